Background: an optimization exercise with open tools, aiming at small area, a short achievable clock period and few clock cycles. Do not read the settings as production practice. Where RTL was checked, it was by simulation tests only, not by an equivalence proof against the original. The runs stand in the order in which they began. Some may have run side by side, so a run need not build on the results above it, and the first need not be the original design. Some runs may be left out. An edit can pass the tests and still lose a function that they never use. Function not checked in runs 6 to 8, 12, 17 and 20: the RTL went through the layout flow alone. Power and IR drop assume default switching activity.

### design/flow/run.sh
#!/bin/bash
# synth_recipe.tcl (not shown) runs the flow's synth.tcl, then flattens the netlist and writes it again
# the make line also repeats each setting of config.mk as NAME=value (left out here)
make -C /OpenROAD-flow-scripts/flow DESIGN_CONFIG=/design/flow/config.mk WORK_HOME=/design/flow/orfs CLKGATE_MAP_FILE= SYNTH_SCRIPT=/design/flow/synth_recipe.tcl finish
### design/flow/config.mk
export PLATFORM = sky130hd
export DESIGN_NAME = fde_enc
export DESIGN_NICKNAME = fde_enc
export VERILOG_FILES = /design/flow/design.v
export SDC_FILE = /design/flow/constraint.sdc
export NUM_CORES = 4
export LEC_CHECK = 0
export CAP_MARGIN = 20
export CORE_MARGIN = 2
export CORE_UTILIZATION = 40
export SLEW_MARGIN = 20
### design/flow/constraint.sdc
create_clock -name core_clock -period 10.0 [get_ports {clk}]
set_input_delay 2.0000 -clock core_clock [delete_from_list [all_inputs] [get_ports {clk}]]
set_output_delay 2.0000 -clock core_clock [all_outputs]
set_load 0.01 [all_outputs]
### design/flow/design.v
module fde_enc (
    input  wire        clk,
    input  wire        rst,           
    input  wire [1:0]  cfg_rot,       
    input  wire        cfg_mir,
    input  wire        cfg_inv,
    input  wire        cfg_typeb,     
    input  wire        cfg_flush,     
    input  wire [31:0] cfg_addr,      
    input  wire        pix_valid,
    output wire        pix_ready,
    input  wire [31:0] pix_data,
    output wire        out_valid,
    input  wire        out_ready,
    output reg  [7:0]  out_data,
    output wire        out_last,
    output wire        frame_done,
    output wire        frame_dup
);
    localparam S_IN   = 2'd0;
    localparam S_CHK  = 2'd1;
    localparam S_OUT  = 2'd2;
    localparam S_DONE = 2'd3;
    reg  [1:0]   state;
    reg  [7:0]   pix_idx;
    reg  [255:0] fb;             
    reg  [31:0]  crc;
    reg  [31:0]  last_fp;
    reg          last_fp_ok;
    reg          dup;
    reg  [1:0]   rot;
    reg          mir, inv, typeb, flush;
    reg  [31:0]  addr;
    reg  [1:0]   panel;          
    reg  [4:0]   pos;            
    reg  [7:0]   sum;            
    wire [7:0]  pr = pix_data[7:0];
    wire [7:0]  pg = pix_data[15:8];
    wire [7:0]  pb = pix_data[23:16];
    wire [21:0] luma = 22'd2126 * pr + 22'd7152 * pg + 22'd722 * pb;
    wire        pix_bit = (luma >= 22'd1275000);
    function [31:0] crc32_word;
        input [31:0] c;
        input [31:0] d;
        integer i;
        reg [31:0] x;
        begin
            x = c;
            for (i = 0; i < 32; i = i + 1) begin
                if (x[0] ^ d[i])
                    x = (x >> 1) ^ 32'hEDB88320;
                else
                    x = x >> 1;
            end
            crc32_word = x;
        end
    endfunction
    wire pix_fire = pix_valid && pix_ready;
    wire out_fire = out_valid && out_ready;
    assign pix_ready  = (state == S_IN);
    assign out_valid  = (state == S_OUT);
    assign frame_done = (state == S_DONE);
    assign frame_dup  = (state == S_DONE) && dup;
    wire [4:0] last_pos = typeb ? 5'd23 : 5'd11;
    assign out_last = out_valid && (panel == 2'd3) && (pos == last_pos);
    wire [31:0] fp = ~crc;
    always @(posedge clk) begin
        if (rst) begin
            state      <= S_IN;
            pix_idx    <= 8'd0;
            crc        <= 32'hFFFFFFFF;
            last_fp_ok <= 1'b0;
            dup        <= 1'b0;
            panel      <= 2'd0;
            pos        <= 5'd0;
            sum        <= 8'd0;
        end else begin
            case (state)
                S_IN: if (pix_fire) begin
                    if (pix_idx == 8'd0) begin
                        rot   <= cfg_rot;
                        mir   <= cfg_mir;
                        inv   <= cfg_inv;
                        typeb <= cfg_typeb;
                        flush <= cfg_flush;
                        addr  <= cfg_addr;
                    end
                    fb[pix_idx] <= pix_bit;
                    crc         <= crc32_word(crc, pix_data);
                    pix_idx     <= pix_idx + 8'd1;
                    if (pix_idx == 8'd255)
                        state <= S_CHK;
                end
                S_CHK: begin
                    if (last_fp_ok && last_fp == fp) begin
                        dup   <= 1'b1;
                        state <= S_DONE;
                    end else begin
                        dup        <= 1'b0;
                        last_fp    <= fp;
                        last_fp_ok <= 1'b1;
                        panel      <= 2'd0;
                        pos        <= 5'd0;
                        sum        <= 8'd0;
                        state      <= S_OUT;
                    end
                end
                S_OUT: if (out_fire) begin
                    if (typeb && pos >= 5'd1 && pos <= 5'd20)
                        sum <= sum + out_data;
                    if (pos == last_pos) begin
                        pos <= 5'd0;
                        sum <= 8'd0;
                        panel <= panel + 2'd1;
                        if (panel == 2'd3)
                            state <= S_DONE;
                    end else begin
                        pos <= pos + 5'd1;
                    end
                end
                S_DONE: begin
                    crc   <= 32'hFFFFFFFF;
                    state <= S_IN;
                end
            endcase
        end
    end
    function dev_pixel;
        input [255:0] f;
        input [1:0]   r;
        input         m;
        input         v;
        input [3:0]   i;
        input [3:0]   j;
        reg   [3:0]   jm;
        reg   [3:0]   sy, sx;
        begin
            jm = m ? 4'd15 - j : j;
            case (r)
                2'd0: begin sy = i;            sx = jm;           end
                2'd1: begin sy = 4'd15 - jm;   sx = i;            end
                2'd2: begin sy = 4'd15 - i;    sx = 4'd15 - jm;   end
                default: begin sy = jm;        sx = 4'd15 - i;    end
            endcase
            dev_pixel = f[{sy, sx}] ^ v;
        end
    endfunction
    wire [4:0] pos_b = pos - 5'd5;     
    wire [4:0] pos_a = pos - 5'd3;     
    wire [2:0] col = typeb ? pos_b[3:1] : pos_a[2:0];
    wire [3:0] dev_col = {panel[0], col};
    reg [7:0] col_byte;
    reg [2:0] row;
    integer k;
    always @(*) begin
        for (k = 0; k < 8; k = k + 1) begin
            row = k;
            col_byte[7 - k] = dev_pixel(fb, rot, mir, inv, {panel[1], row}, dev_col);
        end
    end
    wire [7:0] paddr = addr[8 * panel +: 8];
    function [7:0] hexdig;
        input [3:0] n;
        begin
            hexdig = (n <= 4'd9) ? 8'h30 + n : 8'h57 + n;
        end
    endfunction
    wire [7:0] chk = ((sum ^ 8'hFF) + 8'd3);
    always @(*) begin
        if (!typeb) begin
            case (pos)
                5'd0:    out_data = 8'h80;
                5'd1:    out_data = flush ? 8'h83 : 8'h84;
                5'd2:    out_data = paddr;
                5'd11:   out_data = 8'h8F;
                default: out_data = col_byte;
            endcase
        end else begin
            case (pos)
                5'd0:    out_data = 8'h02;
                5'd1:    out_data = hexdig(paddr[7:4]);
                5'd2:    out_data = hexdig(paddr[3:0]);
                5'd3:    out_data = 8'h30;           
                5'd4:    out_data = 8'h38;           
                5'd21:   out_data = 8'h03;
                5'd22:   out_data = hexdig(chk[7:4]);
                5'd23:   out_data = hexdig(chk[3:0]);
                default: out_data = pos[0] ? hexdig(col_byte[7:4]) : hexdig(col_byte[3:0]);
            endcase
        end
    end
endmodule
==> flow_metrics.tcl, run 1 <==
set metrics [dict create \
    dieArea_um2 113000 \
    hp-class "register to register" \
    crit_arrival_ns 7.78 \
    slew_headroom 0.165 \
    path_max_fanout 60 \
    syn_nets 5939 \
    holdWs_ns 0.473 \
    period_minus_slack_ns 9.78 \
    syn_area_per_cell_um2 7.87 \
    initial_core_util 0.405 \
    die-height_um 336 \
    whs_endpoint "dup" \
    routed_wl_um 233000 \
    placementRows 121 \
    num_vias 47400 \
    wire_per_inst_um 32.5 \
    ctsLongestPathBuffers 3 \
    grt_pass1_vias 43000 \
    rsz0062_at_grt "false" \
    crit_required_ns 8.00 \
    cts.htree.levels 2 \
    design_area_um2 50000 \
    antenna_found_initial 16 \
    crit_type "register to primary output" \
    yosys-top-cells-area "edfxtp_1 (22%), nand2_1 (7.9%), xnor2_1 (5.3%)" \
    whs_path_depth 2 \
    synth_edf_count 326 \
    seq_area_um2 11000 \
    grt_pass1_wl_um 326000 \
    cts.sinks 385 \
    worst_pin_slew_ns 1.25 \
    port_buffers 86 \
    vias_per_cell 6.60 \
    antenna_left 0 \
    synth_seq_cells 385 \
    ios 87 \
    syn_to_final_growth_pct 13.3 \
    rr_worst_depth 28 \
    grt_start_max_net_pins 150 \
    synth.top_cell.area_share 0.222 \
    place_area_um2 48300 \
    synthArstFlopShare 0 \
    rrSetupSlack_ns 1.49 \
    slew_violations 0 \
    dr.pass1.iters 7 \
    synth_flop_cell "edfxtp_1" \
    root_buffer "clkbuf_16" \
    cts_buffers 50 \
    yosysUniqueCellTypes 89 \
    clk_pin_slew_worst_paths_ns 0.06 \
    clock_skew_ns 0.0493 \
    multi_input_area_um2 31000 \
    outcome "finished clean" \
    routabilityCongestion 1.09 \
    dpl.hpwl_um 180000 \
    die_w_um 336 \
    hp-start "dup" \
    coreArea_um2 109000 \
    r2r-start "rot[1]" \
    fin_setup_tns_ns 0 \
    drv_cap 0 \
    fmax_mhz 102 \
    cts_hold_buf 0 \
    seq_area_frac_synth 0.248 \
    startpoint_type "register" \
    cts_tree "built" \
    grt_overflow 0 \
    post-route-drc-count 0 \
    worst_setup_path_end_kind "primary output" \
    drtIter0Drc 7038 \
    yosysWarnings 1 \
    netlist_area_um2 44200 \
    drive_above_1_share 0.106 \
    yosysTopAreaCell "edfxtp_1" \
    setup_viol 0 \
    timing.rr.end "sum[7]" \
    synth_cells 5615 \
    fin_crit_sh 0.978 \
    clock_latency_ns 0.67 \
    nets 5975 \
    nFillCells 10800 \
    track_usage 0.401 \
    hold_violations 0 \
]
sequential cells by signal, summed over array words and instances, names as in the netlist:
name,count
fb,256
pix_idx,8
last_fp_ok,1
inv,1
typeb,1
state,2
last_fp,32
pos,5
addr,32
crc,32
sum,8
flush,1
panel,2
rot,2
mir,1
dup,1
worst max path at each step:
stage	slack [ns]	to	startpoint	cells past startpoint
final	0.22	out_data[0]	pos[1]	24
after CTS	0.04	out_data[0]	pos[1]	22
after global routing	0.001	out_data[0]	pos[1]	25
after global placement	0.41	fb[221]	pix_data[3]	32
after floorplan	0.49	fb[0]	rst	3
after detailed placement	0.35	fb[184]	pix_data[3]	32
through the flow:
step | setup slack [ns] | utilization | instances
finish | 0.218 | 0.459 | 7177
global route | 0.00112 | 0.458 | 7172
CTS | 0.0364 | 0.457 | 7163
detailed placement | 0.348 | 0.442 | 7070
global placement | 0.411 | 0.442 | 7070
floorplan | 0.492 | - | 5615
timing repair:
action                                  CTS  global route
endpoints found under the setup margin    0             5
setup buffers                             0             4
gates resized for setup                   0             8
logic make-up (layout without fill, tap and decap cells):
| logic type | Yosys count | count (layout) | synth area share |
|---|---|---|---|
| AOI/OAI and AO/OA | 1850 | 1850 | 0.285 |
| xor gates and xnor gates | 411 | 411 | 0.0935 |
| adders and majority gates | 250 | 250 | 0.0819 |
| buffers and inverters | 638 | 715 | 0.0584 |
| DFF | 385 | 385 | 0.248 |
| muxes | 148 | 148 | 0.0422 |
| other | 0 | 9 | 0 |
| and+or+nand+nor | 1933 | 1933 | 0.190 |
routing by layer:
| layer | up-vias | global-route usage | routed length [um] |
|---|---|---|---|
| li1 | 21000 | - | - |
| met1 | 22900 | 0.546 | 96700 |
| met2 | 2898 | 0.584 | 96400 |
| met3 | 555 | 0.0903 | 24300 |
| met4 | 24 | 0.224 | 15800 |
| met5 | - | 0 | 173 |
placed cells by master, fill, tap and decap left out, types with 107 or more instances in the layout:
cell	instances
nand2_1	926
nor2_1	413
o21ai_0	342
edfxtp_1	326
buf_4	310
a211oi_1	306
a21oi_1	267
xnor2_1	261
a22oi_1	214
nor3_1	198
inv_1	186
ha_1	185
o31ai_1	156
nand3_1	107
critical path, cell delays in order, from the launching register on:
cell	delay, ns
dfxtp_1	0.43
inv_1	0.11
ha_1	0.33
mux2i_2	0.40
xnor2_2	0.32
buf_12	0.38
buf_4	0.37
a211oi_1	0.08
nor2_1	0.43
nand2_1	0.10
a32o_1	0.33
o311ai_0	0.39
buf_4	0.21
o21a_1	0.16
o32a_1	0.36
xnor2_1	0.19
inv_1	0.07
ha_1	0.20
or2_2	0.35
a221oi_1	0.33
buf_4	0.18
o41ai_1	0.06
mux2_2	0.27
a311oi_1	0.38
clkdlybuf4s50_1	0.61
cell type report:
class,instances,area share
Multi-Input combinational cell,4592,0.619
Sequential cell,385,0.219
Timing Repair Buffer,430,0.0772
Tap cell,1476,0.0369
Clock buffer,64,0.0269
Inverter,192,0.0147
Clock inverter,29,0.00567
Antenna cell,9,0.000450
synthesized netlist by cell type (all sizes together), types with 12 or more instances:
library cell / instances
nand2: 928
buf: 198
nand2b: 31
o31ai: 156
nand3: 114
inv: 190
a21o: 29
a311oi: 19
and3: 35
nand4: 37
a31oi: 90
o211ai: 50
edfxtp: 326
dfxtp: 59
a32oi: 28
and2: 26
a2111oi: 39
a21oi: 268
a211oi: 308
xor2: 100
mux4: 28
a22o: 21
nor2: 422
or3: 31
a211o: 33
o22ai: 54
fa: 65
a221oi: 25
nor2b: 30
clkbuf: 248
or2: 12
mux2i: 93
a22oi: 214
nor3: 209
o21bai: 20
xnor2: 309
mux2: 27
o21a: 12
o21ai: 355
nor4: 23
o2111ai: 12
ha: 185
Testbench counts, summed over its fixed seeds: cycles 61,920.
Power of run 1 is left out: the tool's default activity adds up to more than one toggle a clock period on the data nets, which glitch-free logic cannot reach.
==> run 2: changes to the inputs <==
==> design/flow/design.v (replaced) <==
module fde_enc (
    input  wire        clk,
    input  wire        rst,           
    input  wire [1:0]  cfg_rot,       
    input  wire        cfg_mir,
    input  wire        cfg_inv,
    input  wire        cfg_typeb,     
    input  wire        cfg_flush,     
    input  wire [31:0] cfg_addr,      
    input  wire        pix_valid,
    output wire        pix_ready,
    input  wire [31:0] pix_data,
    output wire        out_valid,
    input  wire        out_ready,
    output wire [7:0]  out_data,
    output wire        out_last,
    output wire        frame_done,
    output wire        frame_dup
);
    reg          trn;            
    reg          rrev;           
    reg          desc;           
    reg          inv, typeb, flush;
    reg  [31:0]  addr;
    reg          pix_rdy;
    reg  [7:0]   idx;
    wire         fire0 = pix_valid & pix_rdy;
    wire         first0 = (idx == 8'd0);
    wire         rr0 = first0 ? cfg_rot[1] : rrev;
    wire [3:0]   row0 = (trn ? idx[3:0] : idx[7:4]) ^ {4{rr0}};
    reg          v1, last1;
    reg  [3:0]   row1;
    reg  [31:0]  d1;
    reg          v2, last2;
    reg  [3:0]   row2;
    reg  [21:0]  lsum2;
    reg  [31:0]  crc;
    reg  [31:0]  last_fp;
    reg          last_ok;
    function [31:0] crc32_word;
        input [31:0] c;
        input [31:0] d;
        integer i;
        reg [31:0] x;
        begin
            x = c;
            for (i = 0; i < 32; i = i + 1) begin
                if (x[0] ^ d[i])
                    x = (x >> 1) ^ 32'hEDB88320;
                else
                    x = x >> 1;
            end
            crc32_word = x;
        end
    endfunction
    wire [7:0]  pr = d1[7:0];
    wire [7:0]  pg = d1[15:8];
    wire [7:0]  pb = d1[23:16];
    wire [21:0] luma1 = 22'd2126 * pr + 22'd7152 * pg + 22'd722 * pb;
    wire        pix_bit = (lsum2 >= 22'd1275000) ^ inv;
    reg  [15:0]  st [0:15];      
    reg          gen_on;
    reg  [1:0]   panel;
    reg  [4:0]   pos;
    reg  [2:0]   col;            
    reg  [7:0]   nsum;           
    reg  [7:0]   gbyte;
    reg          o_v, o_l, s_v, s_l;
    reg  [7:0]   o_d, s_d;
    reg          done_r, dup_r, dupw;
    assign pix_ready  = pix_rdy;
    assign out_valid  = o_v;
    assign out_data   = o_d;
    assign out_last   = o_l;
    assign frame_done = done_r;
    assign frame_dup  = dup_r;
    wire gen_fire = gen_on & ~s_v;
    wire [4:0] last_pos = typeb ? 5'd23 : 5'd11;
    wire gen_end  = gen_fire & (panel == 2'd3) & (pos == last_pos);
    wire col_end  = typeb ? (pos[0] == 1'b0 && pos >= 5'd6 && pos <= 5'd20)
                          : (pos >= 5'd3 && pos <= 5'd10);
    wire rot_step = gen_fire & col_end;
    wire [3:0] place = desc ? {~col, 1'b1} : 4'd0;
    reg  [7:0] cbyte;
    integer k;
    always @(*) begin
        for (k = 0; k < 8; k = k + 1)
            cbyte[7 - k] = st[{panel[1], k[2:0]}][place];
    end
    wire [7:0] paddr = addr[8 * panel +: 8];
    function [7:0] hexdig;
        input [3:0] n;
        begin
            hexdig = (n <= 4'd9) ? {4'h3, n} : 8'h57 + {4'h0, n};
        end
    endfunction
    always @(*) begin
        if (!typeb) begin
            case (pos)
                5'd0:    gbyte = 8'h80;
                5'd1:    gbyte = flush ? 8'h83 : 8'h84;
                5'd2:    gbyte = paddr;
                5'd11:   gbyte = 8'h8F;
                default: gbyte = cbyte;
            endcase
        end else begin
            case (pos)
                5'd0:    gbyte = 8'h02;
                5'd1:    gbyte = hexdig(paddr[7:4]);
                5'd2:    gbyte = hexdig(paddr[3:0]);
                5'd3:    gbyte = 8'h30;
                5'd4:    gbyte = 8'h38;
                5'd21:   gbyte = 8'h03;
                5'd22:   gbyte = hexdig(nsum[7:4]);
                5'd23:   gbyte = hexdig(nsum[3:0]);
                default: gbyte = pos[0] ? hexdig(cbyte[7:4]) : hexdig(cbyte[3:0]);
            endcase
        end
    end
    wire summed = typeb && pos >= 5'd1 && pos <= 5'd20;
    wire [31:0] fp  = ~crc;
    wire        dup = last_ok && (last_fp == fp);
    wire        o_free = ~o_v | out_ready;
    always @(posedge clk) begin
        d1    <= pix_data;
        lsum2 <= luma1;
        row1  <= row0;
        row2  <= row1;
        if (fire0 && first0) begin
            trn   <= cfg_rot[0];
            rrev  <= cfg_rot[1];
            desc  <= cfg_rot[0] ^ cfg_rot[1] ^ cfg_mir;
            inv   <= cfg_inv;
            typeb <= cfg_typeb;
            flush <= cfg_flush;
            addr  <= cfg_addr;
        end
        if (rst) begin
            pix_rdy <= 1'b1;
            idx     <= 8'd0;
            v1      <= 1'b0;
            last1   <= 1'b0;
            v2      <= 1'b0;
            last2   <= 1'b0;
            crc     <= 32'hFFFFFFFF;
            last_ok <= 1'b0;
            gen_on  <= 1'b0;
            panel   <= 2'd0;
            pos     <= 5'd0;
            col     <= 3'd0;
            o_v     <= 1'b0;
            s_v     <= 1'b0;
            done_r  <= 1'b0;
            dup_r   <= 1'b0;
            dupw    <= 1'b0;
        end else begin
            if (fire0) begin
                idx <= idx + 8'd1;
                if (idx == 8'd255)
                    pix_rdy <= 1'b0;
            end
            v1    <= fire0;
            last1 <= fire0 & (idx == 8'd255);
            v2    <= v1;
            last2 <= last1;
            if (v1)
                crc <= crc32_word(crc, d1);
            if (last2) begin
                crc <= 32'hFFFFFFFF;
                if (!dup) begin
                    last_fp <= fp;
                    last_ok <= 1'b1;
                    gen_on  <= 1'b1;
                end
            end
            done_r <= 1'b0;
            dup_r  <= 1'b0;
            if (o_v && out_ready && o_l) begin
                done_r <= 1'b1;
                if (last2 && dup)
                    dupw <= 1'b1;
            end else if ((last2 && dup) || dupw) begin
                if (!o_v) begin
                    done_r  <= 1'b1;
                    dup_r   <= 1'b1;
                    dupw    <= 1'b0;
                    pix_rdy <= 1'b1;
                end else begin
                    dupw <= 1'b1;
                end
            end
            if (gen_fire) begin
                if (pos == 5'd0)
                    nsum <= 8'd2;
                else if (summed)
                    nsum <= nsum - gbyte;
                if (rot_step)
                    col <= col + 3'd1;
                if (pos == last_pos) begin
                    pos   <= 5'd0;
                    panel <= panel + 2'd1;
                    if (panel == 2'd3) begin
                        gen_on  <= 1'b0;
                        pix_rdy <= 1'b1;
                    end
                end else begin
                    pos <= pos + 5'd1;
                end
            end
            if (o_free) begin
                if (s_v) begin
                    o_v <= 1'b1;
                    s_v <= 1'b0;
                end else begin
                    o_v <= gen_fire;
                end
            end else if (gen_fire) begin
                s_v <= 1'b1;
            end
        end
        if (o_free) begin
            if (s_v) begin
                o_d <= s_d;
                o_l <= s_l;
            end else begin
                o_d <= gbyte;
                o_l <= gen_end;
            end
        end else if (gen_fire) begin
            s_d <= gbyte;
            s_l <= gen_end;
        end
    end
    genvar r;
    generate
        for (r = 0; r < 16; r = r + 1) begin : g_row
            wire ld = v2 && (row2 == r);
            always @(posedge clk) begin
                if (ld || rot_step)
                    st[r] <= {ld ? pix_bit : st[r][0], st[r][15:1]};
            end
        end
    endgenerate
endmodule
==> run 2 against run 1 <==
Effect of this change:
- still clean
- core utilization up 0.44 points
- via count down 68%
- global-route usage down 23 points
- sequential share of layout area up 22 points
- first-iteration DRC count down 86%
- critical path depth up 1
- die area down 40%
- critical endpoint is now lsum2[20]
==> flow_metrics.tcl, run 2 <==
set metrics [dict create \
    outcome "finished clean" \
    num_vias 15200 \
    nets 2433 \
    crit_required_ns 10.50 \
    synth.top_cell.area_share 0.404 \
    dr.pass1.iters 7 \
    die_w_um 260 \
    grt_pass1_wl_um 90800 \
    setup_viol 0 \
    yosysWarnings 2 \
    largest_reg_flops 256 \
    worst_pin_slew_ns 0.985 \
    slew_violations 0 \
    routed_wl_um 57100 \
    syn_nets 2328 \
    netlist_area_um2 26100 \
    synth_most_common_cell "edfxtp_1" \
    fmax_mhz 157 \
    fin_crit_sh 0.638 \
    cts_buffers 52 \
    drv_cap 0 \
    clock_latency_ns 0.62 \
    synth_cells 2013 \
    syn_to_final_growth_pct 14.3 \
    rsz0062_at_grt "false" \
    dpl.hpwl_um 42700 \
    synth_seq_cells 475 \
    grt_overflow 0 \
    routabilityCongestion 0.881 \
    track_usage 0.173 \
    slew_headroom 0.338 \
    final_cell_mix "edfxtp_1 (352), xnor2_1 (217), inv_1 (215)" \
    post_cts_buffers 0 \
    die-height_um 260 \
    cts.htree.levels 2 \
    vias_per_cell 5.02 \
    syn_area_per_cell_um2 13.0 \
    cts-resized-gates 0 \
    cts_tree "built" \
    cts.sinks 475 \
    synthArstFlopShare 0 \
    root_buffer "clkbuf_16" \
    synth_edf_count 352 \
    hp-class "register to register" \
    synth_flop_cell "edfxtp_1" \
    antenna_left 0 \
    ctsLongestPathBuffers 3 \
    clk_pin_slew_worst_paths_ns 0.07 \
    yosysTopAreaCell "edfxtp_1" \
    drive_above_1_share 0.103 \
    crit_arrival_ns 6.88 \
    dieArea_um2 67400 \
    worst_setup_path_end_kind "register" \
    clock_skew_ns 0.0402 \
    synthTopCellsByCount "edfxtp_1 (352), xnor2_1 (217), inv_1 (215)" \
    critPathMostFrequentCell "a21oi_1" \
    max_stage_delay_ns 0.53 \
    startpoint_type "register" \
    crit_type "register to register" \
    wire_per_inst_um 18.9 \
    initial_core_util 0.405 \
    grt_start_max_net_pins 51 \
    placementRows 93 \
    cp_top_family "adder cells" \
    cts_hold_buf 0 \
    yosysUniqueCellTypes 66 \
    largest_register "st" \
    ios 87 \
    path_max_fanout 5 \
    coreArea_um2 64600 \
    seq_area_frac_synth 0.498 \
    hold_violations 0 \
    yosys-top-cells-area "edfxtp_1 (40%), dfxtp_1 (9.4%), ha_1 (8.6%)" \
    slowest_stage "fa_1" \
    grt_pass1_vias 15800 \
    worst-path-buf-inv 3 \
    drtIter0Drc 1014 \
    antenna_found_initial 0 \
    final_common_cell "edfxtp_1" \
    fin_setup_tns_ns 0 \
    post-route-drc-count 0 \
    port_buffers 86 \
    period_minus_slack_ns 6.38 \
]
[run 2: layout make-up]
cell class / instances / area (um2)
fill: 5759 / 34700
sequential: 475 / 13000
multi-input combinational: 1273 / 12100
clock buffer: 62 / 1360
tap: 855 / 1070
timing repair buffer: 101 / 981
inverter: 215 / 807
clock inverter: 36 / 523
antenna: 1 / 2.50
[run 2: cells by family (layout without fill, tap and decap cells)]
family,after synthesis,count (layout),synth area share
compound gates,253,253,0.0606
xor+xnor,385,385,0.157
fa+ha+maj,241,241,0.133
buf+inv,265,414,0.0389
flops,475,475,0.498
mux,89,89,0.0579
other cells,0,1,0
simple gates,305,305,0.0544
[run 2: per-stage QoR]
step / cell area (um2) / cells / utilization / setup slack [ns] / hold WS, ns
3_3_place_gp: 28000 / 2918 / 0.433 / 3.73 / 0.332
5_1_grt: 29900 / 3017 / 0.463 / 3.07 / 0.348
6_report: 29900 / 3018 / 0.463 / 3.62 / 0.339
3_5_place_dp: 28000 / 2918 / 0.433 / 3.64 / 0.325
2_1_floorplan: 26100 / 2013 / - / 4.11 / 0.310
4_1_cts: 29900 / 3016 / 0.463 / 3.62 / 0.325
[run 2: worst paths after layout]
check,startpoint,to,slack (ns),cells past startpoint
max,d1[18],lsum2[20],3.62,25
min,row1[3],row2[3],0.34,0
max reg2reg,d1[18],lsum2[20],3.62,25
min reg2reg,row1[3],row2[3],0.34,0
[run 2: metal layers]
layer,global-route usage,vias up,wire [um]
met1,0.244,7544,26700
met4,0.0465,0,1380
met2,0.278,276,26600
li1,-,7268,-
met3,0.0288,70,2390
met5,0,-,0
Testbench counts for the RTL of run 2, summed over its fixed seeds: cycles 61,936.
Power of run 2 is left out for the same reason.
==> run 3: changes to the inputs <==
--- a/design/flow/config.mk
+++ b/design/flow/config.mk
@@ -10,2 +10,3 @@
 export CORE_UTILIZATION = 40
+export SETUP_SLACK_MARGIN = 5
 export SLEW_MARGIN = 20
==> run 3 against run 2 <==
Effect of this change:
- final area up 4.0%
- setup slack better by 0.79 ns
- area after synthesis unchanged
- sequential share of layout area down 1.5 points
- fmax up 14%
- worst hold slack worse by 0.0055 ns
- critical path type unchanged
- critical endpoint unchanged
==> flow_metrics.tcl, run 3 <==
set metrics [dict create \
    outcome "finished clean" \
    synth_cells 2013 \
    cts_tree "built" \
    placementRows 93 \
    dr.pass1.iters 4 \
    synthMuxAreaShare 0.0579 \
    final_common_cell "edfxtp_1" \
    root_buffer "clkbuf_16" \
    synth_seq_cells 475 \
    cts.sinks 475 \
    fin_setup_tns_ns 0 \
    antenna_left 0 \
    antenna_found_initial 0 \
    fin_crit_sh 0.559 \
    dpl.hpwl_um 41900 \
    worst_pin_slew_ns 0.962 \
    setup_viol 0 \
    drtIter0Drc 996 \
    hp-class "register to register" \
    ios 87 \
    synthTopCellsByCount "edfxtp_1 (352), xnor2_1 (217), inv_1 (215)" \
    dieArea_um2 67400 \
    hp-start "row1[1]" \
    syn_area_per_cell_um2 13.0 \
    clk_pin_slew_worst_paths_ns 0.07 \
    routed_wl_um 58700 \
    cts_hold_buf 0 \
    synth_flop_cell "edfxtp_1" \
    coreArea_um2 64600 \
    synth-xor-area-share 0.157 \
    whs_path_depth 0 \
    track_usage 0.177 \
    cts.htree.levels 2 \
    whs_endpoint "row2[1]" \
    grt_start_max_net_pins 51 \
    initial_core_util 0.405 \
    crit_arrival_ns 6.07 \
    synth_compound_area_frac 0.0606 \
    post-route-drc-count 0 \
    grt_overflow 0 \
    synthAdderAreaFrac 0.133 \
    yosysUniqueCellTypes 66 \
    grt_pass1_wl_um 92600 \
    clock_latency_ns 0.63 \
    synth_most_common_cell "edfxtp_1" \
    slew_headroom 0.359 \
    cts_buffers 50 \
    crit_required_ns 10.48 \
    path_max_fanout 5 \
    clock_skew_ns 0.0543 \
    nets 2494 \
    synth.top_cell.area_share 0.404 \
    slew_violations 0 \
    seq_area_frac_synth 0.498 \
    synthSimpleGateAreaFrac 0.0544 \
    rsz0062_at_grt "true" \
    synthArstFlopShare 0 \
    rr_worst_depth 23 \
    die-height_um 260 \
    syn_to_final_growth_pct 18.8 \
    largest_reg_flops 256 \
    period_minus_slack_ns 5.59 \
    r2r-start "d1[15]" \
    yosysTopAreaCell "edfxtp_1" \
    startpoint_type "register" \
    routabilityCongestion 0.880 \
    rrSetupSlack_ns 4.41 \
    crit_type "register to register" \
    worst_setup_path_end_kind "register" \
    yosys-top-cells-area "edfxtp_1 (40%), dfxtp_1 (9.4%), ha_1 (8.6%)" \
    die_w_um 260 \
    nFillCells 5641 \
    yosysWarnings 2 \
    timing.rr.end "lsum2[20]" \
    port_buffers 86 \
    vias_per_cell 5.05 \
    wire_per_inst_um 19.1 \
    drv_cap 0 \
    hold_violations 0 \
    num_vias 15500 \
    final_cell_mix "edfxtp_1 (352), xnor2_1 (211), inv_1 (199)" \
    ctsLongestPathBuffers 3 \
    netlist_area_um2 26100 \
    grt_pass1_vias 16100 \
    drive_above_1_share 0.184 \
    syn_nets 2328 \
    fmax_mhz 179 \
    largest_register "st" \
    synth_edf_count 352 \
    synth_comb_area_leader "XOR/XNOR gates" \
    insertedDiodeCount 0 \
]
## run 3: stage by stage
stage | instance area [um2] | hold slack [ns] | util | worst slack (ns) | std cells
2_1_floorplan | 26300 | 0.310 | - | 4.64 | 2013
3_3_place_gp | 28200 | 0.315 | 0.436 | 3.60 | 2915
3_5_place_dp | 28200 | 0.313 | 0.436 | 3.54 | 2915
4_1_cts | 30700 | 0.333 | 0.475 | 4.43 | 3053
5_1_grt | 31100 | 0.341 | 0.481 | 4.22 | 3076
6_report | 31100 | 0.333 | 0.481 | 4.41 | 3076
## run 3: worst max path at each step
stage	startpoint	endpoint	slack, ns	depth (start not counted)
3_3_place_gp	panel[1]	nsum[7]	3.60	24
4_1_cts	d1[13]	lsum2[20]	4.43	25
6_report	d1[15]	lsum2[20]	4.41	23
5_1_grt	d1[15]	lsum2[20]	4.22	25
2_1_floorplan	d1[15]	lsum2[20]	4.64	22
3_5_place_dp	panel[1]	nsum[7]	3.54	24
## run 3: area by class of cell
type | instances | area (um2) | area share
flip-flops and latches | 475 | 13100 | 0.421
multi-input cells | 1273 | 12800 | 0.411
repair buffers | 164 | 1550 | 0.0497
clock buffers | 67 | 1380 | 0.0443
well taps | 855 | 1070 | 0.0344
inverters | 215 | 810 | 0.0261
clock inverters | 27 | 395 | 0.0127
## run 3: critical path, stage by stage (launching register included)
cell,delay (ns)
dfxtp_4,0.35
fa_2,0.59
buf_4,0.14
xor2_4,0.19
ha_1,0.25
inv_1,0.08
fa_1,0.42
fa_1,0.55
inv_1,0.04
ha_1,0.31
a21oi_2,0.17
o21bai_1,0.11
a21oi_2,0.15
nor2b_1,0.06
o21a_1,0.21
or3_1,0.39
nand2_2,0.08
fa_1,0.43
inv_2,0.08
ha_4,0.21
and3_4,0.16
a211oi_4,0.26
a21oi_2,0.08
xor2_1,0.16
## run 3: logic make-up after synthesis
family,after synthesis
compound gates,253
xor+xnor,385
fa+ha+maj,241
buf+inv,265
flops,475
mux,89
simple gates,305
## run 3: timing repair
action | 4_1_cts | 5_1_grt
resized for setup | 82 | 49
pin swaps | 40 | 53
cloned | 0 | 1
setup buffers | 44 | 21
endpoints found under the setup margin | 18 | 13
## run 3: routing by layer
metal	vias to the layer above	track usage	routed length, um
li1	7380	-	-
met1	7777	0.253	27900
met2	293	0.280	27100
met3	89	0.0258	2190
met4	0	0.0496	1500
met5	-	0	0
Power of run 3 is left out for the same reason.
==> run 4: changes to the inputs <==
--- a/design/flow/design.v
+++ b/design/flow/design.v
@@ -35,3 +35,3 @@
     reg  [3:0]   row2;
-    reg  [21:0]  lsum2;
+    reg          lbit2;
     reg  [31:0]  crc;
@@ -55,7 +55,168 @@
     endfunction
-    wire [7:0]  pr = d1[7:0];
-    wire [7:0]  pg = d1[15:8];
-    wire [7:0]  pb = d1[23:16];
-    wire [21:0] luma1 = 22'd2126 * pr + 22'd7152 * pg + 22'd722 * pb;
-    wire        pix_bit = (lsum2 >= 22'd1275000) ^ inv;
+    wire [7:0]  lr = d1[7:0];
+    wire [7:0]  lg = d1[15:8];
+    wire [7:0]  lb = d1[23:16];
+    wire lt1 = ~lr[5] ^ lr[2];
+    wire lt2 = ~lr[5] & lr[2];
+    wire lt3 = ~lr[6] ^ lr[3] ^ lr[1];
+    wire lt4 = (~lr[6] & lr[3]) | (~lr[6] & lr[1]) | (lr[3] & lr[1]);
+    wire lt5 = ~lg[3] ^ lb[6] ^ lb[3];
+    wire lt6 = (~lg[3] & lb[6]) | (~lg[3] & lb[3]) | (lb[6] & lb[3]);
+    wire lt7 = ~lr[7] ^ lr[4] ^ lr[2];
+    wire lt8 = (~lr[7] & lr[4]) | (~lr[7] & lr[2]) | (lr[4] & lr[2]);
+    wire lt9 = ~lg[4] ^ lb[7] ^ lb[4];
+    wire lt10 = (~lg[4] & lb[7]) | (~lg[4] & lb[4]) | (lb[7] & lb[4]);
+    wire lt11 = lb[2] ^ lb[1];
+    wire lt12 = lb[2] & lb[1];
+    wire lt13 = lr[5] ^ lr[3] ^ ~lg[5];
+    wire lt14 = (lr[5] & lr[3]) | (lr[5] & ~lg[5]) | (lr[3] & ~lg[5]);
+    wire lt15 = lb[5] ^ lb[3] ^ lb[2];
+    wire lt16 = (lb[5] & lb[3]) | (lb[5] & lb[2]) | (lb[3] & lb[2]);
+    wire lt17 = lr[6] ^ lr[4] ^ ~lg[6];
+    wire lt18 = (lr[6] & lr[4]) | (lr[6] & ~lg[6]) | (lr[4] & ~lg[6]);
+    wire lt19 = ~lg[0] ^ lb[6] ^ lb[4];
+    wire lt20 = (~lg[0] & lb[6]) | (~lg[0] & lb[4]) | (lb[6] & lb[4]);
+    wire lt21 = lb[3] ^ lb[1];
+    wire lt22 = lb[3] & lb[1];
+    wire lt23 = lr[7] ^ lr[5] ^ ~lr[0];
+    wire lt24 = (lr[7] & lr[5]) | (lr[7] & ~lr[0]) | (lr[5] & ~lr[0]);
+    wire lt25 = ~lg[7] ^ ~lg[1] ^ lb[7];
+    wire lt26 = (~lg[7] & ~lg[1]) | (~lg[7] & lb[7]) | (~lg[1] & lb[7]);
+    wire lt27 = lb[5] ^ lb[4] ^ lb[2];
+    wire lt28 = (lb[5] & lb[4]) | (lb[5] & lb[2]) | (lb[4] & lb[2]);
+    wire lt29 = lr[6] ^ ~lr[1] ^ lr[0];
+    wire lt30 = (lr[6] & ~lr[1]) | (lr[6] & lr[0]) | (~lr[1] & lr[0]);
+    wire lt31 = ~lg[2] ^ lb[6] ^ lb[5];
+    wire lt32 = (~lg[2] & lb[6]) | (~lg[2] & lb[5]) | (lb[6] & lb[5]);
+    wire lt33 = lr[7] ^ ~lr[2] ^ lr[1];
+    wire lt34 = (lr[7] & ~lr[2]) | (lr[7] & lr[1]) | (~lr[2] & lr[1]);
+    wire lt35 = ~lg[3] ^ lg[0] ^ lb[7];
+    wire lt36 = (~lg[3] & lg[0]) | (~lg[3] & lb[7]) | (lg[0] & lb[7]);
+    wire lt37 = ~lr[3] ^ lr[2] ^ ~lg[4];
+    wire lt38 = (~lr[3] & lr[2]) | (~lr[3] & ~lg[4]) | (lr[2] & ~lg[4]);
+    wire lt39 = ~lr[4] ^ lr[3];
+    wire lt40 = ~lr[4] & lr[3];
+    wire lt41 = ~lr[3] ^ lr[0] ^ ~lg[0];
+    wire lt42 = (~lr[3] & lr[0]) | (~lr[3] & ~lg[0]) | (lr[0] & ~lg[0]);
+    wire lt43 = ~lr[4] ^ lr[1] ^ ~lg[1];
+    wire lt44 = (~lr[4] & lr[1]) | (~lr[4] & ~lg[1]) | (lr[1] & ~lg[1]);
+    wire lt45 = lt1 ^ lr[0] ^ ~lg[2];
+    wire lt46 = (lt1 & lr[0]) | (lt1 & ~lg[2]) | (lr[0] & ~lg[2]);
+    wire lt47 = lb[5] ^ lb[2];
+    wire lt48 = lb[5] & lb[2];
+    wire lt49 = lt3 ^ lt5 ^ lb[1];
+    wire lt50 = (lt3 & lt5) | (lt3 & lb[1]) | (lt5 & lb[1]);
+    wire lt51 = lb[0] ^ 1'b1 ^ lt2;
+    wire lt52 = (lb[0] & 1'b1) | (lb[0] & lt2) | (1'b1 & lt2);
+    wire lt53 = lt7 ^ lt9 ^ lt11;
+    wire lt54 = (lt7 & lt9) | (lt7 & lt11) | (lt9 & lt11);
+    wire lt55 = 1'b1 ^ lt4 ^ lt6;
+    wire lt56 = (1'b1 & lt4) | (1'b1 & lt6) | (lt4 & lt6);
+    wire lt57 = lt13 ^ lt15 ^ lb[0];
+    wire lt58 = (lt13 & lt15) | (lt13 & lb[0]) | (lt15 & lb[0]);
+    wire lt59 = lt8 ^ lt10 ^ lt12;
+    wire lt60 = (lt8 & lt10) | (lt8 & lt12) | (lt10 & lt12);
+    wire lt61 = lt17 ^ lt19 ^ lt21;
+    wire lt62 = (lt17 & lt19) | (lt17 & lt21) | (lt19 & lt21);
+    wire lt63 = 1'b1 ^ lt14 ^ lt16;
+    wire lt64 = (1'b1 & lt14) | (1'b1 & lt16) | (lt14 & lt16);
+    wire lt65 = lt23 ^ lt25 ^ lt27;
+    wire lt66 = (lt23 & lt25) | (lt23 & lt27) | (lt25 & lt27);
+    wire lt67 = lt18 ^ lt20 ^ lt22;
+    wire lt68 = (lt18 & lt20) | (lt18 & lt22) | (lt20 & lt22);
+    wire lt69 = lt29 ^ lt31 ^ lb[3];
+    wire lt70 = (lt29 & lt31) | (lt29 & lb[3]) | (lt31 & lb[3]);
+    wire lt71 = lt24 ^ lt26 ^ lt28;
+    wire lt72 = (lt24 & lt26) | (lt24 & lt28) | (lt26 & lt28);
+    wire lt73 = lt33 ^ lt35 ^ lb[6];
+    wire lt74 = (lt33 & lt35) | (lt33 & lb[6]) | (lt35 & lb[6]);
+    wire lt75 = lb[4] ^ lt30 ^ lt32;
+    wire lt76 = (lb[4] & lt30) | (lb[4] & lt32) | (lt30 & lt32);
+    wire lt77 = lt37 ^ lg[1] ^ lb[7];
+    wire lt78 = (lt37 & lg[1]) | (lt37 & lb[7]) | (lg[1] & lb[7]);
+    wire lt79 = lb[5] ^ lt34 ^ lt36;
+    wire lt80 = (lb[5] & lt34) | (lb[5] & lt36) | (lt34 & lt36);
+    wire lt81 = lt39 ^ ~lg[5] ^ lg[2];
+    wire lt82 = (lt39 & ~lg[5]) | (lt39 & lg[2]) | (~lg[5] & lg[2]);
+    wire lt83 = lb[6] ^ 1'b1 ^ lt38;
+    wire lt84 = (lb[6] & 1'b1) | (lb[6] & lt38) | (1'b1 & lt38);
+    wire lt85 = ~lr[5] ^ lr[4] ^ ~lg[6];
+    wire lt86 = (~lr[5] & lr[4]) | (~lr[5] & ~lg[6]) | (lr[4] & ~lg[6]);
+    wire lt87 = lg[3] ^ lb[7] ^ lt40;
+    wire lt88 = (lg[3] & lb[7]) | (lg[3] & lt40) | (lb[7] & lt40);
+    wire lt89 = ~lr[6] ^ lr[5] ^ ~lg[7];
+    wire lt90 = (~lr[6] & lr[5]) | (~lr[6] & ~lg[7]) | (lr[5] & ~lg[7]);
+    wire lt91 = lt41 ^ lb[3];
+    wire lt92 = lt41 & lb[3];
+    wire lt93 = lt43 ^ lb[4] ^ lb[1];
+    wire lt94 = (lt43 & lb[4]) | (lt43 & lb[1]) | (lb[4] & lb[1]);
+    wire lt95 = lt45 ^ lt47 ^ lb[0];
+    wire lt96 = (lt45 & lt47) | (lt45 & lb[0]) | (lt47 & lb[0]);
+    wire lt97 = lt49 ^ lt51 ^ lt46;
+    wire lt98 = (lt49 & lt51) | (lt49 & lt46) | (lt51 & lt46);
+    wire lt99 = lt53 ^ lt55 ^ lt50;
+    wire lt100 = (lt53 & lt55) | (lt53 & lt50) | (lt55 & lt50);
+    wire lt101 = lt57 ^ lt59 ^ lt54;
+    wire lt102 = (lt57 & lt59) | (lt57 & lt54) | (lt59 & lt54);
+    wire lt103 = lt61 ^ lt63 ^ lt58;
+    wire lt104 = (lt61 & lt63) | (lt61 & lt58) | (lt63 & lt58);
+    wire lt105 = lt65 ^ lt67 ^ lt62;
+    wire lt106 = (lt65 & lt67) | (lt65 & lt62) | (lt67 & lt62);
+    wire lt107 = lt69 ^ lt71 ^ lt66;
+    wire lt108 = (lt69 & lt71) | (lt69 & lt66) | (lt71 & lt66);
+    wire lt109 = lt73 ^ lt75 ^ lt70;
+    wire lt110 = (lt73 & lt75) | (lt73 & lt70) | (lt75 & lt70);
+    wire lt111 = lt77 ^ lt79 ^ lt74;
+    wire lt112 = (lt77 & lt79) | (lt77 & lt74) | (lt79 & lt74);
+    wire lt113 = lt81 ^ lt83 ^ lt78;
+    wire lt114 = (lt81 & lt83) | (lt81 & lt78) | (lt83 & lt78);
+    wire lt115 = lt85 ^ lt87 ^ lt82;
+    wire lt116 = (lt85 & lt87) | (lt85 & lt82) | (lt87 & lt82);
+    wire lt117 = lt89 ^ lg[4] ^ lt86;
+    wire lt118 = (lt89 & lg[4]) | (lt89 & lt86) | (lg[4] & lt86);
+    wire lt119 = ~lr[7] ^ lr[6] ^ lg[5];
+    wire lt120 = (~lr[7] & lr[6]) | (~lr[7] & lg[5]) | (lr[6] & lg[5]);
+    wire lt121 = ~lr[0] ^ lb[0];
+    wire lt122 = ~lr[0] & lb[0];
+    wire lt123 = ~lr[1] ^ lb[1];
+    wire lt124 = ~lr[1] & lb[1];
+    wire lt125 = ~lr[2] ^ lb[2] ^ 1'b1;
+    wire lt126 = (~lr[2] & lb[2]) | (~lr[2] & 1'b1) | (lb[2] & 1'b1);
+    wire lt127 = lt91 ^ lb[0] ^ 1'b1;
+    wire lt128 = (lt91 & lb[0]) | (lt91 & 1'b1) | (lb[0] & 1'b1);
+    wire lt129 = lt93 ^ lt42 ^ lt92;
+    wire lt130 = (lt93 & lt42) | (lt93 & lt92) | (lt42 & lt92);
+    wire lt131 = lt95 ^ lt44 ^ lt94;
+    wire lt132 = (lt95 & lt44) | (lt95 & lt94) | (lt44 & lt94);
+    wire lt133 = lt97 ^ lt48 ^ lt96;
+    wire lt134 = (lt97 & lt48) | (lt97 & lt96) | (lt48 & lt96);
+    wire lt135 = lt99 ^ lt52 ^ lt98;
+    wire lt136 = (lt99 & lt52) | (lt99 & lt98) | (lt52 & lt98);
+    wire lt137 = lt101 ^ lt56 ^ lt100;
+    wire lt138 = (lt101 & lt56) | (lt101 & lt100) | (lt56 & lt100);
+    wire lt139 = lt103 ^ lt60 ^ lt102;
+    wire lt140 = (lt103 & lt60) | (lt103 & lt102) | (lt60 & lt102);
+    wire lt141 = lt105 ^ lt64 ^ lt104;
+    wire lt142 = (lt105 & lt64) | (lt105 & lt104) | (lt64 & lt104);
+    wire lt143 = lt107 ^ lt68 ^ lt106;
+    wire lt144 = (lt107 & lt68) | (lt107 & lt106) | (lt68 & lt106);
+    wire lt145 = lt109 ^ lt72 ^ lt108;
+    wire lt146 = (lt109 & lt72) | (lt109 & lt108) | (lt72 & lt108);
+    wire lt147 = lt111 ^ lt76 ^ lt110;
+    wire lt148 = (lt111 & lt76) | (lt111 & lt110) | (lt76 & lt110);
+    wire lt149 = lt113 ^ lt80 ^ lt112;
+    wire lt150 = (lt113 & lt80) | (lt113 & lt112) | (lt80 & lt112);
+    wire lt151 = lt115 ^ lt84 ^ lt114;
+    wire lt152 = (lt115 & lt84) | (lt115 & lt114) | (lt84 & lt114);
+    wire lt153 = lt117 ^ lt88 ^ lt116;
+    wire lt154 = (lt117 & lt88) | (lt117 & lt116) | (lt88 & lt116);
+    wire lt155 = lt119 ^ lt90 ^ lt118;
+    wire lt156 = (lt119 & lt90) | (lt119 & lt118) | (lt90 & lt118);
+    wire lt157 = lr[7] ^ lg[6] ^ lt120;
+    wire lt158 = (lr[7] & lg[6]) | (lr[7] & lt120) | (lg[6] & lt120);
+    wire [22:0] lx = {1'b0, 1'b1, lg[7], lt157, lt155, lt153, lt151, lt149, lt147, lt145, lt143, lt141, lt139, lt137, lt135, lt133, lt131, lt129, lt127, lt125, lt123, lt121, 1'b0};
+    wire [22:0] ly = {1'b0, 1'b0, lt158, lt156, lt154, lt152, lt150, lt148, lt146, lt144, lt142, lt140, lt138, lt136, lt134, lt132, lt130, lt128, lt126, lt124, lt122, 1'b1, 1'b0};
+    wire [22:0] ls = lx + ly;
+    wire        luma_ge = ls[22];
+    wire        pix_bit = lbit2 ^ inv;
     reg  [15:0]  st [0:15];      
@@ -66,2 +227,5 @@
     reg  [7:0]   nsum;           
+    reg  [7:0]   cb;             
+    reg  [7:0]   sb;             
+    reg          sb_v;
     reg  [7:0]   gbyte;
@@ -79,5 +243,5 @@
     wire gen_end  = gen_fire & (panel == 2'd3) & (pos == last_pos);
-    wire col_end  = typeb ? (pos[0] == 1'b0 && pos >= 5'd6 && pos <= 5'd20)
-                          : (pos >= 5'd3 && pos <= 5'd10);
-    wire rot_step = gen_fire & col_end;
+    wire col_next = typeb ? (pos[0] == 1'b0 && pos >= 5'd4 && pos <= 5'd18)
+                          : (pos >= 5'd2 && pos <= 5'd9);
+    wire rot_step = gen_fire & col_next;
     wire [3:0] place = desc ? {~col, 1'b1} : 4'd0;
@@ -103,3 +267,3 @@
                 5'd11:   gbyte = 8'h8F;
-                default: gbyte = cbyte;
+                default: gbyte = cb;
             endcase
@@ -115,3 +279,3 @@
                 5'd23:   gbyte = hexdig(nsum[3:0]);
-                default: gbyte = pos[0] ? hexdig(cbyte[7:4]) : hexdig(cbyte[3:0]);
+                default: gbyte = pos[0] ? hexdig(cb[7:4]) : hexdig(cb[3:0]);
             endcase
@@ -125,3 +289,3 @@
         d1    <= pix_data;
-        lsum2 <= luma1;
+        lbit2 <= luma_ge;
         row1  <= row0;
@@ -152,2 +316,3 @@
             s_v     <= 1'b0;
+            sb_v    <= 1'b0;
             done_r  <= 1'b0;
@@ -191,2 +356,5 @@
             end
+            sb_v <= gen_fire & summed;
+            if (sb_v)
+                nsum <= nsum - sb;
             if (gen_fire) begin
@@ -194,6 +362,6 @@
                     nsum <= 8'd2;
-                else if (summed)
-                    nsum <= nsum - gbyte;
-                if (rot_step)
+                if (rot_step) begin
                     col <= col + 3'd1;
+                    cb  <= cbyte;
+                end
                 if (pos == last_pos) begin
@@ -220,2 +388,3 @@
         end
+        sb <= gbyte;
         if (o_free) begin
==> run 4 against run 3 <==
Effect of this change:
- clock skew decreased by 0.033 ns
- global-route usage shrank 0.74 points
- area after synthesis down 11%
==> flow_metrics.tcl, run 4 <==
set metrics [dict create \
    crit_arrival_ns 4.73 \
    final_common_cell "edfxtp_1" \
    syn_area_per_cell_um2 14.0 \
    synth_most_common_cell "edfxtp_1" \
    clock_skew_ns 0.0216 \
    whs_path_depth 0 \
    ctsLongestPathBuffers 3 \
    yosysUniqueCellTypes 64 \
    synth_seq_cells 472 \
    crit_required_ns 10.48 \
    seq_area_frac_synth 0.563 \
    track_usage 0.169 \
    port_buffers 86 \
    hp-start "row1[3]" \
    startpoint "d1[5]" \
    post_cts_buffers 0 \
    synth_flop_cell "edfxtp_1" \
    fin_crit_sh 0.425 \
    synthTopCellsByCount "edfxtp_1 (360), xnor2_1 (204), inv_1 (156)" \
    cts_tree "built" \
    netlist_area_um2 23200 \
    die_w_um 245 \
    largest_reg_flops 256 \
    coreArea_um2 57500 \
    post-route-drc-count 0 \
    die-height_um 245 \
    slew_violations 0 \
    yosysWarnings 2 \
    synth_cells 1656 \
    grt_pass1_wl_um 78200 \
    path_max_fanout 7 \
    insertedDiodeCount 0 \
    dpl.hpwl_um 35000 \
    num_vias 12800 \
    synthArstFlopShare 0 \
    cts.htree.levels 2 \
    synthSimpleGateAreaFrac 0.0545 \
    grt_overflow 0 \
    ios 87 \
    antenna_found_initial 0 \
    worst_setup_path_end_kind "register" \
    vias_per_cell 4.98 \
    rsz0062_at_grt "false" \
    setup_viol 0 \
    routabilityCongestion 0.897 \
    yosys-top-cells-area "edfxtp_1 (47%), dfxtp_1 (9.7%), xnor2_1 (7.7%)" \
    syn_nets 1856 \
    drive_above_1_share 0.108 \
    slew_headroom 0.326 \
    outcome "finished clean" \
    clk_pin_slew_worst_paths_ns 0.06 \
    root_buffer "clkbuf_16" \
    rr_worst_depth 11 \
    hold_violations 0 \
    initial_core_util 0.403 \
    r2r-start "d1[5]" \
    synth-xor-area-share 0.149 \
    syn_to_final_growth_pct 15.4 \
    period_minus_slack_ns 4.25 \
    fmax_mhz 235 \
    worst_pin_slew_ns 1.01 \
    largest_register "st" \
    synthAdderAreaFrac 0.0893 \
    dieArea_um2 59900 \
    antenna_left 0 \
    routed_wl_um 49500 \
    yosysTopAreaCell "edfxtp_1" \
    synth_comb_area_leader "XOR/XNOR gates" \
    synth_compound_area_frac 0.0426 \
    nets 1961 \
    placementRows 88 \
    crit_type "register to register" \
    cts.sinks 472 \
    cts_buffers 50 \
    startpoint_type "register" \
    hp-class "register to register" \
    final_cell_mix "edfxtp_1 (360), xnor2_1 (204), inv_1 (156)" \
    fin_setup_tns_ns 0 \
    drv_cap 0 \
    drtIter0Drc 874 \
    synth.top_cell.area_share 0.466 \
    synth_edf_count 360 \
    grt_start_max_net_pins 53 \
    dr.pass1.iters 5 \
    clock_latency_ns 0.61 \
    grt_pass1_vias 13300 \
    cts-resized-gates 0 \
    wire_per_inst_um 19.3 \
    synthMuxAreaShare 0.0691 \
    cts_hold_buf 0 \
]
[run 4: layout make-up]
type / instances / area [um2]
clock buffer: 61 / 1310
clock inverter: 33 / 483
fill: 5085 / 30700
inverter: 157 / 589
multi-input combinational: 980 / 9380
sequential: 472 / 13100
tap: 765 / 957
timing repair buffer: 100 / 973
[run 4: kinds of logic after synthesis]
| kind of cell | count (synthesis) |
|---|---|
| xor+xnor | 326 |
| flops | 472 |
| buf+inv | 204 |
| mux | 97 |
| compound gates | 164 |
| fa+ha+maj | 126 |
| simple gates | 267 |
[run 4: worst paths after layout]
kind | to | slack, ns
worst max register to register | crc[19] | 5.75
worst min-delay path | row2[3] | 0.34
worst max-delay path | crc[19] | 5.75
worst min register to register | row2[3] | 0.34
[run 4: layer usage]
metal | track usage | share of wire
met3 | 0.0248 | 0.041
met1 | 0.240 | 0.47
met5 | 0 | 0
met4 | 0.0624 | 0.032
met2 | 0.264 | 0.46
[run 4: worst max-delay path, cell delays in order (launching register included)]
cell and delay [ns]:
dfxtp_1 0.49, xor2_2 0.47, xnor3_1 0.59, xnor2_2 0.25, xnor2_1 0.60, xnor3_1 0.55, xnor2_2 0.40, xnor2_2 0.20
xor2_2 0.25, xnor2_1 0.11, mux2i_1 0.14, nand2_1 0.07
[run 4: stage by stage]
stage / hold slack [ns] / util / area (um2) / setup WS [ns] / std cells
final: 0.344 / 0.465 / 26800 / 5.75 / 2568
after global routing: 0.349 / 0.465 / 26800 / 5.51 / 2568
after CTS: 0.340 / 0.465 / 26700 / 5.74 / 2567
after detailed placement: 0.316 / 0.434 / 24900 / 5.79 / 2473
after global placement: 0.317 / 0.434 / 24900 / 5.82 / 2473
after floorplan: 0.310 / - / 23200 / 5.87 / 1656
Testbench counts for the RTL of run 4, summed over its fixed seeds: cycles 61,936.
Power of run 4 is left out for the same reason.
==> run 5: changes to the inputs <==
==> design/flow/flow/run.sh (new file) <==
#!/bin/bash
set -euo pipefail
bash standard.sh SETUP_SLACK_MARGIN=6.5 finish > standard_flow.log 2>&1
==> design/flow/standard.sh (new file) <==
#!/bin/bash
# synth_recipe.tcl (not shown) runs the flow's synth.tcl, then flattens the netlist and writes it again
# the make line also repeats each setting of config.mk as NAME=value (left out here)
make -C /OpenROAD-flow-scripts/flow DESIGN_CONFIG=/design/flow/config.mk WORK_HOME=/design/flow/orfs CLKGATE_MAP_FILE= SYNTH_SCRIPT=/design/flow/synth_recipe.tcl "${@:-finish}"
--- a/design/flow/config.mk
+++ b/design/flow/config.mk
@@ -10,3 +10,2 @@
 export CORE_UTILIZATION = 40
-export SETUP_SLACK_MARGIN = 5
 export SLEW_MARGIN = 20
removed: design/flow/run.sh
==> run 5 against run 4 <==
Effect of this change:
- critical path depth up 2
- synthesized cell count unchanged
- non-clock buffer count up 69
- worst hold slack worse by 0.0089 ns
- register-to-register slack better by 0.57 ns
- flip-flop and latch count unchanged
- area after synthesis unchanged
- die area unchanged
- via count up 4.1%
- wire length up 4.0%
- setup slack better by 0.57 ns
- sequential share of layout area down 2.3 points
- critical endpoint is now lbit2
- highest routed layer is now met5
==> flow_metrics.tcl, run 5 <==
set metrics [dict create \
    track_usage 0.172 \
    dpl.hpwl_um 35400 \
    die-height_um 245 \
    placementRows 88 \
    vias_per_cell 5.04 \
    worst-path-buf-inv 2 \
    syn_nets 1856 \
    yosysUniqueCellTypes 64 \
    worst_setup_path_end_kind "register" \
    netlist_area_um2 23200 \
    yosysWarnings 2 \
    antenna_left 0 \
    rrSetupSlack_ns 6.32 \
    crit_arrival_ns 4.17 \
    max_stage_delay_ns 0.49 \
    hp-class "register to register" \
    hold_violations 0 \
    port_buffers 86 \
    synth_edf_count 360 \
    wire_per_inst_um 19.5 \
    multi_input_area_um2 10100 \
    syn_area_per_cell_um2 14.0 \
    cts_buffers 52 \
    ios 87 \
    crit_required_ns 10.49 \
    nets 2032 \
    largest_reg_flops 256 \
    cp.depth 13 \
    dieArea_um2 59900 \
    slew_violations 0 \
    nFillCells 4914 \
    rr_worst_depth 13 \
    outcome "finished clean" \
    synth_most_common_cell "edfxtp_1" \
    routabilityCongestion 0.931 \
    clock_skew_ns 0.0551 \
    clock_latency_ns 0.62 \
    synthTopCellsByCount "edfxtp_1 (360), xnor2_1 (204), inv_1 (156)" \
    place_area_um2 25000 \
    final_common_cell "edfxtp_1" \
    design_area_um2 28200 \
    die_w_um 245 \
    fmax_mhz 272 \
    num_vias 13300 \
    grt_overflow 0 \
    worstPathCellList "inv_4 > fa_1 > fa_1 > fa_1 > inv_1 > fa_1 > ha_1 > a21o_1 > a21o_1 > a21o_1 > a21oi_2 > o21a_1 > o211ai_1" \
    clk_pin_slew_worst_paths_ns 0.06 \
    fin_crit_sh 0.368 \
    cts.sinks 472 \
    insertedDiodeCount 0 \
    synthArstFlopShare 0 \
    coreArea_um2 57500 \
    drtIter0Drc 802 \
    root_buffer "clkbuf_16" \
    yosysTopAreaCell "edfxtp_1" \
    grt_pass1_vias 13400 \
    drive_above_1_share 0.204 \
    grt_start_max_net_pins 53 \
    critPathMostFrequentCell "fa_1" \
    largest_register "st" \
    timing.rr.end "lbit2" \
    r2r-start "d1[22]" \
    antenna_found_initial 1 \
    fin_setup_tns_ns 0 \
    drv_cap 0 \
    synth_seq_cells 472 \
    endpoint "lbit2" \
    slowest_stage "fa_1" \
    worst_pin_slew_ns 1.07 \
    grt_pass1_wl_um 79200 \
    synth.top_cell.area_share 0.466 \
    post-route-drc-count 0 \
    startpoint "d1[22]" \
    rsz0062_at_grt "true" \
    synth_cells 1656 \
    crit_type "register to register" \
    yosys-top-cells-area "edfxtp_1 (47%), dfxtp_1 (9.7%), xnor2_1 (7.7%)" \
    initial_core_util 0.403 \
    path_max_fanout 4 \
    ctsLongestPathBuffers 3 \
    startpoint_type "register" \
    routed_wl_um 51500 \
    final_cell_mix "edfxtp_1 (360), xnor2_1 (159), inv_1 (146)" \
    period_minus_slack_ns 3.68 \
    setup_viol 0 \
    synth_flop_cell "edfxtp_1" \
    cts.htree.levels 2 \
    cts_tree "built" \
    dr.pass1.iters 7 \
    syn_to_final_growth_pct 21.6 \
    slew_headroom 0.287 \
    seq_area_frac_synth 0.563 \
    seq_area_um2 13100 \
    cp_top_family "adder cells" \
]
==> run 5: cell counts after synthesis <==
No cell type changed its count.
==> run 5: cells by family (layout without fill, tap and decap cells) <==
logic type | Yosys count | count (layout) | synth area share
DFF | 472 | 472 | 0.563
buffers and inverters | 204 | 424 | 0.0331
AOI/OAI and AO/OA | 164 | 164 | 0.0426
muxes | 97 | 97 | 0.0691
xor gates and xnor gates | 326 | 326 | 0.149
and+or+nand+nor | 267 | 267 | 0.0545
adders and majority gates | 126 | 126 | 0.0893
==> run 5: metal layers <==
layer,wire length [um],vias to the layer above,track usage
li1,-,6195,-
met1,23400,6662,0.244
met2,23500,346,0.268
met3,2800,103,0.0321
met4,1800,2,0.0531
met5,13,-,0
==> run 5: worst reg2reg max path: cells and delay by family, from the launching register on <==
| family | cells | cell delay, ns |
|---|---|---|
| compound gates | 6 | 0.91 |
| fa+ha+maj | 5 | 2.16 |
| flops | 1 | 0.40 |
| buf+inv | 2 | 0.12 |
==> run 5: how the worst min path moves through the flow <==
stage | startpoint | endpoint | cells past startpoint
after CTS | row1[3] | row2[3] | 0
after global placement | row1[2] | row2[2] | 0
after floorplan | row1[0] | row2[0] | 0
after detailed placement | row1[3] | row2[3] | 0
final | row1[0] | row2[0] | 0
after global routing | row1[2] | row2[2] | 0
==> run 5: repair_timing <==
action	in CTS	in global routing
pin swaps	8	45
setup buffers	32	39
gates resized for setup	79	63
hold buffers	0	0
setup endpoints to repair	43	40
==> run 5: stage by stage <==
stage               setup slack (ns)  hold slack (ns)  instances  utilization
floorplan                       6.51            0.310       1656            -
global placement                5.95            0.316       2472        0.436
detailed placement              5.90            0.314       2472        0.436
CTS                             6.28            0.336       2602        0.478
global route                    6.18            0.342       2641        0.491
finish                          6.32            0.335       2641        0.491
==> run 5: cell type report <==
type,instances,share of cell area
sequential,472,0.465
timing repair buffer,169,0.0552
clock inverter,38,0.0159
tap,765,0.0339
inverter,157,0.0218
multi-input combinational,980,0.359
clock buffer,60,0.0487
Power of run 5 is left out for the same reason.
==> run 6: changes to the inputs <==
--- a/design/flow/design.v
+++ b/design/flow/design.v
@@ -35,22 +35,41 @@
     reg  [3:0]   row2;
-    reg          lbit2;
-    reg  [31:0]  crc;
+    reg  [31:0]  crc;            
     reg  [31:0]  last_fp;
     reg          last_ok;
-    function [31:0] crc32_word;
-        input [31:0] c;
-        input [31:0] d;
-        integer i;
-        reg [31:0] x;
-        begin
-            x = c;
-            for (i = 0; i < 32; i = i + 1) begin
-                if (x[0] ^ d[i])
-                    x = (x >> 1) ^ 32'hEDB88320;
-                else
-                    x = x >> 1;
-            end
-            crc32_word = x;
-        end
-    endfunction
+    wire ce0 = d1[0] ^ d1[2] ^ d1[10] ^ d1[11] ^ d1[15] ^ d1[16] ^ d1[17] ^ d1[18] ^ d1[20] ^ d1[23] ^ d1[24] ^ d1[26] ^ d1[30];
+    wire ce1 = d1[2] ^ d1[3] ^ d1[13] ^ d1[14] ^ d1[16] ^ d1[17] ^ d1[21] ^ d1[22] ^ d1[23] ^ d1[24] ^ d1[25] ^ d1[26] ^ d1[27] ^ d1[29] ^ d1[30];
+    wire ce2 = d1[0] ^ d1[4] ^ d1[7] ^ d1[8] ^ d1[10] ^ d1[11] ^ d1[12] ^ d1[13] ^ d1[15] ^ d1[16] ^ d1[18] ^ d1[22] ^ d1[24] ^ d1[27] ^ d1[29] ^ d1[30] ^ d1[31];
+    wire ce3 = d1[7] ^ d1[9] ^ d1[10] ^ d1[13] ^ d1[14] ^ d1[16] ^ d1[18] ^ d1[19] ^ d1[22] ^ d1[24] ^ d1[25] ^ d1[28] ^ d1[29] ^ d1[30] ^ d1[31];
+    wire ce4 = d1[0] ^ d1[1] ^ d1[5] ^ d1[8] ^ d1[9] ^ d1[16] ^ d1[18] ^ d1[21] ^ d1[23] ^ d1[24] ^ d1[29] ^ d1[30];
+    wire ce5 = d1[9] ^ d1[11] ^ d1[12] ^ d1[13] ^ d1[17] ^ d1[18] ^ d1[21] ^ d1[22] ^ d1[25] ^ d1[26] ^ d1[30];
+    wire ce6 = d1[0] ^ d1[4] ^ d1[5] ^ d1[8] ^ d1[9] ^ d1[10] ^ d1[11] ^ d1[13] ^ d1[14] ^ d1[15] ^ d1[17] ^ d1[20] ^ d1[21] ^ d1[22] ^ d1[23] ^ d1[27] ^ d1[28];
+    wire ce7 = d1[1] ^ d1[3] ^ d1[5] ^ d1[9] ^ d1[11] ^ d1[13] ^ d1[15] ^ d1[16] ^ d1[17] ^ d1[19] ^ d1[20] ^ d1[21] ^ d1[23] ^ d1[26] ^ d1[27] ^ d1[28] ^ d1[30];
+    wire ce8 = d1[0] ^ d1[1] ^ d1[2] ^ d1[8] ^ d1[9] ^ d1[10] ^ d1[11] ^ d1[12] ^ d1[16] ^ d1[17] ^ d1[18] ^ d1[20] ^ d1[23] ^ d1[24] ^ d1[27] ^ d1[28] ^ d1[29];
+    wire ce9 = d1[2] ^ d1[5] ^ d1[6] ^ d1[9] ^ d1[10] ^ d1[11] ^ d1[13] ^ d1[20] ^ d1[27] ^ d1[30] ^ d1[31];
+    wire ce10 = d1[1] ^ d1[2] ^ d1[4] ^ d1[8] ^ d1[10] ^ d1[12] ^ d1[13] ^ d1[14] ^ d1[16] ^ d1[20] ^ d1[22] ^ d1[28] ^ d1[29] ^ d1[30];
+    wire ce11 = d1[2] ^ d1[3] ^ d1[4] ^ d1[9] ^ d1[18] ^ d1[23] ^ d1[24] ^ d1[26] ^ d1[27] ^ d1[28];
+    wire ce12 = d1[4] ^ d1[6] ^ d1[8] ^ d1[9] ^ d1[10] ^ d1[15] ^ d1[16] ^ d1[17] ^ d1[18] ^ d1[21] ^ d1[22] ^ d1[23] ^ d1[25] ^ d1[26] ^ d1[28] ^ d1[29] ^ d1[30] ^ d1[31];
+    wire ce13 = d1[1] ^ d1[3] ^ d1[4] ^ d1[5] ^ d1[6] ^ d1[8] ^ d1[14] ^ d1[16] ^ d1[17] ^ d1[18] ^ d1[19] ^ d1[24] ^ d1[26] ^ d1[31];
+    wire ce14 = d1[0] ^ d1[4] ^ d1[5] ^ d1[6] ^ d1[7] ^ d1[9] ^ d1[10] ^ d1[12] ^ d1[15] ^ d1[18] ^ d1[20] ^ d1[22] ^ d1[24] ^ d1[25] ^ d1[27] ^ d1[28];
+    wire ce15 = d1[0] ^ d1[1] ^ d1[2] ^ d1[3] ^ d1[7] ^ d1[11] ^ d1[13] ^ d1[16] ^ d1[19] ^ d1[24] ^ d1[27] ^ d1[30];
+    wire ce16 = d1[3] ^ d1[5] ^ d1[7] ^ d1[10] ^ d1[11] ^ d1[16] ^ d1[27];
+    wire ce17 = d1[0] ^ d1[1] ^ d1[7] ^ d1[9] ^ d1[11] ^ d1[13] ^ d1[14] ^ d1[15] ^ d1[17] ^ d1[18] ^ d1[20] ^ d1[21] ^ d1[22] ^ d1[25] ^ d1[26] ^ d1[28] ^ d1[29] ^ d1[30];
+    wire ce18 = d1[0] ^ d1[2] ^ d1[5] ^ d1[6] ^ d1[9] ^ d1[13] ^ d1[16] ^ d1[29] ^ d1[31];
+    wire ce19 = d1[2] ^ d1[7] ^ d1[8] ^ d1[9] ^ d1[13] ^ d1[17] ^ d1[19] ^ d1[20] ^ d1[21] ^ d1[25] ^ d1[29] ^ d1[30];
+    wire ce20 = d1[0] ^ d1[2] ^ d1[4] ^ d1[6] ^ d1[12] ^ d1[14] ^ d1[17] ^ d1[18] ^ d1[20] ^ d1[29] ^ d1[31];
+    wire ce21 = d1[0] ^ d1[8] ^ d1[9] ^ d1[18] ^ d1[24] ^ d1[26] ^ d1[27] ^ d1[31];
+    wire ce22 = d1[0] ^ d1[1] ^ d1[3] ^ d1[4] ^ d1[5] ^ d1[6] ^ d1[8] ^ d1[10] ^ d1[12] ^ d1[13] ^ d1[14] ^ d1[16] ^ d1[17] ^ d1[19] ^ d1[25] ^ d1[26] ^ d1[29];
+    wire ce23 = d1[0] ^ d1[3] ^ d1[5] ^ d1[6] ^ d1[8] ^ d1[12] ^ d1[13] ^ d1[19] ^ d1[21] ^ d1[22] ^ d1[23] ^ d1[24] ^ d1[26] ^ d1[29] ^ d1[30] ^ d1[31];
+    wire ce24 = d1[0] ^ d1[1] ^ d1[3] ^ d1[5] ^ d1[10] ^ d1[13] ^ d1[20] ^ d1[24] ^ d1[25] ^ d1[27] ^ d1[28];
+    wire ce25 = d1[1] ^ d1[2] ^ d1[3] ^ d1[7] ^ d1[8] ^ d1[10] ^ d1[14] ^ d1[15] ^ d1[16] ^ d1[19] ^ d1[25] ^ d1[27] ^ d1[28];
+    wire ce26 = d1[0] ^ d1[1] ^ d1[2] ^ d1[7] ^ d1[8] ^ d1[9] ^ d1[10] ^ d1[11] ^ d1[13] ^ d1[15] ^ d1[16] ^ d1[17] ^ d1[19] ^ d1[22] ^ d1[23] ^ d1[25] ^ d1[26];
+    wire ce27 = d1[0] ^ d1[4] ^ d1[5] ^ d1[8] ^ d1[11] ^ d1[16] ^ d1[17] ^ d1[19] ^ d1[20] ^ d1[22] ^ d1[23] ^ d1[24] ^ d1[25] ^ d1[26] ^ d1[28];
+    wire ce28 = d1[1] ^ d1[2] ^ d1[3] ^ d1[4] ^ d1[7] ^ d1[11] ^ d1[13] ^ d1[14] ^ d1[16] ^ d1[17] ^ d1[18] ^ d1[20] ^ d1[21] ^ d1[23] ^ d1[26] ^ d1[27] ^ d1[31];
+    wire ce29 = d1[0] ^ d1[6] ^ d1[7] ^ d1[11] ^ d1[12] ^ d1[13] ^ d1[14] ^ d1[15] ^ d1[16] ^ d1[18] ^ d1[19] ^ d1[21] ^ d1[22] ^ d1[23] ^ d1[24] ^ d1[25] ^ d1[26] ^ d1[27] ^ d1[28] ^ d1[29] ^ d1[30];
+    wire ce30 = d1[2] ^ d1[3] ^ d1[5] ^ d1[6] ^ d1[8] ^ d1[10] ^ d1[14] ^ d1[17] ^ d1[20] ^ d1[21] ^ d1[23] ^ d1[25] ^ d1[27] ^ d1[31];
+    wire ce31 = d1[1] ^ d1[5] ^ d1[8] ^ d1[10] ^ d1[11] ^ d1[13] ^ d1[15] ^ d1[19] ^ d1[22] ^ d1[23] ^ d1[25] ^ d1[31];
+    wire [31:0] ce = {ce31, ce30, ce29, ce28, ce27, ce26, ce25, ce24, ce23, ce22, ce21, ce20, ce19, ce18, ce17, ce16, ce15, ce14, ce13, ce12, ce11, ce10, ce9, ce8, ce7, ce6, ce5, ce4, ce3, ce2, ce1, ce0};
+    wire [31:0] cy = crc ^ ce;
+    wire [31:0] cnext = (cy >> 1) ^ (cy[0] ? 32'hEDB88320 : 32'h0);
+    localparam [31:0] CRC_INIT = 32'h3F5503EF;
     wire [7:0]  lr = d1[7:0];
@@ -218,5 +237,36 @@
     wire [22:0] ly = {1'b0, 1'b0, lt158, lt156, lt154, lt152, lt150, lt148, lt146, lt144, lt142, lt140, lt138, lt136, lt134, lt132, lt130, lt128, lt126, lt124, lt122, 1'b1, 1'b0};
-    wire [22:0] ls = lx + ly;
-    wire        luma_ge = ls[22];
-    wire        pix_bit = lbit2 ^ inv;
+    wire lg0 = (lx[1] & ly[1]) | ((lx[1] ^ ly[1]) & lx[0] & ly[0]);
+    wire lp0 = (lx[1] ^ ly[1]) & (lx[0] ^ ly[0]);
+    wire lg1 = (lx[3] & ly[3]) | ((lx[3] ^ ly[3]) & lx[2] & ly[2]);
+    wire lp1 = (lx[3] ^ ly[3]) & (lx[2] ^ ly[2]);
+    wire lg2 = (lx[5] & ly[5]) | ((lx[5] ^ ly[5]) & lx[4] & ly[4]);
+    wire lp2 = (lx[5] ^ ly[5]) & (lx[4] ^ ly[4]);
+    wire lg3 = (lx[7] & ly[7]) | ((lx[7] ^ ly[7]) & lx[6] & ly[6]);
+    wire lp3 = (lx[7] ^ ly[7]) & (lx[6] ^ ly[6]);
+    wire lg4 = (lx[9] & ly[9]) | ((lx[9] ^ ly[9]) & lx[8] & ly[8]);
+    wire lp4 = (lx[9] ^ ly[9]) & (lx[8] ^ ly[8]);
+    wire lg5 = (lx[11] & ly[11]) | ((lx[11] ^ ly[11]) & lx[10] & ly[10]);
+    wire lp5 = (lx[11] ^ ly[11]) & (lx[10] ^ ly[10]);
+    wire lg6 = (lx[13] & ly[13]) | ((lx[13] ^ ly[13]) & lx[12] & ly[12]);
+    wire lp6 = (lx[13] ^ ly[13]) & (lx[12] ^ ly[12]);
+    wire lg7 = (lx[15] & ly[15]) | ((lx[15] ^ ly[15]) & lx[14] & ly[14]);
+    wire lp7 = (lx[15] ^ ly[15]) & (lx[14] ^ ly[14]);
+    wire lg8 = (lx[17] & ly[17]) | ((lx[17] ^ ly[17]) & lx[16] & ly[16]);
+    wire lp8 = (lx[17] ^ ly[17]) & (lx[16] ^ ly[16]);
+    wire lg9 = (lx[19] & ly[19]) | ((lx[19] ^ ly[19]) & lx[18] & ly[18]);
+    wire lp9 = (lx[19] ^ ly[19]) & (lx[18] ^ ly[18]);
+    wire lg10 = (lx[21] & ly[21]) | ((lx[21] ^ ly[21]) & lx[20] & ly[20]);
+    wire lp10 = (lx[21] ^ ly[21]) & (lx[20] ^ ly[20]);
+    wire [10:0] lgen = {lg10, lg9, lg8, lg7, lg6, lg5, lg4, lg3, lg2, lg1, lg0};
+    wire [10:0] lprop = {lp10, lp9, lp8, lp7, lp6, lp5, lp4, lp3, lp2, lp1, lp0};
+    localparam LNG = 11;
+    reg  [LNG-1:0] lgen2, lprop2;
+    reg  luma_ge2;
+    integer q;
+    always @(*) begin
+        luma_ge2 = 1'b0;
+        for (q = 0; q < LNG; q = q + 1)
+            luma_ge2 = lgen2[q] | (lprop2[q] & luma_ge2);
+    end
+    wire        pix_bit = luma_ge2 ^ inv;
     reg  [15:0]  st [0:15];      
@@ -284,3 +334,3 @@
     wire summed = typeb && pos >= 5'd1 && pos <= 5'd20;
-    wire [31:0] fp  = ~crc;
+    wire [31:0] fp  = crc;      
     wire        dup = last_ok && (last_fp == fp);
@@ -289,3 +339,4 @@
         d1    <= pix_data;
-        lbit2 <= luma_ge;
+        lgen2 <= lgen;
+        lprop2 <= lprop;
         row1  <= row0;
@@ -308,3 +359,3 @@
             last2   <= 1'b0;
-            crc     <= 32'hFFFFFFFF;
+            crc     <= CRC_INIT;
             last_ok <= 1'b0;
@@ -331,5 +382,5 @@
             if (v1)
-                crc <= crc32_word(crc, d1);
+                crc <= cnext;
             if (last2) begin
-                crc <= 32'hFFFFFFFF;
+                crc <= CRC_INIT;
                 if (!dup) begin
==> design/flow/flow/run.sh (replaced) <==
#!/bin/bash
set -euo pipefail
bash standard.sh SETUP_SLACK_MARGIN=7 finish > standard_flow.log 2>&1
==> run 6 against run 5 <==
Effect of this change:
- critical path type unchanged
- count of clock-buffer cells in the layout is 4 lower
- synthesized cell count grew 1.9%
- area after synthesis up 0.49%
- highest routed layer is now met4
==> flow_metrics.tcl, run 6 <==
set metrics [dict create \
    power_leakage_uw 0.00961 \
    rrSetupSlack_ns 6.82 \
    outcome "finished clean" \
    use_met1 0.244 \
    dp_slack_ns 6.04 \
    fin_crit_sh 0.318 \
    synth_seq_cells 492 \
    place_area_um2 25000 \
    fmax_mhz 314 \
    slew_headroom 0.277 \
    synth_flop_cell "edfxtp_1" \
    netlist_area_um2 23300 \
    fin_util 0.471 \
    crit_arrival_ns 3.66 \
    internal_power_uw 3990 \
    dpl.hpwl_um 34200 \
    crit_required_ns 10.48 \
    synth.top_cell.area_share 0.464 \
    nets 2009 \
    power_density_nw_per_um2 203 \
    p_clk_frac 0.335 \
    cts.htree.levels 2 \
    grt_overflow 0 \
    drtIter0Drc 993 \
    design_area_um2 27200 \
    cts_buffers 49 \
    synth_cells 1687 \
    coreArea_um2 57700 \
    antenna_left 0 \
    worst_pin_slew_ns 1.08 \
    hp-class "register to register" \
    clock_skew_ns 0.0378 \
    fin_setup_tns_ns 0 \
    startpoint_type "register" \
    largest_register "st" \
    path_max_fanout 3 \
    cts.sinks 492 \
    dr.pass1.iters 7 \
    hp-start "row1[1]" \
    slew_violations 0 \
    initial_core_util 0.404 \
    switching_power_uw 1540 \
    synth_edf_count 360 \
    grt_start_max_net_pins 56 \
    clock_latency_ns 0.62 \
    synth_most_common_cell "edfxtp_1" \
    timing.rr.end "lprop2[6]" \
    routabilityCongestion 0.880 \
    die_w_um 245 \
    wire_per_inst_um 19.1 \
    grt_pass1_wl_um 78600 \
    period_minus_slack_ns 3.18 \
    syn_nets 1888 \
    worst_setup_path_end_kind "register" \
    crit_type "register to register" \
    clk_pin_slew_worst_paths_ns 0.06 \
    switching_share 0.278 \
    grt.busiest_layer "met2" \
    whs_path_depth 0 \
    final_cell_mix "edfxtp_1 (360), xnor2_1 (235), inv_1 (110)" \
    setup_slack_ns 6.82 \
    syn_area_per_cell_um2 13.8 \
    r2r-start "d1[22]" \
    cts_hold_buf 0 \
    die-height_um 245 \
    syn_to_final_growth_pct 16.6 \
    met3_usage 0.0316 \
    p_seq_frac 0.434 \
    post-route-drc-count 0 \
    placementRows 88 \
    antenna_found_initial 1 \
    cts_tree "built" \
    insertedDiodeCount 0 \
    drv_cap 0 \
    dp_cells 2477 \
    synthArstFlopShare 0 \
    fin_cells 2613 \
    largest_reg_flops 256 \
    ctsLongestPathBuffers 3 \
    routed_wl_um 49900 \
    vias_per_cell 4.99 \
    yosysUniqueCellTypes 68 \
    seq_area_frac_synth 0.577 \
    root_buffer "clkbuf_16" \
    synthTopCellsByCount "edfxtp_1 (360), xnor2_1 (235), inv_1 (137)" \
    num_vias 13000 \
    rr_worst_depth 11 \
    yosysWarnings 2 \
    drive_above_1_share 0.179 \
    yosysTopAreaCell "edfxtp_1" \
    port_buffers 86 \
    rsz0062_at_grt "true" \
    yosys-top-cells-area "edfxtp_1 (46%), dfxtp_1 (11%), xnor2_1 (8.8%)" \
    p_comb_frac 0.231 \
    vdd.ir_drop.worst_mv 0.120 \
    final_common_cell "edfxtp_1" \
    dieArea_um2 60200 \
    use_met2 0.269 \
    whs_endpoint "row2[1]" \
    grt_pass1_vias 13300 \
    setup_viol 0 \
    hold_violations 0 \
    track_usage 0.170 \
    ios 87 \
]
-- run 6: changes by cell type after synthesis, sizes merged, moves of 9 or more --
cell / change
mux2i: +9
o21ai: -10
xor2: -10
inv: -19
dfxtp: +20
buf: +13
nor4: -10
a21oi: -20
xnor2: +25
and2: +9
nand2: +18
xnor3: -24
-- run 6: cells by family (layout without fill, tap and decap cells) --
group                      Yosys count  after routing  share of synthesized area
xor gates and xnor gates           317            317                      0.127
adders and majority gates          127            127                     0.0894
and+or+nand+nor                    297            299                     0.0593
buffers and inverters              204            363                     0.0344
AOI/OAI and AO/OA                  143            143                     0.0398
muxes                              107            107                     0.0726
DFF                                492            492                      0.577
-- run 6: final cells by class --
| type | count | area, um2 |
|---|---|---|
| fillers | 5107 | 30500 |
| clock buffers | 56 | 1270 |
| repair buffers | 135 | 1210 |
| inverters | 137 | 557 |
| multi-input cells | 993 | 9270 |
| well taps | 765 | 957 |
| flip-flops and latches | 492 | 13500 |
| clock inverters | 35 | 367 |
-- run 6: worst max-delay path by stage --
stage	start	endpoint	cells after the start
floorplan	d1[0]	lprop2[5]	10
global placement	pix_valid	addr[15]	3
detailed placement	pix_valid	addr[7]	3
CTS	pix_rdy	pix_ready	1
global route	d1[22]	lprop2[6]	11
finish	d1[22]	lprop2[6]	11
-- run 6: power by group through the flow --
stage	logic [uW]	clock network (uW)	registers, uW
floorplan	973	0	2390
global placement	1200	0	2450
detailed placement	1220	0	2460
CTS	1260	1910	2400
global route	1420	1990	2410
finish	1270	1850	2400
-- run 6: critical path, stage by stage, from the launching register on --
cell and delay, ns:
dfxtp_4 0.37, clkinvlp_4 0.12, buf_6 0.14, fa_1 0.51, inv_2 0.05, fa_2 0.54, inv_2 0.04, fa_2 0.37
inv_2 0.06, fa_1 0.40, ha_1 0.31, and2_1 0.16
-- run 6: per-stage QoR --
stage               power [uW]  hold slack [ns]
finish                    5530            0.343
global route              5830            0.360
CTS                       5570            0.345
detailed placement        3680            0.314
global placement          3650            0.319
floorplan                 3370            0.310
-- run 6: repair_timing --
| action | 4_1_cts | 5_1_grt |
|---|---|---|
| setup buffers | 36 | 7 |
| pin swaps | 27 | 16 |
| endpoints found under the setup margin | 368 | 291 |
| cloned | 2 | 0 |
| gates resized for setup | 108 | 40 |
-- run 6: routing by layer --
metal	share of wire	routed length, um
met4	0.018	878
met2	0.47	23300
met3	0.049	2460
met1	0.47	23200
met5	0	0
==> run 7: changes to the inputs <==
--- a/design/flow/design.v
+++ b/design/flow/design.v
@@ -24,3 +24,7 @@
     reg  [31:0]  addr;
+    reg          flip_wr;        
+    reg          typeb_rd, desc_rd, flush_rd, flip_rd;
+    reg  [7:0]   addr3_rd;       
     reg          pix_rdy;
+    reg          in_wait;        
     reg  [7:0]   idx;
@@ -29,3 +33,4 @@
     wire         rr0 = first0 ? cfg_rot[1] : rrev;
-    wire [3:0]   row0 = (trn ? idx[3:0] : idx[7:4]) ^ {4{rr0}};
+    wire         fl0 = first0 ? cfg_rot[1] ^ flip_rd : flip_wr;
+    wire [3:0]   row0 = (trn ? idx[3:0] : idx[7:4]) ^ {4{rr0}} ^ {fl0, 3'b000};
     reg          v1, last1;
@@ -291,8 +296,9 @@
     wire gen_fire = gen_on & ~s_v;
-    wire [4:0] last_pos = typeb ? 5'd23 : 5'd11;
+    wire [4:0] last_pos = typeb_rd ? 5'd23 : 5'd11;
     wire gen_end  = gen_fire & (panel == 2'd3) & (pos == last_pos);
-    wire col_next = typeb ? (pos[0] == 1'b0 && pos >= 5'd4 && pos <= 5'd18)
+    wire col_next = typeb_rd ? (pos[0] == 1'b0 && pos >= 5'd4 && pos <= 5'd18)
                           : (pos >= 5'd2 && pos <= 5'd9);
     wire rot_step = gen_fire & col_next;
-    wire [3:0] place = desc ? {~col, 1'b1} : 4'd0;
+    wire [3:0] place = desc_rd ? {~col, 1'b1} : 4'd0;
+    wire       rhalf = panel[1] ^ flip_rd;       
     reg  [7:0] cbyte;
@@ -301,5 +307,5 @@
         for (k = 0; k < 8; k = k + 1)
-            cbyte[7 - k] = st[{panel[1], k[2:0]}][place];
+            cbyte[7 - k] = st[{rhalf, k[2:0]}][place];
     end
-    wire [7:0] paddr = addr[8 * panel +: 8];
+    wire [7:0] paddr = (panel == 2'd3) ? addr3_rd : addr[8 * panel +: 8];
     function [7:0] hexdig;
@@ -311,6 +317,6 @@
     always @(*) begin
-        if (!typeb) begin
+        if (!typeb_rd) begin
             case (pos)
                 5'd0:    gbyte = 8'h80;
-                5'd1:    gbyte = flush ? 8'h83 : 8'h84;
+                5'd1:    gbyte = flush_rd ? 8'h83 : 8'h84;
                 5'd2:    gbyte = paddr;
@@ -333,3 +339,3 @@
     end
-    wire summed = typeb && pos >= 5'd1 && pos <= 5'd20;
+    wire summed = typeb_rd && pos >= 5'd1 && pos <= 5'd20;
     wire [31:0] fp  = crc;      
@@ -337,2 +343,14 @@
     wire        o_free = ~o_v | out_ready;
+    wire        dispatch = last2 & ~dup;
+    wire        dup_done = ~(o_v & out_ready & o_l) & ((last2 & dup) | dupw) & ~o_v;
+    wire        gen_on_n = (gen_on & ~gen_end) | dispatch;
+    wire        in_wait_n = (in_wait | (fire0 & (idx == 8'd255))) & ~dispatch & ~dup_done;
+    wire [7:0]  idx_n = idx + {7'd0, fire0};
+    wire        trn_n = (fire0 & first0) ? cfg_rot[0] : trn;
+    wire        early = panel[1] & (panel[0] | (pos >= 5'd3));
+    wire        free_n = trn_n ? ~idx_n[3] : ~idx_n[7];
+    wire        rd_done = (panel == 2'd3) & (pos > (typeb_rd ? 5'd18 : 5'd9));
+    wire        pix_rdy_n = ~in_wait_n & (~gen_on_n | (early & free_n) |
+                                          (rd_done & (idx_n != 8'd255)));
+    wire        spec0 = dispatch & o_free & ~s_v;
     always @(posedge clk) begin
@@ -347,2 +365,3 @@
             desc  <= cfg_rot[0] ^ cfg_rot[1] ^ cfg_mir;
+            flip_wr <= cfg_rot[1] ^ flip_rd;
             inv   <= cfg_inv;
@@ -354,2 +373,4 @@
             pix_rdy <= 1'b1;
+            in_wait <= 1'b0;
+            flip_rd <= 1'b0;
             idx     <= 8'd0;
@@ -372,7 +393,5 @@
         end else begin
-            if (fire0) begin
-                idx <= idx + 8'd1;
-                if (idx == 8'd255)
-                    pix_rdy <= 1'b0;
-            end
+            idx     <= idx_n;
+            in_wait <= in_wait_n;
+            pix_rdy <= pix_rdy_n;
             v1    <= fire0;
@@ -389,2 +408,7 @@
                     gen_on  <= 1'b1;
+                    flip_rd <= flip_wr;
+                    if (spec0) begin
+                        pos  <= 5'd1;
+                        nsum <= 8'd2;
+                    end
                 end
@@ -402,3 +426,2 @@
                     dupw    <= 1'b0;
-                    pix_rdy <= 1'b1;
                 end else begin
@@ -420,6 +443,4 @@
                     panel <= panel + 2'd1;
-                    if (panel == 2'd3) begin
+                    if (panel == 2'd3)
                         gen_on  <= 1'b0;
-                        pix_rdy <= 1'b1;
-                    end
                 end else begin
@@ -433,3 +454,3 @@
                 end else begin
-                    o_v <= gen_fire;
+                    o_v <= gen_fire | spec0;
                 end
@@ -439,2 +460,8 @@
         end
+        if (dispatch) begin
+            typeb_rd <= typeb;
+            desc_rd  <= desc;
+            flush_rd <= flush;
+            addr3_rd <= addr[31:24];
+        end
         sb <= gbyte;
@@ -445,3 +472,3 @@
             end else begin
-                o_d <= gbyte;
+                o_d <= gen_on ? gbyte : (typeb ? 8'h02 : 8'h80);
                 o_l <= gen_end;
@@ -457,4 +484,5 @@
             wire ld = v2 && (row2 == r);
+            wire rt = rot_step && (rhalf == r[3]);
             always @(posedge clk) begin
-                if (ld || rot_step)
+                if (ld || rt)
                     st[r] <= {ld ? pix_bit : st[r][0], st[r][15:1]};
==> run 7 against run 6 <==
Effect of this change:
- combinational power hardly changed
- register-to-register slack gained 0.07 ns
- area after synthesis up 3.5%
- worst hold slack got worse by 0.0017 ns
- highest routed layer unchanged
- total power rose by 3.1%
- sequential share of layout area down 1.3 points
- count of clock-buffer cells in the layout up 7
- first-iteration DRC count fell by 1.7%
- global-route usage is 0.47 points higher
- fmax increased by 0.18%
- synthesized cell count is 4.2% higher
==> flow_metrics.tcl, run 7 <==
set metrics [dict create \
    synth_edf_count 372 \
    worst_setup_path_end_kind "primary output" \
    drive_above_1_share 0.193 \
    routed.top_layer "met4" \
    period_minus_slack_ns 3.18 \
    root_buffer "clkbuf_16" \
    path_max_fanout 1 \
    wl_met3_um 2180 \
    largest_reg_flops 256 \
    startpoint_type "register" \
    port_buffers 86 \
    fmax_mhz 315 \
    power_density_nw_per_um2 199 \
    vdd.ir_drop.worst_mv 0.130 \
    p_total_uw 5700 \
    synthArstFlopShare 0 \
    ios 87 \
    netlist_area_um2 24100 \
    worst_pin_slew_ns 0.957 \
    dieArea_um2 62300 \
    crit_arrival_ns 1.18 \
    synth_flop_cell "edfxtp_1" \
    cts_tree "built" \
    synth.top_cell.area_share 0.463 \
    fin_crit_sh 0.318 \
    crit_type "register to primary output" \
    hp-class "register to register" \
    routabilityCongestion 0.908 \
    hold_violations 0 \
    largest_register "st" \
    cts.sinks 506 \
    rsz0062_at_grt "true" \
    ctsLongestPathBuffers 3 \
    seq_area_frac_synth 0.574 \
    drtIter0Drc 976 \
    die-height_um 250 \
    drv_cap 0 \
    yosysTopAreaCell "edfxtp_1" \
    grt_start_max_net_pins 45 \
    syn_area_per_cell_um2 13.7 \
    clock_latency_ns 0.63 \
    vias_per_cell 5.08 \
    post-route-drc-count 0 \
    track_usage 0.175 \
    cts_buffers 54 \
    rr_worst_depth 10 \
    wire_per_inst_um 19.8 \
    cp.depth 1 \
    startpoint "o_d[3]" \
    antenna_found_initial 0 \
    syn_to_final_growth_pct 19.0 \
    yosys-top-cells-area "edfxtp_1 (46%), dfxtp_1 (11%), xnor2_1 (8.9%)" \
    grt_pass1_wl_um 84800 \
    max_stage_delay_ns 0.40 \
    slowest_stage "edfxtp_1" \
    rrSetupSlack_ns 6.89 \
    setup_viol 0 \
    insertedDiodeCount 0 \
    timing.rr.end "lgen2[3]" \
    slew_headroom 0.360 \
    worst-path-buf-inv 1 \
    clock_skew_ns 0.0537 \
    cts.htree.levels 2 \
    grt_pass1_vias 14600 \
    syn_nets 1963 \
    initial_core_util 0.402 \
    synth_seq_cells 506 \
    synth_cells 1758 \
    power_leakage_uw 0.0103 \
    clk_pin_slew_worst_paths_ns 0.06 \
    coreArea_um2 60000 \
    dr.pass1.iters 5 \
    met1Wirelength_um 24600 \
    placementRows 90 \
    worstPathCellList "buf_2" \
    nets 2103 \
    cp_top_family "flip-flops" \
    synthTopCellsByCount "edfxtp_1 (372), xnor2_1 (244), inv_1 (144)" \
    synth_most_common_cell "edfxtp_1" \
    fin_setup_tns_ns 0 \
    endpoint "out_data[3]" \
    antenna_left 0 \
    die_w_um 250 \
    r2r-start "d1[22]" \
    outcome "finished clean" \
    routed_wl_um 54000 \
    final_common_cell "edfxtp_1" \
    num_vias 13800 \
    wl_met2_um 25900 \
    yosysWarnings 2 \
    grt_overflow 0 \
    slew_violations 0 \
    dpl.hpwl_um 37400 \
    crit_required_ns 8.00 \
    yosysUniqueCellTypes 76 \
    final_cell_mix "edfxtp_1 (372), xnor2_1 (243), inv_1 (121)" \
]
-- run 7: cell families (layout without fill, tap and decap cells) --
| logic type | count (synthesis) | in the layout | share of synthesized area |
|---|---|---|---|
| flops | 506 | 506 | 0.574 |
| xor+xnor | 310 | 310 | 0.120 |
| simple gates | 293 | 293 | 0.0583 |
| buf+inv | 214 | 398 | 0.0343 |
| compound gates | 201 | 201 | 0.0554 |
| fa+ha+maj | 131 | 131 | 0.0885 |
| mux | 103 | 103 | 0.0688 |
-- run 7: where the power goes --
| part | total [uW] | internal, uW | switching [uW] |
|---|---|---|---|
| registers | 2460 | 2350 | 105 |
| clock network | 2010 | 1150 | 859 |
| logic | 1240 | 629 | 610 |
| total | 5700 | 4130 | 1570 |
-- run 7: worst min path at each step --
stage	cells past startpoint	to	slack [ns]	startpoint
detailed placement	0	row2[0]	0.31	row1[0]
CTS	0	row2[0]	0.35	row1[0]
floorplan	0	row2[0]	0.31	row1[0]
finish	0	row2[0]	0.34	row1[0]
global route	0	row2[1]	0.36	row1[1]
global placement	0	row2[0]	0.34	row1[0]
-- run 7: metal layers --
metal,up-vias,track usage
li1,6516,-
met1,6944,0.240
met2,299,0.289
met3,83,0.0270
met4,0,0.0511
met5,-,0
-- run 7: layout make-up --
cell class,count,area (um2)
flip-flops and latches,506,14000
inverters,147,606
clock inverters,37,394
fillers,5189,31300
repair buffers,151,1360
clock buffers,63,1440
well taps,782,978
multi-input cells,1038,9990
-- run 7: metrics by stage --
step                 util  worst slack [ns]  cell area (um2)  hold slack, ns  std cells
global placement    0.432              5.68            25900           0.342       2566
finish              0.478              6.82            28700           0.341       2724
detailed placement  0.432              5.57            25900           0.314       2566
CTS                 0.474              6.76            28400           0.352       2715
floorplan               -              6.38            24400           0.310       1758
global route        0.478              6.76            28700           0.364       2724
-- run 7: repair_timing --
| action | CTS | global route |
|---|---|---|
| hold buffers | 0 | 0 |
| setup buffers | 49 | 9 |
| gates resized for setup | 165 | 46 |
| endpoints found under the setup margin | 416 | 305 |
| pin swaps | 12 | 17 |
==> run 8: changes to the inputs <==
==> design/flow/flow/run.sh (replaced) <==
#!/bin/bash
set -euo pipefail
bash standard.sh SETUP_SLACK_MARGIN=7 'BUFFER_PORTS_ARGS=-buffer_cell sky130_fd_sc_hd__buf_1' finish > standard_flow.log 2>&1
--- a/design/flow/config.mk
+++ b/design/flow/config.mk
@@ -10,2 +10,4 @@
 export CORE_UTILIZATION = 40
+export CTS_CLUSTER_DIAMETER = 150
+export CTS_CLUSTER_SIZE = 30
 export SLEW_MARGIN = 20
==> run 8 against run 7 <==
Effect of this change:
- critical path type is now input pin to register
- fmax shrank 2.9%
- highest routed layer unchanged
- critical endpoint is now pix_rdy
- largest cell class unchanged
- combinational power about the same
- clock skew is 0.033 ns lower
- die area did not move
- global-route usage fell by 0.52 points
==> flow_metrics.tcl, run 8 <==
set metrics [dict create \
    outcome "finished clean" \
    period_minus_slack_ns 3.27 \
    worst_pin_slew_ns 1.02 \
    grt_pass1_vias 13800 \
    largest_register "st" \
    ctsLongestPathBuffers 3 \
    clock_latency_ns 0.57 \
    largest_reg_flops 256 \
    fmax_mhz 306 \
    crit_type "input pin to register" \
    hold_violations 0 \
    nFillCells 5313 \
    power_leakage_uw 0.00953 \
    grt_start_max_net_pins 45 \
    crit_required_ns 10.45 \
    synth_cells 1758 \
    synth_flop_cell "edfxtp_1" \
    syn_nets 1963 \
    placementRows 90 \
    synth_most_common_cell "edfxtp_1" \
    hp-class "register to register" \
    rr_worst_depth 9 \
    vdd.ir_drop.worst_mv 0.101 \
    die-height_um 250 \
    yosysWarnings 2 \
    initial_core_util 0.402 \
    slew_headroom 0.318 \
    vias_per_cell 5.12 \
    synth.top_cell.area_share 0.463 \
    antenna_found_initial 1 \
    syn_area_per_cell_um2 13.7 \
    switching_share 0.285 \
    multi_input_area_um2 9880 \
    cts_buffers 20 \
    drv_cap 0 \
    yosys-top-cells-area "edfxtp_1 (46%), dfxtp_1 (11%), xnor2_1 (8.9%)" \
    switching_power_uw 1340 \
    synthTopCellsByCount "edfxtp_1 (372), xnor2_1 (244), inv_1 (144)" \
    cts.sinks 506 \
    clock_skew_ns 0.0206 \
    internal_power_uw 3360 \
    p_seq_frac 0.522 \
    dr.pass1.iters 7 \
    grt_overflow 0 \
    port_buffers 86 \
    drive_above_1_share 0.172 \
    setup_viol 0 \
    cts.htree.levels 1 \
    power_density_nw_per_um2 174 \
    crit_arrival_ns 3.72 \
    die_w_um 250 \
    grt_pass1_wl_um 82300 \
    cts_tree "built" \
    yosysUniqueCellTypes 76 \
    synth_seq_cells 506 \
    ios 87 \
    p_comb_frac 0.262 \
    fin_setup_tns_ns 0 \
    rrSetupSlack_ns 6.87 \
    routed_wl_um 53000 \
    timing.rr.end "lprop2[5]" \
    design_area_um2 27000 \
    synth_edf_count 372 \
    final_cell_mix "edfxtp_1 (372), xnor2_1 (243), inv_1 (114)" \
    startpoint_type "input pin" \
    seq_area_um2 13900 \
    num_vias 13700 \
    track_usage 0.170 \
    cts_hold_buf 0 \
    path_max_fanout 4 \
    worst_setup_path_end_kind "register" \
    post-route-drc-count 0 \
    dpl.hpwl_um 37600 \
    r2r-start "d1[18]" \
    fin_util 0.449 \
    clk_pin_slew_worst_paths_ns 0.11 \
    netlist_area_um2 24100 \
    nets 2072 \
    slew_violations 0 \
    antenna_left 0 \
    rsz0062_at_grt "true" \
    place_area_um2 25400 \
    endpoint "pix_rdy" \
    synthArstFlopShare 0 \
    coreArea_um2 60000 \
    routabilityCongestion 0.893 \
    root_buffer "clkbuf_16" \
    p_clk_frac 0.216 \
    syn_to_final_growth_pct 11.7 \
    dieArea_um2 62300 \
    final_common_cell "edfxtp_1" \
    fin_crit_sh 0.327 \
    seq_area_frac_synth 0.574 \
    drtIter0Drc 846 \
    wire_per_inst_um 19.9 \
    startpoint "pix_valid" \
    yosysTopAreaCell "edfxtp_1" \
]
## run 8: cell types whose count changed in the layout (fill, tap and decap cells not counted), sizes merged
cell           previous run  this run
buf                      79       146
clkinvlp                  4         1
clkdlybuf4s50            71         0
diode                     0         1
bufinv                    4         0
clkinv                   32         3
clkbuf                   64        43
## run 8: worst min path at each step
| stage | from | end | slack, ns | cells after the start |
|---|---|---|---|---|
| floorplan | row1[0] | row2[0] | 0.31 | 0 |
| global placement | row1[0] | row2[0] | 0.32 | 0 |
| detailed placement | row1[1] | row2[1] | 0.32 | 0 |
| CTS | row1[0] | row2[0] | 0.35 | 0 |
| global route | row1[0] | row2[0] | 0.36 | 0 |
| finish | row1[0] | row2[0] | 0.35 | 0 |
## run 8: area by class of cell
class / instances / share of cell area
Sequential cell: 506 / 0.518
Clock inverter: 1 / 0.000603
Antenna cell: 1 / 0.0000928
Clock buffer: 35 / 0.0214
Tap cell: 782 / 0.0363
Inverter: 147 / 0.0226
Multi-Input combinational cell: 1038 / 0.367
Timing Repair Buffer: 154 / 0.0347
## run 8: through the flow
step | hold WS, ns | std cells | total power [uW] | worst slack (ns)
after floorplan | 0.310 | 1758 | 3380 | 6.38
after global placement | 0.318 | 2566 | 3660 | 5.94
after detailed placement | 0.320 | 2566 | 3680 | 5.87
after CTS | 0.351 | 2650 | 4740 | 6.76
after global routing | 0.360 | 2664 | 4960 | 6.70
final | 0.349 | 2664 | 4700 | 6.73
## run 8: cell families after synthesis
| group | count (synthesis) | synth area share |
|---|---|---|
| flip-flops | 506 | 0.574 |
| XOR/XNOR | 310 | 0.120 |
| AND/OR/NAND/NOR | 293 | 0.0583 |
| buffers and inverters | 214 | 0.0343 |
| AO/OA/AOI/OAI | 201 | 0.0554 |
| adder cells (fa/ha/maj) | 131 | 0.0885 |
| multiplexers | 103 | 0.0688 |
## run 8: power by group through the flow
stage / Sequential (uW) / Combinational, uW / Clock [uW]
2_1_floorplan: 2460 / 929 / 0
3_3_place_gp: 2520 / 1140 / 0
3_5_place_dp: 2520 / 1170 / 0
4_1_cts: 2460 / 1220 / 1070
5_1_grt: 2470 / 1370 / 1120
6_report: 2460 / 1230 / 1020
## run 8: metal layers
layer,wire [um],global-route usage,vias to the layer above
met5,0,0,-
met4,1410,0.0449,0
met3,1790,0.0179,70
met2,25300,0.279,265
met1,24500,0.241,6897
li1,-,-,6419
## run 8: what timing repair did
action                                  CTS  global route
setup buffers                            48            13
pin swaps                                24            20
resized for setup                       115            49
endpoints found under the setup margin  377           306
## run 8: worst max-delay path, cell delays in order
cell and delay (ns):
buf_4 0.13, nand2_8 0.09, inv_4 0.04, ha_4 0.17
ha_4 0.26, nand4_1 0.08, or4_4 0.53, o22ai_2 0.15
o221ai_1 0.12, a2bb2oi_1 0.15
==> run 9: changes to the inputs <==
--- a/design/flow/design.v
+++ b/design/flow/design.v
@@ -242,35 +242,5 @@
     wire [22:0] ly = {1'b0, 1'b0, lt158, lt156, lt154, lt152, lt150, lt148, lt146, lt144, lt142, lt140, lt138, lt136, lt134, lt132, lt130, lt128, lt126, lt124, lt122, 1'b1, 1'b0};
-    wire lg0 = (lx[1] & ly[1]) | ((lx[1] ^ ly[1]) & lx[0] & ly[0]);
-    wire lp0 = (lx[1] ^ ly[1]) & (lx[0] ^ ly[0]);
-    wire lg1 = (lx[3] & ly[3]) | ((lx[3] ^ ly[3]) & lx[2] & ly[2]);
-    wire lp1 = (lx[3] ^ ly[3]) & (lx[2] ^ ly[2]);
-    wire lg2 = (lx[5] & ly[5]) | ((lx[5] ^ ly[5]) & lx[4] & ly[4]);
-    wire lp2 = (lx[5] ^ ly[5]) & (lx[4] ^ ly[4]);
-    wire lg3 = (lx[7] & ly[7]) | ((lx[7] ^ ly[7]) & lx[6] & ly[6]);
-    wire lp3 = (lx[7] ^ ly[7]) & (lx[6] ^ ly[6]);
-    wire lg4 = (lx[9] & ly[9]) | ((lx[9] ^ ly[9]) & lx[8] & ly[8]);
-    wire lp4 = (lx[9] ^ ly[9]) & (lx[8] ^ ly[8]);
-    wire lg5 = (lx[11] & ly[11]) | ((lx[11] ^ ly[11]) & lx[10] & ly[10]);
-    wire lp5 = (lx[11] ^ ly[11]) & (lx[10] ^ ly[10]);
-    wire lg6 = (lx[13] & ly[13]) | ((lx[13] ^ ly[13]) & lx[12] & ly[12]);
-    wire lp6 = (lx[13] ^ ly[13]) & (lx[12] ^ ly[12]);
-    wire lg7 = (lx[15] & ly[15]) | ((lx[15] ^ ly[15]) & lx[14] & ly[14]);
-    wire lp7 = (lx[15] ^ ly[15]) & (lx[14] ^ ly[14]);
-    wire lg8 = (lx[17] & ly[17]) | ((lx[17] ^ ly[17]) & lx[16] & ly[16]);
-    wire lp8 = (lx[17] ^ ly[17]) & (lx[16] ^ ly[16]);
-    wire lg9 = (lx[19] & ly[19]) | ((lx[19] ^ ly[19]) & lx[18] & ly[18]);
-    wire lp9 = (lx[19] ^ ly[19]) & (lx[18] ^ ly[18]);
-    wire lg10 = (lx[21] & ly[21]) | ((lx[21] ^ ly[21]) & lx[20] & ly[20]);
-    wire lp10 = (lx[21] ^ ly[21]) & (lx[20] ^ ly[20]);
-    wire [10:0] lgen = {lg10, lg9, lg8, lg7, lg6, lg5, lg4, lg3, lg2, lg1, lg0};
-    wire [10:0] lprop = {lp10, lp9, lp8, lp7, lp6, lp5, lp4, lp3, lp2, lp1, lp0};
-    localparam LNG = 11;
-    reg  [LNG-1:0] lgen2, lprop2;
-    reg  luma_ge2;
-    integer q;
-    always @(*) begin
-        luma_ge2 = 1'b0;
-        for (q = 0; q < LNG; q = q + 1)
-            luma_ge2 = lgen2[q] | (lprop2[q] & luma_ge2);
-    end
+    reg  [22:0] lx2, ly2;
+    wire [22:0] ls2 = lx2 + ly2;
+    wire        luma_ge2 = ls2[22];
     wire        pix_bit = luma_ge2 ^ inv;
@@ -344,12 +314,16 @@
     wire        dispatch = last2 & ~dup;
-    wire        dup_done = ~(o_v & out_ready & o_l) & ((last2 & dup) | dupw) & ~o_v;
+    wire        dup_done = ((last2 & dup) | dupw) & ~o_v;
     wire        gen_on_n = (gen_on & ~gen_end) | dispatch;
-    wire        in_wait_n = (in_wait | (fire0 & (idx == 8'd255))) & ~dispatch & ~dup_done;
-    wire [7:0]  idx_n = idx + {7'd0, fire0};
-    wire        trn_n = (fire0 & first0) ? cfg_rot[0] : trn;
+    wire        wait_keep = ~dispatch & ~dup_done;
+    wire [7:0]  idx_inc = idx + 8'd1;
     wire        early = panel[1] & (panel[0] | (pos >= 5'd3));
-    wire        free_n = trn_n ? ~idx_n[3] : ~idx_n[7];
     wire        rd_done = (panel == 2'd3) & (pos > (typeb_rd ? 5'd18 : 5'd9));
-    wire        pix_rdy_n = ~in_wait_n & (~gen_on_n | (early & free_n) |
-                                          (rd_done & (idx_n != 8'd255)));
+    wire        rdy_f = ~((in_wait | (idx == 8'd255)) & wait_keep) &
+                        (~gen_on_n | (early & (trn ? ~idx_inc[3] : ~idx_inc[7])) |
+                         (rd_done & (idx_inc != 8'd255)));
+    wire        rdy_nf = ~(in_wait & wait_keep) &
+                         (~gen_on_n | (early & (trn ? ~idx[3] : ~idx[7])) |
+                          (rd_done & (idx != 8'd255)));
+    wire        pix_rdy_n = fire0 ? rdy_f : rdy_nf;
+    wire        in_wait_n = (in_wait | (fire0 & (idx == 8'd255))) & wait_keep;
     wire        spec0 = dispatch & o_free & ~s_v;
@@ -357,4 +331,4 @@
         d1    <= pix_data;
-        lgen2 <= lgen;
-        lprop2 <= lprop;
+        lx2   <= lx;
+        ly2   <= ly;
         row1  <= row0;
@@ -393,3 +367,4 @@
         end else begin
-            idx     <= idx_n;
+            if (fire0)
+                idx <= idx_inc;
             in_wait <= in_wait_n;
==> design/flow/flow/run.sh (replaced) <==
#!/bin/bash
set -euo pipefail
bash standard.sh SETUP_SLACK_MARGIN=7 finish > standard_flow.log 2>&1
--- a/design/flow/config.mk
+++ b/design/flow/config.mk
@@ -10,4 +10,2 @@
 export CORE_UTILIZATION = 40
-export CTS_CLUSTER_DIAMETER = 150
-export CTS_CLUSTER_SIZE = 30
 export SLEW_MARGIN = 20
==> run 9 against run 8 <==
Effect of this change:
- critical path type is now register to primary output
- register-to-register slack improved by 0.17 ns
- sequential power up 5%
- non-clock buffer count decreased by 7
- clock skew increased by 0.029 ns
- largest power group unchanged
- still clean on timing, DRC and antenna
- count of clock-buffer cells in the layout up 36
- synthesized cell count shrank 0.23%
- cell count rose by 2.0%
- first-iteration DRC count rose by 11%
- wire length grew 1.5%
- core utilization is 2.6 points higher
==> flow_metrics.tcl, run 9 <==
set metrics [dict create \
    outcome "finished clean" \
    rr_worst_depth 11 \
    nets 2104 \
    max_stage_delay_ns 0.42 \
    yosysUniqueCellTypes 71 \
    setup_viol 0 \
    cts.htree.levels 2 \
    dieArea_um2 62800 \
    crit_required_ns 8.00 \
    fmax_mhz 314 \
    fin_setup_tns_ns 0 \
    cp.depth 1 \
    rsz0062_at_grt "true" \
    fin_crit_sh 0.319 \
    synth_seq_cells 524 \
    design_area_um2 28600 \
    grt_pass1_wl_um 83500 \
    track_usage 0.172 \
    die-height_um 251 \
    cts.sinks 524 \
    power_density_nw_per_um2 201 \
    ios 87 \
    drive_above_1_share 0.173 \
    largest_register "st" \
    worstPathCellList "buf_6" \
    die_w_um 251 \
    slew_violations 0 \
    vdd.ir_drop.worst_mv 0.105 \
    routabilityCongestion 0.882 \
    grt_start_max_net_pins 55 \
    slew_headroom 0.344 \
    synth_most_common_cell "edfxtp_1" \
    wire_per_inst_um 19.8 \
    root_buffer "clkbuf_16" \
    slowest_stage "edfxtp_1" \
    synth_edf_count 372 \
    clock_latency_ns 0.64 \
    cp_top_family "flip-flops" \
    yosysTopAreaCell "edfxtp_1" \
    power_leakage_uw 0.0102 \
    syn_area_per_cell_um2 13.9 \
    crit_arrival_ns 1.19 \
    place_area_um2 26000 \
    period_minus_slack_ns 3.19 \
    fin_util 0.475 \
    worst_setup_path_end_kind "primary output" \
    routed_wl_um 53800 \
    hold_violations 0 \
    hp-class "register to register" \
    drtIter0Drc 941 \
    syn_to_final_growth_pct 17.7 \
    synth_cells 1754 \
    final_cell_mix "edfxtp_1 (372), xnor2_1 (254), dfxtp_1 (125)" \
    synth.top_cell.area_share 0.459 \
    netlist_area_um2 24300 \
    whs_path_depth 0 \
    initial_core_util 0.404 \
    post-route-drc-count 0 \
    dr.pass1.iters 5 \
    cts_tree "built" \
    antenna_found_initial 1 \
    clk_pin_slew_worst_paths_ns 0.06 \
    synth_flop_cell "edfxtp_1" \
    syn_nets 1969 \
    dpl.hpwl_um 37400 \
    placementRows 90 \
    antenna_left 0 \
    largest_reg_flops 256 \
    synthTopCellsByCount "edfxtp_1 (372), xnor2_1 (255), dfxtp_1 (152)" \
    cts_hold_buf 0 \
    worst_pin_slew_ns 0.984 \
    yosysWarnings 2 \
    final_common_cell "edfxtp_1" \
    grt_pass1_vias 14100 \
    worst-path-buf-inv 1 \
    path_max_fanout 2 \
    insertedDiodeCount 0 \
    cts_buffers 54 \
    startpoint_type "register" \
    drv_cap 0 \
    num_vias 13700 \
    synthArstFlopShare 0 \
    crit_type "register to primary output" \
    port_buffers 86 \
    yosys-top-cells-area "edfxtp_1 (46%), dfxtp_1 (13%), xnor2_1 (9.2%)" \
    coreArea_um2 60200 \
    seq_area_frac_synth 0.584 \
    vias_per_cell 5.05 \
    grt_overflow 0 \
    ctsLongestPathBuffers 3 \
    clock_skew_ns 0.0495 \
]
run 9: repair_timing:
action | CTS | global route
gates resized for setup | 125 | 47
pin swaps | 3 | 4
endpoints found under the setup margin | 419 | 310
setup buffers | 13 | 36
gates cloned | 1 | 1
run 9: layout make-up:
| type | instances | area, um2 |
|---|---|---|
| inverters | 121 | 480 |
| well taps | 782 | 978 |
| fillers | 5136 | 31600 |
| clock inverters | 30 | 382 |
| multi-input cells | 1041 | 9650 |
| repair buffers | 147 | 1360 |
| clock buffers | 71 | 1510 |
| flip-flops and latches | 524 | 14300 |
run 9: stage by stage:
stage          std cells  total power (uW)  hold slack, ns  setup slack (ns)
2_1_floorplan       1754              3400           0.310              6.85
3_3_place_gp        2564              3690           0.317              5.93
3_5_place_dp        2564              3710           0.329              5.81
4_1_cts             2679              5820           0.354              6.75
5_1_grt             2716              6040           0.363              6.75
6_report            2716              5750           0.349              6.81
run 9: cells by family (layout without fill, tap and decap cells):
kind of cell | after synthesis | in the layout | share of synthesized area
mux | 98 | 98 | 0.0668
xor+xnor | 321 | 321 | 0.120
buf+inv | 190 | 369 | 0.0312
fa+ha+maj | 141 | 141 | 0.0929
flops | 524 | 524 | 0.584
compound gates | 185 | 185 | 0.0495
simple gates | 295 | 296 | 0.0557
run 9: path summary, 6_finish.rpt:
path                            startpoint       end  slack, ns
worst max register to register    panel[0]    o_d[1]       7.04
worst min register to register     row1[3]   row2[3]       0.35
worst min-delay path               row1[3]   row2[3]       0.35
worst max-delay path                   o_l  out_last       6.81
run 9: per-layer routing:
metal  up-vias  share of wire  GRT usage
li1       6441              -          -
met1      6933           0.47      0.244
met2       273           0.47      0.278
met3        75          0.039     0.0284
met4         0          0.019     0.0407
met5         -              0          0
run 9: power by group:
part	internal, uW	total (uW)	leakage [uW]	switching [uW]
Clock	1210	2090	0.000913	879
Sequential	2450	2580	0.00465	129
Combinational	542	1090	0.00466	546
Testbench counts for the RTL of run 9, summed over its fixed seeds: cycles 58,304.
==> run 10: changes to the inputs <==
==> design/flow/flow/run.sh (replaced) <==
#!/bin/bash
set -euo pipefail
bash standard.sh SETUP_SLACK_MARGIN=7 'BUFFER_PORTS_ARGS=-buffer_cell sky130_fd_sc_hd__buf_1' finish > standard_flow.log 2>&1
--- a/design/flow/config.mk
+++ b/design/flow/config.mk
@@ -9,3 +9,5 @@
 export CORE_MARGIN = 2
-export CORE_UTILIZATION = 40
+export CORE_UTILIZATION = 65
+export CTS_CLUSTER_DIAMETER = 150
+export CTS_CLUSTER_SIZE = 20
 export SLEW_MARGIN = 20
==> run 10 against run 9 <==
Effect of this change:
- non-clock buffer count decreased by 13
- area after synthesis unchanged
- total power fell by 15%
- die area is 38% lower
- final area decreased by 7.2%
==> flow_metrics.tcl, run 10 <==
set metrics [dict create \
    worst_pin_slew_ns 0.931 \
    hold_violations 0 \
    track_usage 0.268 \
    ctsLongestPathBuffers 3 \
    holdWs_ns 0.288 \
    synthTopCellsByCount "edfxtp_1 (372), xnor2_1 (255), dfxtp_1 (152)" \
    drv_cap 0 \
    rrSetupSlack_ns 7.08 \
    placementRows 70 \
    grt_pass1_vias 13600 \
    worst_setup_path_end_kind "primary output" \
    fmax_mhz 318 \
    clock_latency_ns 0.64 \
    cp_top_family "flip-flops" \
    seq_area_frac_synth 0.584 \
    vias_per_cell 5.82 \
    fin_crit_sh 0.314 \
    synth_seq_cells 524 \
    slew_violations 0 \
    syn_nets 1969 \
    crit_required_ns 8.00 \
    dr.pass1.iters 5 \
    dieArea_um2 39000 \
    hp-start "row1[2]" \
    drtIter0Drc 970 \
    drive_above_1_share 0.139 \
    die-height_um 197 \
    largest_reg_flops 256 \
    endpoint "out_data[1]" \
    max_stage_delay_ns 0.41 \
    cts.sinks 524 \
    yosys-top-cells-area "edfxtp_1 (46%), dfxtp_1 (13%), xnor2_1 (9.2%)" \
    grt_start_max_net_pins 55 \
    startpoint "o_d[1]" \
    port_buffers 86 \
    hp-class "register to register" \
    root_buffer "clkbuf_16" \
    r2r-start "d1[8]" \
    worst-path-buf-inv 1 \
    largest_register "st" \
    dp_slack_ns 6.04 \
    final_common_cell "edfxtp_1" \
    yosysUniqueCellTypes 71 \
    rsz0062_at_grt "true" \
    post-route-drc-count 0 \
    cts_buffers 30 \
    ios 87 \
    syn_area_per_cell_um2 13.9 \
    synth_most_common_cell "edfxtp_1" \
    vdd.ir_drop.worst_mv 0.228 \
    insertedDiodeCount 0 \
    netlist_area_um2 24300 \
    synth_edf_count 372 \
    antenna_left 0 \
    period_minus_slack_ns 3.14 \
    p_total_uw 4910 \
    grt_overflow 0 \
    synth_flop_cell "edfxtp_1" \
    path_max_fanout 1 \
    crit_arrival_ns 1.14 \
    synth.top_cell.area_share 0.459 \
    die_w_um 197 \
    synth_cells 1754 \
    setup_viol 0 \
    cts.htree.levels 1 \
    routabilityCongestion 0.877 \
    coreArea_um2 36700 \
    worstPathCellList "clkbuf_2" \
    cp.depth 1 \
    timing.rr.end "lx2[13]" \
    wire_per_inst_um 21.8 \
    num_vias 13600 \
    synthArstFlopShare 0 \
    cts_tree "built" \
    routed_wl_um 51100 \
    slowest_stage "edfxtp_1" \
    setup_slack_ns 6.86 \
    yosysWarnings 2 \
    initial_core_util 0.663 \
    power_leakage_uw 0.00943 \
    syn_to_final_growth_pct 9.29 \
    rr_worst_depth 6 \
    final_cell_mix "edfxtp_1 (372), xnor2_1 (254), dfxtp_1 (123)" \
    nets 2067 \
    crit_type "register to primary output" \
    power_density_nw_per_um2 185 \
    outcome "finished clean" \
    nFillCells 2450 \
    fin_setup_tns_ns 0 \
    yosysTopAreaCell "edfxtp_1" \
    dpl.hpwl_um 35900 \
    startpoint_type "register" \
    grt_pass1_wl_um 78800 \
    antenna_found_initial 0 \
    slew_headroom 0.379 \
    clk_pin_slew_worst_paths_ns 0.09 \
    clock_skew_ns 0.0584 \
]
==> run 10: changes by cell type in the layout (fill, tap and decap cells not counted), moves of 8 or more <==
| cell | previous run | this run |
|---|---|---|
| clkbuf_16 | 56 | 30 |
| clkbuf_8 | 8 | 0 |
| clkinv_2 | 9 | 0 |
| buf_1 | 0 | 72 |
| clkdlybuf4s50_1 | 71 | 0 |
| clkbuf_1 | 9 | 23 |
==> run 10: cells by family (layout without fill, tap and decap cells) <==
group / after synthesis / in the layout / share of synthesized area
compound gates: 185 / 185 / 0.0495
xor+xnor: 321 / 321 / 0.120
fa+ha+maj: 141 / 141 / 0.0929
buf+inv: 190 / 310 / 0.0312
flops: 524 / 524 / 0.584
mux: 98 / 98 / 0.0668
simple gates: 295 / 296 / 0.0557
==> run 10: report_power, final <==
group | switching (uW) | total [uW] | leakage [uW] | internal (uW)
Sequential | 132 | 2580 | 0.00465 | 2440
Clock | 681 | 1260 | 0.000416 | 574
Combinational | 558 | 1080 | 0.00437 | 519
==> run 10: worst min-delay path by stage <==
stage	cells past startpoint	slack (ns)	to
floorplan	0	0.31	row2[0]
global placement	0	0.32	row2[1]
detailed placement	0	0.31	row2[1]
CTS	0	0.28	row2[2]
global route	0	0.30	row2[2]
finish	0	0.29	row2[2]
==> run 10: worst register-to-register path, stage by stage, from the launching register on <==
cell,delay [ns]
dfxtp_4,0.48
inv_1,0.17
fa_1,0.56
inv_1,0.05
fa_1,0.50
fa_1,0.52
fa_1,0.51
==> run 10: layer usage <==
layer	wire [um]	vias up	track usage	part of all wire
met5	0	-	0	0
met4	982	0	0.0529	0.019
met3	2890	60	0.0341	0.057
met2	23700	382	0.422	0.46
met1	23500	6846	0.408	0.46
li1	-	6344	-	-
==> run 10: repair_timing <==
item / CTS / global route
cloned: 1 / 0
resized for setup: 67 / 50
setup endpoints to repair: 420 / 304
pin swaps: 1 / 3
setup buffers: 11 / 30
hold buffers: 0 / 0
hold endpoints to repair: 0 / 0
==> run 10: layout make-up <==
class / count / area (um2) / area share
timing repair buffer: 134 / 726 / 0.0273
clock inverter: 2 / 46.3 / 0.00174
sequential: 524 / 14300 / 0.538
clock buffer: 53 / 837 / 0.0315
multi-input combinational: 1041 / 9610 / 0.362
tap: 468 / 586 / 0.0220
inverter: 121 / 480 / 0.0181
==> run 10: metrics by stage <==
stage | area [um2] | util | std cells
floorplan | 24400 | - | 1754
global placement | 25000 | 0.683 | 2246
detailed placement | 25000 | 0.683 | 2246
CTS | 26200 | 0.713 | 2313
global route | 26600 | 0.724 | 2343
finish | 26600 | 0.724 | 2343
==> run 11: changes to the inputs <==
--- a/design/flow/config.mk
+++ b/design/flow/config.mk
@@ -10,4 +10,4 @@
 export CORE_UTILIZATION = 65
-export CTS_CLUSTER_DIAMETER = 150
-export CTS_CLUSTER_SIZE = 20
+export CTS_CLUSTER_DIAMETER = 80
+export CTS_CLUSTER_SIZE = 24
 export SLEW_MARGIN = 20
==> run 11 against run 10 <==
Effect of this change:
- die area unchanged
- first-iteration DRC count up 5.7%
- fmax about the same
- core utilization up 0.092 points
- highest routed layer unchanged
- count of clock-buffer cells in the layout down 10
- total power up 0.28%
- synthesized cell count unchanged
- combinational power about the same
- clock power about the same
- still clean on timing, DRC and antenna
==> flow_metrics.tcl, run 11 <==
set metrics [dict create \
    outcome "finished clean" \
    fmax_mhz 318 \
    setup_viol 0 \
    p_comb_frac 0.219 \
    slew_violations 0 \
    coreArea_um2 36700 \
    drtIter0Drc 1025 \
    syn_nets 1969 \
    r2r-start "d1[7]" \
    track_usage 0.266 \
    hold_violations 0 \
    clock_skew_ns 0.0253 \
    yosys-top-cells-area "edfxtp_1 (46%), dfxtp_1 (13%), xnor2_1 (9.2%)" \
    worstPathCellList "clkbuf_2" \
    initial_core_util 0.663 \
    vdd.ir_drop.worst_mv 0.157 \
    largest_reg_flops 256 \
    cp.depth 1 \
    routed_wl_um 50800 \
    rsz0062_at_grt "true" \
    routabilityCongestion 0.877 \
    grt_pass1_wl_um 78400 \
    synth_seq_cells 524 \
    endpoint "out_data[1]" \
    syn_to_final_growth_pct 9.42 \
    synth_most_common_cell "edfxtp_1" \
    placementRows 70 \
    synth_edf_count 372 \
    p_clk_frac 0.257 \
    seq_area_frac_synth 0.584 \
    final_common_cell "edfxtp_1" \
    timing.rr.end "lx2[8]" \
    max_stage_delay_ns 0.41 \
    netlist_area_um2 24300 \
    dieArea_um2 39000 \
    crit_type "register to primary output" \
    synth.top_cell.area_share 0.459 \
    internal_power_uw 3530 \
    power_density_nw_per_um2 185 \
    worst_pin_slew_ns 0.925 \
    port_buffers 86 \
    cts_hold_buf 0 \
    clock_latency_ns 0.59 \
    nets 2067 \
    fin_cells 2342 \
    dr.pass1.iters 5 \
    clk_pin_slew_worst_paths_ns 0.09 \
    yosysTopAreaCell "edfxtp_1" \
    synth_flop_cell "edfxtp_1" \
    period_minus_slack_ns 3.14 \
    fin_crit_sh 0.314 \
    cts_buffers 29 \
    hp-class "register to register" \
    ctsLongestPathBuffers 3 \
    die_w_um 197 \
    largest_register "st" \
    root_buffer "clkbuf_16" \
    fin_setup_tns_ns 0 \
    crit_arrival_ns 1.14 \
    p_seq_frac 0.524 \
    yosysWarnings 2 \
    grt_start_max_net_pins 55 \
    hp-start "row1[2]" \
    vias_per_cell 5.79 \
    post-route-drc-count 0 \
    die-height_um 197 \
    num_vias 13600 \
    power_leakage_uw 0.00946 \
    syn_area_per_cell_um2 13.9 \
    slowest_stage "edfxtp_1" \
    startpoint_type "register" \
    final_cell_mix "edfxtp_1 (372), xnor2_1 (254), dfxtp_1 (123)" \
    antenna_found_initial 0 \
    drv_cap 0 \
    drive_above_1_share 0.142 \
    crit_required_ns 8.00 \
    worst_setup_path_end_kind "primary output" \
    synthArstFlopShare 0 \
    synthTopCellsByCount "edfxtp_1 (372), xnor2_1 (255), dfxtp_1 (152)" \
    path_max_fanout 1 \
    rr_worst_depth 7 \
    dpl.hpwl_um 35900 \
    grt_overflow 0 \
    antenna_left 0 \
    cts.htree.levels 1 \
    insertedDiodeCount 0 \
    ios 87 \
    switching_share 0.283 \
    startpoint "o_d[1]" \
    worst-path-buf-inv 1 \
    cp_top_family "flip-flops" \
    nFillCells 2455 \
    rrSetupSlack_ns 7.08 \
    cts_tree "built" \
    switching_power_uw 1390 \
    slew_headroom 0.383 \
    cts.sinks 524 \
    wire_per_inst_um 21.7 \
    grt_pass1_vias 13500 \
    synth_cells 1754 \
    yosysUniqueCellTypes 71 \
    dp_cells 2246 \
]
[run 11: cell counts after synthesis]
No cell type changed its count.
[run 11: cell type report]
cell class / count / area [um2] / area share
sequential: 524 / 14300 / 0.537
inverter: 121 / 473 / 0.0178
tap: 468 / 586 / 0.0220
clock inverter: 10 / 123 / 0.00461
clock buffer: 43 / 778 / 0.0292
multi-input combinational: 1041 / 9620 / 0.361
timing repair buffer: 135 / 748 / 0.0281
[run 11: power groups by stage]
stage / Clock [uW] / Sequential (uW) / Combinational, uW
after floorplan: 0 / 2560 / 846
after global placement: 0 / 2620 / 1040
after detailed placement: 0 / 2630 / 1060
after CTS: 1290 / 2580 / 1080
after global routing: 1370 / 2590 / 1210
final: 1270 / 2580 / 1080
[run 11: cell families (layout without fill, tap and decap cells)]
logic type / count (synthesis) / in the layout / synth area share
compound gates: 185 / 185 / 0.0495
xor+xnor: 321 / 321 / 0.120
fa+ha+maj: 141 / 141 / 0.0929
buf+inv: 190 / 309 / 0.0312
flops: 524 / 524 / 0.584
mux: 98 / 98 / 0.0668
simple gates: 295 / 296 / 0.0557
[run 11: repair_timing]
item                                    in CTS  in global routing
setup buffers                               10                 32
pin swaps                                    1                  5
cloned                                       1                  0
endpoints found under the hold margin        0                  0
resized for setup                           68                 47
endpoints found under the setup margin     420                303
[run 11: metal layers]
layer  GRT usage  share of wire  vias up
li1            -              -     6346
met1       0.410           0.47     6843
met2       0.416           0.46      331
met3      0.0376          0.054       45
met4      0.0446          0.013        0
met5           0              0        -
[run 11: worst min path at each step]
stage | depth (start not counted) | end | slack, ns
finish | 0 | row2[2] | 0.34
global placement | 0 | row2[1] | 0.32
detailed placement | 0 | row2[1] | 0.31
CTS | 0 | row2[2] | 0.34
global route | 0 | row2[2] | 0.35
floorplan | 0 | row2[0] | 0.31
[run 11: metrics by stage]
step / hold WS (ns) / utilization / setup WS (ns) / power (uW) / instance area, um2
after floorplan: 0.310 / - / 6.85 / 3400 / 24400
after global placement: 0.316 / 0.683 / 6.09 / 3660 / 25000
after detailed placement: 0.314 / 0.683 / 6.04 / 3690 / 25000
after CTS: 0.342 / 0.714 / 6.81 / 4940 / 26200
after global routing: 0.348 / 0.725 / 6.81 / 5170 / 26600
final: 0.342 / 0.725 / 6.86 / 4920 / 26600
==> run 12: changes to the inputs <==
--- a/design/flow/design.v
+++ b/design/flow/design.v
@@ -86,4 +86,4 @@
     wire lt4 = (~lr[6] & lr[3]) | (~lr[6] & lr[1]) | (lr[3] & lr[1]);
-    wire lt5 = ~lg[3] ^ lb[6] ^ lb[3];
-    wire lt6 = (~lg[3] & lb[6]) | (~lg[3] & lb[3]) | (lb[6] & lb[3]);
+    wire lt5 = ~lg[3] ^ lb[6];
+    wire lt6 = ~lg[3] & lb[6];
     wire lt7 = ~lr[7] ^ lr[4] ^ lr[2];
@@ -92,154 +92,137 @@
     wire lt10 = (~lg[4] & lb[7]) | (~lg[4] & lb[4]) | (lb[7] & lb[4]);
-    wire lt11 = lb[2] ^ lb[1];
-    wire lt12 = lb[2] & lb[1];
-    wire lt13 = lr[5] ^ lr[3] ^ ~lg[5];
-    wire lt14 = (lr[5] & lr[3]) | (lr[5] & ~lg[5]) | (lr[3] & ~lg[5]);
-    wire lt15 = lb[5] ^ lb[3] ^ lb[2];
-    wire lt16 = (lb[5] & lb[3]) | (lb[5] & lb[2]) | (lb[3] & lb[2]);
-    wire lt17 = lr[6] ^ lr[4] ^ ~lg[6];
-    wire lt18 = (lr[6] & lr[4]) | (lr[6] & ~lg[6]) | (lr[4] & ~lg[6]);
-    wire lt19 = ~lg[0] ^ lb[6] ^ lb[4];
-    wire lt20 = (~lg[0] & lb[6]) | (~lg[0] & lb[4]) | (lb[6] & lb[4]);
-    wire lt21 = lb[3] ^ lb[1];
-    wire lt22 = lb[3] & lb[1];
-    wire lt23 = lr[7] ^ lr[5] ^ ~lr[0];
-    wire lt24 = (lr[7] & lr[5]) | (lr[7] & ~lr[0]) | (lr[5] & ~lr[0]);
-    wire lt25 = ~lg[7] ^ ~lg[1] ^ lb[7];
-    wire lt26 = (~lg[7] & ~lg[1]) | (~lg[7] & lb[7]) | (~lg[1] & lb[7]);
-    wire lt27 = lb[5] ^ lb[4] ^ lb[2];
-    wire lt28 = (lb[5] & lb[4]) | (lb[5] & lb[2]) | (lb[4] & lb[2]);
-    wire lt29 = lr[6] ^ ~lr[1] ^ lr[0];
-    wire lt30 = (lr[6] & ~lr[1]) | (lr[6] & lr[0]) | (~lr[1] & lr[0]);
-    wire lt31 = ~lg[2] ^ lb[6] ^ lb[5];
-    wire lt32 = (~lg[2] & lb[6]) | (~lg[2] & lb[5]) | (lb[6] & lb[5]);
-    wire lt33 = lr[7] ^ ~lr[2] ^ lr[1];
-    wire lt34 = (lr[7] & ~lr[2]) | (lr[7] & lr[1]) | (~lr[2] & lr[1]);
-    wire lt35 = ~lg[3] ^ lg[0] ^ lb[7];
-    wire lt36 = (~lg[3] & lg[0]) | (~lg[3] & lb[7]) | (lg[0] & lb[7]);
-    wire lt37 = ~lr[3] ^ lr[2] ^ ~lg[4];
-    wire lt38 = (~lr[3] & lr[2]) | (~lr[3] & ~lg[4]) | (lr[2] & ~lg[4]);
-    wire lt39 = ~lr[4] ^ lr[3];
-    wire lt40 = ~lr[4] & lr[3];
-    wire lt41 = ~lr[3] ^ lr[0] ^ ~lg[0];
-    wire lt42 = (~lr[3] & lr[0]) | (~lr[3] & ~lg[0]) | (lr[0] & ~lg[0]);
-    wire lt43 = ~lr[4] ^ lr[1] ^ ~lg[1];
-    wire lt44 = (~lr[4] & lr[1]) | (~lr[4] & ~lg[1]) | (lr[1] & ~lg[1]);
-    wire lt45 = lt1 ^ lr[0] ^ ~lg[2];
-    wire lt46 = (lt1 & lr[0]) | (lt1 & ~lg[2]) | (lr[0] & ~lg[2]);
-    wire lt47 = lb[5] ^ lb[2];
-    wire lt48 = lb[5] & lb[2];
-    wire lt49 = lt3 ^ lt5 ^ lb[1];
-    wire lt50 = (lt3 & lt5) | (lt3 & lb[1]) | (lt5 & lb[1]);
-    wire lt51 = lb[0] ^ 1'b1 ^ lt2;
-    wire lt52 = (lb[0] & 1'b1) | (lb[0] & lt2) | (1'b1 & lt2);
-    wire lt53 = lt7 ^ lt9 ^ lt11;
-    wire lt54 = (lt7 & lt9) | (lt7 & lt11) | (lt9 & lt11);
-    wire lt55 = 1'b1 ^ lt4 ^ lt6;
-    wire lt56 = (1'b1 & lt4) | (1'b1 & lt6) | (lt4 & lt6);
-    wire lt57 = lt13 ^ lt15 ^ lb[0];
-    wire lt58 = (lt13 & lt15) | (lt13 & lb[0]) | (lt15 & lb[0]);
-    wire lt59 = lt8 ^ lt10 ^ lt12;
-    wire lt60 = (lt8 & lt10) | (lt8 & lt12) | (lt10 & lt12);
-    wire lt61 = lt17 ^ lt19 ^ lt21;
-    wire lt62 = (lt17 & lt19) | (lt17 & lt21) | (lt19 & lt21);
-    wire lt63 = 1'b1 ^ lt14 ^ lt16;
-    wire lt64 = (1'b1 & lt14) | (1'b1 & lt16) | (lt14 & lt16);
-    wire lt65 = lt23 ^ lt25 ^ lt27;
-    wire lt66 = (lt23 & lt25) | (lt23 & lt27) | (lt25 & lt27);
-    wire lt67 = lt18 ^ lt20 ^ lt22;
-    wire lt68 = (lt18 & lt20) | (lt18 & lt22) | (lt20 & lt22);
-    wire lt69 = lt29 ^ lt31 ^ lb[3];
-    wire lt70 = (lt29 & lt31) | (lt29 & lb[3]) | (lt31 & lb[3]);
-    wire lt71 = lt24 ^ lt26 ^ lt28;
-    wire lt72 = (lt24 & lt26) | (lt24 & lt28) | (lt26 & lt28);
-    wire lt73 = lt33 ^ lt35 ^ lb[6];
-    wire lt74 = (lt33 & lt35) | (lt33 & lb[6]) | (lt35 & lb[6]);
-    wire lt75 = lb[4] ^ lt30 ^ lt32;
-    wire lt76 = (lb[4] & lt30) | (lb[4] & lt32) | (lt30 & lt32);
-    wire lt77 = lt37 ^ lg[1] ^ lb[7];
-    wire lt78 = (lt37 & lg[1]) | (lt37 & lb[7]) | (lg[1] & lb[7]);
-    wire lt79 = lb[5] ^ lt34 ^ lt36;
-    wire lt80 = (lb[5] & lt34) | (lb[5] & lt36) | (lt34 & lt36);
-    wire lt81 = lt39 ^ ~lg[5] ^ lg[2];
-    wire lt82 = (lt39 & ~lg[5]) | (lt39 & lg[2]) | (~lg[5] & lg[2]);
-    wire lt83 = lb[6] ^ 1'b1 ^ lt38;
-    wire lt84 = (lb[6] & 1'b1) | (lb[6] & lt38) | (1'b1 & lt38);
-    wire lt85 = ~lr[5] ^ lr[4] ^ ~lg[6];
-    wire lt86 = (~lr[5] & lr[4]) | (~lr[5] & ~lg[6]) | (lr[4] & ~lg[6]);
-    wire lt87 = lg[3] ^ lb[7] ^ lt40;
-    wire lt88 = (lg[3] & lb[7]) | (lg[3] & lt40) | (lb[7] & lt40);
-    wire lt89 = ~lr[6] ^ lr[5] ^ ~lg[7];
-    wire lt90 = (~lr[6] & lr[5]) | (~lr[6] & ~lg[7]) | (lr[5] & ~lg[7]);
-    wire lt91 = lt41 ^ lb[3];
-    wire lt92 = lt41 & lb[3];
-    wire lt93 = lt43 ^ lb[4] ^ lb[1];
-    wire lt94 = (lt43 & lb[4]) | (lt43 & lb[1]) | (lb[4] & lb[1]);
-    wire lt95 = lt45 ^ lt47 ^ lb[0];
-    wire lt96 = (lt45 & lt47) | (lt45 & lb[0]) | (lt47 & lb[0]);
-    wire lt97 = lt49 ^ lt51 ^ lt46;
-    wire lt98 = (lt49 & lt51) | (lt49 & lt46) | (lt51 & lt46);
-    wire lt99 = lt53 ^ lt55 ^ lt50;
-    wire lt100 = (lt53 & lt55) | (lt53 & lt50) | (lt55 & lt50);
-    wire lt101 = lt57 ^ lt59 ^ lt54;
-    wire lt102 = (lt57 & lt59) | (lt57 & lt54) | (lt59 & lt54);
-    wire lt103 = lt61 ^ lt63 ^ lt58;
-    wire lt104 = (lt61 & lt63) | (lt61 & lt58) | (lt63 & lt58);
-    wire lt105 = lt65 ^ lt67 ^ lt62;
-    wire lt106 = (lt65 & lt67) | (lt65 & lt62) | (lt67 & lt62);
-    wire lt107 = lt69 ^ lt71 ^ lt66;
-    wire lt108 = (lt69 & lt71) | (lt69 & lt66) | (lt71 & lt66);
-    wire lt109 = lt73 ^ lt75 ^ lt70;
-    wire lt110 = (lt73 & lt75) | (lt73 & lt70) | (lt75 & lt70);
-    wire lt111 = lt77 ^ lt79 ^ lt74;
-    wire lt112 = (lt77 & lt79) | (lt77 & lt74) | (lt79 & lt74);
-    wire lt113 = lt81 ^ lt83 ^ lt78;
-    wire lt114 = (lt81 & lt83) | (lt81 & lt78) | (lt83 & lt78);
-    wire lt115 = lt85 ^ lt87 ^ lt82;
-    wire lt116 = (lt85 & lt87) | (lt85 & lt82) | (lt87 & lt82);
-    wire lt117 = lt89 ^ lg[4] ^ lt86;
-    wire lt118 = (lt89 & lg[4]) | (lt89 & lt86) | (lg[4] & lt86);
-    wire lt119 = ~lr[7] ^ lr[6] ^ lg[5];
-    wire lt120 = (~lr[7] & lr[6]) | (~lr[7] & lg[5]) | (lr[6] & lg[5]);
-    wire lt121 = ~lr[0] ^ lb[0];
-    wire lt122 = ~lr[0] & lb[0];
-    wire lt123 = ~lr[1] ^ lb[1];
-    wire lt124 = ~lr[1] & lb[1];
-    wire lt125 = ~lr[2] ^ lb[2] ^ 1'b1;
-    wire lt126 = (~lr[2] & lb[2]) | (~lr[2] & 1'b1) | (lb[2] & 1'b1);
-    wire lt127 = lt91 ^ lb[0] ^ 1'b1;
-    wire lt128 = (lt91 & lb[0]) | (lt91 & 1'b1) | (lb[0] & 1'b1);
-    wire lt129 = lt93 ^ lt42 ^ lt92;
-    wire lt130 = (lt93 & lt42) | (lt93 & lt92) | (lt42 & lt92);
-    wire lt131 = lt95 ^ lt44 ^ lt94;
-    wire lt132 = (lt95 & lt44) | (lt95 & lt94) | (lt44 & lt94);
-    wire lt133 = lt97 ^ lt48 ^ lt96;
-    wire lt134 = (lt97 & lt48) | (lt97 & lt96) | (lt48 & lt96);
-    wire lt135 = lt99 ^ lt52 ^ lt98;
-    wire lt136 = (lt99 & lt52) | (lt99 & lt98) | (lt52 & lt98);
-    wire lt137 = lt101 ^ lt56 ^ lt100;
-    wire lt138 = (lt101 & lt56) | (lt101 & lt100) | (lt56 & lt100);
-    wire lt139 = lt103 ^ lt60 ^ lt102;
-    wire lt140 = (lt103 & lt60) | (lt103 & lt102) | (lt60 & lt102);
-    wire lt141 = lt105 ^ lt64 ^ lt104;
-    wire lt142 = (lt105 & lt64) | (lt105 & lt104) | (lt64 & lt104);
-    wire lt143 = lt107 ^ lt68 ^ lt106;
-    wire lt144 = (lt107 & lt68) | (lt107 & lt106) | (lt68 & lt106);
-    wire lt145 = lt109 ^ lt72 ^ lt108;
-    wire lt146 = (lt109 & lt72) | (lt109 & lt108) | (lt72 & lt108);
-    wire lt147 = lt111 ^ lt76 ^ lt110;
-    wire lt148 = (lt111 & lt76) | (lt111 & lt110) | (lt76 & lt110);
-    wire lt149 = lt113 ^ lt80 ^ lt112;
-    wire lt150 = (lt113 & lt80) | (lt113 & lt112) | (lt80 & lt112);
-    wire lt151 = lt115 ^ lt84 ^ lt114;
-    wire lt152 = (lt115 & lt84) | (lt115 & lt114) | (lt84 & lt114);
-    wire lt153 = lt117 ^ lt88 ^ lt116;
-    wire lt154 = (lt117 & lt88) | (lt117 & lt116) | (lt88 & lt116);
-    wire lt155 = lt119 ^ lt90 ^ lt118;
-    wire lt156 = (lt119 & lt90) | (lt119 & lt118) | (lt90 & lt118);
-    wire lt157 = lr[7] ^ lg[6] ^ lt120;
-    wire lt158 = (lr[7] & lg[6]) | (lr[7] & lt120) | (lg[6] & lt120);
-    wire [22:0] lx = {1'b0, 1'b1, lg[7], lt157, lt155, lt153, lt151, lt149, lt147, lt145, lt143, lt141, lt139, lt137, lt135, lt133, lt131, lt129, lt127, lt125, lt123, lt121, 1'b0};
-    wire [22:0] ly = {1'b0, 1'b0, lt158, lt156, lt154, lt152, lt150, lt148, lt146, lt144, lt142, lt140, lt138, lt136, lt134, lt132, lt130, lt128, lt126, lt124, lt122, 1'b1, 1'b0};
+    wire lt11 = lr[5] ^ lr[3] ^ ~lg[5];
+    wire lt12 = (lr[5] & lr[3]) | (lr[5] & ~lg[5]) | (lr[3] & ~lg[5]);
+    wire lt13 = lb[5] ^ lb[3];
+    wire lt14 = lb[5] & lb[3];
+    wire lt15 = lr[6] ^ lr[4] ^ ~lg[6];
+    wire lt16 = (lr[6] & lr[4]) | (lr[6] & ~lg[6]) | (lr[4] & ~lg[6]);
+    wire lt17 = ~lg[0] ^ lb[6] ^ lb[4];
+    wire lt18 = (~lg[0] & lb[6]) | (~lg[0] & lb[4]) | (lb[6] & lb[4]);
+    wire lt19 = lr[7] ^ lr[5] ^ lr[0];
+    wire lt20 = (lr[7] & lr[5]) | (lr[7] & lr[0]) | (lr[5] & lr[0]);
+    wire lt21 = ~lg[7] ^ ~lg[1] ^ lb[7];
+    wire lt22 = (~lg[7] & ~lg[1]) | (~lg[7] & lb[7]) | (~lg[1] & lb[7]);
+    wire lt23 = lb[5] ^ lb[4];
+    wire lt24 = lb[5] & lb[4];
+    wire lt25 = lr[6] ^ lr[1] ^ ~lg[2];
+    wire lt26 = (lr[6] & lr[1]) | (lr[6] & ~lg[2]) | (lr[1] & ~lg[2]);
+    wire lt27 = lb[6] ^ lb[5];
+    wire lt28 = lb[6] & lb[5];
+    wire lt29 = lr[7] ^ lr[2] ^ ~lg[3];
+    wire lt30 = (lr[7] & lr[2]) | (lr[7] & ~lg[3]) | (lr[2] & ~lg[3]);
+    wire lt31 = lg[0] ^ lb[7];
+    wire lt32 = lg[0] & lb[7];
+    wire lt33 = lr[3] ^ ~lg[4];
+    wire lt34 = lr[3] & ~lg[4];
+    wire lt35 = ~lr[3] ^ lr[0];
+    wire lt36 = ~lr[3] & lr[0];
+    wire lt37 = ~lr[4] ^ lr[1] ^ ~lg[1];
+    wire lt38 = (~lr[4] & lr[1]) | (~lr[4] & ~lg[1]) | (lr[1] & ~lg[1]);
+    wire lt39 = lt1 ^ lr[0] ^ ~lg[2];
+    wire lt40 = (lt1 & lr[0]) | (lt1 & ~lg[2]) | (lr[0] & ~lg[2]);
+    wire lt41 = lb[5] ^ lb[2];
+    wire lt42 = lb[5] & lb[2];
+    wire lt43 = lt3 ^ lt5 ^ lb[3];
+    wire lt44 = (lt3 & lt5) | (lt3 & lb[3]) | (lt5 & lb[3]);
+    wire lt45 = lb[1] ^ lb[0] ^ lt2;
+    wire lt46 = (lb[1] & lb[0]) | (lb[1] & lt2) | (lb[0] & lt2);
+    wire lt47 = lt7 ^ lt9 ^ lb[2];
+    wire lt48 = (lt7 & lt9) | (lt7 & lb[2]) | (lt9 & lb[2]);
+    wire lt49 = lb[1] ^ lt4 ^ lt6;
+    wire lt50 = (lb[1] & lt4) | (lb[1] & lt6) | (lt4 & lt6);
+    wire lt51 = lt11 ^ lt13 ^ lb[2];
+    wire lt52 = (lt11 & lt13) | (lt11 & lb[2]) | (lt13 & lb[2]);
+    wire lt53 = lb[0] ^ lt8 ^ lt10;
+    wire lt54 = (lb[0] & lt8) | (lb[0] & lt10) | (lt8 & lt10);
+    wire lt55 = lt15 ^ lt17 ^ lb[3];
+    wire lt56 = (lt15 & lt17) | (lt15 & lb[3]) | (lt17 & lb[3]);
+    wire lt57 = lb[1] ^ lt12 ^ lt14;
+    wire lt58 = (lb[1] & lt12) | (lb[1] & lt14) | (lt12 & lt14);
+    wire lt59 = lt19 ^ lt21 ^ lt23;
+    wire lt60 = (lt19 & lt21) | (lt19 & lt23) | (lt21 & lt23);
+    wire lt61 = lb[2] ^ lt16 ^ lt18;
+    wire lt62 = (lb[2] & lt16) | (lb[2] & lt18) | (lt16 & lt18);
+    wire lt63 = lt25 ^ lt27 ^ lb[3];
+    wire lt64 = (lt25 & lt27) | (lt25 & lb[3]) | (lt27 & lb[3]);
+    wire lt65 = lt20 ^ lt22 ^ lt24;
+    wire lt66 = (lt20 & lt22) | (lt20 & lt24) | (lt22 & lt24);
+    wire lt67 = lt29 ^ lt31 ^ lb[6];
+    wire lt68 = (lt29 & lt31) | (lt29 & lb[6]) | (lt31 & lb[6]);
+    wire lt69 = lb[4] ^ lt26 ^ lt28;
+    wire lt70 = (lb[4] & lt26) | (lb[4] & lt28) | (lt26 & lt28);
+    wire lt71 = lt33 ^ lg[1] ^ lb[7];
+    wire lt72 = (lt33 & lg[1]) | (lt33 & lb[7]) | (lg[1] & lb[7]);
+    wire lt73 = lb[5] ^ lt30 ^ lt32;
+    wire lt74 = (lb[5] & lt30) | (lb[5] & lt32) | (lt30 & lt32);
+    wire lt75 = lr[4] ^ ~lg[5] ^ lg[2];
+    wire lt76 = (lr[4] & ~lg[5]) | (lr[4] & lg[2]) | (~lg[5] & lg[2]);
+    wire lt77 = lb[6] ^ lt34;
+    wire lt78 = lb[6] & lt34;
+    wire lt79 = lr[5] ^ ~lg[6] ^ lg[3];
+    wire lt80 = (lr[5] & ~lg[6]) | (lr[5] & lg[3]) | (~lg[6] & lg[3]);
+    wire lt81 = lt35 ^ ~lg[0];
+    wire lt82 = lt35 & ~lg[0];
+    wire lt83 = lt37 ^ lb[4] ^ lb[1];
+    wire lt84 = (lt37 & lb[4]) | (lt37 & lb[1]) | (lb[4] & lb[1]);
+    wire lt85 = lt39 ^ lt41 ^ lb[0];
+    wire lt86 = (lt39 & lt41) | (lt39 & lb[0]) | (lt41 & lb[0]);
+    wire lt87 = lt43 ^ lt45 ^ lt40;
+    wire lt88 = (lt43 & lt45) | (lt43 & lt40) | (lt45 & lt40);
+    wire lt89 = lt47 ^ lt49 ^ lt44;
+    wire lt90 = (lt47 & lt49) | (lt47 & lt44) | (lt49 & lt44);
+    wire lt91 = lt51 ^ lt53 ^ lt48;
+    wire lt92 = (lt51 & lt53) | (lt51 & lt48) | (lt53 & lt48);
+    wire lt93 = lt55 ^ lt57 ^ lt52;
+    wire lt94 = (lt55 & lt57) | (lt55 & lt52) | (lt57 & lt52);
+    wire lt95 = lt59 ^ lt61 ^ lt56;
+    wire lt96 = (lt59 & lt61) | (lt59 & lt56) | (lt61 & lt56);
+    wire lt97 = lt63 ^ lt65 ^ lt60;
+    wire lt98 = (lt63 & lt65) | (lt63 & lt60) | (lt65 & lt60);
+    wire lt99 = lt67 ^ lt69 ^ lt64;
+    wire lt100 = (lt67 & lt69) | (lt67 & lt64) | (lt69 & lt64);
+    wire lt101 = lt71 ^ lt73 ^ lt68;
+    wire lt102 = (lt71 & lt73) | (lt71 & lt68) | (lt73 & lt68);
+    wire lt103 = lt75 ^ lt77 ^ lt72;
+    wire lt104 = (lt75 & lt77) | (lt75 & lt72) | (lt77 & lt72);
+    wire lt105 = lt79 ^ lb[7] ^ lt76;
+    wire lt106 = (lt79 & lb[7]) | (lt79 & lt76) | (lb[7] & lt76);
+    wire lt107 = lr[6] ^ ~lg[7] ^ lg[4];
+    wire lt108 = (lr[6] & ~lg[7]) | (lr[6] & lg[4]) | (~lg[7] & lg[4]);
+    wire lt109 = lt81 ^ lb[3];
+    wire lt110 = lt81 & lb[3];
+    wire lt111 = lt83 ^ lt36 ^ lt82;
+    wire lt112 = (lt83 & lt36) | (lt83 & lt82) | (lt36 & lt82);
+    wire lt113 = lt85 ^ lt38 ^ lt84;
+    wire lt114 = (lt85 & lt38) | (lt85 & lt84) | (lt38 & lt84);
+    wire lt115 = lt87 ^ lt42 ^ lt86;
+    wire lt116 = (lt87 & lt42) | (lt87 & lt86) | (lt42 & lt86);
+    wire lt117 = lt89 ^ lt46 ^ lt88;
+    wire lt118 = (lt89 & lt46) | (lt89 & lt88) | (lt46 & lt88);
+    wire lt119 = lt91 ^ lt50 ^ lt90;
+    wire lt120 = (lt91 & lt50) | (lt91 & lt90) | (lt50 & lt90);
+    wire lt121 = lt93 ^ lt54 ^ lt92;
+    wire lt122 = (lt93 & lt54) | (lt93 & lt92) | (lt54 & lt92);
+    wire lt123 = lt95 ^ lt58 ^ lt94;
+    wire lt124 = (lt95 & lt58) | (lt95 & lt94) | (lt58 & lt94);
+    wire lt125 = lt97 ^ lt62 ^ lt96;
+    wire lt126 = (lt97 & lt62) | (lt97 & lt96) | (lt62 & lt96);
+    wire lt127 = lt99 ^ lt66 ^ lt98;
+    wire lt128 = (lt99 & lt66) | (lt99 & lt98) | (lt66 & lt98);
+    wire lt129 = lt101 ^ lt70 ^ lt100;
+    wire lt130 = (lt101 & lt70) | (lt101 & lt100) | (lt70 & lt100);
+    wire lt131 = lt103 ^ lt74 ^ lt102;
+    wire lt132 = (lt103 & lt74) | (lt103 & lt102) | (lt74 & lt102);
+    wire lt133 = lt105 ^ lt78 ^ lt104;
+    wire lt134 = (lt105 & lt78) | (lt105 & lt104) | (lt78 & lt104);
+    wire lt135 = lt107 ^ lt80 ^ lt106;
+    wire lt136 = (lt107 & lt80) | (lt107 & lt106) | (lt80 & lt106);
+    wire lt137 = lr[7] ^ lg[5] ^ lt108;
+    wire lt138 = (lr[7] & lg[5]) | (lr[7] & lt108) | (lg[5] & lt108);
+    wire [22:0] lx = {1'b0, 1'b0, lg[7], lg[6], lt137, lt135, lt133, lt131, lt129, lt127, lt125, lt123, lt121, lt119, lt117, lt115, lt113, lt111, lt109, ~lr[2], ~lr[1], ~lr[0], 1'b0};
+    wire [22:0] ly = {1'b0, 1'b0, 1'b0, lt138, lt136, lt134, lt132, lt130, lt128, lt126, lt124, lt122, lt120, lt118, lt116, lt114, lt112, lt110, lb[0], lb[2], lb[1], lb[0], 1'b0};
+    localparam [22:0] LCONST = 23'd2653594;    
     reg  [22:0] lx2, ly2;
-    wire [22:0] ls2 = lx2 + ly2;
+    wire [22:0] lcs = lx2 ^ ly2 ^ LCONST;                          
+    wire [22:0] lcc = (lx2 & ly2) | ((lx2 | ly2) & LCONST);       
+    wire [22:0] ls2 = lcs + {lcc[21:0], 1'b0};
     wire        luma_ge2 = ls2[22];
@@ -256,4 +239,4 @@
     reg  [7:0]   gbyte;
-    reg          o_v, o_l, s_v, s_l;
-    reg  [7:0]   o_d, s_d;
+    reg          o_v, o_l, s_v, s_l, o_lh;
+    reg  [7:0]   o_d, s_d, o_h;     
     reg          done_r, dup_r, dupw;
@@ -313,2 +296,4 @@
     wire        o_free = ~o_v | out_ready;
+    wire [7:0]  o_new  = s_v ? s_d : (gen_on ? gbyte : (typeb ? 8'h02 : 8'h80));
+    wire        o_lnew = s_v ? s_l : gen_end;
     wire        dispatch = last2 & ~dup;
@@ -442,10 +427,12 @@
         sb <= gbyte;
+        if (rst) begin
+            o_d <= 8'd0;
+            o_l <= 1'b0;
+        end else begin
+            o_d <= o_free ? o_new : o_h;
+            o_l <= o_free ? o_lnew : o_lh;
+        end
         if (o_free) begin
-            if (s_v) begin
-                o_d <= s_d;
-                o_l <= s_l;
-            end else begin
-                o_d <= gen_on ? gbyte : (typeb ? 8'h02 : 8'h80);
-                o_l <= gen_end;
-            end
+            o_h  <= o_new;
+            o_lh <= o_lnew;
         end else if (gen_fire) begin
==> run 12 against run 11 <==
Effect of this change:
- still clean on timing, DRC and antenna
- die area increased by 2.3%
- combinational power increased by 16%
- sequential share of layout area shrank 1.3 points
- area after synthesis rose by 2.3%
- global-route usage down 0.23 points
- flip-flop and latch count increased by 8
- critical endpoint is now pix_ready
- largest cell class unchanged
==> flow_metrics.tcl, run 12 <==
set metrics [dict create \
    synth_seq_cells 532 \
    synthArstFlopShare 0 \
    track_usage 0.264 \
    dieArea_um2 39900 \
    worstPathCellList "buf_6" \
    path_max_fanout 2 \
    antenna_left 0 \
    synth_most_common_cell "edfxtp_1" \
    routabilityCongestion 0.923 \
    initial_core_util 0.661 \
    fin_cells 2498 \
    drtIter0Drc 1120 \
    hp-start "row1[2]" \
    rrSetupSlack_ns 7.04 \
    fmax_mhz 328 \
    fin_crit_sh 0.305 \
    dpl.hpwl_um 35700 \
    grt_pass1_wl_um 79900 \
    synth_compound_area_frac 0.0599 \
    outcome "finished clean" \
    final_common_cell "edfxtp_1" \
    worst_setup_path_end_kind "primary output" \
    largest_reg_flops 256 \
    period_minus_slack_ns 3.05 \
    synth_flop_cell "edfxtp_1" \
    clock_latency_ns 0.59 \
    r2r-start "d1[19]" \
    whs_path_depth 0 \
    slew_violations 0 \
    fin_setup_tns_ns 0 \
    routed_wl_um 51400 \
    synthMuxAreaShare 0.0621 \
    grt_overflow 0 \
    seq_area_frac_synth 0.574 \
    crit_type "register to primary output" \
    yosysUniqueCellTypes 83 \
    antenna_found_initial 1 \
    dr.pass1.iters 5 \
    timing.rr.end "lx2[9]" \
    synth_comb_area_leader "XOR/XNOR gates" \
    post-route-drc-count 0 \
    hold_violations 0 \
    hp-class "register to register" \
    synthSimpleGateAreaFrac 0.0608 \
    dp_cells 2395 \
    clock_skew_ns 0.0342 \
    synthTopCellsByCount "edfxtp_1 (363), xnor2_1 (244), dfxtp_1 (169)" \
    wire_per_inst_um 20.6 \
    yosysWarnings 2 \
    startpoint_type "register" \
    final_cell_mix "edfxtp_1 (363), xnor2_1 (241), inv_1 (137)" \
    die-height_um 200 \
    cts.sinks 532 \
    cts.htree.levels 1 \
    power_leakage_uw 0.00988 \
    port_buffers 86 \
    synth-xor-area-share 0.118 \
    crit_required_ns 8.00 \
    root_buffer "clkbuf_16" \
    ios 87 \
    max_stage_delay_ns 0.36 \
    power_density_nw_per_um2 186 \
    slew_headroom 0.331 \
    die_w_um 200 \
    yosys-top-cells-area "edfxtp_1 (44%), dfxtp_1 (14%), xnor2_1 (8.6%)" \
    synth.top_cell.area_share 0.438 \
    drv_cap 0 \
    setup_viol 0 \
    synthAdderAreaFrac 0.0889 \
    worst-path-buf-inv 1 \
    cts_tree "built" \
    vdd.ir_drop.worst_mv 0.199 \
    yosysTopAreaCell "edfxtp_1" \
    slowest_stage "dfxtp_4" \
    placementRows 71 \
    rsz0062_at_grt "true" \
    vias_per_cell 5.72 \
    cts_buffers 28 \
    netlist_area_um2 24900 \
    rr_worst_depth 4 \
    grt_pass1_vias 14200 \
    syn_nets 2076 \
    crit_arrival_ns 1.05 \
    clk_pin_slew_worst_paths_ns 0.09 \
    largest_register "st" \
    syn_to_final_growth_pct 10.2 \
    drive_above_1_share 0.144 \
    cp_top_family "flip-flops" \
    num_vias 14300 \
    synth_edf_count 363 \
    grt_start_max_net_pins 54 \
    insertedDiodeCount 0 \
    syn_area_per_cell_um2 13.4 \
    worst_pin_slew_ns 1.00 \
    synth_cells 1860 \
    whs_endpoint "row2[2]" \
    ctsLongestPathBuffers 3 \
    nets 2181 \
    holdWs_ns 0.341 \
    coreArea_um2 37700 \
]
==> run 12: changes by cell type after synthesis, sizes merged, moves of 9 or more <==
cell	delta
xnor2	-10
edfxtp	-9
a31oi	+20
o21ai	+11
xor2	+9
nand2	-24
clkbuf	+10
nor2	+29
ha	+9
mux2	-15
dfxtp	+17
inv	+26
==> run 12: repair_timing <==
| item | CTS | global route |
|---|---|---|
| setup buffers | 19 | 31 |
| setup endpoints to repair | 407 | 220 |
| gates cloned | 1 | 0 |
| gates resized for setup | 66 | 67 |
| hold buffers | 0 | 0 |
| pin swaps | 4 | 20 |
==> run 12: layout make-up <==
class / count / area (um2)
multi-input combinational: 1100 / 10000
tap: 511 / 639
fill: 2586 / 10200
clock inverter: 9 / 98.8
inverter: 148 / 583
timing repair buffer: 155 / 948
sequential: 532 / 14400
clock buffer: 43 / 778
==> run 12: cell families after synthesis <==
logic type,after synthesis
muxes,91
DFF,532
xor gates and xnor gates,322
buffers and inverters,229
and+or+nand+nor,319
adders and majority gates,142
AOI/OAI and AO/OA,225
==> run 12: metal layers <==
metal | wire length, um | global-route usage | vias to the layer above
met4 | 779 | 0.0516 | 0
met3 | 2870 | 0.0305 | 57
met1 | 24300 | 0.410 | 7153
li1 | - | - | 6717
met2 | 23500 | 0.407 | 363
met5 | 0 | 0 | -
==> run 12: through the flow <==
step	cell area, um2	total power [uW]	util	setup WS [ns]
3_3_place_gp	25700	3840	0.683	6.13
4_1_cts	26900	5120	0.715	6.93
3_5_place_dp	25700	3860	0.683	6.10
5_1_grt	27400	5390	0.728	6.91
2_1_floorplan	24900	3550	-	6.93
6_report	27400	5110	0.728	6.95
==> run 12: worst max path at each step <==
stage,start,endpoint,slack [ns],cells past startpoint
floorplan,pix_valid,addr[0],6.93,2
global placement,rst,crc[11],6.13,5
detailed placement,rst,crc[11],6.10,5
CTS,o_d[5],out_data[5],6.93,1
global route,o_d[5],out_data[5],6.91,1
finish,pix_rdy,pix_ready,6.95,1
==> run 12: power by group <==
group | switching [uW] | internal, uW
clock network | 686 | 569
logic | 647 | 601
registers | 135 | 2470
total | 1470 | 3640
==> run 13: changes to the inputs <==
==> design/flow/design.v: back to that of run 9 <==
--- a/design/flow/config.mk
+++ b/design/flow/config.mk
@@ -10,4 +10,4 @@
 export CORE_UTILIZATION = 65
-export CTS_CLUSTER_DIAMETER = 80
-export CTS_CLUSTER_SIZE = 24
+export CTS_CLUSTER_DIAMETER = 50
+export CTS_CLUSTER_SIZE = 36
 export SLEW_MARGIN = 20
==> run 13 against run 12 <==
Effect of this change:
- first-iteration DRC count increased by 0.98%
- worst hold slack improved by 0.0029 ns
- critical endpoint is now out_data[1]
- largest cell class unchanged
- combinational power decreased by 14%
- flip-flop and latch count decreased by 8
- critical path depth unchanged
==> flow_metrics.tcl, run 13 <==
set metrics [dict create \
    slowest_stage "edfxtp_1" \
    synth_cells 1754 \
    grt_start_max_net_pins 55 \
    coreArea_um2 36700 \
    yosysWarnings 2 \
    yosys-top-cells-area "edfxtp_1 (46%), dfxtp_1 (13%), xnor2_1 (9.2%)" \
    initial_core_util 0.663 \
    worst-path-buf-inv 1 \
    outcome "finished clean" \
    hp-class "register to register" \
    setup_viol 0 \
    fmax_mhz 318 \
    crit_arrival_ns 1.14 \
    synthSimpleGateAreaFrac 0.0557 \
    largest_reg_flops 256 \
    grt_pass1_wl_um 80200 \
    synth-xor-area-share 0.120 \
    cts.sinks 524 \
    synth_edf_count 372 \
    startpoint_type "register" \
    crit_required_ns 8.00 \
    place_area_um2 25000 \
    drtIter0Drc 1131 \
    track_usage 0.274 \
    grt_overflow 0 \
    vdd.ir_drop.worst_mv 0.194 \
    nets 2080 \
    synth_flop_cell "edfxtp_1" \
    ios 87 \
    synth_most_common_cell "edfxtp_1" \
    worst_pin_slew_ns 0.915 \
    synthArstFlopShare 0 \
    dr.pass1.iters 4 \
    ctsLongestPathBuffers 3 \
    crit_type "register to primary output" \
    hold_violations 0 \
    seq_area_frac_synth 0.584 \
    yosysUniqueCellTypes 71 \
    drv_cap 0 \
    placementRows 70 \
    vias_per_cell 5.84 \
    synthAdderAreaFrac 0.0929 \
    power_leakage_uw 0.00975 \
    clk_pin_slew_worst_paths_ns 0.09 \
    cts_buffers 41 \
    dpl.hpwl_um 35900 \
    rsz0062_at_grt "true" \
    drive_above_1_share 0.162 \
    grt_pass1_vias 13900 \
    dieArea_um2 39000 \
    cts_tree "built" \
    final_common_cell "edfxtp_1" \
    synth_seq_cells 524 \
    fin_crit_sh 0.314 \
    wire_per_inst_um 22.0 \
    cp_top_family "flip-flops" \
    final_cell_mix "edfxtp_1 (372), xnor2_1 (254), dfxtp_1 (123)" \
    slew_violations 0 \
    synth_compound_area_frac 0.0495 \
    clock_skew_ns 0.0221 \
    die-height_um 197 \
    max_stage_delay_ns 0.41 \
    nFillCells 2367 \
    synthTopCellsByCount "edfxtp_1 (372), xnor2_1 (255), dfxtp_1 (152)" \
    path_max_fanout 1 \
    slew_headroom 0.390 \
    period_minus_slack_ns 3.14 \
    syn_to_final_growth_pct 12.0 \
    port_buffers 86 \
    die_w_um 197 \
    post-route-drc-count 0 \
    antenna_found_initial 0 \
    worst_setup_path_end_kind "primary output" \
    synth.top_cell.area_share 0.459 \
    power_density_nw_per_um2 199 \
    routed_wl_um 52000 \
    netlist_area_um2 24300 \
    largest_register "st" \
    worstPathCellList "clkbuf_2" \
    routabilityCongestion 0.877 \
    root_buffer "clkbuf_16" \
    design_area_um2 27200 \
    cts.htree.levels 2 \
    cts_hold_buf 0 \
    synth_comb_area_leader "XOR/XNOR gates" \
    antenna_left 0 \
    syn_area_per_cell_um2 13.9 \
    synthMuxAreaShare 0.0668 \
    yosysTopAreaCell "edfxtp_1" \
    fin_setup_tns_ns 0 \
    syn_nets 1969 \
    num_vias 13800 \
    clock_latency_ns 0.60 \
    insertedDiodeCount 0 \
]
run 13: changes by cell type in the layout (fill, tap and decap cells not counted), moves of 12 or more:
cell       delta
dfxtp_1      -12
clkbuf_1     -14
buf_4        -18
clkbuf_16    +12
inv_1        -22
nor2_1       -24
buf_6        -13
mux2_2       +15
xnor2_1      +13
a31oi_1      -19
run 13: logic make-up after synthesis:
group	after synthesis
compound gates	185
buf+inv	190
fa+ha+maj	141
xor+xnor	321
simple gates	295
flops	524
mux	98
run 13: what timing repair did:
action / in CTS / in global routing
setup endpoints to repair: 420 / 304
pin swaps: 1 / 2
gates cloned: 1 / 0
setup buffers: 12 / 31
gates resized for setup: 66 / 53
run 13: final cells by class:
class | instances | area [um2] | share of cell area
Clock inverter | 35 | 485 | 0.0178
Multi-Input combinational cell | 1041 | 9620 | 0.353
Sequential cell | 524 | 14300 | 0.525
Clock buffer | 41 | 1030 | 0.0377
Tap cell | 468 | 586 | 0.0215
Inverter | 121 | 477 | 0.0175
Timing Repair Buffer | 136 | 756 | 0.0277
run 13: worst paths after layout:
kind | cells after the start | from | slack [ns] | end
hold / removal | 0 | row1[0] | 0.34 | row2[0]
hold reg to reg | 0 | row1[0] | 0.34 | row2[0]
setup / recovery | 1 | o_d[1] | 6.86 | out_data[1]
setup reg to reg | 11 | panel[0] | 7.08 | o_d[1]
run 13: metrics by stage:
step	instances	total power [uW]	hold WS (ns)	utilization	worst slack, ns
4_1_cts	2335	5450	0.344	0.731	6.81
6_report	2366	5420	0.344	0.742	6.86
3_3_place_gp	2246	3660	0.316	0.683	6.09
3_5_place_dp	2246	3690	0.314	0.683	6.04
2_1_floorplan	1754	3400	0.310	-	6.85
5_1_grt	2366	5660	0.352	0.742	6.82
run 13: routing by layer:
| layer | routed length, um | global-route usage | vias up |
|---|---|---|---|
| li1 | - | - | 6383 |
| met1 | 23800 | 0.411 | 6977 |
| met2 | 24400 | 0.429 | 382 |
| met3 | 2770 | 0.0374 | 67 |
| met4 | 1020 | 0.0730 | 0 |
| met5 | 0 | 0 | - |
run 13: where the power goes:
group          internal, uW  switching (uW)
logic                   520             561
clock network           840             919
registers              2440             131
total                  3800            1610
Testbench counts for the RTL of run 13, summed over its fixed seeds: cycles 58,304.
==> run 14: changes to the inputs <==
--- a/design/flow/config.mk
+++ b/design/flow/config.mk
@@ -10,4 +10,4 @@
 export CORE_UTILIZATION = 65
-export CTS_CLUSTER_DIAMETER = 50
-export CTS_CLUSTER_SIZE = 36
+export CTS_CLUSTER_DIAMETER = 60
+export CTS_CLUSTER_SIZE = 34
 export SLEW_MARGIN = 20
==> run 14 against run 13 <==
Effect of this change:
- register-to-register slack barely moved
- clock skew rose by 0.0044 ns
- cell count fell by 0.59%
- area after synthesis did not move
- global-route usage fell by 0.26 points
- clock power fell by 7%
- combinational power barely moved
- total power fell by 2.1%
- die area did not move
- sequential power barely moved
- synthesized cell count did not move
- largest power group unchanged
- highest routed layer unchanged
==> flow_metrics.tcl, run 14 <==
set metrics [dict create \
    max_stage_delay_ns 0.41 \
    synthArstFlopShare 0 \
    synth_edf_count 372 \
    placementRows 70 \
    slew_headroom 0.375 \
    hold_violations 0 \
    port_buffers 86 \
    die_w_um 197 \
    dieArea_um2 39000 \
    fin_crit_sh 0.312 \
    worst_pin_slew_ns 0.938 \
    synth_cells 1754 \
    cts_tree "built" \
    grt_overflow 0 \
    clock_skew_ns 0.0265 \
    coreArea_um2 36700 \
    track_usage 0.272 \
    yosys-top-cells-area "edfxtp_1 (46%), dfxtp_1 (13%), xnor2_1 (9.2%)" \
    ctsLongestPathBuffers 3 \
    crit_type "register to primary output" \
    synth_seq_cells 524 \
    startpoint_type "register" \
    synth_most_common_cell "edfxtp_1" \
    cts_buffers 36 \
    fin_cells 2352 \
    fin_setup_tns_ns 0 \
    root_buffer "clkbuf_16" \
    power_density_nw_per_um2 196 \
    place_area_um2 25000 \
    syn_to_final_growth_pct 11.3 \
    die-height_um 197 \
    final_common_cell "edfxtp_1" \
    cp_top_family "flip-flops" \
    num_vias 13700 \
    syn_area_per_cell_um2 13.9 \
    post-route-drc-count 0 \
    initial_core_util 0.663 \
    largest_register "st" \
    syn_nets 1969 \
    power_leakage_uw 0.00967 \
    insertedDiodeCount 0 \
    yosysWarnings 2 \
    grt_pass1_vias 13700 \
    vias_per_cell 5.84 \
    fmax_mhz 321 \
    ios 87 \
    worst_setup_path_end_kind "primary output" \
    grt_start_max_net_pins 55 \
    slew_violations 0 \
    dp_cells 2246 \
    cts.htree.levels 2 \
    largest_reg_flops 256 \
    crit_arrival_ns 1.12 \
    crit_required_ns 8.00 \
    synthTopCellsByCount "edfxtp_1 (372), xnor2_1 (255), dfxtp_1 (152)" \
    nets 2073 \
    wire_per_inst_um 21.9 \
    yosysUniqueCellTypes 71 \
    vdd.ir_drop.worst_mv 0.155 \
    yosysTopAreaCell "edfxtp_1" \
    hp-class "register to register" \
    grt_pass1_wl_um 79500 \
    synth_flop_cell "edfxtp_1" \
    dr.pass1.iters 5 \
    synth.top_cell.area_share 0.459 \
    routabilityCongestion 0.877 \
    drive_above_1_share 0.158 \
    path_max_fanout 1 \
    clock_latency_ns 0.58 \
    worst-path-buf-inv 1 \
    clk_pin_slew_worst_paths_ns 0.10 \
    period_minus_slack_ns 3.12 \
    final_cell_mix "edfxtp_1 (372), xnor2_1 (254), dfxtp_1 (123)" \
    antenna_left 0 \
    rsz0062_at_grt "true" \
    seq_area_frac_synth 0.584 \
    slowest_stage "edfxtp_1" \
    worstPathCellList "clkbuf_2" \
    dpl.hpwl_um 35900 \
    design_area_um2 27100 \
    drv_cap 0 \
    holdWs_ns 0.337 \
    setup_viol 0 \
    routed_wl_um 51400 \
    outcome "finished clean" \
    antenna_found_initial 0 \
    drtIter0Drc 1115 \
    netlist_area_um2 24300 \
    cts.sinks 524 \
    fin_util 0.737 \
]
run 14: cell counts after synthesis:
No cell type changed its count.
run 14: area by class of cell:
type / instances / area, um2
clock buffers: 42 / 1010
clock inverters: 22 / 320
fillers: 2396 / 9640
inverters: 121 / 473
multi-input cells: 1041 / 9630
flip-flops and latches: 524 / 14300
well taps: 468 / 586
repair buffers: 134 / 753
run 14: routing by layer:
layer | GRT usage | up-vias | share of wire
met3 | 0.0410 | 66 | 0.057
met5 | 0 | - | 0
met2 | 0.423 | 400 | 0.47
met4 | 0.0657 | 0 | 0.017
met1 | 0.408 | 6906 | 0.46
li1 | - | 6374 | -
run 14: power by group:
group	leakage (uW)	switching (uW)	internal, uW	total (uW)
logic	0.00437	564	524	1090
clock network	0.000646	841	793	1630
registers	0.00465	134	2450	2580
total	0.00967	1540	3760	5300
run 14: final timing paths:
path	from	end	cells after the start	slack (ns)
worst max-delay path	o_d[1]	out_data[1]	1	6.88
worst max register to register	panel[0]	o_d[1]	12	7.07
worst min-delay path	row1[2]	row2[2]	0	0.34
worst min register to register	row1[2]	row2[2]	0	0.34
run 14: worst register-to-register path, cell delays in order (launching register included):
cell and delay (ns):
dfxtp_4 0.38, buf_12 0.12, buf_4 0.11, mux4_2 0.53, mux2i_4 0.19, ha_2 0.20
or2_2 0.15, a211oi_2 0.09, nor2b_4 0.16, a2111oi_2 0.29, o221ai_1 0.17, o221a_2 0.17
a21o_1 0.15
run 14: timing repair:
action                                  CTS  global route
hold buffers                              0             0
resized for setup                        68            56
endpoints found under the setup margin  420           304
cloned                                    1             0
setup buffers                            10            31
pin swaps                                 1             5
run 14: cells by family (layout without fill, tap and decap cells):
family / Yosys count / count (layout) / synth area share
adder cells (fa/ha/maj): 141 / 141 / 0.0929
AO/OA/AOI/OAI: 185 / 185 / 0.0495
XOR/XNOR: 321 / 321 / 0.120
multiplexers: 98 / 98 / 0.0668
buffers and inverters: 190 / 319 / 0.0312
flip-flops: 524 / 524 / 0.584
AND/OR/NAND/NOR: 295 / 296 / 0.0557
run 14: stage by stage:
step	total power [uW]	worst slack, ns
final	5300	6.88
after global routing	5550	6.83
after CTS	5320	6.83
after detailed placement	3690	6.04
after global placement	3660	6.09
after floorplan	3400	6.85
==> run 15: changes to the inputs <==
==> design/flow/flow/run.sh (replaced) <==
#!/bin/bash
set -euo pipefail
bash standard.sh SETUP_SLACK_MARGIN=7.5 'BUFFER_PORTS_ARGS=-buffer_cell sky130_fd_sc_hd__buf_1' finish > standard_flow.log 2>&1
--- a/design/flow/config.mk
+++ b/design/flow/config.mk
@@ -10,4 +10,4 @@
 export CORE_UTILIZATION = 65
-export CTS_CLUSTER_DIAMETER = 60
-export CTS_CLUSTER_SIZE = 34
+export CTS_CLUSTER_DIAMETER = 150
+export CTS_CLUSTER_SIZE = 20
 export SLEW_MARGIN = 20
==> run 15 against run 14 <==
Effect of this change:
- still clean on timing, DRC and antenna
- cell count increased by 3.0%
- die area unchanged
- final area rose by 5.0%
- via count grew 4.4%
- global-route usage rose by 2.0 points
- critical path type unchanged
- largest power group unchanged
==> flow_metrics.tcl, run 15 <==
set metrics [dict create \
    grt_overflow 0 \
    syn_to_final_growth_pct 16.8 \
    cts.htree.levels 1 \
    vdd.ir_drop.worst_mv 0.178 \
    initial_core_util 0.663 \
    worst_pin_slew_ns 1.09 \
    grt_start_max_net_pins 55 \
    nets 2146 \
    die-height_um 197 \
    clk_pin_slew_worst_paths_ns 0.09 \
    synthAdderAreaFrac 0.0929 \
    insertedDiodeCount 0 \
    drive_above_1_share 0.237 \
    power_leakage_uw 0.0101 \
    place_area_um2 25400 \
    ios 87 \
    dp_slack_ns 6.02 \
    die_w_um 197 \
    cts.sinks 524 \
    whs_path_depth 0 \
    dieArea_um2 39000 \
    synth_flop_cell "edfxtp_1" \
    syn_nets 1969 \
    grt.busiest_layer "met2" \
    antenna_found_initial 0 \
    placementRows 70 \
    yosys-top-cells-area "edfxtp_1 (46%), dfxtp_1 (13%), xnor2_1 (9.2%)" \
    slew_violations 0 \
    period_minus_slack_ns 3.14 \
    synth_seq_cells 524 \
    cts_hold_buf 0 \
    fin_crit_sh 0.314 \
    largest_register "st" \
    whs_endpoint "row2[1]" \
    ctsLongestPathBuffers 3 \
    dpl.hpwl_um 36000 \
    coreArea_um2 36700 \
    rrSetupSlack_ns 7.03 \
    worst-path-buf-inv 1 \
    hp-start "row1[1]" \
    track_usage 0.291 \
    synthMuxAreaShare 0.0668 \
    clock_latency_ns 0.63 \
    routed_wl_um 55900 \
    num_vias 14400 \
    max_stage_delay_ns 0.40 \
    largest_reg_flops 256 \
    design_area_um2 28400 \
    grt_pass1_wl_um 85200 \
    netlist_area_um2 24300 \
    clock_skew_ns 0.0394 \
    met3_usage 0.0427 \
    yosysWarnings 2 \
    crit_arrival_ns 1.14 \
    worst_setup_path_end_kind "primary output" \
    seq_area_frac_synth 0.584 \
    slowest_stage "edfxtp_1" \
    hold_violations 0 \
    antenna_left 0 \
    cts_tree "built" \
    synth-xor-area-share 0.120 \
    drtIter0Drc 1186 \
    synth_compound_area_frac 0.0495 \
    rsz0062_at_grt "true" \
    rr_worst_depth 11 \
    vias_per_cell 5.92 \
    final_common_cell "edfxtp_1" \
    synthTopCellsByCount "edfxtp_1 (372), xnor2_1 (255), dfxtp_1 (152)" \
    setup_viol 0 \
    dr.pass1.iters 5 \
    synth.top_cell.area_share 0.459 \
    use_met1 0.430 \
    power_density_nw_per_um2 179 \
    routabilityCongestion 0.936 \
    fmax_mhz 319 \
    holdWs_ns 0.349 \
    path_max_fanout 1 \
    startpoint_type "register" \
    outcome "finished clean" \
    fin_setup_tns_ns 0 \
    slew_headroom 0.274 \
    fin_cells 2423 \
    yosysTopAreaCell "edfxtp_1" \
    port_buffers 86 \
    synth_cells 1754 \
    worstPathCellList "clkbuf_2" \
    cp_top_family "flip-flops" \
    grt_pass1_vias 14600 \
    r2r-start "panel[0]" \
    cts_buffers 30 \
    synth_comb_area_leader "XOR/XNOR gates" \
    use_met2 0.462 \
    synth_most_common_cell "edfxtp_1" \
    root_buffer "clkbuf_16" \
    yosysUniqueCellTypes 71 \
    crit_required_ns 8.00 \
    setup_slack_ns 6.86 \
    synthSimpleGateAreaFrac 0.0557 \
    dp_cells 2244 \
    wire_per_inst_um 23.1 \
    synthArstFlopShare 0 \
    drv_cap 0 \
    hp-class "register to register" \
    crit_type "register to primary output" \
    timing.rr.end "o_d[1]" \
    final_cell_mix "edfxtp_1 (372), xnor2_1 (247), dfxtp_1 (115)" \
    synth_edf_count 372 \
    post-route-drc-count 0 \
    syn_area_per_cell_um2 13.9 \
]
[run 15: repair_timing]
| action | 4_1_cts | 5_1_grt |
|---|---|---|
| pin swaps | 38 | 33 |
| endpoints found under the hold margin | 0 | 0 |
| gates cloned | 14 | 0 |
| resized for setup | 145 | 105 |
| endpoints found under the setup margin | 482 | 371 |
| setup buffers | 77 | 32 |
[run 15: power by group]
| part | switching (uW) | total, uW | internal, uW |
|---|---|---|---|
| clock network | 693 | 1280 | 587 |
| registers | 125 | 2570 | 2440 |
| logic | 637 | 1230 | 596 |
[run 15: metal layers]
layer	up-vias	routed length (um)
li1	6532	-
met1	7244	24900
met2	483	26300
met3	94	3350
met4	0	1350
met5	-	0
[run 15: area by class of cell]
type,instances,area (um2)
well taps,468,586
repair buffers,207,1590
clock inverters,1,16.3
flip-flops and latches,524,14300
fillers,2157,8280
multi-input cells,1047,10500
clock buffers,55,866
inverters,121,503
[run 15: cells by family after synthesis]
family,after synthesis
flip-flops,524
AO/OA/AOI/OAI,185
buffers and inverters,190
AND/OR/NAND/NOR,295
XOR/XNOR,321
adder cells (fa/ha/maj),141
multiplexers,98
[run 15: worst max-delay path by stage]
stage	start	endpoint	depth (start not counted)
after global placement	rst	last_fp[18]	3
after global routing	o_l	out_last	1
after floorplan	out_ready	nsum[7]	5
after detailed placement	rst	last_fp[1]	3
after CTS	o_d[6]	out_data[6]	1
final	o_d[6]	out_data[6]	1
[run 15: through the flow]
stage / utilization / total power, uW
global placement: 0.693 / 3680
floorplan: - / 3430
global route: 0.774 / 5300
detailed placement: 0.693 / 3710
finish: 0.774 / 5080
CTS: 0.754 / 5030
==> run 16: changes to the inputs <==
==> design/flow/flow/run.sh (replaced) <==
#!/bin/bash
set -euo pipefail
bash standard.sh SETUP_SLACK_MARGIN=7 'BUFFER_PORTS_ARGS=-buffer_cell sky130_fd_sc_hd__buf_1' finish > standard_flow.log 2>&1
--- a/design/flow/config.mk
+++ b/design/flow/config.mk
@@ -9,3 +9,3 @@
 export CORE_MARGIN = 2
-export CORE_UTILIZATION = 65
+export CORE_UTILIZATION = 75
 export CTS_CLUSTER_DIAMETER = 150
==> run 16 against run 15 <==
Effect of this change:
- fmax is essentially flat
- cell count shrank 5.6%
- critical path depth is the same
- highest routed layer unchanged
- area after synthesis is the same
- total power shrank 0.46%
- global-route usage grew 5.0 points
- core utilization grew 6.4 points
- synthesized cell count is the same
- still clean
- sequential power is essentially flat
==> flow_metrics.tcl, run 16 <==
set metrics [dict create \
    outcome "finished clean" \
    final_common_cell "edfxtp_1" \
    fin_util 0.839 \
    worst_setup_path_end_kind "primary output" \
    routed_wl_um 61100 \
    final_cell_mix "edfxtp_1 (372), xnor2_1 (254), dfxtp_1 (122)" \
    synth_most_common_cell "edfxtp_1" \
    setup_slack_ns 6.86 \
    dpl.hpwl_um 37000 \
    largest_register "st" \
    syn_to_final_growth_pct 9.37 \
    max_stage_delay_ns 0.40 \
    synth_flop_cell "edfxtp_1" \
    cts_hold_buf 0 \
    synthArstFlopShare 0 \
    hold_violations 0 \
    vias_per_cell 6.55 \
    crit_required_ns 8.00 \
    wire_per_inst_um 26.7 \
    initial_core_util 0.767 \
    synth_cells 1754 \
    cts.sinks 524 \
    worst_pin_slew_ns 0.927 \
    slew_violations 0 \
    fin_crit_sh 0.314 \
    period_minus_slack_ns 3.14 \
    crit_arrival_ns 1.14 \
    routabilityCongestion 0.911 \
    yosys-top-cells-area "edfxtp_1 (46%), dfxtp_1 (13%), xnor2_1 (9.2%)" \
    syn_nets 1969 \
    fin_setup_tns_ns 0 \
    cts_buffers 30 \
    worst-path-buf-inv 1 \
    dr.pass1.iters 5 \
    antenna_left 0 \
    startpoint_type "register" \
    antenna_found_initial 0 \
    cts_tree "built" \
    coreArea_um2 31700 \
    die_w_um 184 \
    placementRows 65 \
    timing.rr.end "lx2[11]" \
    ios 87 \
    root_buffer "clkbuf_16" \
    drtIter0Drc 1930 \
    yosysWarnings 2 \
    drv_cap 0 \
    slew_headroom 0.382 \
    hp-class "register to register" \
    clock_skew_ns 0.0368 \
    grt_pass1_wl_um 85800 \
    synthTopCellsByCount "edfxtp_1 (372), xnor2_1 (255), dfxtp_1 (152)" \
    rsz0062_at_grt "true" \
    track_usage 0.342 \
    power_leakage_uw 0.00947 \
    rrSetupSlack_ns 6.94 \
    grt_overflow 0 \
    p_total_uw 5060 \
    die-height_um 184 \
    dp_slack_ns 6.02 \
    clock_latency_ns 0.60 \
    nets 2077 \
    num_vias 15000 \
    crit_type "register to primary output" \
    yosysUniqueCellTypes 71 \
    hp-start "row1[1]" \
    yosysTopAreaCell "edfxtp_1" \
    r2r-start "d1[0]" \
    insertedDiodeCount 0 \
    synth_edf_count 372 \
    post-route-drc-count 0 \
    grt_start_max_net_pins 55 \
    worstPathCellList "clkbuf_2" \
    slowest_stage "edfxtp_1" \
    rr_worst_depth 7 \
    drive_above_1_share 0.147 \
    whs_endpoint "row2[1]" \
    largest_reg_flops 256 \
    path_max_fanout 1 \
    setup_viol 0 \
    whs_path_depth 0 \
    clk_pin_slew_worst_paths_ns 0.09 \
    ctsLongestPathBuffers 3 \
    power_density_nw_per_um2 190 \
    cp_top_family "flip-flops" \
    fmax_mhz 319 \
    dieArea_um2 33900 \
    cts.htree.levels 1 \
    port_buffers 86 \
    grt_pass1_vias 14600 \
    vdd.ir_drop.worst_mv 0.240 \
    netlist_area_um2 24300 \
    synth_seq_cells 524 \
    synth.top_cell.area_share 0.459 \
    seq_area_frac_synth 0.584 \
    syn_area_per_cell_um2 13.9 \
]
run 16: metal layers:
layer,track usage,up-vias,share of wire
met5,0,-,0
met4,0.0931,0,0.036
met3,0.0590,210,0.097
met2,0.557,1040,0.49
met1,0.483,7372,0.38
li1,-,6364,-
run 16: worst max-delay path by stage:
stage,end,slack [ns],depth (start not counted),startpoint
floorplan,nsum[7],6.85,5,out_ready
CTS,out_data[0],6.83,1,o_d[0]
detailed placement,o_d[1],6.02,11,panel[0]
global route,out_data[0],6.81,1,o_d[0]
finish,out_data[0],6.86,1,o_d[0]
global placement,crc[27],6.12,5,rst
run 16: cell type report:
class | count | area, um2
flip-flops and latches | 524 | 14300
multi-input cells | 1041 | 9630
fillers | 1546 | 5120
clock buffers | 53 | 837
repair buffers | 144 | 816
well taps | 402 | 503
inverters | 121 | 484
clock inverters | 2 | 32.5
run 16: cell families after synthesis:
logic type / after synthesis / synth area share
AOI/OAI and AO/OA: 185 / 0.0495
muxes: 98 / 0.0668
xor gates and xnor gates: 321 / 0.120
buffers and inverters: 190 / 0.0312
and+or+nand+nor: 295 / 0.0557
DFF: 524 / 0.584
adders and majority gates: 141 / 0.0929
run 16: metrics by stage:
step	std cells	hold WS (ns)	cell area [um2]
after floorplan	1754	0.310	24400
after global placement	2179	0.312	25000
after detailed placement	2179	0.320	25000
after CTS	2245	0.335	26100
after global routing	2287	0.354	26600
final	2287	0.361	26600
run 16: power breakdown:
| group | total [uW] | internal, uW | switching (uW) |
|---|---|---|---|
| sequential | 2590 | 2450 | 146 |
| clock | 1280 | 573 | 703 |
| combinational | 1190 | 550 | 641 |
run 16: what timing repair did:
action / CTS / global route
pin swaps: 1 / 4
cloned: 1 / 0
endpoints found under the setup margin: 421 / 219
setup buffers: 10 / 42
resized for setup: 84 / 43
==> run 17: changes to the inputs <==
--- a/design/flow/design.v
+++ b/design/flow/design.v
@@ -256,6 +256,8 @@
     reg  [7:0]   gbyte;
-    reg          o_v, o_l, s_v, s_l;
-    reg  [7:0]   o_d, s_d;
+    wire         o_free;         
+    reg          o_v, o_l;
+    reg  [7:0]   o_d;
     reg          done_r, dup_r, dupw;
     assign pix_ready  = pix_rdy;
+    assign o_free     = ~o_v | out_ready;
     assign out_valid  = o_v;
@@ -265,3 +267,3 @@
     assign frame_dup  = dup_r;
-    wire gen_fire = gen_on & ~s_v;
+    wire gen_fire = gen_on & o_free;
     wire [4:0] last_pos = typeb_rd ? 5'd23 : 5'd11;
@@ -312,3 +314,2 @@
     wire        dup = last_ok && (last_fp == fp);
-    wire        o_free = ~o_v | out_ready;
     wire        dispatch = last2 & ~dup;
@@ -328,3 +329,3 @@
     wire        in_wait_n = (in_wait | (fire0 & (idx == 8'd255))) & wait_keep;
-    wire        spec0 = dispatch & o_free & ~s_v;
+    wire        spec0 = dispatch & o_free;
     always @(posedge clk) begin
@@ -361,3 +362,2 @@
             o_v     <= 1'b0;
-            s_v     <= 1'b0;
             sb_v    <= 1'b0;
@@ -424,12 +424,4 @@
             end
-            if (o_free) begin
-                if (s_v) begin
-                    o_v <= 1'b1;
-                    s_v <= 1'b0;
-                end else begin
-                    o_v <= gen_fire | spec0;
-                end
-            end else if (gen_fire) begin
-                s_v <= 1'b1;
-            end
+            if (o_free)
+                o_v <= gen_fire | spec0;
         end
@@ -443,12 +435,4 @@
         if (o_free) begin
-            if (s_v) begin
-                o_d <= s_d;
-                o_l <= s_l;
-            end else begin
-                o_d <= gen_on ? gbyte : (typeb ? 8'h02 : 8'h80);
-                o_l <= gen_end;
-            end
-        end else if (gen_fire) begin
-            s_d <= gbyte;
-            s_l <= gen_end;
+            o_d <= gen_on ? gbyte : (typeb ? 8'h02 : 8'h80);
+            o_l <= gen_end;
         end
--- a/design/flow/config.mk
+++ b/design/flow/config.mk
@@ -9,3 +9,3 @@
 export CORE_MARGIN = 2
-export CORE_UTILIZATION = 75
+export CORE_UTILIZATION = 65
 export CTS_CLUSTER_DIAMETER = 150
==> run 17 against run 16 <==
Effect of this change:
- global-route usage decreased by 7.7 points
- first-iteration DRC count decreased by 33%
- die area increased by 16%
- flip-flop and latch count decreased by 10
- cell count increased by 6.4%
- non-clock buffer count decreased by 16
- final area increased by 1.5%
- area after synthesis increased by 0.77%
- sequential power decreased by 3%
==> flow_metrics.tcl, run 17 <==
set metrics [dict create \
    ctsLongestPathBuffers 3 \
    power_leakage_uw 0.00971 \
    synthArstFlopShare 0 \
    track_usage 0.265 \
    drive_above_1_share 0.129 \
    syn_nets 2039 \
    num_vias 14200 \
    clk_pin_slew_worst_paths_ns 0.08 \
    syn_area_per_cell_um2 13.4 \
    hold_violations 0 \
    vdd.ir_drop.worst_mv 0.161 \
    nFillCells 2519 \
    grt_pass1_wl_um 79100 \
    cts.htree.levels 1 \
    cp.depth 1 \
    antenna_found_initial 0 \
    fin_setup_tns_ns 0 \
    largest_register "st" \
    max_stage_delay_ns 0.41 \
    drtIter0Drc 1290 \
    rsz0062_at_grt "true" \
    power_density_nw_per_um2 180 \
    yosysWarnings 2 \
    synth_flop_cell "edfxtp_1" \
    fin_crit_sh 0.314 \
    synth_cells 1824 \
    synth_most_common_cell "edfxtp_1" \
    drv_cap 0 \
    yosysUniqueCellTypes 75 \
    slew_violations 0 \
    cp_top_family "flip-flops" \
    dieArea_um2 39300 \
    cts_hold_buf 0 \
    outcome "finished clean" \
    synthTopCellsByCount "edfxtp_1 (363), xnor2_1 (205), dfxtp_1 (151)" \
    dpl.hpwl_um 34900 \
    clock_skew_ns 0.0281 \
    final_cell_mix "edfxtp_1 (363), xnor2_1 (204), dfxtp_1 (124)" \
    grt_pass1_vias 13900 \
    clock_latency_ns 0.61 \
    worst_setup_path_end_kind "primary output" \
    crit_required_ns 8.00 \
    rr_worst_depth 10 \
    slew_headroom 0.353 \
    fin_util 0.722 \
    crit_arrival_ns 1.14 \
    synth_edf_count 363 \
    period_minus_slack_ns 3.14 \
    cts.sinks 514 \
    vias_per_cell 5.84 \
    p_clk_frac 0.248 \
    switching_share 0.286 \
    largest_reg_flops 256 \
    ios 87 \
    path_max_fanout 2 \
    cts_buffers 29 \
    wire_per_inst_um 20.8 \
    routabilityCongestion 0.935 \
    routed_wl_um 50700 \
    root_buffer "clkbuf_16" \
    syn_to_final_growth_pct 10.1 \
    netlist_area_um2 24500 \
    switching_power_uw 1390 \
    yosys-top-cells-area "edfxtp_1 (44%), dfxtp_1 (12%), xnor2_1 (7.3%)" \
    coreArea_um2 37400 \
    internal_power_uw 3480 \
    initial_core_util 0.655 \
    grt_start_max_net_pins 45 \
    seq_area_frac_synth 0.568 \
    grt_overflow 0 \
    hp-class "register to register" \
    fmax_mhz 318 \
    synth_seq_cells 514 \
    insertedDiodeCount 0 \
    antenna_left 0 \
    final_common_cell "edfxtp_1" \
    p_seq_frac 0.518 \
    worstPathCellList "clkbuf_2" \
    crit_type "register to primary output" \
    worst_pin_slew_ns 0.969 \
    cts_tree "built" \
    startpoint_type "register" \
    slowest_stage "edfxtp_1" \
    placementRows 71 \
    port_buffers 86 \
    dr.pass1.iters 5 \
    nets 2116 \
    worst-path-buf-inv 1 \
    whs_path_depth 0 \
    yosysTopAreaCell "edfxtp_1" \
    die-height_um 198 \
    p_comb_frac 0.233 \
    setup_viol 0 \
    die_w_um 198 \
    synth.top_cell.area_share 0.445 \
    post-route-drc-count 0 \
]
==> run 17: changes by cell type after synthesis, moves of 8 or more <==
| cell | previous run | this run |
|---|---|---|
| nand3_1 | 16 | 41 |
| or4_1 | 2 | 17 |
| edfxtp_1 | 372 | 363 |
| xnor2_1 | 255 | 205 |
| clkbuf_1 | 36 | 60 |
| nand2_1 | 108 | 122 |
| buf_2 | 15 | 5 |
| xnor3_1 | 1 | 11 |
| mux2_2 | 19 | 5 |
| o2111ai_1 | 2 | 14 |
| nor4_1 | 2 | 10 |
| a22o_1 | 9 | 0 |
| xor2_1 | 55 | 86 |
==> run 17: metrics by stage <==
step                      setup WS, ns  hold slack, ns  area [um2]  total power, uW  instances
final                             6.86           0.346       27000             4870       2434
after global routing              6.82           0.356       27000             5110       2434
after CTS                         6.82           0.346       26600             4890       2412
after detailed placement          5.98           0.316       25500             3680       2344
after global placement            6.01           0.320       25500             3660       2344
after floorplan                   6.75           0.310       24800             3380       1824
==> run 17: logic make-up after synthesis <==
group | synth area share
AO/OA/AOI/OAI | 0.0561
AND/OR/NAND/NOR | 0.0700
XOR/XNOR | 0.121
multiplexers | 0.0591
flip-flops | 0.568
adder cells (fa/ha/maj) | 0.0922
buffers and inverters | 0.0340
==> run 17: path summary, 6_finish.rpt <==
kind	startpoint	slack [ns]	to
hold reg to reg	row1[2]	0.35	row2[2]
setup reg to reg	panel[0]	7.04	o_d[1]
setup / recovery	o_l	6.86	out_last
hold / removal	row1[2]	0.35	row2[2]
==> run 17: cell type report <==
class,count,area (um2),area share
Clock inverter,2,28.8,0.00107
Timing Repair Buffer,128,726,0.0269
Multi-Input combinational cell,1103,10300,0.382
Sequential cell,514,14000,0.519
Tap cell,511,639,0.0237
Inverter,125,494,0.0183
Clock buffer,51,808,0.0299
==> run 17: routing by layer <==
metal  up-vias  share of wire  global-route usage
met5         -              0                   0
li1       6608              -                   -
met4         0          0.024              0.0602
met3        80          0.055              0.0336
met2       419           0.45               0.407
met1      7099           0.47               0.407
==> run 17: what timing repair did <==
action | CTS | global route
endpoints found under the setup margin | 371 | 106
setup buffers | 14 | 21
pin swaps | 2 | 8
resized for setup | 60 | 61
gates cloned | 1 | 1
==> run 17: power groups by stage <==
stage / clock network, uW / logic, uW / registers [uW]
2_1_floorplan: 0 / 871 / 2510
3_3_place_gp: 0 / 1090 / 2570
3_5_place_dp: 0 / 1100 / 2570
4_1_cts: 1240 / 1130 / 2530
5_1_grt: 1310 / 1270 / 2540
6_report: 1210 / 1140 / 2520
==> run 18: changes to the inputs <==
--- a/design/flow/design.v
+++ b/design/flow/design.v
@@ -256,8 +256,6 @@
     reg  [7:0]   gbyte;
-    wire         o_free;         
-    reg          o_v, o_l;
-    reg  [7:0]   o_d;
+    reg          o_v, o_l, s_v, s_l;
+    reg  [7:0]   o_d, s_d;
     reg          done_r, dup_r, dupw;
     assign pix_ready  = pix_rdy;
-    assign o_free     = ~o_v | out_ready;
     assign out_valid  = o_v;
@@ -267,3 +265,3 @@
     assign frame_dup  = dup_r;
-    wire gen_fire = gen_on & o_free;
+    wire gen_fire = gen_on & ~s_v;
     wire [4:0] last_pos = typeb_rd ? 5'd23 : 5'd11;
@@ -314,2 +312,3 @@
     wire        dup = last_ok && (last_fp == fp);
+    wire        o_free = ~o_v | out_ready;
     wire        dispatch = last2 & ~dup;
@@ -329,3 +328,3 @@
     wire        in_wait_n = (in_wait | (fire0 & (idx == 8'd255))) & wait_keep;
-    wire        spec0 = dispatch & o_free;
+    wire        spec0 = dispatch & o_free & ~s_v;
     always @(posedge clk) begin
@@ -362,2 +361,3 @@
             o_v     <= 1'b0;
+            s_v     <= 1'b0;
             sb_v    <= 1'b0;
@@ -424,4 +424,12 @@
             end
-            if (o_free)
-                o_v <= gen_fire | spec0;
+            if (o_free) begin
+                if (s_v) begin
+                    o_v <= 1'b1;
+                    s_v <= 1'b0;
+                end else begin
+                    o_v <= gen_fire | spec0;
+                end
+            end else if (gen_fire) begin
+                s_v <= 1'b1;
+            end
         end
@@ -435,4 +443,12 @@
         if (o_free) begin
-            o_d <= gen_on ? gbyte : (typeb ? 8'h02 : 8'h80);
-            o_l <= gen_end;
+            if (s_v) begin
+                o_d <= s_d;
+                o_l <= s_l;
+            end else begin
+                o_d <= gen_on ? gbyte : (typeb ? 8'h02 : 8'h80);
+                o_l <= gen_end;
+            end
+        end else if (gen_fire) begin
+            s_d <= gbyte;
+            s_l <= gen_end;
         end
==> design/flow/flow/run.sh (replaced) <==
#!/bin/bash
set -euo pipefail
bash standard.sh SETUP_SLACK_MARGIN=6.85 'BUFFER_PORTS_ARGS=-buffer_cell sky130_fd_sc_hd__buf_1' finish > standard_flow.log 2>&1
==> run 18 against run 17 <==
Effect of this change:
- highest routed layer is now met5
- area after synthesis fell by 0.77%
- combinational power is 7% lower
- critical path type unchanged
- global-route usage fell by 0.42 points
- total power increased by 0.20%
==> flow_metrics.tcl, run 18 <==
set metrics [dict create \
    post-route-drc-count 0 \
    placementRows 70 \
    crit_type "register to primary output" \
    final_common_cell "edfxtp_1" \
    vdd.ir_drop.worst_mv 0.183 \
    use_met1 0.404 \
    largest_register "st" \
    synth_cells 1754 \
    yosysTopAreaCell "edfxtp_1" \
    initial_core_util 0.663 \
    power_density_nw_per_um2 186 \
    cts.sinks 524 \
    num_vias 13500 \
    worst-path-buf-inv 1 \
    cts.htree.levels 1 \
    crit_arrival_ns 1.16 \
    rsz0062_at_grt "true" \
    final_cell_mix "edfxtp_1 (372), xnor2_1 (254), dfxtp_1 (132)" \
    syn_to_final_growth_pct 8.03 \
    yosysUniqueCellTypes 71 \
    drv_cap 0 \
    wire_per_inst_um 21.2 \
    ctsLongestPathBuffers 3 \
    max_stage_delay_ns 0.42 \
    fmax_mhz 316 \
    synthTopCellsByCount "edfxtp_1 (372), xnor2_1 (255), dfxtp_1 (152)" \
    slew_violations 0 \
    synthArstFlopShare 0 \
    port_buffers 86 \
    grt_pass1_vias 13400 \
    seq_area_um2 14200 \
    synth.top_cell.area_share 0.459 \
    startpoint "o_d[1]" \
    clk_pin_slew_worst_paths_ns 0.09 \
    period_minus_slack_ns 3.16 \
    antenna_found_initial 3 \
    grt_overflow 0 \
    fin_cells 2324 \
    clock_skew_ns 0.0518 \
    vias_per_cell 5.82 \
    routed_wl_um 49300 \
    coreArea_um2 36700 \
    synth_edf_count 372 \
    grt_pass1_wl_um 77000 \
    worst_setup_path_end_kind "primary output" \
    cts_tree "built" \
    clock_latency_ns 0.63 \
    dpl.hpwl_um 35300 \
    yosysWarnings 2 \
    multi_input_area_um2 9540 \
    startpoint_type "register" \
    setup_viol 0 \
    cts_buffers 30 \
    synth_seq_cells 524 \
    worstPathCellList "clkbuf_2" \
    hp-class "register to register" \
    synth_most_common_cell "edfxtp_1" \
    r2r-start "d1[22]" \
    fin_crit_sh 0.316 \
    grt_start_max_net_pins 55 \
    die-height_um 197 \
    synth_flop_cell "edfxtp_1" \
    cp_top_family "flip-flops" \
    track_usage 0.260 \
    seq_area_frac_synth 0.584 \
    worst_pin_slew_ns 0.920 \
    slew_headroom 0.387 \
    netlist_area_um2 24300 \
    slowest_stage "edfxtp_1" \
    power_leakage_uw 0.00931 \
    path_max_fanout 1 \
    hold_violations 0 \
    drive_above_1_share 0.113 \
    grt.busiest_layer "met1" \
    largest_reg_flops 256 \
    nets 2047 \
    routabilityCongestion 0.889 \
    syn_nets 1969 \
    fin_setup_tns_ns 0 \
    antenna_left 0 \
    dp_cells 2248 \
    yosys-top-cells-area "edfxtp_1 (46%), dfxtp_1 (13%), xnor2_1 (9.2%)" \
    outcome "finished clean" \
    dr.pass1.iters 5 \
    ios 87 \
    die_w_um 197 \
    crit_required_ns 8.00 \
    dieArea_um2 39000 \
    met3_usage 0.0405 \
    nFillCells 2506 \
    root_buffer "clkbuf_16" \
    syn_area_per_cell_um2 13.9 \
    use_met2 0.393 \
    cts_hold_buf 0 \
    drtIter0Drc 937 \
    hp-start "row1[1]" \
]
run 18: metal layers:
metal	vias to the layer above	wire, um
met5	-	27
met4	4	1050
met3	62	2950
met2	383	22200
met1	6778	23000
li1	6306	-
run 18: logic make-up (layout without fill, tap and decap cells):
family,Yosys count,count (layout),synth area share
buffers and inverters,190,291,0.0312
multiplexers,98,98,0.0668
other,0,1,0
flip-flops,524,524,0.584
AO/OA/AOI/OAI,185,185,0.0495
XOR/XNOR,321,321,0.120
adder cells (fa/ha/maj),141,141,0.0929
AND/OR/NAND/NOR,295,295,0.0557
run 18: power by group:
group / internal, uW / leakage, uW / switching, uW / total, uW
sequential: 2450 / 0.00465 / 132 / 2580
combinational: 510 / 0.00425 / 545 / 1060
clock: 575 / 0.000416 / 674 / 1250
run 18: layout make-up:
cell class                 count  area share
clock inverter                 2     0.00176
timing repair buffer         115      0.0215
antenna                        1   0.0000952
clock buffer                  53      0.0319
sequential                   524       0.542
multi-input combinational   1040       0.363
tap                          468      0.0223
inverter                     121      0.0174
run 18: what timing repair did:
action                                  in CTS  in global routing
resized for setup                           43                 21
endpoints found under the setup margin     253                237
gates cloned                                 0                  0
setup buffers                                2                 17
run 18: final timing paths:
kind,to,slack (ns),cells past startpoint
setup / recovery,out_data[1],6.84,1
hold / removal,row2[1],0.32,0
setup reg to reg,lx2[7],6.93,8
hold reg to reg,row2[1],0.32,0
run 18: stage by stage:
step	setup slack, ns	util	hold WS, ns	total power, uW	instance area (um2)
5_1_grt	6.79	0.716	0.325	5120	26300
3_5_place_dp	6.03	0.683	0.314	3680	25000
4_1_cts	6.71	0.710	0.310	4920	26100
3_3_place_gp	6.10	0.683	0.316	3660	25000
6_report	6.84	0.716	0.315	4880	26300
2_1_floorplan	6.85	-	0.310	3400	24400
Testbench counts for the RTL of run 18, summed over its fixed seeds: cycles 58,304.
==> run 19: changes to the inputs <==
==> design/flow/flow/run.sh (replaced) <==
#!/bin/bash
set -euo pipefail
bash standard.sh SETUP_SLACK_MARGIN=6.7 'BUFFER_PORTS_ARGS=-buffer_cell sky130_fd_sc_hd__buf_1' finish > standard_flow.log 2>&1
==> run 19 against run 18 <==
Effect of this change:
- still clean
- fmax is 2.6% lower
- sequential share of layout area is 0.37 points higher
- first-iteration DRC count rose by 7.9%
- sequential power barely moved
- critical path type is now register to register
- highest routed layer is now met4
==> flow_metrics.tcl, run 19 <==
set metrics [dict create \
    fin_setup_tns_ns 0 \
    port_buffers 86 \
    hold_violations 0 \
    worst_setup_path_end_kind "register" \
    coreArea_um2 36700 \
    whs_path_depth 0 \
    multi_input_area_um2 9430 \
    synth_flop_cell "edfxtp_1" \
    fin_util 0.710 \
    largest_register "st" \
    cts_buffers 30 \
    yosys-top-cells-area "edfxtp_1 (46%), dfxtp_1 (13%), xnor2_1 (9.2%)" \
    fmax_mhz 308 \
    p_seq_frac 0.526 \
    power_density_nw_per_um2 188 \
    clock_skew_ns 0.0227 \
    r2r-start "pos[1]" \
    switching_power_uw 1370 \
    dr.pass1.iters 5 \
    ios 87 \
    seq_area_um2 14200 \
    hp-start "row1[2]" \
    cts_tree "built" \
    fin_crit_sh 0.324 \
    power_leakage_uw 0.00922 \
    synth_edf_count 372 \
    startpoint_type "register" \
    internal_power_uw 3540 \
    nFillCells 2526 \
    grt_overflow 0 \
    grt_pass1_vias 13500 \
    path_max_fanout 16 \
    netlist_area_um2 24300 \
    drive_above_1_share 0.0938 \
    crit_required_ns 10.20 \
    yosysTopAreaCell "edfxtp_1" \
    slew_violations 0 \
    p_clk_frac 0.257 \
    worst_pin_slew_ns 0.947 \
    clk_pin_slew_worst_paths_ns 0.09 \
    placementRows 70 \
    synth_cells 1754 \
    drtIter0Drc 1011 \
    synth.top_cell.area_share 0.459 \
    drv_cap 0 \
    rsz0062_at_grt "true" \
    synthTopCellsByCount "edfxtp_1 (372), xnor2_1 (255), dfxtp_1 (152)" \
    syn_to_final_growth_pct 7.19 \
    p_comb_frac 0.216 \
    period_minus_slack_ns 3.24 \
    final_common_cell "edfxtp_1" \
    grt_pass1_wl_um 78200 \
    worstPathCellList "inv_1 > ha_1 > o21bai_1 > a2bb2oi_1 > o22ai_1 > mux2i_1 > or3_1 > nand2_1" \
    track_usage 0.266 \
    dpl.hpwl_um 35700 \
    max_stage_delay_ns 0.64 \
    ctsLongestPathBuffers 3 \
    clock_latency_ns 0.62 \
    grt_start_max_net_pins 55 \
    seq_area_frac_synth 0.584 \
    timing.rr.end "st[12][0]" \
    setup_viol 0 \
    rr_worst_depth 8 \
    whs_endpoint "row2[2]" \
    initial_core_util 0.663 \
    largest_reg_flops 256 \
    die_w_um 197 \
    routabilityCongestion 0.897 \
    antenna_left 0 \
    dieArea_um2 39000 \
    num_vias 13400 \
    crit_arrival_ns 3.45 \
    outcome "finished clean" \
    nets 2035 \
    wire_per_inst_um 21.6 \
    synthArstFlopShare 0 \
    yosysWarnings 2 \
    routed_wl_um 49800 \
    insertedDiodeCount 0 \
    crit_type "register to register" \
    cts_hold_buf 0 \
    antenna_found_initial 0 \
    cts.sinks 524 \
    syn_area_per_cell_um2 13.9 \
    synth_most_common_cell "edfxtp_1" \
    die-height_um 197 \
    syn_nets 1969 \
    root_buffer "clkbuf_16" \
    rrSetupSlack_ns 6.76 \
    vias_per_cell 5.81 \
    synth_seq_cells 524 \
    cts.htree.levels 1 \
    yosysUniqueCellTypes 71 \
    switching_share 0.279 \
    slowest_stage "dfxtp_1" \
    post-route-drc-count 0 \
    vdd.ir_drop.worst_mv 0.216 \
    slew_headroom 0.364 \
    final_cell_mix "edfxtp_1 (372), xnor2_1 (254), dfxtp_1 (139)" \
    hp-class "register to register" \
]
==> run 19: changes by cell type in the layout (fill, tap and decap cells not counted), sizes merged <==
cell,before,now
buf,111,103
clkbuf,57,54
diode,1,0
==> run 19: cell type report <==
type / instances / share of cell area
flip-flops and latches: 524 / 0.546
repair buffers: 103 / 0.0184
multi-input cells: 1040 / 0.362
inverters: 121 / 0.0176
clock buffers: 54 / 0.0323
well taps: 468 / 0.0225
clock inverters: 2 / 0.00178
==> run 19: cells by family after synthesis <==
| group | count (synthesis) | share of synthesized area |
|---|---|---|
| flops | 524 | 0.584 |
| xor+xnor | 321 | 0.120 |
| simple gates | 295 | 0.0557 |
| buf+inv | 190 | 0.0312 |
| compound gates | 185 | 0.0495 |
| fa+ha+maj | 141 | 0.0929 |
| mux | 98 | 0.0668 |
==> run 19: power groups by stage <==
stage / clock [uW] / combinational, uW / sequential (uW)
after floorplan: 0 / 845 / 2560
after global placement: 0 / 1040 / 2620
after detailed placement: 0 / 1050 / 2630
after CTS: 1290 / 1060 / 2580
after global routing: 1360 / 1190 / 2590
final: 1260 / 1060 / 2580
==> run 19: metrics by stage <==
| step | worst slack [ns] | instances | cell area, um2 | hold WS [ns] | total power [uW] |
|---|---|---|---|---|---|
| 2_1_floorplan | 6.76 | 1754 | 24300 | 0.310 | 3400 |
| 3_3_place_gp | 6.13 | 2248 | 25000 | 0.318 | 3660 |
| 3_5_place_dp | 6.02 | 2248 | 25000 | 0.323 | 3680 |
| 4_1_cts | 6.54 | 2304 | 25900 | 0.347 | 4930 |
| 5_1_grt | 6.49 | 2312 | 26100 | 0.353 | 5140 |
| 6_report | 6.76 | 2312 | 26100 | 0.348 | 4900 |
==> run 19: what timing repair did <==
item,in CTS,in global routing
setup buffers,0,7
setup endpoints to repair,176,210
gates resized for setup,11,21
pin swaps,0,0
==> run 19: per-layer routing <==
layer / vias to the layer above / part of all wire / track usage
li1: 6280 / - / -
met4: 0 / 0.022 / 0.0585
met5: - / 0 / 0
met3: 66 / 0.053 / 0.0364
met1: 6750 / 0.48 / 0.412
met2: 346 / 0.45 / 0.405
==> run 19: worst max path at each step <==
stage                      endpoint  slack (ns)  startpoint
after floorplan             nsum[7]        6.76   out_ready
after global placement       o_d[1]        6.13    panel[0]
after detailed placement     o_d[1]        6.02    panel[0]
after CTS                  st[4][3]        6.54      pos[0]
after global routing      st[12][0]        6.49      pos[1]
final                     st[12][0]        6.76      pos[1]
==> run 19: worst max-delay path: cells and delay by family (launching register included) <==
| family | cells | cell delay (ns) |
|---|---|---|
| AND/OR/NAND/NOR | 2 | 0.99 |
| flip-flops | 1 | 0.64 |
| multiplexers | 1 | 0.26 |
| adder cells (fa/ha/maj) | 1 | 0.34 |
| AO/OA/AOI/OAI | 3 | 0.45 |
| buffers and inverters | 1 | 0.15 |
==> run 20: changes to the inputs <==
--- a/design/flow/design.v
+++ b/design/flow/design.v
@@ -256,4 +256,4 @@
     reg  [7:0]   gbyte;
-    reg          o_v, o_l, s_v, s_l;
-    reg  [7:0]   o_d, s_d;
+    reg          o_v, o_l, s_v, s_l, o_lh;
+    reg  [7:0]   o_d, s_d, o_h;     
     reg          done_r, dup_r, dupw;
@@ -313,2 +313,4 @@
     wire        o_free = ~o_v | out_ready;
+    wire [7:0]  o_new  = s_v ? s_d : (gen_on ? gbyte : (typeb ? 8'h02 : 8'h80));
+    wire        o_lnew = s_v ? s_l : gen_end;
     wire        dispatch = last2 & ~dup;
@@ -442,11 +444,9 @@
         sb <= gbyte;
-        if (o_free) begin
-            if (s_v) begin
-                o_d <= s_d;
-                o_l <= s_l;
-            end else begin
-                o_d <= gen_on ? gbyte : (typeb ? 8'h02 : 8'h80);
-                o_l <= gen_end;
-            end
-        end else if (gen_fire) begin
+        o_d <= o_free ? o_new : o_h;
+        o_l <= o_free ? o_lnew : o_lh;
+        if (o_free & (s_v | gen_fire | spec0)) begin
+            o_h  <= o_new;
+            o_lh <= o_lnew;
+        end
+        if (!o_free && gen_fire) begin
             s_d <= gbyte;
==> design/flow/flow/run.sh (replaced) <==
#!/bin/bash
set -euo pipefail
bash standard.sh SETUP_SLACK_MARGIN=7 'BUFFER_PORTS_ARGS=-buffer_cell sky130_fd_sc_hd__buf_1' finish > standard_flow.log 2>&1
==> run 20 against run 19 <==
Effect of this change:
- clock power is essentially flat
- wire length grew 4.1%
- sequential power is essentially flat
==> flow_metrics.tcl, run 20 <==
set metrics [dict create \
    worstPathCellList "buf_6" \
    final_cell_mix "edfxtp_1 (372), xnor2_1 (222), dfxtp_1 (122)" \
    drv_cap 0 \
    initial_core_util 0.656 \
    seq_area_frac_synth 0.585 \
    setup_viol 0 \
    fmax_mhz 322 \
    crit_required_ns 8.00 \
    fin_cells 2432 \
    coreArea_um2 37500 \
    root_buffer "clkbuf_16" \
    grt_overflow 0 \
    track_usage 0.267 \
    yosys-top-cells-area "edfxtp_1 (45%), dfxtp_1 (13%), xnor2_1 (7.9%)" \
    cts_hold_buf 0 \
    syn_to_final_growth_pct 11.2 \
    routabilityCongestion 0.938 \
    synthArstFlopShare 0 \
    synth.top_cell.area_share 0.454 \
    post-route-drc-count 0 \
    nets 2113 \
    timing.rr.end "o_d[6]" \
    path_max_fanout 2 \
    routed_wl_um 51900 \
    whs_endpoint "row2[3]" \
    cts.htree.levels 1 \
    rr_worst_depth 11 \
    synth_seq_cells 533 \
    drive_above_1_share 0.157 \
    antenna_found_initial 0 \
    dp_cells 2318 \
    insertedDiodeCount 0 \
    cts_buffers 30 \
    outcome "finished clean" \
    holdWs_ns 0.332 \
    dr.pass1.iters 5 \
    fin_crit_sh 0.311 \
    ios 87 \
    r2r-start "panel[0]" \
    yosysTopAreaCell "edfxtp_1" \
    final_common_cell "edfxtp_1" \
    crit_type "register to primary output" \
    largest_reg_flops 256 \
    slew_violations 0 \
    largest_register "st" \
    placementRows 71 \
    nFillCells 2564 \
    synth_most_common_cell "edfxtp_1" \
    dp_slack_ns 6.18 \
    power_leakage_uw 0.00976 \
    hold_violations 0 \
    whs_path_depth 0 \
    grt_pass1_wl_um 79600 \
    drtIter0Drc 1237 \
    synthTopCellsByCount "edfxtp_1 (372), xnor2_1 (223), dfxtp_1 (161)" \
    worst-path-buf-inv 1 \
    multi_input_area_um2 9920 \
    hp-start "row1[3]" \
    vias_per_cell 5.82 \
    slew_headroom 0.334 \
    seq_area_um2 14500 \
    max_stage_delay_ns 0.37 \
    yosysWarnings 2 \
    period_minus_slack_ns 3.11 \
    wire_per_inst_um 21.3 \
    met1Wirelength_um 23900 \
    power_density_nw_per_um2 183 \
    wl_met3_um 3010 \
    fin_setup_tns_ns 0 \
    slowest_stage "dfxtp_4" \
    synth_flop_cell "edfxtp_1" \
    dieArea_um2 39400 \
    worst_setup_path_end_kind "primary output" \
    ctsLongestPathBuffers 3 \
    num_vias 14100 \
    cts.sinks 533 \
    clock_skew_ns 0.0377 \
    netlist_area_um2 24600 \
    clk_pin_slew_worst_paths_ns 0.10 \
    setup_slack_ns 6.89 \
    worst_pin_slew_ns 0.999 \
    crit_arrival_ns 1.11 \
    vdd.ir_drop.worst_mv 0.177 \
    wl_met2_um 23700 \
    rrSetupSlack_ns 6.99 \
    syn_nets 2001 \
    die_w_um 199 \
    antenna_left 0 \
    yosysUniqueCellTypes 72 \
    hp-class "register to register" \
    synth_cells 1786 \
    synth_edf_count 372 \
    grt_start_max_net_pins 59 \
    routed.top_layer "met4" \
    cp_top_family "flip-flops" \
    startpoint_type "register" \
    port_buffers 86 \
    clock_latency_ns 0.63 \
    dpl.hpwl_um 36000 \
    cts_tree "built" \
    syn_area_per_cell_um2 13.8 \
    grt_pass1_vias 13900 \
    die-height_um 199 \
    rsz0062_at_grt "true" \
]
==> run 20: cell count changes after synthesis, sizes merged, moves of 11 or more <==
cell    change
xnor2      -35
xor2       +26
buf        -20
clkbuf     +20
nand2      +14
nor4       +11
==> run 20: metal layers <==
metal / vias up / GRT usage
met3: 74 / 0.0312
met2: 430 / 0.410
li1: 6493 / -
met1: 7148 / 0.409
met4: 0 / 0.0730
met5: - / 0
==> run 20: final cells by class <==
class | count | area share
Sequential cell | 533 | 0.529
Multi-Input combinational cell | 1061 | 0.363
Timing Repair Buffer | 149 | 0.0344
Clock buffer | 53 | 0.0306
Tap cell | 511 | 0.0234
Inverter | 123 | 0.0182
Clock inverter | 2 | 0.00142
==> run 20: how the worst max path moves through the flow <==
| stage | start | to | slack, ns | cells after the start |
|---|---|---|---|---|
| 5_1_grt | pix_rdy | pix_ready | 6.86 | 1 |
| 3_5_place_dp | rst | crc[3] | 6.18 | 3 |
| 2_1_floorplan | pix_valid | addr[0] | 6.93 | 2 |
| 3_3_place_gp | rst | crc[6] | 6.26 | 3 |
| 4_1_cts | pix_rdy | pix_ready | 6.87 | 1 |
| 6_report | pix_rdy | pix_ready | 6.89 | 1 |
==> run 20: logic make-up after synthesis <==
| logic type | count (synthesis) | share of synthesized area |
|---|---|---|
| adder cells (fa/ha/maj) | 141 | 0.0919 |
| buffers and inverters | 192 | 0.0301 |
| flip-flops | 533 | 0.585 |
| multiplexers | 106 | 0.0688 |
| AND/OR/NAND/NOR | 310 | 0.0580 |
| XOR/XNOR | 315 | 0.116 |
| AO/OA/AOI/OAI | 189 | 0.0500 |
==> run 20: stage by stage <==
stage / utilization / total power [uW] / area, um2
after CTS: 0.713 / 4990 / 26700
after floorplan: - / 3460 / 24700
after global placement: 0.677 / 3720 / 25400
final: 0.730 / 5000 / 27400
after global routing: 0.730 / 5230 / 27400
after detailed placement: 0.677 / 3740 / 25400
==> run 20: power breakdown <==
group          total, uW  leakage, uW  switching [uW]  internal (uW)
sequential          2610      0.00470             129           2480
combinational       1130      0.00464             573            555
clock               1260     0.000413             689            573
==> run 20: timing repair <==
item                       4_1_cts  5_1_grt
setup buffers                   24       34
setup endpoints to repair      416      311
pin swaps                        9       19
resized for setup              108       79
==> run 20: worst reg2reg max path: cells and delay by family (launching register included) <==
| kind | cells | cell delay [ns] |
|---|---|---|
| flip-flops | 1 | 0.40 |
| multiplexers | 3 | 0.99 |
| AND/OR/NAND/NOR | 1 | 0.10 |
| buffers and inverters | 1 | 0.11 |
| adder cells (fa/ha/maj) | 1 | 0.22 |
| AO/OA/AOI/OAI | 5 | 1.08 |
==> run 21: changes to the inputs <==
--- a/design/flow/design.v
+++ b/design/flow/design.v
@@ -256,4 +256,4 @@
     reg  [7:0]   gbyte;
-    reg          o_v, o_l, s_v, s_l, o_lh;
-    reg  [7:0]   o_d, s_d, o_h;     
+    reg          o_v, o_l, s_v, s_l;
+    reg  [7:0]   o_d, s_d;
     reg          done_r, dup_r, dupw;
@@ -313,4 +313,2 @@
     wire        o_free = ~o_v | out_ready;
-    wire [7:0]  o_new  = s_v ? s_d : (gen_on ? gbyte : (typeb ? 8'h02 : 8'h80));
-    wire        o_lnew = s_v ? s_l : gen_end;
     wire        dispatch = last2 & ~dup;
@@ -320,4 +318,5 @@
     wire [7:0]  idx_inc = idx + 8'd1;
-    wire        early = panel[1] & (panel[0] | (pos >= 5'd3));
-    wire        rd_done = (panel == 2'd3) & (pos > (typeb_rd ? 5'd18 : 5'd9));
+    wire        early = panel[1] & (panel[0] | (pos >= 5'd3) | ((pos == 5'd2) & gen_fire));
+    wire [4:0]  last_ld = typeb_rd ? 5'd18 : 5'd9;
+    wire        rd_done = (panel == 2'd3) & ((pos > last_ld) | ((pos == last_ld) & gen_fire));
     wire        rdy_f = ~((in_wait | (idx == 8'd255)) & wait_keep) &
@@ -444,9 +443,11 @@
         sb <= gbyte;
-        o_d <= o_free ? o_new : o_h;
-        o_l <= o_free ? o_lnew : o_lh;
-        if (o_free & (s_v | gen_fire | spec0)) begin
-            o_h  <= o_new;
-            o_lh <= o_lnew;
-        end
-        if (!o_free && gen_fire) begin
+        if (o_free) begin
+            if (s_v) begin
+                o_d <= s_d;
+                o_l <= s_l;
+            end else begin
+                o_d <= gen_on ? gbyte : (typeb ? 8'h02 : 8'h80);
+                o_l <= gen_end;
+            end
+        end else if (gen_fire) begin
             s_d <= gbyte;
==> design/flow/flow/run.sh (replaced) <==
#!/bin/bash
set -euo pipefail
bash standard.sh SETUP_SLACK_MARGIN=6.85 'BUFFER_PORTS_ARGS=-buffer_cell sky130_fd_sc_hd__buf_1' finish > standard_flow.log 2>&1
==> run 21 against run 20 <==
Effect of this change:
- still clean on timing, DRC and antenna
- sequential share of layout area rose by 1.2 points
- cell count fell by 3.9%
- clock skew grew 0.0011 ns
- total power shrank 0.74%
- fmax shrank 1.0%
- sequential power barely moved
- critical path depth is the same
- first-iteration DRC count decreased by 18%
- setup slack worse by 0.031 ns
- core utilization is 2.4 points lower
- synthesized cell count decreased by 0.45%
- combinational power hardly changed
==> flow_metrics.tcl, run 21 <==
set metrics [dict create \
    worst-path-buf-inv 1 \
    met3_usage 0.0419 \
    slew_headroom 0.317 \
    grt_overflow 0 \
    synth-xor-area-share 0.122 \
    crit_arrival_ns 1.14 \
    root_buffer "clkbuf_16" \
    track_usage 0.269 \
    yosys-top-cells-area "edfxtp_1 (46%), dfxtp_1 (12%), xnor2_1 (9.0%)" \
    synth.top_cell.area_share 0.457 \
    drive_above_1_share 0.112 \
    final_cell_mix "edfxtp_1 (372), xnor2_1 (249), dfxtp_1 (123)" \
    fin_cells 2336 \
    worst_setup_path_end_kind "primary output" \
    cp_top_family "flip-flops" \
    synthMuxAreaShare 0.0655 \
    cts.htree.levels 1 \
    fin_crit_sh 0.314 \
    dp_cells 2267 \
    synth_flop_cell "edfxtp_1" \
    routed_wl_um 51300 \
    drtIter0Drc 1020 \
    yosysUniqueCellTypes 71 \
    die_w_um 198 \
    cts.sinks 524 \
    power_leakage_uw 0.00938 \
    drv_cap 0 \
    use_met1 0.422 \
    outcome "finished clean" \
    crit_type "register to primary output" \
    slowest_stage "edfxtp_1" \
    placementRows 71 \
    netlist_area_um2 24400 \
    crit_required_ns 8.00 \
    routabilityCongestion 0.894 \
    syn_area_per_cell_um2 13.7 \
    syn_nets 1993 \
    power_density_nw_per_um2 188 \
    antenna_found_initial 5 \
    worstPathCellList "clkbuf_2" \
    num_vias 13700 \
    synth_comb_area_leader "XOR/XNOR gates" \
    holdWs_ns 0.348 \
    grt_pass1_wl_um 79300 \
    antenna_left 0 \
    hp-class "register to register" \
    cts_buffers 30 \
    max_stage_delay_ns 0.38 \
    final_common_cell "edfxtp_1" \
    synth_edf_count 372 \
    cts_hold_buf 0 \
    synth_compound_area_frac 0.0483 \
    die-height_um 198 \
    fin_setup_tns_ns 0 \
    syn_to_final_growth_pct 7.72 \
    yosysWarnings 2 \
    coreArea_um2 37300 \
    period_minus_slack_ns 3.14 \
    nets 2053 \
    grt_start_max_net_pins 57 \
    synthArstFlopShare 0 \
    wire_per_inst_um 21.9 \
    cts_tree "built" \
    vias_per_cell 5.88 \
    startpoint_type "register" \
    dpl.hpwl_um 35700 \
    clock_skew_ns 0.0388 \
    grt_pass1_vias 13500 \
    synthAdderAreaFrac 0.0924 \
    dr.pass1.iters 6 \
    rsz0062_at_grt "true" \
    slew_violations 0 \
    clk_pin_slew_worst_paths_ns 0.08 \
    post-route-drc-count 0 \
    ctsLongestPathBuffers 3 \
    yosysTopAreaCell "edfxtp_1" \
    initial_core_util 0.655 \
    synthTopCellsByCount "edfxtp_1 (372), xnor2_1 (250), dfxtp_1 (152)" \
    vdd.ir_drop.worst_mv 0.203 \
    fmax_mhz 318 \
    synth_seq_cells 524 \
    worst_pin_slew_ns 1.02 \
    seq_area_frac_synth 0.581 \
    dieArea_um2 39200 \
    grt.busiest_layer "met1" \
    synth_most_common_cell "edfxtp_1" \
    use_met2 0.402 \
    port_buffers 86 \
    largest_register "st" \
    clock_latency_ns 0.62 \
    setup_viol 0 \
    synthSimpleGateAreaFrac 0.0593 \
    ios 87 \
    path_max_fanout 2 \
    largest_reg_flops 256 \
    synth_cells 1778 \
    hold_violations 0 \
]
## run 21: changes by cell type after synthesis, sizes merged, moves of 5 or more
cell	before	now
inv	122	115
xor2	85	57
nor4	13	4
dfxtp	161	152
o31a	5	0
mux2	25	16
xnor2	225	256
nor2	75	92
buf	13	24
## run 21: worst paths after layout
path | from | to | slack, ns | cells after the start
max | o_l | out_last | 6.86 | 1
min | row1[0] | row2[0] | 0.35 | 0
max reg2reg | pos[1] | o_d[1] | 6.89 | 9
min reg2reg | row1[0] | row2[0] | 0.35 | 0
## run 21: kinds of logic (layout without fill, tap and decap cells)
kind of cell,Yosys count,after routing
xor gates and xnor gates,320,320
other,0,1
DFF,524,524
and+or+nand+nor,318,318
adders and majority gates,141,141
AOI/OAI and AO/OA,184,184
muxes,98,98
buffers and inverters,193,276
## run 21: repair_timing
action / CTS / global route
endpoints found under the hold margin: 0 / 0
gates resized for setup: 52 / 32
gates cloned: 0 / 0
pin swaps: 0 / 0
setup endpoints to repair: 356 / 288
setup buffers: 6 / 6
## run 21: cell type report
class,count,area (um2)
Multi-Input combinational cell,1061,9640
Clock inverter,2,32.5
Clock buffer,53,837
Sequential cell,524,14300
Inverter,116,444
Tap cell,474,593
Fill cell,2581,11000
Antenna cell,1,2.50
Timing Repair Buffer,105,515
## run 21: metal layers
layer  part of all wire  wire (um)  up-vias
met4              0.018        935        6
met3              0.073       3720       73
met5            0.00064         33        -
met1               0.47      24000     6841
li1                   -          -     6347
met2               0.44      22600      471
## run 21: stage by stage
step	utilization	total power (uW)	cell area, um2	setup WS, ns
after floorplan	-	3450	24500	6.82
after global placement	0.673	3720	25100	6.05
after detailed placement	0.673	3750	25100	6.00
after CTS	0.701	5000	26200	6.79
after global routing	0.706	5210	26300	6.70
final	0.706	4960	26300	6.86
## run 21: worst register-to-register path: cells and delay by family (launching register included)
kind                     cells  cell delay (ns)
adder cells (fa/ha/maj)      1             0.41
AO/OA/AOI/OAI                6             1.46
flip-flops                   1             0.54
AND/OR/NAND/NOR              1             0.37
multiplexers                 1             0.10
## run 21: power by group
group          internal, uW  switching (uW)  total [uW]
clock network           572             674        1250
logic                   546             584        1130
registers              2450             138        2590
total                  3570            1400        4960
Testbench counts for the RTL of run 21, summed over its fixed seeds: cycles 58,141.
==> run 22: changes to the inputs <==
--- a/design/flow/config.mk
+++ b/design/flow/config.mk
@@ -10,4 +10,4 @@
 export CORE_UTILIZATION = 65
-export CTS_CLUSTER_DIAMETER = 150
-export CTS_CLUSTER_SIZE = 20
+export CTS_CLUSTER_DIAMETER = 80
+export CTS_CLUSTER_SIZE = 30
 export SLEW_MARGIN = 20
==> run 22 against run 21 <==
Effect of this change:
- setup slack gained 0.024 ns
- fmax grew 0.76%
- critical path type unchanged
- via count shrank 0.48%
- synthesized cell count is the same
- core utilization grew 0.18 points
- still clean
- largest power group unchanged
- cell count shrank 0.30%
- area after synthesis is the same
- wire length shrank 1.5%
- combinational power is essentially flat
==> flow_metrics.tcl, run 22 <==
set metrics [dict create \
    dr.pass1.iters 5 \
    synth_most_common_cell "edfxtp_1" \
    synth_seq_cells 524 \
    vias_per_cell 5.87 \
    crit_required_ns 8.00 \
    nets 2048 \
    wire_per_inst_um 21.7 \
    hp-class "register to register" \
    fin_crit_sh 0.312 \
    r2r-start "pos[0]" \
    seq_area_um2 14300 \
    syn_area_per_cell_um2 13.7 \
    yosysUniqueCellTypes 71 \
    power_density_nw_per_um2 189 \
    post-route-drc-count 0 \
    path_max_fanout 2 \
    grt_overflow 0 \
    internal_power_uw 3560 \
    initial_core_util 0.655 \
    max_stage_delay_ns 0.40 \
    routabilityCongestion 0.894 \
    p_comb_frac 0.225 \
    cts_tree "built" \
    synth-xor-area-share 0.122 \
    synthSimpleGateAreaFrac 0.0593 \
    ctsLongestPathBuffers 3 \
    worst-path-buf-inv 1 \
    crit_type "register to primary output" \
    synth_edf_count 372 \
    ios 87 \
    cts.sinks 524 \
    seq_area_frac_synth 0.581 \
    synth_flop_cell "edfxtp_1" \
    grt_pass1_wl_um 78300 \
    synthTopCellsByCount "edfxtp_1 (372), xnor2_1 (250), dfxtp_1 (152)" \
    yosysWarnings 2 \
    setup_viol 0 \
    clock_latency_ns 0.61 \
    dieArea_um2 39200 \
    vdd.ir_drop.worst_mv 0.250 \
    slew_headroom 0.320 \
    syn_nets 1993 \
    fmax_mhz 321 \
    yosys-top-cells-area "edfxtp_1 (46%), dfxtp_1 (12%), xnor2_1 (9.0%)" \
    final_common_cell "edfxtp_1" \
    cp_top_family "flip-flops" \
    clock_skew_ns 0.0302 \
    yosysTopAreaCell "edfxtp_1" \
    grt_pass1_vias 13400 \
    root_buffer "clkbuf_16" \
    p_clk_frac 0.257 \
    worstPathCellList "clkbuf_2" \
    final_cell_mix "edfxtp_1 (372), xnor2_1 (249), dfxtp_1 (122)" \
    period_minus_slack_ns 3.12 \
    nFillCells 2553 \
    synth_cells 1778 \
    track_usage 0.266 \
    startpoint "o_l" \
    worst_pin_slew_ns 1.02 \
    largest_reg_flops 256 \
    setup_slack_ns 6.88 \
    outcome "finished clean" \
    synthArstFlopShare 0 \
    coreArea_um2 37300 \
    synthMuxAreaShare 0.0655 \
    slew_violations 0 \
    worst_setup_path_end_kind "primary output" \
    dp_slack_ns 6.00 \
    cts.htree.levels 1 \
    antenna_found_initial 4 \
    syn_to_final_growth_pct 8.01 \
    placementRows 71 \
    power_leakage_uw 0.00941 \
    rsz0062_at_grt "true" \
    hold_violations 0 \
    grt_start_max_net_pins 57 \
    slowest_stage "edfxtp_1" \
    num_vias 13700 \
    p_seq_frac 0.518 \
    largest_register "st" \
    synth.top_cell.area_share 0.457 \
    clk_pin_slew_worst_paths_ns 0.10 \
    crit_arrival_ns 1.12 \
    switching_power_uw 1440 \
    cts_buffers 26 \
    multi_input_area_um2 9640 \
    drv_cap 0 \
    antenna_left 0 \
    synth_compound_area_frac 0.0483 \
    cts_hold_buf 0 \
    switching_share 0.288 \
    synthAdderAreaFrac 0.0924 \
    die-height_um 198 \
    port_buffers 86 \
    netlist_area_um2 24400 \
    synth_comb_area_leader "XOR/XNOR gates" \
    dpl.hpwl_um 35700 \
    drtIter0Drc 1113 \
    startpoint_type "register" \
    drive_above_1_share 0.117 \
    fin_setup_tns_ns 0 \
    routed_wl_um 50500 \
    hp-start "row1[0]" \
    die_w_um 198 \
]
run 22: cells by family after synthesis:
logic type,count (synthesis)
mux,98
fa+ha+maj,141
flops,524
simple gates,318
compound gates,184
xor+xnor,320
buf+inv,193
run 22: path summary, 6_finish.rpt:
check             endpoint  slack (ns)  cells past startpoint
setup / recovery  out_last        6.88                      1
hold / removal     row2[0]        0.34                      0
setup reg to reg    o_d[1]        6.94                      9
hold reg to reg    row2[0]        0.34                      0
run 22: layout make-up:
class,count,share of cell area
multi-input combinational,1061,0.365
inverter,116,0.0168
timing repair buffer,104,0.0192
tap,474,0.0225
sequential,524,0.540
clock buffer,33,0.0264
antenna,2,0.000190
clock inverter,15,0.00919
run 22: metrics by stage:
stage / area [um2] / instances / util / hold slack, ns / power, uW
2_1_floorplan: 24500 / 1778 / - / 0.310 / 3450
3_3_place_gp: 25100 / 2267 / 0.673 / 0.315 / 3720
3_5_place_dp: 25100 / 2267 / 0.673 / 0.315 / 3750
4_1_cts: 26200 / 2321 / 0.703 / 0.335 / 5040
5_1_grt: 26400 / 2328 / 0.708 / 0.334 / 5240
6_report: 26400 / 2329 / 0.708 / 0.338 / 4990
run 22: layer usage:
layer  up-vias  global-route usage  wire length [um]  share of wire
met2       504               0.399             22400           0.44
met5         -                   0                25        0.00050
met3        53              0.0422              3720          0.074
met1      6775               0.417             23400           0.46
li1       6336                   -                 -              -
met4         4              0.0487               896          0.018
run 22: repair_timing:
item | CTS | global route
gates resized for setup | 50 | 34
endpoints found under the setup margin | 358 | 275
pin swaps | 0 | 0
setup buffers | 6 | 5
run 22: power by group through the flow:
stage	clock network (uW)	logic (uW)	registers [uW]
floorplan	0	883	2560
global placement	0	1090	2630
detailed placement	0	1110	2630
CTS	1320	1130	2590
global route	1390	1250	2600
finish	1280	1120	2590
==> run 23: changes to the inputs <==
--- a/design/flow/config.mk
+++ b/design/flow/config.mk
@@ -10,4 +10,4 @@
 export CORE_UTILIZATION = 65
-export CTS_CLUSTER_DIAMETER = 80
-export CTS_CLUSTER_SIZE = 30
+export CTS_CLUSTER_DIAMETER = 120
+export CTS_CLUSTER_SIZE = 26
 export SLEW_MARGIN = 20
==> run 23 against run 22 <==
Effect of this change:
- critical path depth did not move
- total power is 3.3% lower
- still clean on timing, DRC and antenna
- worst hold slack gained 0.0040 ns
- global-route usage is 0.14 points lower
- core utilization fell by 0.60 points
- sequential share of layout area is 0.46 points higher
- flip-flop and latch count is the same
- highest routed layer is now met4
- cell count is essentially flat
- first-iteration DRC count shrank 11%
- sequential power is essentially flat
- largest cell class unchanged
- synthesized cell count did not move
- setup slack gained 0.0043 ns
==> flow_metrics.tcl, run 23 <==
set metrics [dict create \
    outcome "finished clean" \
    period_minus_slack_ns 3.11 \
    vias_per_cell 5.85 \
    clk_pin_slew_worst_paths_ns 0.10 \
    power_leakage_uw 0.00929 \
    drive_above_1_share 0.106 \
    yosysWarnings 2 \
    initial_core_util 0.655 \
    num_vias 13600 \
    max_stage_delay_ns 0.39 \
    grt_pass1_wl_um 77900 \
    worst_setup_path_end_kind "primary output" \
    synth_cells 1778 \
    antenna_left 0 \
    nets 2049 \
    cts.sinks 524 \
    root_buffer "clkbuf_16" \
    whs_path_depth 0 \
    dieArea_um2 39200 \
    synth_edf_count 372 \
    dpl.hpwl_um 35700 \
    seq_area_frac_synth 0.581 \
    die-height_um 198 \
    clock_latency_ns 0.60 \
    synthMuxAreaShare 0.0655 \
    drv_cap 0 \
    yosysUniqueCellTypes 71 \
    synth_flop_cell "edfxtp_1" \
    path_max_fanout 2 \
    rr_worst_depth 9 \
    crit_arrival_ns 1.11 \
    port_buffers 86 \
    netlist_area_um2 24400 \
    synthTopCellsByCount "edfxtp_1 (372), xnor2_1 (250), dfxtp_1 (152)" \
    crit_type "register to primary output" \
    crit_required_ns 8.00 \
    post-route-drc-count 0 \
    fin_crit_sh 0.311 \
    dr.pass1.iters 5 \
    die_w_um 198 \
    largest_reg_flops 256 \
    slew_headroom 0.304 \
    final_cell_mix "edfxtp_1 (372), xnor2_1 (249), dfxtp_1 (122)" \
    slew_violations 0 \
    synth-xor-area-share 0.122 \
    synth.top_cell.area_share 0.457 \
    yosys-top-cells-area "edfxtp_1 (46%), dfxtp_1 (12%), xnor2_1 (9.0%)" \
    track_usage 0.264 \
    grt_pass1_vias 13300 \
    synthArstFlopShare 0 \
    cts.htree.levels 1 \
    p_total_uw 4830 \
    startpoint_type "register" \
    grt_start_max_net_pins 57 \
    worst-path-buf-inv 1 \
    ctsLongestPathBuffers 3 \
    power_density_nw_per_um2 184 \
    fin_setup_tns_ns 0 \
    slowest_stage "edfxtp_1" \
    synthAdderAreaFrac 0.0924 \
    antenna_found_initial 2 \
    placementRows 71 \
    drtIter0Drc 990 \
    worstPathCellList "buf_1" \
    grt_overflow 0 \
    rsz0062_at_grt "true" \
    cp_top_family "flip-flops" \
    clock_skew_ns 0.0330 \
    fmax_mhz 321 \
    hp-class "register to register" \
    synth_compound_area_frac 0.0483 \
    synth_seq_cells 524 \
    syn_nets 1993 \
    routabilityCongestion 0.894 \
    synth_most_common_cell "edfxtp_1" \
    setup_viol 0 \
    largest_register "st" \
    ios 87 \
    wire_per_inst_um 21.6 \
    worst_pin_slew_ns 1.04 \
    routed_wl_um 50300 \
    cp.depth 1 \
    final_common_cell "edfxtp_1" \
    cts_tree "built" \
    synth_comb_area_leader "XOR/XNOR gates" \
    synthSimpleGateAreaFrac 0.0593 \
    syn_area_per_cell_um2 13.7 \
    vdd.ir_drop.worst_mv 0.195 \
    coreArea_um2 37300 \
    cts_buffers 24 \
    syn_to_final_growth_pct 7.09 \
    cts_hold_buf 0 \
    hold_violations 0 \
    yosysTopAreaCell "edfxtp_1" \
]
-- run 23: worst reg2reg max path: cells and delay by family (launching register included) --
| kind | cells | cell delay, ns |
|---|---|---|
| DFF | 1 | 0.51 |
| and+or+nand+nor | 1 | 0.38 |
| muxes | 1 | 0.10 |
| adders and majority gates | 1 | 0.38 |
| AOI/OAI and AO/OA | 6 | 1.48 |
-- run 23: final cells by class --
type | instances | area, um2
Inverter | 116 | 444
Multi-Input combinational cell | 1061 | 9640
Antenna cell | 1 | 2.50
Clock inverter | 3 | 57.6
Clock buffer | 41 | 664
Timing Repair Buffer | 107 | 508
Fill cell | 2586 | 11100
Sequential cell | 524 | 14300
Tap cell | 474 | 593
-- run 23: path summary, 6_finish.rpt --
path,startpoint,to,slack (ns)
hold reg to reg,row1[0],row2[0],0.34
setup reg to reg,pos[0],o_d[1],6.92
setup / recovery,o_l,out_last,6.89
hold / removal,row1[0],row2[0],0.34
-- run 23: logic make-up after synthesis --
family | count (synthesis)
xor+xnor | 320
compound gates | 184
fa+ha+maj | 141
buf+inv | 193
flops | 524
simple gates | 318
mux | 98
-- run 23: metal layers --
metal	GRT usage	part of all wire
met3	0.0390	0.071
met4	0.0446	0.015
met5	0	0
met2	0.399	0.44
met1	0.417	0.47
-- run 23: repair_timing --
| action | in CTS | in global routing |
|---|---|---|
| setup endpoints to repair | 359 | 271 |
| setup buffers | 6 | 8 |
| pin swaps | 0 | 0 |
| gates resized for setup | 49 | 27 |
-- run 23: metrics by stage --
stage / instance area [um2] / utilization / instances / hold slack [ns] / worst slack, ns
finish: 26200 / 0.702 / 2327 / 0.342 / 6.89
global route: 26200 / 0.702 / 2326 / 0.336 / 6.77
CTS: 26000 / 0.697 / 2317 / 0.335 / 6.78
detailed placement: 25100 / 0.673 / 2267 / 0.315 / 6.00
global placement: 25100 / 0.673 / 2267 / 0.315 / 6.05
floorplan: 24500 / - / 1778 / 0.310 / 6.82
-- run 23: report_power, final --
part	switching, uW	internal [uW]
registers	138	2450
logic	576	544
clock network	651	468
total	1370	3460
==> run 24: changes to the inputs <==
--- a/design/flow/config.mk
+++ b/design/flow/config.mk
@@ -13 +13,2 @@
 export SLEW_MARGIN = 20
+export TNS_END_PERCENT = 0
==> run 24 against run 23 <==
Effect of this change:
- combinational power about the same
- register-to-register slack got worse by 0.25 ns
- first-iteration DRC count grew 5.3%
- final area decreased by 0.80%
- highest routed layer unchanged
- sequential power about the same
- critical path type is now register to register
- largest cell class unchanged
- area after synthesis unchanged
- core utilization decreased by 0.56 points
- critical endpoint is now lx2[7]
==> flow_metrics.tcl, run 24 <==
set metrics [dict create \
    outcome "finished clean" \
    slowest_stage "dfxtp_1" \
    antenna_found_initial 1 \
    drtIter0Drc 1042 \
    synth_seq_cells 524 \
    rsz0062_at_grt "true" \
    place_area_um2 25100 \
    worst_setup_path_end_kind "register" \
    dr.pass1.iters 5 \
    syn_to_final_growth_pct 6.23 \
    p_comb_frac 0.230 \
    synth_cells 1778 \
    worst_pin_slew_ns 0.999 \
    port_buffers 86 \
    r2r-start "d1[3]" \
    fmax_mhz 300 \
    syn_area_per_cell_um2 13.7 \
    ios 87 \
    timing.rr.end "lx2[7]" \
    max_stage_delay_ns 0.62 \
    vias_per_cell 5.84 \
    antenna_left 0 \
    yosysWarnings 2 \
    synth.top_cell.area_share 0.457 \
    nets 2036 \
    final_common_cell "edfxtp_1" \
    cts_hold_buf 0 \
    internal_power_uw 3460 \
    switching_power_uw 1360 \
    synthArstFlopShare 0 \
    synth_flop_cell "edfxtp_1" \
    ctsLongestPathBuffers 3 \
    startpoint_type "register" \
    syn_nets 1993 \
    largest_reg_flops 256 \
    drive_above_1_share 0.0794 \
    whs_endpoint "row2[2]" \
    largest_register "st" \
    whs_path_depth 0 \
    cts.htree.levels 1 \
    design_area_um2 26000 \
    power_leakage_uw 0.00920 \
    seq_area_frac_synth 0.581 \
    die_w_um 198 \
    cts.sinks 524 \
    clock_skew_ns 0.0273 \
    grt_start_max_net_pins 57 \
    initial_core_util 0.655 \
    fin_setup_tns_ns 0 \
    slew_headroom 0.334 \
    synth_most_common_cell "edfxtp_1" \
    slew_violations 0 \
    cts_buffers 24 \
    post-route-drc-count 0 \
    cp.depth 8 \
    rr_worst_depth 8 \
    cp_top_family "adder cells" \
    grt_pass1_vias 13400 \
    final_cell_mix "edfxtp_1 (372), xnor2_1 (249), dfxtp_1 (147)" \
    routabilityCongestion 0.899 \
    placementRows 71 \
    grt_pass1_wl_um 77500 \
    crit_type "register to register" \
    dpl.hpwl_um 35400 \
    worst-path-buf-inv 4 \
    hold_violations 0 \
    yosysTopAreaCell "edfxtp_1" \
    hp-class "register to register" \
    wire_per_inst_um 21.5 \
    power_density_nw_per_um2 186 \
    clk_pin_slew_worst_paths_ns 0.10 \
    cts_tree "built" \
    num_vias 13500 \
    die-height_um 198 \
    worstPathCellList "inv_1 > fa_1 > inv_1 > fa_1 > inv_1 > fa_1 > inv_1 > fa_1" \
    synth_edf_count 372 \
    period_minus_slack_ns 3.33 \
    clock_latency_ns 0.59 \
    hp-start "row1[2]" \
    switching_share 0.283 \
    fin_crit_sh 0.333 \
    rrSetupSlack_ns 6.67 \
    root_buffer "clkbuf_16" \
    yosys-top-cells-area "edfxtp_1 (46%), dfxtp_1 (12%), xnor2_1 (9.0%)" \
    p_clk_frac 0.233 \
    vdd.ir_drop.worst_mv 0.221 \
    track_usage 0.261 \
    grt_overflow 0 \
    yosysUniqueCellTypes 71 \
    drv_cap 0 \
    crit_required_ns 10.48 \
    routed_wl_um 49700 \
    setup_viol 0 \
    path_max_fanout 7 \
    synthTopCellsByCount "edfxtp_1 (372), xnor2_1 (250), dfxtp_1 (152)" \
    p_seq_frac 0.537 \
    netlist_area_um2 24400 \
    crit_arrival_ns 3.82 \
    coreArea_um2 37300 \
    dieArea_um2 39200 \
]
[run 24: cell counts after synthesis]
No cell type changed its count.
[run 24: how the worst max path moves through the flow]
stage | end | startpoint | slack [ns]
finish | lx2[7] | d1[3] | 6.67
floorplan | nsum[1] | out_ready | 6.72
global route | st[3][7] | pos[0] | 6.49
detailed placement | last_fp[7] | rst | 6.00
CTS | o_d[1] | pos[0] | 6.67
global placement | last_fp[2] | rst | 6.03
[run 24: what timing repair did]
item                       in CTS  in global routing
setup endpoints to repair     357                362
gates resized for setup        28                  3
setup buffers                   0                  2
pin swaps                       0                  0
[run 24: kinds of logic (layout without fill, tap and decap cells)]
kind of cell / Yosys count / after routing / synth area share
flip-flops: 524 / 524 / 0.581
XOR/XNOR: 320 / 320 / 0.122
AND/OR/NAND/NOR: 318 / 318 / 0.0593
buffers and inverters: 193 / 254 / 0.0314
AO/OA/AOI/OAI: 184 / 184 / 0.0483
adder cells (fa/ha/maj): 141 / 141 / 0.0924
multiplexers: 98 / 98 / 0.0655
other: 0 / 2 / 0
[run 24: power by group through the flow]
stage	Clock [uW]	Combinational, uW	Sequential, uW
2_1_floorplan	0	883	2560
3_3_place_gp	0	1090	2630
3_5_place_dp	0	1110	2630
4_1_cts	1150	1120	2590
5_1_grt	1220	1250	2600
6_report	1120	1110	2590
[run 24: layout make-up]
type	instances	area, um2
sequential	524	14200
fill	2594	11300
multi-input combinational	1061	9580
clock buffer	42	668
tap	474	593
inverter	116	440
timing repair buffer	94	404
clock inverter	2	60.1
antenna	2	5.00
[run 24: metal layers]
layer / vias up / GRT usage / share of wire
met3: 45 / 0.0375 / 0.068
met5: - / 0 / 0
met2: 460 / 0.391 / 0.44
li1: 6309 / - / -
met1: 6711 / 0.414 / 0.48
met4: 0 / 0.0498 / 0.017
[run 24: through the flow]
| stage | instances | setup slack (ns) | hold WS, ns | util | power, uW |
|---|---|---|---|---|---|
| 2_1_floorplan | 1778 | 6.72 | 0.310 | - | 3450 |
| 3_3_place_gp | 2266 | 6.03 | 0.316 | 0.673 | 3720 |
| 3_5_place_dp | 2266 | 6.00 | 0.314 | 0.673 | 3740 |
| 4_1_cts | 2310 | 6.67 | 0.353 | 0.694 | 4860 |
| 5_1_grt | 2314 | 6.49 | 0.367 | 0.696 | 5070 |
| 6_report | 2315 | 6.67 | 0.352 | 0.696 | 4820 |
[run 24: worst register-to-register path, stage by stage, from the launching register on]
cell	delay, ns
dfxtp_1	0.62
inv_1	0.37
fa_1	0.59
inv_1	0.05
fa_1	0.49
inv_1	0.05
fa_1	0.52
inv_1	0.05
fa_1	0.47
==> run 25: changes to the inputs <==
--- a/design/flow/config.mk
+++ b/design/flow/config.mk
@@ -13,2 +13,2 @@
 export SLEW_MARGIN = 20
-export TNS_END_PERCENT = 0
+export TNS_END_PERCENT = 20
==> run 25 against run 24 <==
Effect of this change:
- total power barely moved
- register-to-register slack improved by 0.07 ns
- cell count did not move
- global-route usage rose by 0.12 points
- non-clock buffer count rose by 3
- wire length rose by 1.1%
- critical path type is now register to primary output
- largest power group unchanged
==> flow_metrics.tcl, run 25 <==
set metrics [dict create \
    cts_tree "built" \
    largest_register "st" \
    dieArea_um2 39200 \
    worst_setup_path_end_kind "primary output" \
    hold_violations 0 \
    cts.htree.levels 1 \
    setup_slack_ns 6.73 \
    placementRows 71 \
    grt_start_max_net_pins 57 \
    rsz0062_at_grt "true" \
    worst_pin_slew_ns 0.984 \
    wire_per_inst_um 21.7 \
    synth_edf_count 372 \
    dr.pass1.iters 6 \
    setup_viol 0 \
    cp_top_family "flip-flops" \
    path_max_fanout 7 \
    period_minus_slack_ns 3.27 \
    die-height_um 198 \
    cts_buffers 24 \
    p_total_uw 4830 \
    antenna_found_initial 0 \
    routed_wl_um 50300 \
    r2r-start "d1[5]" \
    whs_path_depth 0 \
    yosysWarnings 2 \
    drv_cap 0 \
    synth_seq_cells 524 \
    track_usage 0.263 \
    fmax_mhz 306 \
    synth_most_common_cell "edfxtp_1" \
    die_w_um 198 \
    crit_type "register to primary output" \
    coreArea_um2 37300 \
    clock_skew_ns 0.0309 \
    hp-start "row1[1]" \
    final_common_cell "edfxtp_1" \
    vdd.ir_drop.worst_mv 0.232 \
    grt_overflow 0 \
    synthArstFlopShare 0 \
    hp-class "register to register" \
    startpoint_type "register" \
    crit_required_ns 8.00 \
    initial_core_util 0.655 \
    clock_latency_ns 0.59 \
    yosysTopAreaCell "edfxtp_1" \
    crit_arrival_ns 1.27 \
    slowest_stage "dfxtp_1" \
    syn_area_per_cell_um2 13.7 \
    port_buffers 86 \
    rr_worst_depth 6 \
    dp_slack_ns 5.97 \
    fin_cells 2315 \
    grt_pass1_wl_um 77600 \
    drive_above_1_share 0.0896 \
    syn_nets 1993 \
    dpl.hpwl_um 35700 \
    cp.depth 1 \
    synth_flop_cell "edfxtp_1" \
    synth.top_cell.area_share 0.457 \
    ios 87 \
    nets 2039 \
    seq_area_frac_synth 0.581 \
    clk_pin_slew_worst_paths_ns 0.10 \
    syn_to_final_growth_pct 6.65 \
    routabilityCongestion 0.914 \
    drtIter0Drc 1074 \
    post-route-drc-count 0 \
    worst-path-buf-inv 1 \
    power_leakage_uw 0.00923 \
    dp_cells 2265 \
    synth_cells 1778 \
    num_vias 13700 \
    synthTopCellsByCount "edfxtp_1 (372), xnor2_1 (250), dfxtp_1 (152)" \
    nFillCells 2579 \
    startpoint "o_v" \
    slew_headroom 0.344 \
    yosys-top-cells-area "edfxtp_1 (46%), dfxtp_1 (12%), xnor2_1 (9.0%)" \
    fin_crit_sh 0.327 \
    netlist_area_um2 24400 \
    largest_reg_flops 256 \
    cts.sinks 524 \
    ctsLongestPathBuffers 3 \
    slew_violations 0 \
    max_stage_delay_ns 0.51 \
    root_buffer "clkbuf_16" \
    vias_per_cell 5.92 \
    antenna_left 0 \
    final_cell_mix "edfxtp_1 (372), xnor2_1 (249), dfxtp_1 (137)" \
    yosysUniqueCellTypes 71 \
    worstPathCellList "buf_1" \
    grt_pass1_vias 13400 \
    fin_setup_tns_ns 0 \
    power_density_nw_per_um2 185 \
    outcome "finished clean" \
    insertedDiodeCount 0 \
]
[run 25: layout make-up]
cell class                      count  area (um2)  share of cell area
Inverter                          116         440              0.0169
Clock buffer                       41         664              0.0255
Sequential cell                   524       14200               0.546
Multi-Input combinational cell   1061        9650               0.370
Clock inverter                      2        60.1             0.00230
Timing Repair Buffer               97         427              0.0164
Tap cell                          474         593              0.0227
[run 25: worst paths after layout]
| kind | to | slack (ns) |
|---|---|---|
| max | out_valid | 6.73 |
| min | row2[1] | 0.35 |
| max reg2reg | lx2[9] | 6.74 |
| min reg2reg | row2[1] | 0.35 |
[run 25: logic make-up (layout without fill, tap and decap cells)]
family,count (synthesis),after routing,share of synthesized area
compound gates,184,184,0.0483
xor+xnor,320,320,0.122
fa+ha+maj,141,141,0.0924
buf+inv,193,256,0.0314
flops,524,524,0.581
mux,98,98,0.0655
simple gates,318,318,0.0593
[run 25: per-layer routing]
| metal | wire, um | track usage |
|---|---|---|
| met1 | 23800 | 0.415 |
| met2 | 22400 | 0.400 |
| met3 | 3430 | 0.0334 |
| met4 | 710 | 0.0440 |
| met5 | 0 | 0 |
[run 25: repair_timing]
action	CTS	global route
hold buffers	0	0
endpoints found under the setup margin	361	306
resized for setup	33	23
setup buffers	2	4
[run 25: report_power, final]
part | leakage, uW | internal, uW | switching, uW
Combinational | 0.00424 | 543 | 572
Sequential | 0.00464 | 2450 | 140
Clock | 0.000339 | 468 | 653
[run 25: through the flow]
step | hold slack, ns | util | instance area (um2)
after floorplan | 0.310 | - | 24500
after global placement | 0.315 | 0.673 | 25100
after detailed placement | 0.320 | 0.673 | 25100
after CTS | 0.349 | 0.695 | 25900
after global routing | 0.352 | 0.699 | 26100
final | 0.346 | 0.699 | 26100

==> separate check: timing with driven ports <==
No port has a modelled driver above. Below, the same layouts with a new extraction and two added sets of constraints. Step 1 assumes that a clkbuf_16 drives the clock port and a buf_2 every other input. Step 2 moves the port delays by t, midway between the first and last clock arrival at a register: inputs arrive t later, outputs are due t later. That takes back most of the time a late clock gives input paths. a / b / c = ideal / step 1 / step 2; a / b = the first two.
run | t, ns | slack for setup (ns) | latest minus earliest clock arrival (ns) | cell pins on the clock port's net
run 1 | 0.735 | 0.218 / 0.140 / 0.258 | 0.067 / 0.066 | 1
run 2 | 0.661 | 3.622 / 3.622 / 3.622 | 0.043 / 0.044 | 1
run 3 | 0.668 | 4.413 / 4.413 / 4.413 | 0.055 / 0.056 | 1
run 4 | 0.663 | 5.749 / 5.749 / 5.749 | 0.021 / 0.022 | 1
run 5 | 0.653 | 6.319 / 6.319 / 6.009 | 0.060 / 0.061 | 1
run 6 | 0.661 | 6.818 / 6.806 / 6.472 | 0.039 / 0.039 | 1
run 7 | 0.657 | 6.824 / 6.766 / 6.186 | 0.056 / 0.056 | 1
run 8 | 0.622 | 6.729 / 6.766 / 6.144 | 0.021 / 0.020 | 1
run 9 | 0.681 | 6.814 / 6.750 / 6.366 | 0.051 / 0.051 | 1
run 10 | 0.663 | 6.857 / 6.800 / 6.623 | 0.060 / 0.060 | 1
run 11 | 0.638 | 6.858 / 6.799 / 6.622 | 0.027 / 0.028 | 1
run 12 | 0.631 | 6.951 / 6.897 / 6.458 | 0.035 / 0.034 | 1
run 13 | 0.644 | 6.859 / 6.801 / 6.601 | 0.024 / 0.024 | 1
run 14 | 0.615 | 6.880 / 6.824 / 6.612 | 0.036 / 0.036 | 1
run 15 | 0.663 | 6.862 / 6.808 / 6.862 | 0.039 / 0.039 | 1
run 16 | 0.641 | 6.863 / 6.808 / 6.608 | 0.037 / 0.038 | 1
run 17 | 0.651 | 6.855 / 6.797 / 6.473 | 0.032 / 0.031 | 1
run 18 | 0.655 | 6.840 / 6.785 / 6.393 | 0.052 / 0.053 | 1
run 19 | 0.665 | 6.756 / 6.756 / 6.172 | 0.024 / 0.024 | 1
run 20 | 0.665 | 6.892 / 6.834 / 6.528 | 0.042 / 0.042 | 1
run 21 | 0.651 | 6.860 / 6.806 / 6.400 | 0.039 / 0.039 | 1
run 22 | 0.644 | 6.884 / 6.830 / 6.391 | 0.034 / 0.034 | 1
run 23 | 0.644 | 6.888 / 6.833 / 6.409 | 0.033 / 0.034 | 1
run 24 | 0.635 | 6.665 / 6.665 / 6.404 | 0.030 / 0.030 | 1
run 25 | 0.637 | 6.730 / 6.673 / 6.390 | 0.031 / 0.031 | 1
After both steps every run listed still meets setup and hold. The setup slack of run 7, which loses most, moves by -0.058 ns with the drivers and by -0.638 ns with both steps.
